This design comes from an exercise in tuning for small area, a short achievable clock period and few clock cycles per item on the open sky130 flow, not from production work. RTL that was checked went through simulation tests only; none was proved equivalent to the original. Runs are listed by start time; runs that overlapped did not see each other's results, and the first one shown may already differ from the original design. The series may have gaps, and a smaller design here may also do less where the tests do not look. For runs 3 to 7, 10, 11 and 15, only the layout was checked, not whether the RTL still works. Power and IR drop assume default switching activity.

===== run.sh =====
#!/bin/bash
# synth_recipe.tcl (not shown) runs the flow's synth.tcl, then flattens the netlist and writes it again
# the make line also repeats each setting of config.mk as NAME=value (left out here)
make -C /OpenROAD-flow-scripts/flow DESIGN_CONFIG=/design/flow/config.mk WORK_HOME=/design/flow/orfs CLKGATE_MAP_FILE= SYNTH_SCRIPT=/design/flow/synth_recipe.tcl finish

===== config.mk =====
export PLATFORM = sky130hd
export DESIGN_NAME = pulse_tx_codec
export DESIGN_NICKNAME = pulse_tx_codec
export VERILOG_FILES = /design/flow/design.v
export SDC_FILE = /design/flow/constraint.sdc
export NUM_CORES = 4
export LEC_CHECK = 0
export CAP_MARGIN = 20
export CORE_MARGIN = 2
export CORE_UTILIZATION = 40
export SLEW_MARGIN = 20

===== constraint.sdc =====
create_clock -name core_clock -period 8.0 [get_ports {clk}]
set_input_delay 1.6000 -clock core_clock [delete_from_list [all_inputs] [get_ports {clk}]]
set_output_delay 1.6000 -clock core_clock [all_outputs]
set_load 0.01 [all_outputs]

===== design.v =====
module pulse_tx_codec (
    input  wire       clk,
    input  wire       rst,         
    input  wire       in_valid,
    input  wire [7:0] in_data,
    input  wire       in_last,
    output wire       in_ready,
    output wire       out_valid,
    output wire [7:0] out_data,
    input  wire       out_ready
);
    localparam [7:0] FLAG = 8'h55;
    localparam [1:0] S_IDLE  = 2'd0;    
    localparam [1:0] S_FILL  = 2'd1;    
    localparam [1:0] S_DRAIN = 2'd2;    
    localparam [1:0] S_CLOSE = 2'd3;    
    function [31:0] crc32_byte(input [31:0] crc_in, input [7:0] d);
        integer k;
        reg [31:0] r;
        begin
            r = crc_in ^ {24'd0, d};
            for (k = 0; k < 8; k = k + 1)
                r = r[0] ? ((r >> 1) ^ 32'hEDB8_8320) : (r >> 1);
            crc32_byte = r;
        end
    endfunction
    reg [1:0]  state;
    reg        lead;         
    reg [7:0]  buf_mem [0:253];
    reg [7:0]  n;            
    reg [7:0]  rd;           
    reg [7:0]  code;         
    reg        fcs_phase;    
    reg [1:0]  fcs_idx;
    reg        end_after;    
    reg        tail_empty;   
    reg [31:0] crc;
    wire [31:0] fcs = ~crc;
    wire [7:0]  fcs_byte = (fcs_idx == 2'd0) ? fcs[7:0]   :
                           (fcs_idx == 2'd1) ? fcs[15:8]  :
                           (fcs_idx == 2'd2) ? fcs[23:16] : fcs[31:24];
    assign in_ready = (state == S_IDLE) || ((state == S_FILL) && !fcs_phase);
    wire        take_in  = in_valid && in_ready;
    wire        take_fcs = (state == S_FILL) && fcs_phase;
    wire        take     = take_in || take_fcs;
    wire [7:0]  x        = fcs_phase ? fcs_byte : in_data;
    wire        x_last   = fcs_phase && (fcs_idx == 2'd3);
    wire [7:0] drain_byte = (rd == 8'd0) ? code : buf_mem[rd - 8'd1];
    wire [7:0] drain_wire = (drain_byte == FLAG) ? 8'h00 : drain_byte;
    assign out_valid = lead || (state == S_DRAIN) || (state == S_CLOSE);
    assign out_data  = (lead || state == S_CLOSE) ? FLAG : drain_wire;
    always @(posedge clk) begin
        if (rst) begin
            state      <= S_IDLE;
            lead       <= 1'b0;
            n          <= 8'd0;
            rd         <= 8'd0;
            code       <= 8'd0;
            fcs_phase  <= 1'b0;
            fcs_idx    <= 2'd0;
            end_after  <= 1'b0;
            tail_empty <= 1'b0;
            crc        <= 32'hFFFF_FFFF;
        end else begin
            if (lead && out_ready)
                lead <= 1'b0;
            if (take) begin
                if (state == S_IDLE)
                    lead <= 1'b1;
                if (take_in) begin
                    crc <= crc32_byte((state == S_IDLE) ? 32'hFFFF_FFFF : crc, in_data);
                    if (in_last)
                        fcs_phase <= 1'b1;
                end
                if (take_fcs)
                    fcs_idx <= fcs_idx + 2'd1;
                rd <= 8'd0;
                if (x == 8'h00) begin
                    code       <= n + 8'd1;
                    end_after  <= 1'b0;
                    tail_empty <= x_last;
                    state      <= S_DRAIN;
                end else begin
                    buf_mem[n] <= x;
                    n          <= n + 8'd1;
                    tail_empty <= 1'b0;
                    if (n == 8'd253) begin
                        code      <= 8'hFF;
                        end_after <= x_last;
                        state     <= S_DRAIN;
                    end else if (x_last) begin
                        code      <= n + 8'd2;
                        end_after <= 1'b1;
                        state     <= S_DRAIN;
                    end else begin
                        state     <= S_FILL;
                    end
                end
            end
            case (state)
                S_DRAIN: if (!lead && out_ready) begin
                    if (rd == code - 8'd1) begin
                        n  <= 8'd0;
                        rd <= 8'd0;
                        if (tail_empty) begin
                            code       <= 8'd1;
                            end_after  <= 1'b1;
                            tail_empty <= 1'b0;
                        end else if (end_after) begin
                            state <= S_CLOSE;
                        end else begin
                            state <= S_FILL;
                        end
                    end else begin
                        rd <= rd + 8'd1;
                    end
                end
                S_CLOSE: if (out_ready) begin
                    state     <= S_IDLE;
                    fcs_phase <= 1'b0;
                    fcs_idx   <= 2'd0;
                end
                default: ;
            endcase
        end
    end
endmodule

==> results of run 1 <==
## what timing repair did
action,CTS,global route
setup endpoints to repair,0,4
setup buffers,0,7
resized for setup,0,3
hold endpoints to repair,0,0
## critical path: cells and delay by family (launching register included)
family / cells / cell delay [ps]
AND/OR/NAND/NOR: 4 / 1990
flip-flops: 1 / 820
buffers and inverters: 1 / 580
AO/OA/AOI/OAI: 5 / 2120
## registers in the layout, summed over array words and instances, names as in the netlist
name	count
rd	8
lead	1
crc	32
tail_empty	1
fcs_idx	2
code	8
end_after	1
n	8
fcs_phase	1
state	2
buf_mem	2032
## final cells by class
class                   count  share of cell area (%)
well taps                2805                    3.69
repair buffers            189                    1.98
multi-input cells        2150                    21.7
clock buffers             246                    5.64
clock inverters           132                    1.38
inverters                  19                  0.0776
flip-flops and latches   2096                    65.5
diodes                      5                  0.0132
## worst max-delay path by stage
stage                                start                 endpoint  slack, ps  cells after the start
after floorplan                 in_data[0]  buf_mem[0][0]$_DFFE_PP_       1780                      2
after global placement    rd[0]$_SDFF_PP0_              out_data[6]        920                     13
after detailed placement  rd[0]$_SDFF_PP0_              out_data[2]        920                     13
after CTS                 rd[0]$_SDFF_PP0_              out_data[2]          8                     13
after global routing      rd[1]$_SDFF_PP0_              out_data[2]        -20                     12
final                     rd[3]$_SDFF_PP0_              out_data[0]         40                     10
## layer usage
metal / track usage [%] / part of all wire, %
met4: 6.58 / 3.0
met5: 0 / 0.022
met3: 3.76 / 8.0
met1: 29.4 / 41
met2: 32.7 / 48
## report_power, final
group	internal, mW	switching, mW	leakage (nW)	total, mW
clock network	5.36	4.22	3.25	9.58
logic	0.426	0.946	7.27	1.37
registers	12.3	0.0373	18.8	12.3
total	18.0	5.20	29.4	23.2
## kinds of logic (layout without fill, tap and decap cells)
kind of cell / Yosys count / after routing / synth area share [%]
multiplexers: 572 / 572 / 14.0
buffers and inverters: 304 / 586 / 2.10
AO/OA/AOI/OAI: 321 / 321 / 2.93
adder cells (fa/ha/maj): 13 / 13 / 0.193
other: 0 / 5 / 0
XOR/XNOR: 118 / 118 / 1.26
flip-flops: 2096 / 2096 / 73.7
AND/OR/NAND/NOR: 1126 / 1126 / 5.74
## per-stage QoR
| step | instances | hold slack, ps | instance area (um2) | power (mW) |
|---|---|---|---|---|
| final | 7642 | 485 | 95100 | 23.2 |
| after CTS | 7628 | 490 | 95000 | 23.4 |
| after detailed placement | 7250 | 474 | 88300 | 13.9 |
| after global placement | 7250 | 465 | 88300 | 13.9 |
| after global routing | 7638 | 508 | 95100 | 23.9 |
| after floorplan | 4550 | 451 | 84500 | 13.4 |
## cell usage in the layout (no fill, tap or decap), types with 35 or more instances in the layout
master,count
nor2_1,382
mux4_2,478
nand4_1,48
a21oi_1,36
mux2i_1,76
dfxtp_1,62
edfxtp_1,2032
a32oi_1,51
nand3_1,96
clkbuf_16,207
clkbuf_1,35
a211o_1,35
buf_4,135
xnor2_1,85
clkinv_1,56
nand2_1,459
==> results.txt, run 1 <==
post-layout util 45.3%; initial antenna violation count 11; GP Congestion 0.856; CTS Buf Count 206; Leak 29.4 nW; Vias 44400; FFs w/ async S/R, synth 0%; number of global-route vias before repair 43800; flops & latches, synth 2096; I/O Pins 23; initial DRC count 5553; crit path DAT 6360 ps; Multi-input gate area 20600 um2; 1st-pass router iterations 5; Total Nets Final 4688; crit-path max FO 19; top-count cell post-synth edfxtp_1; status finished clean; synth warn 1; largest net degree at the start of global routing 191; EDFF count, synth 2032; reg2reg end buf_mem[207][6]$_DFFE_PP_; dpl hpwl 136000 um; core area 210000 um2; Avg Cell Area, Syn 18.6 um2; hold wc startpoint crc[31]$_SDFFE_PP1P_; Skew-Pair Late Insertion Delay 870 ps; clock root buffer clkbuf_16; Pwr Density 244 nW/um2; CTS tree built; Clock Skews 54.0 ps; Post-CTS Hold Buffers 0; crit end category primary output; antenna viol nets, final 0; port buffer count 22; clk sinks 2096; Max VDD drop 0.260 mV; Post-Syn Area 84500 um2; Synth area leader edfxtp_1; GR Overflow Total 0; Cell variety after synth 92; drt via density 5.82; Fin. Hold Viols 0; post-layout worst setup margin 44.7 ps; FF-to-FF path depth 12; Final period util 99.4%; top cells by count, synth 2032 x edfxtp_1, 478 x mux4_2, 471 x nand2_1; Period minus WS final 7960 ps; Max Cap Viol 0; Syn-to-layout area delta 12.6%; total die area 215000 um2; Final TNS setup 0 ps; top cell type's share of synthesized area 72.2%; Rel. slew slack 20.5%; RSZ-0062 raised after global routing true; GRT Total Usage 20.7%; Die Span X 464 um; WL final 225000 um; crit path launch type register; Critical Path Max Stage Delay 910 ps; post-synthesis net count 4576; fmax 126 MHz; Critical Path Slowest Stage Cell o2111ai_1; Hold Path Depth 1; reg-to-reg slack, setup 2380 ps; Reg area 62300 um2; count of final setup violators 0; end of the worst hold path crc[31]$_SDFFE_PP1P_; top post-synthesis cells by area edfxtp_1 72%, mux4_2 13%, nand2_1 2.1%, nor2_1 1.7%, dfxtp_1 1.5%; worst path required time 6400 ps; pre-CTS setup slack 921 ps; Clock H-tree levels 4; crit path cell chain nor4_1 -> nor2_4 -> nand2_1 -> o2111ai_1 -> o311a_1 -> o41ai_2 -> a41o_2 -> nor4_4 -> a32oi_1 -> clkdlybuf4s50_1; wire per inst 29.5 um; Hold WC Path Type register to register; share of layout cells above drive strength 1 20.9%; initial core utilization 40.3%; Post-route DRC 0; Worst-Margin Slew 1190 ps; max-slew violation count 0; clk slew on worst S/H paths 60 ps; top_reg_cell synth edfxtp_1; # fillers 18000; CTS max path bufs 3; reg2reg start fcs_idx[0]$_SDFF_PP0_; first-pass GRT wire length 324000 um; Seq/Total Area, Yosys 73.7%; num rows 168; CP Class register to primary output; Syn Inst Count 4550; Die Y 464 um
Testbench counts, summed over its fixed seeds: cycles 188,669, items 900.
==> run 2: changes to the inputs <==
==> design.v (replaced) <==
module pulse_tx_codec (
    input  wire       clk,
    input  wire       rst,         
    input  wire       in_valid,
    input  wire [7:0] in_data,
    input  wire       in_last,
    output wire       in_ready,
    output wire       out_valid,
    output wire [7:0] out_data,
    input  wire       out_ready
);
    localparam [7:0] FLAG = 8'h55;
    localparam [2:0] W_IDLE  = 3'd0;    
    localparam [2:0] W_START = 3'd1;    
    localparam [2:0] W_DATA  = 3'd2;    
    localparam [2:0] W_FCS   = 3'd3;    
    localparam [2:0] W_CLOSE = 3'd4;    
    function [31:0] crc32_byte(input [31:0] crc_in, input [7:0] d);
        integer k;
        reg [31:0] r;
        begin
            r = crc_in ^ {24'd0, d};
            for (k = 0; k < 8; k = k + 1)
                r = r[0] ? ((r >> 1) ^ 32'hEDB8_8320) : (r >> 1);
            crc32_byte = r;
        end
    endfunction
    reg  [256*9-1:0] ring;
    reg  [7:0]  p;           
    reg  [7:0]  r;           
    reg  [7:0]  w;           
    reg  [8:0]  count;       
    reg  [2:0]  wst;
    reg  [7:0]  run;         
    reg  [1:0]  fidx;
    reg  [31:0] crc;
    reg         ov;
    reg  [7:0]  od;
    wire [8:0]  head = ring[256*9-1 -: 9];
    wire        head_term = head[8];
    wire [254:0] tb;
    genvar gi;
    generate
        for (gi = 1; gi <= 255; gi = gi + 1) begin : g_tb
            assign tb[gi-1] = ring[(255-gi)*9 + 8];
        end
    endgenerate
    reg  [7:0]  tdist;
    reg         found;
    integer     j;
    always @* begin
        tdist  = 8'd0;
        found = 1'b0;
        for (j = 254; j >= 0; j = j - 1)
            if (tb[j]) begin
                tdist  = j + 1;
                found = 1'b1;
            end
    end
    wire        nonempty  = (count != 9'd0);
    wire        at_head   = nonempty && (p == r);
    wire        code_ok   = found && ({1'b0, tdist} < count);
    wire        is_code   = head_term && !head[0];
    wire        can_load  = !ov || out_ready;
    wire        consume   = at_head && can_load && (!is_code || code_ok);
    wire [7:0]  code_wire = (tdist == FLAG) ? 8'h00 : tdist;
    wire [7:0]  rd_byte   = is_code ? code_wire : head[7:0];
    wire [7:0]  fcs_byte  = ~crc[7:0];
    wire [7:0]  x         = (wst == W_FCS) ? fcs_byte : in_data;
    reg         has_slot;
    reg  [8:0]  nslot;
    reg         uses_x;
    always @* begin
        has_slot = 1'b0;
        nslot    = {1'b1, 8'h00};
        uses_x   = 1'b0;
        case (wst)
            W_IDLE:  begin has_slot = in_valid; nslot = {1'b1, FLAG}; end
            W_START: begin has_slot = 1'b1; end
            W_DATA, W_FCS: begin
                has_slot = (wst == W_FCS) || in_valid || (run == 8'd254);
                if (run != 8'd254) begin
                    uses_x = 1'b1;
                    if (x != 8'h00)
                        nslot = {1'b0, (x == FLAG) ? 8'h00 : x};
                end
            end
            W_CLOSE: begin has_slot = 1'b1; nslot = {1'b1, FLAG}; end
            default: ;
        endcase
    end
    wire        can_write = !nonempty || ((p == w) && (!count[8] || consume));
    wire        write     = has_slot && can_write;
    wire        take_in   = write && uses_x && (wst == W_DATA);
    assign in_ready  = (wst == W_DATA) && (run != 8'd254) && can_write;
    assign out_valid = ov;
    assign out_data  = od;
    always @(posedge clk) begin
        p    <= p + 8'd1;
        ring <= {ring[255*9-1:0], write ? nslot : head};
        if (rst) begin
            count <= 9'd0;
            wst   <= W_IDLE;
            run   <= 8'd0;
            fidx  <= 2'd0;
            ov    <= 1'b0;
        end else begin
            if (consume) begin
                ov <= 1'b1;
                od <= rd_byte;
                r  <= p + 8'd1;
            end else if (out_ready) begin
                ov <= 1'b0;
            end
            if (write) begin
                w <= p + 8'd1;
                if (!nonempty)
                    r <= p;
            end
            count <= count + {8'd0, write} - {8'd0, consume};
            if (write) begin
                case (wst)
                    W_IDLE:  begin wst <= W_START; crc <= 32'hFFFF_FFFF; end
                    W_START: begin wst <= W_DATA; run <= 8'd0; end
                    W_DATA, W_FCS: begin
                        if (!uses_x || x == 8'h00)
                            run <= 8'd0;
                        else
                            run <= run + 8'd1;
                        if (uses_x) begin
                            if (wst == W_DATA) begin
                                crc <= crc32_byte(crc, in_data);
                                if (in_last) begin
                                    wst  <= W_FCS;
                                    fidx <= 2'd0;
                                end
                            end else begin
                                crc  <= {8'hFF, crc[31:8]};
                                fidx <= fidx + 2'd1;
                                if (fidx == 2'd3)
                                    wst <= W_CLOSE;
                            end
                        end
                    end
                    W_CLOSE: wst <= W_IDLE;
                    default: wst <= W_IDLE;
                endcase
            end
        end
    end
endmodule
==> run 2 against run 1 <==
Compared with the run above:
- worst hold slack worse by 190 ps
- utilization up 1.8 points
- sequential share of layout area up 9.4 points
- synthesized cell count down 24%
- synthesized area down 35%
- register-to-register slack worse by 1100 ps
- flip-flop and latch count up 295
- clock power up 5%
- total power up 2.1%
- critical path depth up 20
==> results.txt, run 2 <==
Die Span X 375 um; Final period util 84.0%; Post-route DRC 0; postcts setup bufs 0; Hold WC Path Type register to register; Total Nets Final 3723; top cells by count, synth 2335 x dfxtp_1, 116 x nor2_1, 96 x nor4_1; max-slew violation count 0; Clock H-tree levels 4; first-pass GRT wire length 119000 um; Cell variety after synth 86; Seq/Total Area, Yosys 88.0%; worst path required time 8730 ps; num rows 136; WL final 71800 um; Skew-Pair Late Insertion Delay 800 ps; CP top delay family compound AO/OA/AOI/OAI gates; number of global-route vias before repair 23100; Syn Inst Count 3467; hold wc startpoint ring[1975]$_DFF_P_; Final Non-Filler Cells 5663; synth warn 1; CTS Buf Count 209; Synth area leader dfxtp_1; EDFF count, synth 56; Max Cap Viol 0; CP Class register to register; crit path DAT 7450 ps; Post-CTS Hold Buffers 0; CTS max path bufs 3; Final TNS setup 0 ps; share of layout cells above drive strength 1 10.1%; I/O Pins 23; Max VDD drop 0.220 mV; buffers and inverters on the worst path 3; biggest regs ring: 2304 flops, crc: 32 flops, count: 9 flops; max FFs per register 2304; Worst-Margin Slew 1060 ps; wire per inst 12.7 um; GR Overflow Total 0; CTS tree built; reg-to-reg slack, setup 1280 ps; commonest non-fill, non-tap cell in the layout dfxtp_1; FFs w/ async S/R, synth 0%; Worst path most repeated cell a21oi_1; commonest non-fill, non-tap cells in the layout 2335 x dfxtp_1, 209 x clkbuf_16, 116 x nor2_1; register bank with the most flops ring; port buffer count 22; crit-path max FO 8; Critical Path Max Stage Delay 800 ps; clk slew on worst S/H paths 60 ps; Critical Path Slowest Stage Cell a2111oi_0; worst setup path startpoint ring[611]$_DFF_P_; Fin. Hold Viols 0; flops & latches, synth 2391; post_cts resized 0; clk sinks 2391; RSZ-0062 raised after global routing false; drt via density 4.22; Vias 23900; status finished clean; antenna viol nets, final 0; Clock Skews 31.2 ps; initial antenna violation count 7; initial core utilization 40.2%; top_reg_cell synth dfxtp_1; dpl hpwl 40100 um; GP Congestion 0.827; Syn-to-layout area delta 17.5%; Leak 24.8 nW; top-count cell post-synth dfxtp_1; core area 137000 um2; total die area 141000 um2; count of final setup violators 0; fmax 149 MHz; Post-Syn Area 55000 um2; post-synthesis net count 3504; Pwr Density 367 nW/um2; final hold slack 296 ps; clock root buffer clkbuf_16; Period minus WS final 6720 ps; top cell type's share of synthesized area 84.9%; Rel. slew slack 28.6%; top post-synthesis cells by area dfxtp_1 85%, edfxtp_1 3.1%, nor4_1 1.1%, xnor2_1 1.0%, nor2_1 0.79%; dpl cells 5269; Tot Pwr 23.7 mW; GRT Total Usage 10.3%; Die Y 375 um; 1st-pass router iterations 5; crit end category register; largest net degree at the start of global routing 48; crit path launch type register; initial DRC count 1374; Avg Cell Area, Syn 15.9 um2; reg2reg start ring[611]$_DFF_P_
## run 2: path summary, 6_finish.rpt
kind | endpoint | cells past startpoint
worst max-delay path | count[8]$_SDFF_PP0_ | 30
worst min-delay path | ring[1984]$_DFF_P_ | 0
worst max register to register | count[8]$_SDFF_PP0_ | 30
worst min register to register | ring[1984]$_DFF_P_ | 0
## run 2: power breakdown
part	internal (mW)	switching, mW
registers	12.5	0.224
logic	0.402	0.572
clock network	5.78	4.27
total	18.7	5.07
## run 2: cell families after synthesis
| group | Yosys count | share of synthesized area (%) |
|---|---|---|
| xor gates and xnor gates | 78 | 1.24 |
| DFF | 2391 | 88.0 |
| and+or+nand+nor | 562 | 5.51 |
| adders and majority gates | 24 | 0.559 |
| muxes | 4 | 0.0796 |
| buffers and inverters | 91 | 0.725 |
| AOI/OAI and AO/OA | 317 | 3.88 |
## run 2: stage by stage
stage	worst slack (ps)	util (%)	instance area (um2)
CTS	1320	47.2	64600
floorplan	2430	-	55000
finish	1280	47.2	64600
detailed placement	1380	41.9	57400
global placement	1590	41.9	57400
global route	764	47.2	64600
## run 2: routing by layer
layer,track usage (%),wire length (um),up-vias
met5,0,39,-
met4,4.80,2160,6
met3,3.32,4270,176
met2,12.9,26300,450
met1,15.8,39000,11200
li1,-,-,12100
## run 2: cell type report
| class | instances | area [um2] |
|---|---|---|
| flip-flops and latches | 2391 | 48400 |
| diodes | 1 | 2.50 |
| repair buffers | 30 | 280 |
| clock inverters | 94 | 1170 |
| clock buffers | 299 | 6020 |
| well taps | 1794 | 2240 |
| fillers | 11600 | 72300 |
| inverters | 69 | 259 |
| multi-input cells | 985 | 6240 |
Testbench counts for the RTL of run 2, summed over its fixed seeds: cycles 97,641, items 900.
==> run 3: changes to the inputs <==
==> design.v (replaced) <==
module pulse_tx_codec (
    input  wire       clk,
    input  wire       rst,         
    input  wire       in_valid,
    input  wire [7:0] in_data,
    input  wire       in_last,
    output wire       in_ready,
    output wire       out_valid,
    output wire [7:0] out_data,
    input  wire       out_ready
);
    localparam [7:0] FLAG = 8'h55;
    localparam [2:0] W_IDLE  = 3'd0;    
    localparam [2:0] W_START = 3'd1;    
    localparam [2:0] W_DATA  = 3'd2;    
    localparam [2:0] W_FCS   = 3'd3;    
    localparam [2:0] W_CLOSE = 3'd4;    
    function [31:0] crc32_byte(input [31:0] crc_in, input [7:0] d);
        integer k;
        reg [31:0] r;
        begin
            r = crc_in ^ {24'd0, d};
            for (k = 0; k < 8; k = k + 1)
                r = r[0] ? ((r >> 1) ^ 32'hEDB8_8320) : (r >> 1);
            crc32_byte = r;
        end
    endfunction
    reg         ia_v, ib_v;
    reg  [7:0]  ia_d, ib_d;
    reg         ia_l, ib_l;
    wire        pop;                     
    wire        in_fire = in_valid && !ib_v;
    assign in_ready = !ib_v;
    reg         oa_v, ob_v;
    reg  [7:0]  oa_d, ob_d;
    wire        push;                    
    wire [7:0]  push_d;
    wire        up_ready = !ob_v;
    assign out_valid = oa_v;
    assign out_data  = oa_d;
    reg  [256*9-1:0] ring;
    reg  [7:0]  p;           
    reg  [7:0]  r;           
    reg  [7:0]  w;           
    reg         rp, wp;      
    reg  [8:0]  count;       
    wire        empty = (count == 9'd0);
    wire        full  = count[8];
    wire [8:0]  head = ring[256*9-1 -: 9];
    wire        is_code = head[8] && !head[0];
    wire [255:0] tv0;
    genvar gi;
    generate
        for (gi = 0; gi < 256; gi = gi + 1) begin : g_tb
            if (gi >= 1 && gi <= 254)
                assign tv0[gi] = ring[(254-gi)*9 + 8];
            else
                assign tv0[gi] = 1'b0;
        end
    endgenerate
    wire [127:0] v1;  wire [128*1-1:0] i1;
    wire [63:0]  v2;  wire [64*2-1:0]  i2;
    wire [31:0]  v3;  wire [32*3-1:0]  i3;
    wire [15:0]  v4;  wire [16*4-1:0]  i4;
    wire [7:0]   v5;  wire [8*5-1:0]   i5;
    wire [3:0]   v6;  wire [4*6-1:0]   i6;
    wire [1:0]   v7;  wire [2*7-1:0]   i7;
    wire         v8;  wire [7:0]       i8;
    generate
        for (gi = 0; gi < 128; gi = gi + 1) begin : g_l1
            assign v1[gi] = tv0[2*gi] | tv0[2*gi+1];
            assign i1[gi] = !tv0[2*gi];
        end
        for (gi = 0; gi < 64; gi = gi + 1) begin : g_l2
            assign v2[gi] = v1[2*gi] | v1[2*gi+1];
            assign i2[gi*2 +: 2] = v1[2*gi] ? {1'b0, i1[2*gi]} : {1'b1, i1[2*gi+1]};
        end
        for (gi = 0; gi < 32; gi = gi + 1) begin : g_l3
            assign v3[gi] = v2[2*gi] | v2[2*gi+1];
            assign i3[gi*3 +: 3] = v2[2*gi] ? {1'b0, i2[4*gi +: 2]} : {1'b1, i2[4*gi+2 +: 2]};
        end
        for (gi = 0; gi < 16; gi = gi + 1) begin : g_l4
            assign v4[gi] = v3[2*gi] | v3[2*gi+1];
            assign i4[gi*4 +: 4] = v3[2*gi] ? {1'b0, i3[6*gi +: 3]} : {1'b1, i3[6*gi+3 +: 3]};
        end
        for (gi = 0; gi < 8; gi = gi + 1) begin : g_l5
            assign v5[gi] = v4[2*gi] | v4[2*gi+1];
            assign i5[gi*5 +: 5] = v4[2*gi] ? {1'b0, i4[8*gi +: 4]} : {1'b1, i4[8*gi+4 +: 4]};
        end
        for (gi = 0; gi < 4; gi = gi + 1) begin : g_l6
            assign v6[gi] = v5[2*gi] | v5[2*gi+1];
            assign i6[gi*6 +: 6] = v5[2*gi] ? {1'b0, i5[10*gi +: 5]} : {1'b1, i5[10*gi+5 +: 5]};
        end
        for (gi = 0; gi < 2; gi = gi + 1) begin : g_l7
            assign v7[gi] = v6[2*gi] | v6[2*gi+1];
            assign i7[gi*7 +: 7] = v6[2*gi] ? {1'b0, i6[12*gi +: 6]} : {1'b1, i6[12*gi+6 +: 6]};
        end
    endgenerate
    assign v8 = v7[0] | v7[1];
    assign i8 = v7[0] ? {1'b0, i7[0 +: 7]} : {1'b1, i7[7 +: 7]};
    wire [7:0]  code_n = v8 ? i8 : 8'hFF;
    reg  [7:0]  code_q;      
    reg         code_ok;
    wire        at_head = rp && !empty;
    wire        consume = at_head && up_ready && (!is_code || code_ok);
    assign push   = consume;
    assign push_d = is_code ? code_q : head[7:0];
    reg  [2:0]  wst;
    reg  [7:0]  run;         
    reg  [1:0]  fidx;
    reg  [31:0] crc;
    wire        run_full = (run == 8'd254);
    wire [7:0]  x = (wst == W_FCS) ? ~crc[7:0] : ia_d;
    reg         has_slot;
    reg  [8:0]  nslot;
    reg         uses_x;
    always @* begin
        has_slot = 1'b0;
        nslot    = {1'b1, 8'h00};
        uses_x   = 1'b0;
        case (wst)
            W_IDLE:  begin has_slot = ia_v; nslot = {1'b1, FLAG}; end
            W_START: begin has_slot = 1'b1; end
            W_DATA, W_FCS: begin
                has_slot = (wst == W_FCS) || ia_v || run_full;
                if (!run_full) begin
                    uses_x = 1'b1;
                    if (x != 8'h00)
                        nslot = {1'b0, (x == FLAG) ? 8'h00 : x};
                end
            end
            W_CLOSE: begin has_slot = 1'b1; nslot = {1'b1, FLAG}; end
            default: ;
        endcase
    end
    wire        can_write = empty || (wp && (!full || consume));
    wire        write     = has_slot && can_write;
    assign pop = write && uses_x && (wst == W_DATA);
    always @(posedge clk) begin
        p    <= p + 8'd1;
        ring <= {ring[255*9-1:0], write ? nslot : head};
        code_q  <= (code_n == FLAG) ? 8'h00 : code_n;
        if (consume)
            code_ok <= v8 ? ({1'b0, i8} + 9'd1 < count) : (count >= 9'd256);
        else if (write)
            code_ok <= v8 ? ({1'b0, i8} <= count) : (count >= 9'd254);
        else
            code_ok <= v8 ? ({1'b0, i8} < count) : (count >= 9'd255);
        rp <= consume || (!(write && empty) && (p + 8'd1 == r));
        wp <= write || (p + 8'd1 == w);
        if (consume)
            r <= p + 8'd1;
        else if (write && empty)
            r <= p;
        if (write)
            w <= p + 8'd1;
        if (!ia_v || pop) begin
            ia_v <= ib_v || in_fire;
            ia_d <= ib_v ? ib_d : in_data;
            ia_l <= ib_v ? ib_l : in_last;
            ib_v <= ib_v && in_fire;
            ib_d <= in_data;
            ib_l <= in_last;
        end else if (in_fire) begin
            ib_v <= 1'b1;
            ib_d <= in_data;
            ib_l <= in_last;
        end
        if (!oa_v || out_ready) begin
            oa_v <= ob_v || push;
            oa_d <= ob_v ? ob_d : push_d;
            ob_v <= ob_v && push;
            ob_d <= push_d;
        end else if (push) begin
            ob_v <= 1'b1;
            ob_d <= push_d;
        end
        if (rst) begin
            count <= 9'd0;
            wst   <= W_IDLE;
            run   <= 8'd0;
            fidx  <= 2'd0;
            ia_v  <= 1'b0;
            ib_v  <= 1'b0;
            oa_v  <= 1'b0;
            ob_v  <= 1'b0;
        end else begin
            count <= count + {8'd0, write} - {8'd0, consume};
            if (write) begin
                case (wst)
                    W_IDLE:  begin wst <= W_START; crc <= 32'hFFFF_FFFF; end
                    W_START: begin wst <= W_DATA; run <= 8'd0; end
                    W_DATA, W_FCS: begin
                        if (!uses_x || x == 8'h00)
                            run <= 8'd0;
                        else
                            run <= run + 8'd1;
                        if (uses_x) begin
                            if (wst == W_DATA) begin
                                crc <= crc32_byte(crc, ia_d);
                                if (ia_l) begin
                                    wst  <= W_FCS;
                                    fidx <= 2'd0;
                                end
                            end else begin
                                crc  <= {8'hFF, crc[31:8]};
                                fidx <= fidx + 2'd1;
                                if (fidx == 2'd3)
                                    wst <= W_CLOSE;
                            end
                        end
                    end
                    W_CLOSE: wst <= W_IDLE;
                    default: wst <= W_IDLE;
                endcase
            end
        end
    end
endmodule
==> run 3 against run 2 <==
Compared with the run above:
- non-clock buffer count did not move
- routed wire length fell by 3.8%
- combinational power rose by 2.1%
- highest routed layer unchanged
- synthesized area rose by 1.4%
- worst setup slack improved by 1600 ps
- critical path type unchanged
- synthesized cell count fell by 0.84%
- flip-flop and latch count rose by 40
- critical endpoint is now code_ok$_DFF_P_
- register-to-register slack improved by 1600 ps
- count of clock-buffer cells in the layout fell by 7
==> results.txt, run 3 <==
WL final 69100 um; Cell variety after synth 70; ant diodes 0; Post-CTS Hold Buffers 0; status finished clean; Seq/Total Area, Yosys 88.7%; Hold WC Path Type register to register; Period minus WS final 5160 ps; Fin. Hold Viols 0; Syn Inst Count 3438; commonest non-fill, non-tap cell in the layout dfxtp_1; design area 65600 um2; crit path launch type register; commonest non-fill, non-tap cells in the layout 2349 x dfxtp_1, 212 x clkbuf_16, 106 x nor2_1; Rel. slew slack 34.0%; core area 139000 um2; CP top delay family simple AND/OR/NAND/NOR gates; number of global-route vias before repair 23400; worst path required time 8740 ps; register bank with the most flops ring; total die area 143000 um2; dpl hpwl 36300 um; first-pass GRT wire length 118000 um; Final TNS setup 0 ps; crit end category register; initial antenna violation count 2; Vias 23300; Skew-Pair Late Insertion Delay 790 ps; Post-route DRC 0; Max Cap Viol 0; dpl cell area 58300 um2; share of layout cells above drive strength 1 10.4%; GR Overflow Total 0; Total Nets Final 3709; Post-Syn Area 55800 um2; count of final setup violators 0; flops & latches, synth 2431; fmax 194 MHz; synth warn 1; post_cts resized 0; biggest regs ring: 2304 flops, crc: 32 flops, count: 9 flops; top_reg_cell synth dfxtp_1; Avg Cell Area, Syn 16.2 um2; GP Congestion 0.793; CTS tree built; crit path DAT 5900 ps; Clock Skews 21.5 ps; top-count cell post-synth dfxtp_1; CP Class register to register; Die Span X 378 um; Synth area leader dfxtp_1; post-layout util 47.2%; postcts setup bufs 0; Pwr Density 370 nW/um2; top cell type's share of synthesized area 84.2%; largest net degree at the start of global routing 55; port buffer count 22; 1st-pass router iterations 5; post-synthesis net count 3493; clk slew on worst S/H paths 70 ps; buffers and inverters on the worst path 0; drt via density 4.09; Final period util 64.5%; CTS Buf Count 209; crit-path max FO 8; top cells by count, synth 2349 x dfxtp_1, 107 x nor2_1, 87 x o21ai_0; top post-synthesis cells by area dfxtp_1 84%, edfxtp_1 4.4%, xnor2_1 1.2%, ha_1 0.92%, o21ai_0 0.78%; EDFF count, synth 82; Syn-to-layout area delta 17.5%; clock root buffer clkbuf_16; Worst-Margin Slew 983 ps; Clock H-tree levels 4; initial DRC count 1148; max FFs per register 2304; max-slew violation count 0; antenna viol nets, final 0; wire per inst 12.1 um; Critical Path Slowest Stage Cell nor3_1; crit path cell chain nor4_1 -> nand4_1 -> nor3_1 -> o311a_1 -> a311o_1 -> nand3_1 -> nor3_1 -> ha_1 -> ha_1 -> nor2b_1 -> o21a_1 -> o21ai_0 -> nand2b_1 -> a21oi_1 -> o21ai_0 -> a211o_1 -> a21oi_1 -> mux2_1; Critical Path Max Stage Delay 720 ps; Leak 25.2 nW; Die Y 378 um; CTS max path bufs 3; GRT Total Usage 10.0%; clk sinks 2431; final hold slack 314 ps; I/O Pins 23; Max VDD drop 0.233 mV; FFs w/ async S/R, synth 0%; initial core utilization 40.2%; num rows 137; RSZ-0062 raised after global routing false
## run 3: cell types whose count changed after synthesis, sizes merged, moves of 10 or more
cell,delta
o21ai,+10
xnor2,+12
nand2,-38
nor3,-13
nor4,-31
edfxtp,+26
dfxtp,+14
mux2,+23
or3,-10
a211o,-10
nand3,-12
ha,+18
## run 3: final timing paths
kind,startpoint,endpoint,slack [ps],depth (start not counted)
setup reg to reg,ring[1565]$_DFF_P_,code_ok$_DFF_P_,2840,18
hold / removal,ring[383]$_DFF_P_,ring[392]$_DFF_P_,310,0
hold reg to reg,ring[383]$_DFF_P_,ring[392]$_DFF_P_,310,0
setup / recovery,ring[1565]$_DFF_P_,code_ok$_DFF_P_,2840,18
## run 3: where the power goes
part,leakage [nW],internal [mW],switching [mW]
Sequential,19.6,12.8,0.244
Combinational,2.02,0.411,0.583
Clock,3.55,5.98,4.22
## run 3: cell families after synthesis
family	count (synthesis)	synth area share (%)
DFF	2431	88.7
xor gates and xnor gates	90	1.41
buffers and inverters	101	0.708
muxes	27	0.542
AOI/OAI and AO/OA	301	3.38
adders and majority gates	42	0.955
and+or+nand+nor	446	4.34
## run 3: layout make-up
type / count / area [um2]
Clock buffer: 292 / 6050
Clock inverter: 97 / 1160
Fill cell: 11800 / 73500
Inverter: 76 / 285
Multi-Input combinational cell: 906 / 5950
Sequential cell: 2431 / 49500
Tap cell: 1876 / 2350
Timing Repair Buffer: 30 / 280
## run 3: routing by layer
layer,wire (um),share of wire (%),vias up,global-route usage [%]
met5,8,0.012,-,0
li1,-,-,11900,-
met3,3430,5.0,187,2.91
met2,25100,36,382,12.7
met4,2380,3.4,2,5.14
met1,38200,55,10900,15.2
## run 3: through the flow
stage               std cells  worst slack, ps  power (mW)
floorplan                3438             3690        14.0
global placement         5319             3080        14.3
detailed placement       5319             2950        14.3
CTS                      5708             2930        24.6
global route             5708             2520        25.3
finish                   5708             2840        24.3
==> run 4: changes to the inputs <==
--- a/config.mk
+++ b/config.mk
@@ -6,6 +6,8 @@
 export NUM_CORES = 4
 export LEC_CHECK = 0
+export ABC_CLOCK_PERIOD_IN_PS = 3300
 export CAP_MARGIN = 20
 export CORE_MARGIN = 2
 export CORE_UTILIZATION = 40
+export SETUP_SLACK_MARGIN = 4.7
 export SLEW_MARGIN = 20
==> run 4 against run 3 <==
Compared with the run above:
- via count rose by 0.69%
- count of clock-buffer cells in the layout is 18 higher
- final cell count rose by 0.65%
- synthesized cell count is the same
- worst hold slack worse by 4.7 ps
- highest routed layer is now met4
- maximum frequency rose by 20%
- largest cell class unchanged
- synthesized area is the same
==> results.txt, run 4 <==
status finished clean; max-slew violation count 0; initial antenna violation count 0; CTS max path bufs 3; design area 66300 um2; top-count cell post-synth dfxtp_1; Switching Fraction 20.7%; count of final setup violators 0; Multi-input gate area 6330 um2; crit path cell chain or4_4 -> or4b_4 -> nor4_4 -> and3_4 -> buf_6 -> and4_4 -> nor3_4 -> ha_1 -> ha_1 -> nor2b_1 -> o21a_1 -> o21ai_1 -> nand2b_1 -> a21oi_1 -> o21ai_1 -> a211o_1 -> a21oi_2 -> mux2_4; number of global-route vias before repair 23300; max FFs per register 2304; Clock Power Share 41.7%; top post-synthesis cells by area dfxtp_1 84%, edfxtp_1 4.4%, xnor2_1 1.2%, ha_1 0.92%, o21ai_0 0.78%; Post-CTS Hold Buffers 0; GP Congestion 0.804; Critical Path Slowest Stage Cell or4b_4; Worst-Margin Slew 900 ps; dpl cell area 58400 um2; I/O Pins 23; # fillers 11800; first-pass GRT wire length 116000 um; Clock H-tree levels 4; ant diodes 0; antenna viol nets, final 0; P_int 19.3 mW; Post-Syn Area 55800 um2; Logic pwr share 4.5%; crit path DAT 5040 ps; clock root buffer clkbuf_16; CTS Buf Count 208; Synth area leader dfxtp_1; WL final 69200 um; Syn-to-layout area delta 18.7%; fmax 232 MHz; buffers and inverters on the worst path 1; top_reg_cell synth dfxtp_1; share of layout cells above drive strength 1 13.2%; Skew-Pair Late Insertion Delay 790 ps; num rows 137; flops & latches, synth 2431; Pwr Density 367 nW/um2; drt via density 4.09; CP top delay family simple AND/OR/NAND/NOR gates; dpl hpwl 35900 um; initial DRC count 1133; worst path required time 8740 ps; Final period util 53.8%; CTS tree built; pre-CTS setup slack 3080 ps; GR Overflow Total 0; Die Y 378 um; GRT Total Usage 9.89%; Syn Inst Count 3438; Switching Power 5.04 mW; sequential share of power 53.8%; Max VDD drop 0.198 mV; EDFF count, synth 82; clk slew on worst S/H paths 60 ps; Seq/Total Area, Yosys 88.7%; top cell type's share of synthesized area 84.2%; commonest non-fill, non-tap cells in the layout 2333 x dfxtp_1, 216 x clkbuf_16, 99 x nor2_1; synth warn 1; port buffer count 22; initial core utilization 40.2%; Vias 23500; hold wc startpoint ring[1318]$_DFF_P_; Cell variety after synth 70; Fin. Hold Viols 0; Die Span X 378 um; Rel. slew slack 38.5%; Critical Path Max Stage Delay 610 ps; register bank with the most flops ring; Final TNS setup 0 ps; 1st-pass router iterations 5; crit end category register; reg2reg start ring[2258]$_DFF_P_; crit path launch type register; crit-path max FO 5; core area 139000 um2; CP Class register to register; top cells by count, synth 2349 x dfxtp_1, 107 x nor2_1, 87 x o21ai_0; RSZ-0062 raised after global routing true; FFs w/ async S/R, synth 0%; post-synthesis net count 3493; Post-route DRC 0; Max Cap Viol 0; Clock Skews 25.4 ps; wire per inst 12.0 um; Leak 25.5 nW; commonest non-fill, non-tap cell in the layout dfxtp_1; total die area 143000 um2; Hold WC Path Type register to register; Avg Cell Area, Syn 16.2 um2; Reg area 49500 um2; post-layout worst setup margin 3700 ps; worst setup path startpoint ring[2258]$_DFF_P_; largest net degree at the start of global routing 55; Total Nets Final 3746; clk sinks 2431; Period minus WS final 4300 ps; biggest regs ring: 2304 flops, crc: 32 flops, count: 9 flops
## run 4: cell counts after synthesis
Identical to the previous run, type by type.
## run 4: cell type report
class                           instances  area share [%]
Clock buffer                          310            9.41
Sequential cell                      2431            74.7
Tap cell                             1876            3.54
Multi-Input combinational cell        906            9.56
Timing Repair Buffer                   67           0.880
Clock inverter                         78            1.41
Timing Repair inverter                  1         0.00944
Inverter                               76           0.442
## run 4: what timing repair did
action                                  CTS  global route
resized for setup                        83            33
setup buffers                            22            17
gates cloned                              1             1
endpoints found under the setup margin   30            13
pin swaps                                26            23
## run 4: metrics by stage
step	util, %	hold WS [ps]	cells	power (mW)
after CTS	47.5	313	5727	24.6
after global placement	42.0	310	5316	14.3
after floorplan	-	310	3438	14.0
after global routing	47.7	317	5745	25.3
after detailed placement	42.0	312	5316	14.3
final	47.7	310	5745	24.3
## run 4: cells by family (layout without fill, tap and decap cells)
group,after synthesis,in the layout,synth area share (%)
muxes,27,27,0.542
and+or+nand+nor,446,446,4.34
DFF,2431,2431,88.7
xor gates and xnor gates,90,90,1.41
buffers and inverters,101,532,0.708
AOI/OAI and AO/OA,301,301,3.38
adders and majority gates,42,42,0.955
## run 4: final timing paths
path	to	slack [ps]	depth (start not counted)
max	code_ok$_DFF_P_	3700	18
min	ring[1327]$_DFF_P_	310	0
max reg2reg	code_ok$_DFF_P_	3700	18
min reg2reg	ring[1327]$_DFF_P_	310	0
## run 4: layer usage
metal	part of all wire (%)	track usage, %
met5	0	0
met4	2.8	4.41
met2	39	13.3
met3	4.7	3.13
met1	53	14.4
## run 4: power groups by stage
stage / sequential (mW) / clock [mW] / combinational (mW)
3_3_place_gp: 13.3 / 0 / 0.976
3_5_place_dp: 13.3 / 0 / 0.973
4_1_cts: 13.1 / 10.5 / 1.05
2_1_floorplan: 13.3 / 0 / 0.765
6_report: 13.1 / 10.1 / 1.09
5_1_grt: 13.2 / 11.0 / 1.22
==> run 5: changes to the inputs <==
==> design.v (replaced) <==
module pulse_tx_codec (
    input  wire       clk,
    input  wire       rst,         
    input  wire       in_valid,
    input  wire [7:0] in_data,
    input  wire       in_last,
    output wire       in_ready,
    output wire       out_valid,
    output wire [7:0] out_data,
    input  wire       out_ready
);
    localparam [7:0] FLAG = 8'h55;
    localparam [2:0] W_IDLE  = 3'd0;    
    localparam [2:0] W_START = 3'd1;    
    localparam [2:0] W_DATA  = 3'd2;    
    localparam [2:0] W_FCS   = 3'd3;    
    localparam [2:0] W_CLOSE = 3'd4;    
    function [31:0] crc32_byte(input [31:0] crc_in, input [7:0] d);
        integer k;
        reg [31:0] r;
        begin
            r = crc_in ^ {24'd0, d};
            for (k = 0; k < 8; k = k + 1)
                r = r[0] ? ((r >> 1) ^ 32'hEDB8_8320) : (r >> 1);
            crc32_byte = r;
        end
    endfunction
    function [6:0] first64(input [63:0] v);
        integer k;
        begin
            first64 = 7'd0;
            for (k = 63; k >= 0; k = k - 1)
                if (v[k]) first64 = {1'b1, k[5:0]};
        end
    endfunction
    reg         ia_v, ib_v, ir;
    reg  [7:0]  ia_d, ib_d;
    reg         ia_l, ib_l;
    wire        pop;                     
    wire        in_fire = in_valid && ir;
    assign in_ready = ir;
    reg         oa_v, ob_v;
    reg  [7:0]  oa_d, ob_d;
    wire        push;                    
    wire [7:0]  push_d;
    assign out_valid = oa_v;
    assign out_data  = oa_d;
    reg  [256*9-1:0] ring;
    reg  [7:0]  p;           
    reg  [7:0]  r;           
    reg  [7:0]  w;           
    reg         rp, wp;      
    reg         vp;          
    reg  [8:0]  count;       
    reg         empty, full;
    wire [8:0]  head = ring[256*9-1 -: 9];
    wire        is_code = head[8] && !head[0];
    wire [255:0] ta;
    genvar gi;
    generate
        for (gi = 0; gi < 256; gi = gi + 1) begin : g_ta
            if (gi >= 1 && gi <= 253)
                assign ta[gi] = ring[(253-gi)*9 + 8];
            else
                assign ta[gi] = 1'b0;
        end
    endgenerate
    wire [6:0]  f0 = first64(ta[63:0]);
    wire [6:0]  f1 = first64(ta[127:64]);
    wire [6:0]  f2 = first64(ta[191:128]);
    wire [6:0]  f3 = first64(ta[255:192]);
    reg  [6:0]  g0, g1, g2, g3;
    reg         g1_55;       
    wire        t254 = ring[8];
    wire        g3v  = g3[6] || t254;
    wire [5:0]  g3i  = g3[6] ? g3[5:0] : 6'd62;
    wire        found = g0[6] || g1[6] || g2[6] || g3v;
    wire [7:0]  code_n = g0[6] ? {2'd0, g0[5:0]} :
                         g1[6] ? {2'd1, g1[5:0]} :
                         g2[6] ? {2'd2, g2[5:0]} :
                         g3v   ? {2'd3, g3i}     : 8'hFF;
    wire        code_55 = !g0[6] && g1[6] && g1_55;
    reg  [7:0]  code_q;      
    reg         code_ok;
    wire        consume = rp && !empty && !ob_v && (!is_code || code_ok);
    assign push   = consume;
    assign push_d = is_code ? code_q : head[7:0];
    reg  [2:0]  wst;
    reg  [7:0]  run;         
    reg         run_full;    
    reg  [1:0]  fidx;
    reg  [31:0] crc;
    wire [7:0]  x = (wst == W_FCS) ? ~crc[7:0] : ia_d;
    reg         has_slot;
    reg  [8:0]  nslot;
    reg         uses_x;
    always @* begin
        has_slot = 1'b0;
        nslot    = {1'b1, 8'h00};
        uses_x   = 1'b0;
        case (wst)
            W_IDLE:  begin has_slot = ia_v; nslot = {1'b1, FLAG}; end
            W_START: begin has_slot = 1'b1; end
            W_DATA, W_FCS: begin
                has_slot = (wst == W_FCS) || ia_v || run_full;
                if (!run_full) begin
                    uses_x = 1'b1;
                    if (x != 8'h00)
                        nslot = {1'b0, (x == FLAG) ? 8'h00 : x};
                end
            end
            W_CLOSE: begin has_slot = 1'b1; nslot = {1'b1, FLAG}; end
            default: ;
        endcase
    end
    wire        write = has_slot && (empty || (wp && (!full || consume)));
    assign pop = write && uses_x && (wst == W_DATA);
    wire        inc = write && !consume;
    wire        dec = consume && !write;
    wire        c_eq0   = (count == 9'd0);
    wire        c_eq1   = (count == 9'd1);
    wire        c_eq254 = (count == 9'd254);
    wire        c_eq255 = (count == 9'd255);
    wire        empty_n = inc ? 1'b0 : (dec ? c_eq1 : c_eq0);
    wire        ge255_n = inc ? (c_eq254 || c_eq255) : (dec ? full : (c_eq255 || full));
    wire        rp_n = consume || (!(write && empty) && (p + 8'd1 == r));
    wire        wp_n = write || (p + 8'd1 == w);
    always @(posedge clk) begin
        p    <= p + 8'd1;
        ring <= {ring[255*9-1:0],
                 write ? nslot : {head[8] && vp && !consume, head[7:0]}};
        g0 <= f0;
        g1 <= f1;
        g2 <= f2;
        g3 <= f3;
        g1_55 <= (f1[5:0] == 6'd21);
        code_q  <= code_55 ? 8'h00 : code_n;
        code_ok <= found || ge255_n;
        rp <= rp_n;
        wp <= wp_n;
        vp <= !empty_n && (rp_n || (vp && !wp_n));
        if (consume)
            r <= p + 8'd1;
        else if (write && empty)
            r <= p;
        if (write)
            w <= p + 8'd1;
        if (!ia_v || pop) begin
            ia_v <= ib_v || in_fire;
            ia_d <= ib_v ? ib_d : in_data;
            ia_l <= ib_v ? ib_l : in_last;
            ib_v <= ib_v && in_fire;
            ir   <= !(ib_v && in_fire);
            ib_d <= in_data;
            ib_l <= in_last;
        end else if (in_fire) begin
            ib_v <= 1'b1;
            ir   <= 1'b0;
            ib_d <= in_data;
            ib_l <= in_last;
        end
        if (!oa_v || out_ready) begin
            oa_v <= ob_v || push;
            oa_d <= ob_v ? ob_d : push_d;
            ob_v <= ob_v && push;
            ob_d <= push_d;
        end else if (push) begin
            ob_v <= 1'b1;
            ob_d <= push_d;
        end
        if (rst) begin
            count    <= 9'd0;
            empty    <= 1'b1;
            full     <= 1'b0;
            vp       <= 1'b0;
            wst      <= W_IDLE;
            run      <= 8'd0;
            run_full <= 1'b0;
            fidx     <= 2'd0;
            ia_v     <= 1'b0;
            ib_v     <= 1'b0;
            ir       <= 1'b1;
            oa_v     <= 1'b0;
            ob_v     <= 1'b0;
        end else begin
            if (inc)
                count <= count + 9'd1;
            else if (dec)
                count <= count - 9'd1;
            empty <= empty_n;
            full  <= inc ? c_eq255 : (full && !dec);
            if (write) begin
                case (wst)
                    W_IDLE:  begin wst <= W_START; crc <= 32'hFFFF_FFFF; end
                    W_START: begin wst <= W_DATA; run <= 8'd0; run_full <= 1'b0; end
                    W_DATA, W_FCS: begin
                        if (!uses_x || x == 8'h00) begin
                            run      <= 8'd0;
                            run_full <= 1'b0;
                        end else begin
                            run      <= run + 8'd1;
                            run_full <= (run == 8'd253);
                        end
                        if (uses_x) begin
                            if (wst == W_DATA) begin
                                crc <= crc32_byte(crc, ia_d);
                                if (ia_l) begin
                                    wst  <= W_FCS;
                                    fidx <= 2'd0;
                                end
                            end else begin
                                crc  <= {8'hFF, crc[31:8]};
                                fidx <= fidx + 2'd1;
                                if (fidx == 2'd3)
                                    wst <= W_CLOSE;
                            end
                        end
                    end
                    W_CLOSE: wst <= W_IDLE;
                    default: wst <= W_IDLE;
                endcase
            end
        end
    end
endmodule
--- a/config.mk
+++ b/config.mk
@@ -6,8 +6,6 @@
 export NUM_CORES = 4
 export LEC_CHECK = 0
-export ABC_CLOCK_PERIOD_IN_PS = 3300
 export CAP_MARGIN = 20
 export CORE_MARGIN = 2
 export CORE_UTILIZATION = 40
-export SETUP_SLACK_MARGIN = 4.7
 export SLEW_MARGIN = 20
==> run 5 against run 4 <==
Compared with the run above:
- final cell count up 1.7%
- global-route usage down 0.22 points
- synthesized cell count up 3.5%
- maximum frequency up 13%
- count of clock-buffer cells in the layout down 7
- sequential share of layout area up 0.46 points
- non-clock buffer count down 40
- via count up 1.2%
- die area up 1.4%
- clock power up 5%
- utilization down 0.37 points
==> results.txt, run 5 <==
clock root buffer clkbuf_16; Rel. slew slack 52.3%; dpl cells 5445; largest net degree at the start of global routing 48; ant diodes 0; worst path required time 8660 ps; Hold Path Depth 0; Hold WC Path Type register to register; max-slew violation count 0; top-count cell post-synth dfxtp_1; crit path cell chain o41ai_1 -> a21oi_1 -> or2_1 -> inv_2 -> ha_1 -> inv_1 -> or4_1 -> a21oi_1 -> o21ai_0 -> xor2_1 -> nor2_1; drt via density 4.07; count of final setup violators 0; CP Depth 11; Fin. Hold Viols 0; initial DRC count 1149; Vias 23800; dpl cell area 59100 um2; Max VDD drop 0.195 mV; Critical Path Max Stage Delay 510 ps; Skew-Pair Late Insertion Delay 790 ps; Worst-Margin Slew 708 ps; clk slew on worst S/H paths 60 ps; Leak 25.5 nW; initial core utilization 40.1%; Pwr Density 371 nW/um2; flops & latches, synth 2465; initial antenna violation count 0; post-synthesis net count 3584; Avg Cell Area, Syn 15.9 um2; top cell type's share of synthesized area 84.2%; Post-CTS Hold Buffers 0; reg2reg end count[7]$_SDFFE_PP0P_; status finished clean; Syn Inst Count 3559; Cell variety after synth 75; RSZ-0062 raised after global routing false; EDFF count, synth 82; synth warn 1; Synth area leader dfxtp_1; Clock Skews 36.3 ps; commonest non-fill, non-tap cell in the layout dfxtp_1; WL final 68900 um; Die Span X 380 um; biggest regs ring: 2304 flops, crc: 32 flops, count: 9 flops; top cells by count, synth 2383 x dfxtp_1, 174 x nor2_1, 101 x nand2_1; Worst path most repeated cell a21oi_1; crit path launch type register; share of layout cells above drive strength 1 10.6%; reg2reg start ob_v$_SDFFE_PP0P_; Die Y 380 um; wire per inst 11.8 um; crit end category register; CP Class register to register; max FFs per register 2304; clk sinks 2465; total die area 145000 um2; buffers and inverters on the worst path 2; GRT Total Usage 9.67%; Period minus WS final 3820 ps; FFs w/ async S/R, synth 0%; FF-to-FF path depth 11; CTS max path bufs 3; Critical Path Slowest Stage Cell or4_1; I/O Pins 23; Clock H-tree levels 4; postcts setup bufs 0; top_reg_cell synth dfxtp_1; Worst Setup EP count[7]$_SDFFE_PP0P_; CP top delay family simple AND/OR/NAND/NOR gates; GR Overflow Total 0; Final TNS setup 0 ps; Final period util 47.7%; 1st-pass router iterations 4; crit-path max FO 20; antenna viol nets, final 0; top post-synthesis cells by area dfxtp_1 84%, edfxtp_1 4.3%, nor2_1 1.2%, xnor2_1 1.0%, a21oi_1 0.87%; Max Cap Viol 0; Total Nets Final 3799; CTS Buf Count 217; commonest non-fill, non-tap cells in the layout 2383 x dfxtp_1, 220 x clkbuf_16, 174 x nor2_1; dpl hpwl 36100 um; Syn-to-layout area delta 17.8%; core area 141000 um2; Post-route DRC 0; fmax 262 MHz; post_cts resized 0; GP Congestion 0.785; num rows 138; port buffer count 22; final hold slack 300 ps; first-pass GRT wire length 117000 um; Final Non-Filler Cells 5842; worst setup path startpoint ob_v$_SDFFE_PP0P_; CTS tree built; register bank with the most flops ring; Post-Syn Area 56600 um2; crit path DAT 4480 ps; design area 66700 um2; number of global-route vias before repair 23700; reg-to-reg slack, setup 4180 ps; Seq/Total Area, Yosys 88.6%
## run 5: cell count changes in the layout (fill, tap and decap cells not counted), moves of 26 or more
| cell | previous run | this run |
|---|---|---|
| nor2_1 | 99 | 174 |
| nor3_1 | 32 | 60 |
| nand2_1 | 51 | 101 |
| ha_1 | 38 | 12 |
| dfxtp_1 | 2333 | 2383 |
| buf_4 | 41 | 5 |
## run 5: layer usage
| layer | GRT usage (%) | part of all wire, % | vias up |
|---|---|---|---|
| met2 | 12.8 | 38 | 312 |
| met1 | 14.3 | 54 | 11100 |
| met5 | 0 | 0 | - |
| li1 | - | - | 12200 |
| met3 | 2.66 | 4.2 | 175 |
| met4 | 4.75 | 3.2 | 0 |
## run 5: cell type report
class | count | area, um2
Timing Repair Buffer | 27 | 258
Clock buffer | 303 | 6290
Clock inverter | 94 | 1280
Tap cell | 1890 | 2360
Multi-Input combinational cell | 994 | 6090
Sequential cell | 2465 | 50200
Fill cell | 12100 | 74400
Inverter | 69 | 259
## run 5: metrics by stage
step                power, mW  setup slack (ps)  util, %
CTS                      25.1              4160     47.3
floorplan                14.2              4860        -
detailed placement       14.4              4180     41.9
global route             25.8              3850     47.3
finish                   24.7              4180     47.3
global placement         14.4              4200     41.9
## run 5: logic make-up (layout without fill, tap and decap cells)
kind of cell             Yosys count  in the layout  synth area share (%)
XOR/XNOR                         102            102                  1.87
multiplexers                      26             26                 0.515
flip-flops                      2465           2465                  88.6
AO/OA/AOI/OAI                    299            299                  3.32
adder cells (fa/ha/maj)           12             12                 0.265
buffers and inverters            100            493                 0.674
AND/OR/NAND/NOR                  555            555                  4.76
## run 5: worst min path at each step
stage / startpoint / slack [ps] / to
after CTS: ring[2192]$_DFF_P_ / 300 / ring[2201]$_DFF_P_
final: ring[2192]$_DFF_P_ / 300 / ring[2201]$_DFF_P_
after floorplan: ring[991]$_DFF_P_ / 310 / ring[1000]$_DFF_P_
after global routing: ring[2192]$_DFF_P_ / 310 / ring[2201]$_DFF_P_
after global placement: ring[29]$_DFF_P_ / 310 / ring[38]$_DFF_P_
after detailed placement: ring[92]$_DFF_P_ / 310 / ring[101]$_DFF_P_
## run 5: where the power goes
part / total, mW / switching (mW) / internal (mW) / leakage, nW
combinational: 0.887 / 0.495 / 0.391 / 1.88
sequential: 13.3 / 0.272 / 13.0 / 20.0
clock: 10.6 / 4.36 / 6.21 / 3.70
total: 24.7 / 5.13 / 19.6 / 25.5
==> run 6: changes to the inputs <==
--- a/design.v
+++ b/design.v
@@ -52,6 +52,7 @@
     reg         rp, wp;      
     reg         vp;          
-    reg  [8:0]  count;       
-    reg         empty, full;
+    reg         empty;       
+    reg         full;        
+    reg         c255;        
     wire [8:0]  head = ring[256*9-1 -: 9];
     wire        is_code = head[8] && !head[0];
@@ -118,10 +119,9 @@
     wire        inc = write && !consume;
     wire        dec = consume && !write;
-    wire        c_eq0   = (count == 9'd0);
-    wire        c_eq1   = (count == 9'd1);
-    wire        c_eq254 = (count == 9'd254);
-    wire        c_eq255 = (count == 9'd255);
-    wire        empty_n = inc ? 1'b0 : (dec ? c_eq1 : c_eq0);
-    wire        ge255_n = inc ? (c_eq254 || c_eq255) : (dec ? full : (c_eq255 || full));
+    wire        c1      = !empty && !full && (r + 8'd1 == w);
+    wire        c254    = !empty && !full && (w + 8'd2 == r);
+    wire        empty_n = inc ? 1'b0 : (dec ? c1 : empty);
+    wire        full_n  = inc ? c255 : (dec ? 1'b0 : full);
+    wire        c255_n  = inc ? c254 : (dec ? full : c255);
     wire        rp_n = consume || (!(write && empty) && (p + 8'd1 == r));
     wire        wp_n = write || (p + 8'd1 == w);
@@ -136,5 +136,5 @@
         g1_55 <= (f1[5:0] == 6'd21);
         code_q  <= code_55 ? 8'h00 : code_n;
-        code_ok <= found || ge255_n;
+        code_ok <= found || full_n || c255_n;
         rp <= rp_n;
         wp <= wp_n;
@@ -170,7 +170,7 @@
         end
         if (rst) begin
-            count    <= 9'd0;
             empty    <= 1'b1;
             full     <= 1'b0;
+            c255     <= 1'b0;
             vp       <= 1'b0;
             wst      <= W_IDLE;
@@ -184,10 +184,7 @@
             ob_v     <= 1'b0;
         end else begin
-            if (inc)
-                count <= count + 9'd1;
-            else if (dec)
-                count <= count - 9'd1;
             empty <= empty_n;
-            full  <= inc ? c_eq255 : (full && !dec);
+            full  <= full_n;
+            c255  <= c255_n;
             if (write) begin
                 case (wst)
--- a/config.mk
+++ b/config.mk
@@ -9,3 +9,4 @@
 export CORE_MARGIN = 2
 export CORE_UTILIZATION = 40
+export SETUP_SLACK_MARGIN = 4.8
 export SLEW_MARGIN = 20
==> run 6 against run 5 <==
Compared with the run above:
- still clean on timing, DRC and antenna
- total power fell by 3.7%
- worst hold slack got worse by 6.5 ps
- final area fell by 0.69%
- synthesized area fell by 0.30%
- sequential power barely moved
- clock skew rose by 21 ps
- via count rose by 0.31%
- critical path depth fell by 10
- first-iteration DRC count rose by 3.0%
- utilization rose by 0.073 points
- highest routed layer unchanged
==> results.txt, run 6 <==
Clock H-tree levels 4; dpl cell area 58900 um2; biggest regs ring: 2304 flops, crc: 32 flops; top post-synthesis cells by area dfxtp_1 84%, edfxtp_1 4.4%, nor2_1 1.1%, xnor2_1 1.1%, a21oi_1 0.86%; GRT Total Usage 9.80%; Compound-Gate Fraction of Synth Area 3.51%; crit path DAT 1460 ps; initial DRC count 1184; max FFs per register 2304; Critical Path Max Stage Delay 370 ps; Max Cap Viol 0; Syn Inst Count 3549; register bank with the most flops ring; Final period util 38.3%; dpl cells 5415; Critical Path Slowest Stage Cell edfxtp_1; num rows 137; commonest non-fill, non-tap cell in the layout dfxtp_1; CP Class register to primary output; clk sinks 2457; FFs w/ async S/R, synth 0%; initial core utilization 40.4%; crit path cell chain dlygate4sd2_1; buffers and inverters on the worst path 1; Cell variety after synth 76; Pwr Density 359 nW/um2; largest net degree at the start of global routing 51; Adder-Cell Fraction of Synth Area 0.151%; core area 140000 um2; Seq/Total Area, Yosys 88.6%; number of global-route vias before repair 23700; antenna viol nets, final 0; Skew-Pair Late Insertion Delay 800 ps; wire per inst 12.0 um; post-synthesis net count 3568; Leak 25.3 nW; Die Y 380 um; top cells by count, synth 2375 x dfxtp_1, 166 x nor2_1, 97 x a21oi_1; GP Congestion 0.754; clock root buffer clkbuf_16; GR Overflow Total 0; count of final setup violators 0; Post-route DRC 0; Period minus WS final 3060 ps; top_reg_cell synth dfxtp_1; port buffer count 22; Fin. Hold Viols 0; WL final 69700 um; Die Span X 380 um; I/O Pins 23; status finished clean; max-slew violation count 0; 1st-pass router iterations 5; Clock Skews 57.7 ps; clk slew on worst S/H paths 60 ps; CTS tree built; Rel. slew slack 40.5%; flops & latches, synth 2457; design area 66200 um2; EDFF count, synth 82; synth warn 1; Max VDD drop 0.235 mV; total die area 144000 um2; Hold WC Path Type register to register; RSZ-0062 raised after global routing false; Simple-Gate Fraction of Synth Area 4.64%; Vias 23800; Synth area leader dfxtp_1; drt via density 4.10; Avg Cell Area, Syn 15.9 um2; Final TNS setup 0 ps; worst path required time 6400 ps; Post-Syn Area 56500 um2; Syn-to-layout area delta 17.3%; first-pass GRT wire length 118000 um; crit-path max FO 1; initial antenna violation count 0; CTS max path bufs 3; CTS Buf Count 212; Total Nets Final 3776; Worst-Margin Slew 891 ps; crit end category primary output; top cell type's share of synthesized area 84.2%; top-count cell post-synth dfxtp_1; post-synthesis mux area share 0.496%; Final Non-Filler Cells 5811; fmax 327 MHz; share of layout cells above drive strength 1 10.3%; largest family of logic cells by synthesized area simple AND/OR/NAND/NOR gates; dpl hpwl 36900 um; XOR/XNOR Fraction of Synth Area 1.94%; crit path launch type register; CP top delay family flip-flops; commonest non-fill, non-tap cells in the layout 2375 x dfxtp_1, 216 x clkbuf_16, 165 x nor2_1
[run 6: cell types whose count changed after synthesis, moves of 5 or more]
cell and delta:
nand2_1 -18, o21ai_1 +13, nand3_1 +12, nor4_1 +11, nand2b_1 -9, dfxtp_1 -8, nor2_1 -8, ha_1 -6
or3_1 +6, and3_1 -5, clkbuf_1 +5, o41ai_1 -5
[run 6: per-layer routing]
layer / vias to the layer above / global-route usage [%] / wire length, um
met2: 331 / 13.2 / 27100
met1: 11100 / 14.2 / 37100
met4: 0 / 5.00 / 2370
met3: 172 / 2.75 / 3100
met5: - / 0 / 0
li1: 12200 / - / -
[run 6: logic make-up after synthesis]
| logic type | Yosys count |
|---|---|
| simple gates | 535 |
| flops | 2457 |
| buf+inv | 101 |
| fa+ha+maj | 7 |
| xor+xnor | 108 |
| compound gates | 316 |
| mux | 25 |
[run 6: repair_timing]
item | CTS | global route
setup buffers | 0 | 3
endpoints found under the hold margin | 0 | 0
gates resized for setup | 11 | 1
hold buffers | 0 | 0
pin swaps | 1 | 1
endpoints found under the setup margin | 20 | 9
gates cloned | 1 | 0
[run 6: report_power, final]
part	internal, mW	switching, mW	total (mW)
Sequential	12.8	0.201	13.0
Combinational	0.238	0.326	0.564
Clock	5.97	4.28	10.2
[run 6: area by class of cell]
class | instances | area [um2]
clock buffers | 315 | 6260
flip-flops and latches | 2457 | 50000
repair buffers | 29 | 260
clock inverters | 76 | 1040
diodes | 1 | 2.50
fillers | 12000 | 73600
well taps | 1876 | 2350
inverters | 65 | 244
multi-input cells | 992 | 6080
[run 6: per-stage QoR]
| step | hold WS [ps] | utilization (%) | worst slack (ps) | total power, mW |
|---|---|---|---|---|
| 2_1_floorplan | 310 | - | 4990 | 13.7 |
| 5_1_grt | 296 | 47.4 | 4850 | 24.8 |
| 6_report | 293 | 47.4 | 4940 | 23.8 |
| 3_5_place_dp | 312 | 42.1 | 4270 | 13.8 |
| 3_3_place_gp | 310 | 42.1 | 4250 | 13.8 |
| 4_1_cts | 290 | 47.3 | 4840 | 24.2 |
[run 6: path summary, 6_finish.rpt]
kind / cells past startpoint / endpoint / slack (ps) / start
worst max register to register: 8 / ib_d[1]$_DFFE_PP_ / 5030 / ring[2295]$_DFF_P_
worst min-delay path: 0 / ring[1741]$_DFF_P_ / 290 / ring[1732]$_DFF_P_
worst min register to register: 0 / ring[1741]$_DFF_P_ / 290 / ring[1732]$_DFF_P_
worst max-delay path: 1 / out_data[5] / 4940 / oa_d[5]$_DFFE_PN_
==> run 7: changes to the inputs <==
--- a/config.mk
+++ b/config.mk
@@ -8,5 +8,6 @@
 export CAP_MARGIN = 20
 export CORE_MARGIN = 2
-export CORE_UTILIZATION = 40
+export CORE_UTILIZATION = 55
+export CTS_BUF_LIST = sky130_fd_sc_hd__clkbuf_8
 export SETUP_SLACK_MARGIN = 4.8
 export SLEW_MARGIN = 20
==> run 7 against run 6 <==
Compared with the run above:
- final cell count is 5.0% lower
- maximum frequency is 2.8% lower
- synthesized cell count stayed put
- die area is 27% lower
- combinational power is 5.7% higher
- clock skew is 24 ps higher
- largest cell class unchanged
==> results.txt, run 7 <==
crit-path max FO 17; CTS max path bufs 4; Reg area 50000 um2; top_reg_cell synth dfxtp_1; Clock H-tree levels 5; flops & latches, synth 2457; Avg Cell Area, Syn 15.9 um2; 1st-pass router iterations 7; sequential share of power 56.5%; clk slew on worst S/H paths 60 ps; buffers and inverters on the worst path 1; register bank with the most flops ring; Max VDD drop 0.190 mV; WL final 77600 um; worst setup path startpoint rst; P_int 18.2 mW; Pwr Density 353 nW/um2; crit end category register; crit path launch type input pin; Switching Fraction 20.8%; biggest regs ring: 2304 flops, crc: 32 flops; Logic pwr share 2.6%; Fin. Hold Viols 0; reg-to-reg slack, setup 5070 ps; Clock Skews 81.4 ps; Rel. slew slack 40.0%; total die area 105000 um2; Period minus WS final 3150 ps; antenna viol nets, final 0; status finished clean; count of final setup violators 0; clk sinks 2457; Post-route DRC 0; Syn Inst Count 3549; fmax 317 MHz; clock root buffer clkbuf_8; Max Cap Viol 0; FFs w/ async S/R, synth 0%; CP Class input pin to register; drt via density 4.53; Seq/Total Area, Yosys 88.6%; num rows 117; Skew-Pair Late Insertion Delay 950 ps; CTS Buf Count 361; initial DRC count 1357; first-pass GRT wire length 131000 um; pre-CTS setup slack 3910 ps; reg2reg start ring[2295]$_DFF_P_; # fillers 7329; Final TNS setup 0 ps; Hold WC Path Type register to register; Post-Syn Area 56500 um2; initial antenna violation count 4; GRT Total Usage 15.0%; GP Congestion 0.773; wire per inst 14.1 um; GR Overflow Total 0; max FFs per register 2304; RSZ-0062 raised after global routing false; top cell type's share of synthesized area 84.2%; Post-CTS Hold Buffers 0; CP top delay family buffers and inverters; Die Y 324 um; post-synthesis net count 3568; Switching Power 4.80 mW; FF-to-FF path depth 8; top-count cell post-synth dfxtp_1; synth warn 1; share of layout cells above drive strength 1 13.5%; Clock Power Share 40.9%; number of global-route vias before repair 26200; Critical Path Max Stage Delay 770 ps; CTS tree built; commonest non-fill, non-tap cells in the layout 2374 x dfxtp_1, 428 x clkbuf_8, 182 x inv_1; largest net degree at the start of global routing 54; Vias 25000; post-layout worst setup margin 4850 ps; Total Nets Final 3925; top post-synthesis cells by area dfxtp_1 84%, edfxtp_1 4.4%, nor2_1 1.1%, xnor2_1 1.1%, a21oi_1 0.86%; Worst Setup EP crc[1]$_SDFFCE_PP1P_; Syn-to-layout area delta 15.7%; I/O Pins 23; Worst-Margin Slew 890 ps; Cell variety after synth 76; core area 102000 um2; crit path DAT 3660 ps; Multi-input gate area 6110 um2; dpl hpwl 42400 um; initial core utilization 55.5%; crit path cell chain clkdlybuf4s50_1 -> a211oi_1 -> o21ai_0 -> nor2_4; Leak 25.8 nW; CP Depth 4; Critical Path Slowest Stage Cell clkdlybuf4s50_1; port buffer count 22; commonest non-fill, non-tap cell in the layout dfxtp_1; EDFF count, synth 82; Final period util 39.4%; worst path required time 8500 ps; reg2reg end ib_d[5]$_DFFE_PP_; top cells by count, synth 2375 x dfxtp_1, 166 x nor2_1, 97 x a21oi_1; Synth area leader dfxtp_1; max-slew violation count 0; Die Span X 324 um
run 7: changes by cell type in the layout (fill, tap and decap cells not counted), sizes merged, moves of 5 or more:
cell,delta
inv,+117
clkbuf,+113
buf,+7
clkinv,-8
dlygate4sd2,-10
bufinv,-5
run 7: logic make-up (layout without fill, tap and decap cells):
logic type / Yosys count / after routing / synth area share [%]
adder cells (fa/ha/maj): 7 / 7 / 0.151
AND/OR/NAND/NOR: 535 / 536 / 4.64
multiplexers: 25 / 25 / 0.496
AO/OA/AOI/OAI: 316 / 317 / 3.51
XOR/XNOR: 108 / 108 / 1.94
other: 0 / 2 / 0
buffers and inverters: 101 / 700 / 0.687
flip-flops: 2457 / 2457 / 88.6
run 7: metal layers:
layer | GRT usage (%) | share of wire [%]
met1 | 21.6 | 51
met4 | 7.48 | 2.9
met2 | 21.2 | 42
met5 | 0 | 0
met3 | 3.80 | 4.1
run 7: power groups by stage:
stage | combinational (mW) | clock, mW | sequential, mW
floorplan | 0.470 | 0 | 13.2
detailed placement | 0.577 | 0 | 13.3
CTS | 0.588 | 9.76 | 13.0
global route | 0.670 | 10.3 | 13.1
global placement | 0.576 | 0 | 13.3
finish | 0.596 | 9.43 | 13.0
run 7: how the worst min path moves through the flow:
stage                          to  slack [ps]          startpoint  cells past startpoint
2_1_floorplan  ring[1000]$_DFF_P_         310   ring[991]$_DFF_P_                      0
5_1_grt         ring[120]$_DFF_P_         270   ring[111]$_DFF_P_                      0
3_3_place_gp     ring[92]$_DFF_P_         310    ring[83]$_DFF_P_                      0
6_report         ring[95]$_DFF_P_         270    ring[86]$_DFF_P_                      0
3_5_place_dp   ring[1110]$_DFF_P_         310  ring[1101]$_DFF_P_                      0
4_1_cts          ring[95]$_DFF_P_         260    ring[86]$_DFF_P_                      0
run 7: final cells by class:
| cell class | count | area share, % |
|---|---|---|
| Inverter | 65 | 0.377 |
| Multi-Input combinational cell | 993 | 9.36 |
| Sequential cell | 2457 | 76.6 |
| Tap cell | 1368 | 2.62 |
| Clock buffer | 428 | 9.02 |
| Clock inverter | 179 | 1.67 |
| Antenna cell | 2 | 0.00766 |
| Timing Repair Buffer | 28 | 0.372 |
run 7: stage by stage:
step                      hold slack, ps  total power, mW  instance area (um2)  utilization (%)  instances
after floorplan                      310             13.7                56500                -       3549
after global placement               310             13.8                58300             57.3       4906
after detailed placement             312             13.9                58300             57.3       4906
after CTS                            261             23.4                65200             64.1       5514
after global routing                 267             24.1                65300             64.2       5519
final                                265             23.0                65300             64.2       5520
run 7: timing repair:
item                       4_1_cts  5_1_grt
gates cloned                     1        1
gates resized for setup         43        2
setup buffers                    0        3
setup endpoints to repair       31       41
pin swaps                        1        3
run 7: worst reg2reg max path: stages (launching register included):
cell	delay [ps]
dfxtp_1	350
nand2b_1	420
o211ai_4	220
a21boi_2	290
o21ai_4	100
inv_4	280
nand2_2	160
o21ai_4	380
or2_2	370
==> run 8: changes to the inputs <==
--- a/design.v
+++ b/design.v
@@ -56,5 +56,7 @@
     reg         c255;        
     wire [8:0]  head = ring[256*9-1 -: 9];
-    wire        is_code = head[8] && !head[0];
+    wire [8:0]  next_head = ring[255*9-1 -: 9];
+    reg         is_code;     
+    reg         head_ok;     
     wire [255:0] ta;
     genvar gi;
@@ -83,6 +85,5 @@
     wire        code_55 = !g0[6] && g1[6] && g1_55;
     reg  [7:0]  code_q;      
-    reg         code_ok;
-    wire        consume = rp && !empty && !ob_v && (!is_code || code_ok);
+    wire        consume = rp && !empty && !ob_v && head_ok;
     assign push   = consume;
     assign push_d = is_code ? code_q : head[7:0];
@@ -115,5 +116,7 @@
         endcase
     end
-    wire        write = has_slot && (empty || (wp && (!full || consume)));
+    wire        write_nc = has_slot && (empty || (wp && !full));
+    wire        write_c  = has_slot && (empty || wp);
+    wire        write    = consume ? write_c : write_nc;
     assign pop = write && uses_x && (wst == W_DATA);
     wire        inc = write && !consume;
@@ -136,5 +139,6 @@
         g1_55 <= (f1[5:0] == 6'd21);
         code_q  <= code_55 ? 8'h00 : code_n;
-        code_ok <= found || full_n || c255_n;
+        is_code <= next_head[8] && !next_head[0];
+        head_ok <= !(next_head[8] && !next_head[0]) || found || full_n || c255_n;
         rp <= rp_n;
         wp <= wp_n;
@@ -146,4 +150,8 @@
         if (write)
             w <= p + 8'd1;
+        if (ir) begin
+            ib_d <= in_data;
+            ib_l <= in_last;
+        end
         if (!ia_v || pop) begin
             ia_v <= ib_v || in_fire;
@@ -152,11 +160,7 @@
             ib_v <= ib_v && in_fire;
             ir   <= !(ib_v && in_fire);
-            ib_d <= in_data;
-            ib_l <= in_last;
         end else if (in_fire) begin
             ib_v <= 1'b1;
             ir   <= 1'b0;
-            ib_d <= in_data;
-            ib_l <= in_last;
         end
         if (!oa_v || out_ready) begin
@@ -169,4 +173,29 @@
             ob_d <= push_d;
         end
+        if (write) begin
+            case (wst)
+                W_IDLE:  crc <= 32'hFFFF_FFFF;
+                W_START: begin run <= 8'd0; run_full <= 1'b0; end
+                W_DATA, W_FCS: begin
+                    if (!uses_x || x == 8'h00) begin
+                        run      <= 8'd0;
+                        run_full <= 1'b0;
+                    end else begin
+                        run      <= run + 8'd1;
+                        run_full <= (run == 8'd253);
+                    end
+                    if (uses_x) begin
+                        if (wst == W_DATA) begin
+                            crc  <= crc32_byte(crc, ia_d);
+                            fidx <= 2'd0;
+                        end else begin
+                            crc  <= {8'hFF, crc[31:8]};
+                            fidx <= fidx + 2'd1;
+                        end
+                    end
+                end
+                default: ;
+            endcase
+        end
         if (rst) begin
             empty    <= 1'b1;
@@ -175,7 +204,4 @@
             vp       <= 1'b0;
             wst      <= W_IDLE;
-            run      <= 8'd0;
-            run_full <= 1'b0;
-            fidx     <= 2'd0;
             ia_v     <= 1'b0;
             ib_v     <= 1'b0;
@@ -189,30 +215,8 @@
             if (write) begin
                 case (wst)
-                    W_IDLE:  begin wst <= W_START; crc <= 32'hFFFF_FFFF; end
-                    W_START: begin wst <= W_DATA; run <= 8'd0; run_full <= 1'b0; end
-                    W_DATA, W_FCS: begin
-                        if (!uses_x || x == 8'h00) begin
-                            run      <= 8'd0;
-                            run_full <= 1'b0;
-                        end else begin
-                            run      <= run + 8'd1;
-                            run_full <= (run == 8'd253);
-                        end
-                        if (uses_x) begin
-                            if (wst == W_DATA) begin
-                                crc <= crc32_byte(crc, ia_d);
-                                if (ia_l) begin
-                                    wst  <= W_FCS;
-                                    fidx <= 2'd0;
-                                end
-                            end else begin
-                                crc  <= {8'hFF, crc[31:8]};
-                                fidx <= fidx + 2'd1;
-                                if (fidx == 2'd3)
-                                    wst <= W_CLOSE;
-                            end
-                        end
-                    end
-                    W_CLOSE: wst <= W_IDLE;
+                    W_IDLE:  wst <= W_START;
+                    W_START: wst <= W_DATA;
+                    W_DATA:  if (uses_x && ia_l) wst <= W_FCS;
+                    W_FCS:   if (uses_x && fidx == 2'd3) wst <= W_CLOSE;
                     default: wst <= W_IDLE;
                 endcase
--- a/config.mk
+++ b/config.mk
@@ -9,5 +9,4 @@
 export CORE_MARGIN = 2
 export CORE_UTILIZATION = 55
-export CTS_BUF_LIST = sky130_fd_sc_hd__clkbuf_8
-export SETUP_SLACK_MARGIN = 4.8
+export SETUP_SLACK_MARGIN = 5.0
 export SLEW_MARGIN = 20
==> run 8 against run 7 <==
Compared with the run above:
- clock skew is 49 ps lower
- still clean on timing, DRC and antenna
- highest routed layer unchanged
- largest cell class unchanged
- maximum frequency rose by 8.9%
- sequential share of layout area barely moved
- count of clock-buffer cells in the layout decreased by 107
==> results.txt, run 8 <==
Clock Skews 32.8 ps; reg2reg start ob_v$_SDFFE_PP0P_; register bank with the most flops ring; status finished clean; crit-path max FO 1; commonest non-fill, non-tap cell in the layout dfxtp_1; initial core utilization 55.4%; clk sinks 2458; crit path cell chain buf_2; count of final setup violators 0; Logic pwr share 3.3%; fmax 346 MHz; Final period util 36.2%; CTS Buf Count 211; hold wc startpoint ring[79]$_DFF_P_; GP Congestion 0.761; final hold slack 299 ps; 1st-pass router iterations 4; Syn-to-layout area delta 16.1%; max FFs per register 2304; dpl hpwl 39300 um; sequential share of power 54.8%; Pwr Density 371 nW/um2; Leak 25.4 nW; Critical Path Slowest Stage Cell edfxtp_1; Critical Path Max Stage Delay 370 ps; Rel. slew slack 45.6%; Die Span X 324 um; commonest non-fill, non-tap cells in the layout 2362 x dfxtp_1, 214 x clkbuf_16, 184 x nor2_1; P_int 19.3 mW; Max VDD drop 0.225 mV; Worst-Margin Slew 811 ps; Period minus WS final 2890 ps; Post-CTS Hold Buffers 0; wire per inst 13.7 um; biggest regs ring: 2304 flops, crc: 32 flops; crit path DAT 1290 ps; Avg Cell Area, Syn 15.9 um2; max-slew violation count 0; Switching Fraction 20.7%; Clock H-tree levels 4; # fillers 7210; Post-route DRC 0; CTS tree built; first-pass GRT wire length 122000 um; post-synthesis net count 3570; Total Nets Final 3779; RSZ-0062 raised after global routing false; top_reg_cell synth dfxtp_1; Clock Power Share 41.9%; clk slew on worst S/H paths 60 ps; ant diodes 0; Vias 23900; Post-Syn Area 56400 um2; Max Cap Viol 0; synth warn 1; top post-synthesis cells by area dfxtp_1 84%, edfxtp_1 5.0%, nor2_1 1.2%, xnor2_1 1.2%, a21oi_1 0.87%; I/O Pins 23; reg-to-reg slack, setup 5250 ps; EDFF count, synth 93; crit end category primary output; Tot Pwr 24.3 mW; drt via density 4.50; CP Class register to primary output; top cells by count, synth 2365 x dfxtp_1, 184 x nor2_1, 100 x nand2_1; GRT Total Usage 14.2%; num rows 117; Skew-Pair Late Insertion Delay 770 ps; port buffer count 22; Cell variety after synth 75; worst setup path startpoint oa_d[0]$_DFFE_PN_; crit path launch type register; Syn Inst Count 3551; initial DRC count 1049; reg2reg end r[1]$_DFFE_PP_; share of layout cells above drive strength 1 10.2%; initial antenna violation count 0; FF-to-FF path depth 6; flops & latches, synth 2458; Fin. Hold Viols 0; Synth area leader dfxtp_1; core area 102000 um2; FFs w/ async S/R, synth 0%; WL final 72600 um; GR Overflow Total 0; Die Y 324 um; largest net degree at the start of global routing 39; Switching Power 5.02 mW; worst path required time 6400 ps; post-layout util 64.4%; top cell type's share of synthesized area 83.9%; Hold Path Depth 0; number of global-route vias before repair 24300; Final TNS setup 0 ps; buffers and inverters on the worst path 1; CTS max path bufs 3; Seq/Total Area, Yosys 88.9%; end of the worst hold path ring[88]$_DFF_P_; CP top delay family flip-flops; top-count cell post-synth dfxtp_1; clock root buffer clkbuf_16; total die area 105000 um2; antenna viol nets, final 0; Hold WC Path Type register to register
-- run 8: cell count changes after synthesis, moves of 10 or more --
| cell | before | now |
|---|---|---|
| nor2_1 | 166 | 184 |
| dfxtp_1 | 2375 | 2365 |
| o21ai_1 | 14 | 1 |
| nor4_1 | 71 | 58 |
| nand2_1 | 83 | 100 |
| edfxtp_1 | 82 | 93 |
-- run 8: timing repair --
action                                  4_1_cts  5_1_grt
endpoints found under the setup margin       18       14
gates resized for setup                      40        4
endpoints found under the hold margin         0        0
setup buffers                                 1        0
-- run 8: final cells by class --
type | count | area (um2) | area share, %
clock buffers | 321 | 6320 | 9.65
repair buffers | 26 | 200 | 0.306
well taps | 1368 | 1710 | 2.61
clock inverters | 65 | 931 | 1.42
inverters | 72 | 270 | 0.413
flip-flops and latches | 2458 | 50100 | 76.6
multi-input cells | 991 | 5900 | 9.02
-- run 8: metrics by stage --
step           std cells  setup WS (ps)  cell area [um2]
6_report            5301           5110            65500
5_1_grt             5301           5020            65500
4_1_cts             5301           4960            65500
3_5_place_dp        4914           4800            58300
3_3_place_gp        4914           4890            58200
2_1_floorplan       3551           5420            56400
-- run 8: worst max-delay path by stage --
stage	end	slack, ps	cells after the start
finish	out_data[0]	5110	1
global route	out_data[3]	5020	1
floorplan	crc[0]$_SDFFCE_PP1P_	5420	6
CTS	in_ready	4960	1
global placement	ob_d[1]$_DFFE_PP_	4890	3
detailed placement	ob_d[4]$_DFFE_PP_	4800	3
-- run 8: cell families (layout without fill, tap and decap cells) --
kind of cell / Yosys count / count (layout) / synth area share, %
AOI/OAI and AO/OA: 296 / 296 / 3.29
xor gates and xnor gates: 102 / 102 / 1.63
adders and majority gates: 7 / 7 / 0.151
buffers and inverters: 102 / 484 / 0.690
DFF: 2458 / 2458 / 88.9
muxes: 28 / 28 / 0.552
and+or+nand+nor: 558 / 558 / 4.80
-- run 8: power by group through the flow --
| stage | sequential, mW | clock, mW | combinational, mW |
|---|---|---|---|
| 2_1_floorplan | 13.4 | 0 | 0.654 |
| 3_3_place_gp | 13.6 | 0 | 0.795 |
| 3_5_place_dp | 13.6 | 0 | 0.803 |
| 4_1_cts | 13.3 | 10.5 | 0.810 |
| 5_1_grt | 13.4 | 11.0 | 0.895 |
| 6_report | 13.3 | 10.2 | 0.799 |
-- run 8: metal layers --
metal / up-vias / track usage (%) / part of all wire, % / wire, um
met5: - / 0 / 0 / 0
li1: 12100 / - / - / -
met2: 337 / 20.6 / 42 / 30400
met1: 11200 / 20.2 / 52 / 37400
met4: 0 / 5.68 / 2.3 / 1660
met3: 149 / 3.79 / 4.2 / 3070
Testbench counts for the RTL of run 8, summed over its fixed seeds: cycles 97,647, items 900.
==> run 9: changes to the inputs <==
--- a/config.mk
+++ b/config.mk
@@ -8,5 +8,7 @@
 export CAP_MARGIN = 20
 export CORE_MARGIN = 2
-export CORE_UTILIZATION = 55
+export CORE_UTILIZATION = 60
+export CTS_CLUSTER_DIAMETER = 80
+export CTS_CLUSTER_SIZE = 30
 export SETUP_SLACK_MARGIN = 5.0
 export SLEW_MARGIN = 20
==> run 9 against run 8 <==
Compared with the run above:
- synthesized area did not move
- global-route usage up 0.13 points
- synthesized cell count stayed put
- non-clock buffer count is the same
- sequential power is essentially flat
- combinational power decreased by 1%
- critical path depth unchanged
- final area down 7.4%
- largest cell class unchanged
- largest power group unchanged
==> results.txt, run 9 <==
status finished clean; Post-CTS Hold Buffers 0; Leak 23.1 nW; antenna viol nets, final 0; EDFF count, synth 93; initial antenna violation count 0; dpl hpwl 39100 um; Synth area leader dfxtp_1; commonest non-fill, non-tap cell in the layout dfxtp_1; worst path required time 6400 ps; fmax 327 MHz; RSZ-0062 raised after global routing true; Max Cap Viol 0; Post-Syn Area 56400 um2; Skew-Pair Late Insertion Delay 700 ps; Final TNS setup 0 ps; Die Y 311 um; max FFs per register 2304; WL final 68300 um; Rel. slew slack 32.3%; core area 93200 um2; Seq/Total Area, Yosys 88.9%; dpl cell area 58100 um2; port buffer count 22; drt via density 4.70; post-layout util 65.1%; Syn Inst Count 3551; synth warn 1; Period minus WS final 3060 ps; crit path cell chain buf_2; GR Overflow Total 0; biggest regs ring: 2304 flops, crc: 32 flops; max-slew violation count 0; first-pass GRT wire length 115000 um; GP Congestion 0.806; Fin. Hold Viols 0; CTS Buf Count 93; share of layout cells above drive strength 1 4.59%; num rows 112; CP top delay family flip-flops; Avg Cell Area, Syn 15.9 um2; 1st-pass router iterations 5; Final period util 38.3%; commonest non-fill, non-tap cells in the layout 2363 x dfxtp_1, 184 x nor2_1, 100 x nand2_1; design area 60700 um2; Total Nets Final 3661; Critical Path Max Stage Delay 540 ps; Clock Skews 31.8 ps; Critical Path Slowest Stage Cell edfxtp_1; Max VDD drop 0.221 mV; initial DRC count 1155; crit path launch type register; flops & latches, synth 2458; wire per inst 13.9 um; CTS tree built; Hold WC Path Type register to register; crit end category primary output; Vias 23100; Post-route DRC 0; buffers and inverters on the worst path 1; Clock H-tree levels 3; GRT Total Usage 14.3%; top cell type's share of synthesized area 83.9%; FFs w/ async S/R, synth 0%; register bank with the most flops ring; Worst-Margin Slew 1010 ps; top post-synthesis cells by area dfxtp_1 84%, edfxtp_1 5.0%, nor2_1 1.2%, xnor2_1 1.2%, a21oi_1 0.87%; top-count cell post-synth dfxtp_1; CTS max path bufs 3; number of global-route vias before repair 22800; clk slew on worst S/H paths 110 ps; Die Span X 311 um; ant diodes 0; I/O Pins 23; crit-path max FO 1; post-synthesis net count 3570; Cell variety after synth 75; initial core utilization 60.5%; count of final setup violators 0; largest net degree at the start of global routing 40; top_reg_cell synth dfxtp_1; clock root buffer clkbuf_16; top cells by count, synth 2365 x dfxtp_1, 184 x nor2_1, 100 x nand2_1; total die area 96500 um2; crit path DAT 1460 ps; # fillers 6637; CP Class register to primary output; Syn-to-layout area delta 7.53%; Pwr Density 323 nW/um2; clk sinks 2458
-- run 9: cell types whose count changed in the layout (fill, tap and decap cells not counted), sizes merged --
cell,before,now
clkbuf,322,102
inv,77,78
buf,13,9
dlygate4sd2,0,1
bufinv,14,0
clkinv,44,6
clkinvlp,2,0
-- run 9: path summary, 6_finish.rpt --
check / startpoint / to / slack [ps] / depth (start not counted)
worst max-delay path: oa_d[5]$_DFFE_PN_ / out_data[5] / 4940 / 1
worst min register to register: ring[1111]$_DFF_P_ / ring[1120]$_DFF_P_ / 310 / 0
worst max register to register: ob_v$_SDFFE_PP0P_ / r[4]$_DFFE_PP_ / 5310 / 6
worst min-delay path: ring[1111]$_DFF_P_ / ring[1120]$_DFF_P_ / 310 / 0
-- run 9: final cells by class --
cell class	count	area [um2]	share of cell area [%]
Clock buffer	98	2350	3.87
Tap cell	1254	1570	2.59
Sequential cell	2458	50100	82.7
Multi-Input combinational cell	991	5890	9.72
Inverter	72	270	0.446
Clock inverter	12	228	0.375
Timing Repair Buffer	26	204	0.336
-- run 9: what timing repair did --
| item | 4_1_cts | 5_1_grt |
|---|---|---|
| endpoints found under the setup margin | 10 | 21 |
| setup buffers | 1 | 0 |
| gates resized for setup | 28 | 9 |
-- run 9: through the flow --
stage	instances	hold WS [ps]	total power [mW]	setup WS [ps]
after floorplan	3551	310	14.1	5420
after global placement	4800	310	14.3	4890
after detailed placement	4800	312	14.4	4830
after CTS	4911	312	19.8	4870
after global routing	4911	324	20.4	4870
final	4911	307	19.6	4940
-- run 9: power by group --
part           leakage, nW  internal [mW]  switching, mW
combinational         1.89          0.325          0.462
sequential            20.0           13.0          0.303
clock                 1.25           2.17           3.37
-- run 9: logic make-up after synthesis --
family	Yosys count	synth area share (%)
AO/OA/AOI/OAI	296	3.29
XOR/XNOR	102	1.63
adder cells (fa/ha/maj)	7	0.151
buffers and inverters	102	0.690
flip-flops	2458	88.9
multiplexers	28	0.552
AND/OR/NAND/NOR	558	4.80
-- run 9: worst register-to-register path: stages, from the launching register on --
cell,delay (ps)
dfxtp_2,500
and4b_1,260
o32ai_2,360
nand2b_1,390
inv_1,330
nand2_1,180
nand2_1,300
-- run 9: metal layers --
metal	track usage, %	routed length [um]	vias to the layer above
li1	-	-	11800
met1	21.4	35700	10900
met2	20.7	28200	267
met3	2.81	2180	131
met4	5.21	2230	0
met5	0	0	-
==> run 10: changes to the inputs <==
--- a/design.v
+++ b/design.v
@@ -26,17 +26,5 @@
         end
     endfunction
-    function [6:0] first64(input [63:0] v);
-        integer k;
-        begin
-            first64 = 7'd0;
-            for (k = 63; k >= 0; k = k - 1)
-                if (v[k]) first64 = {1'b1, k[5:0]};
-        end
-    endfunction
-    reg         ia_v, ib_v, ir;
-    reg  [7:0]  ia_d, ib_d;
-    reg         ia_l, ib_l;
-    wire        pop;                     
-    wire        in_fire = in_valid && ir;
+    reg         ir;          
     assign in_ready = ir;
     reg         oa_v, ob_v;
@@ -47,7 +35,6 @@
     assign out_data  = oa_d;
     reg  [256*9-1:0] ring;
-    reg  [7:0]  p;           
-    reg  [7:0]  r;           
-    reg  [7:0]  w;           
+    reg  [7:0]  da;          
+    reg  [7:0]  db;          
     reg         rp, wp;      
     reg         vp;          
@@ -69,8 +56,41 @@
         end
     endgenerate
-    wire [6:0]  f0 = first64(ta[63:0]);
-    wire [6:0]  f1 = first64(ta[127:64]);
-    wire [6:0]  f2 = first64(ta[191:128]);
-    wire [6:0]  f3 = first64(ta[255:192]);
+    wire [6:0]  f0, f1, f2, f3;
+    genvar gg;
+    generate
+        for (gg = 0; gg < 4; gg = gg + 1) begin : g_grp
+            wire [63:0] b = ta[64*gg +: 64];
+            wire [31:0] v1; wire [31:0]    i1;
+            wire [15:0] v2; wire [16*2-1:0] i2;
+            wire [7:0]  v3; wire [8*3-1:0]  i3;
+            wire [3:0]  v4; wire [4*4-1:0]  i4;
+            wire [1:0]  v5; wire [2*5-1:0]  i5;
+            for (gi = 0; gi < 32; gi = gi + 1) begin : l1
+                assign v1[gi] = b[2*gi] | b[2*gi+1];
+                assign i1[gi] = !b[2*gi];
+            end
+            for (gi = 0; gi < 16; gi = gi + 1) begin : l2
+                assign v2[gi] = v1[2*gi] | v1[2*gi+1];
+                assign i2[gi*2 +: 2] = v1[2*gi] ? {1'b0, i1[2*gi]} : {1'b1, i1[2*gi+1]};
+            end
+            for (gi = 0; gi < 8; gi = gi + 1) begin : l3
+                assign v3[gi] = v2[2*gi] | v2[2*gi+1];
+                assign i3[gi*3 +: 3] = v2[2*gi] ? {1'b0, i2[4*gi +: 2]} : {1'b1, i2[4*gi+2 +: 2]};
+            end
+            for (gi = 0; gi < 4; gi = gi + 1) begin : l4
+                assign v4[gi] = v3[2*gi] | v3[2*gi+1];
+                assign i4[gi*4 +: 4] = v3[2*gi] ? {1'b0, i3[6*gi +: 3]} : {1'b1, i3[6*gi+3 +: 3]};
+            end
+            for (gi = 0; gi < 2; gi = gi + 1) begin : l5
+                assign v5[gi] = v4[2*gi] | v4[2*gi+1];
+                assign i5[gi*5 +: 5] = v4[2*gi] ? {1'b0, i4[8*gi +: 4]} : {1'b1, i4[8*gi+4 +: 4]};
+            end
+            wire [6:0] fr = {v5[0] | v5[1], v5[0] ? {1'b0, i5[0 +: 5]} : {1'b1, i5[5 +: 5]}};
+            if (gg == 0) begin : a0 assign f0 = fr; end
+            if (gg == 1) begin : a1 assign f1 = fr; end
+            if (gg == 2) begin : a2 assign f2 = fr; end
+            if (gg == 3) begin : a3 assign f3 = fr; end
+        end
+    endgenerate
     reg  [6:0]  g0, g1, g2, g3;
     reg         g1_55;       
@@ -93,5 +113,5 @@
     reg  [1:0]  fidx;
     reg  [31:0] crc;
-    wire [7:0]  x = (wst == W_FCS) ? ~crc[7:0] : ia_d;
+    wire [7:0]  x = (wst == W_FCS) ? ~crc[7:0] : in_data;
     reg         has_slot;
     reg  [8:0]  nslot;
@@ -102,8 +122,8 @@
         uses_x   = 1'b0;
         case (wst)
-            W_IDLE:  begin has_slot = ia_v; nslot = {1'b1, FLAG}; end
+            W_IDLE:  begin has_slot = in_valid; nslot = {1'b1, FLAG}; end
             W_START: begin has_slot = 1'b1; end
             W_DATA, W_FCS: begin
-                has_slot = (wst == W_FCS) || ia_v || run_full;
+                has_slot = (wst == W_FCS) || in_valid || run_full;
                 if (!run_full) begin
                     uses_x = 1'b1;
@@ -119,16 +139,33 @@
     wire        write_c  = has_slot && (empty || wp);
     wire        write    = consume ? write_c : write_nc;
-    assign pop = write && uses_x && (wst == W_DATA);
+    wire        take = write && uses_x && (wst == W_DATA);
     wire        inc = write && !consume;
     wire        dec = consume && !write;
-    wire        c1      = !empty && !full && (r + 8'd1 == w);
-    wire        c254    = !empty && !full && (w + 8'd2 == r);
+    wire        c1      = (db == 8'd1);
+    wire        c254    = !empty && (da == 8'd2);
     wire        empty_n = inc ? 1'b0 : (dec ? c1 : empty);
     wire        full_n  = inc ? c255 : (dec ? 1'b0 : full);
     wire        c255_n  = inc ? c254 : (dec ? full : c255);
-    wire        rp_n = consume || (!(write && empty) && (p + 8'd1 == r));
-    wire        wp_n = write || (p + 8'd1 == w);
+    wire        rp_n = consume || (!(write && empty) && (da == 8'd1));
+    wire        wp_n = write || (db == 8'd1);
+    wire        head_ok_n = !(next_head[8] && !next_head[0]) || found || full_n || c255_n;
+    reg  [2:0]  wst_n;
+    always @* begin
+        wst_n = wst;
+        if (write)
+            case (wst)
+                W_IDLE:  wst_n = W_START;
+                W_START: wst_n = W_DATA;
+                W_DATA:  if (uses_x && in_last) wst_n = W_FCS;
+                W_FCS:   if (uses_x && fidx == 2'd3) wst_n = W_CLOSE;
+                default: wst_n = W_IDLE;
+            endcase
+    end
+    wire        run_full_n = write ? (uses_x && x != 8'h00 && run == 8'd253) : run_full;
+    wire        ob_v_n = (!oa_v || out_ready) ? (ob_v && push) : (ob_v || push);
+    wire        consume_n = rp_n && !empty_n && !ob_v_n && head_ok_n;
+    wire        ir_n = (wst_n == W_DATA) && !run_full_n &&
+                       (empty_n || (wp_n && (!full_n || consume_n)));
     always @(posedge clk) begin
-        p    <= p + 8'd1;
         ring <= {ring[255*9-1:0],
                  write ? nslot : {head[8] && vp && !consume, head[7:0]}};
@@ -140,28 +177,18 @@
         code_q  <= code_55 ? 8'h00 : code_n;
         is_code <= next_head[8] && !next_head[0];
-        head_ok <= !(next_head[8] && !next_head[0]) || found || full_n || c255_n;
+        head_ok <= head_ok_n;
         rp <= rp_n;
         wp <= wp_n;
         vp <= !empty_n && (rp_n || (vp && !wp_n));
         if (consume)
-            r <= p + 8'd1;
+            da <= 8'd0;
         else if (write && empty)
-            r <= p;
+            da <= 8'd255;
+        else
+            da <= da - 8'd1;
         if (write)
-            w <= p + 8'd1;
-        if (ir) begin
-            ib_d <= in_data;
-            ib_l <= in_last;
-        end
-        if (!ia_v || pop) begin
-            ia_v <= ib_v || in_fire;
-            ia_d <= ib_v ? ib_d : in_data;
-            ia_l <= ib_v ? ib_l : in_last;
-            ib_v <= ib_v && in_fire;
-            ir   <= !(ib_v && in_fire);
-        end else if (in_fire) begin
-            ib_v <= 1'b1;
-            ir   <= 1'b0;
-        end
+            db <= 8'd0;
+        else
+            db <= db - 8'd1;
         if (!oa_v || out_ready) begin
             oa_v <= ob_v || push;
@@ -176,16 +203,13 @@
             case (wst)
                 W_IDLE:  crc <= 32'hFFFF_FFFF;
-                W_START: begin run <= 8'd0; run_full <= 1'b0; end
+                W_START: run <= 8'd0;
                 W_DATA, W_FCS: begin
-                    if (!uses_x || x == 8'h00) begin
-                        run      <= 8'd0;
-                        run_full <= 1'b0;
-                    end else begin
-                        run      <= run + 8'd1;
-                        run_full <= (run == 8'd253);
-                    end
+                    if (!uses_x || x == 8'h00)
+                        run <= 8'd0;
+                    else
+                        run <= run + 8'd1;
                     if (uses_x) begin
                         if (wst == W_DATA) begin
-                            crc  <= crc32_byte(crc, ia_d);
+                            crc  <= crc32_byte(crc, in_data);
                             fidx <= 2'd0;
                         end else begin
@@ -204,7 +228,6 @@
             vp       <= 1'b0;
             wst      <= W_IDLE;
-            ia_v     <= 1'b0;
-            ib_v     <= 1'b0;
-            ir       <= 1'b1;
+            run_full <= 1'b0;
+            ir       <= 1'b0;
             oa_v     <= 1'b0;
             ob_v     <= 1'b0;
@@ -213,13 +236,7 @@
             full  <= full_n;
             c255  <= c255_n;
-            if (write) begin
-                case (wst)
-                    W_IDLE:  wst <= W_START;
-                    W_START: wst <= W_DATA;
-                    W_DATA:  if (uses_x && ia_l) wst <= W_FCS;
-                    W_FCS:   if (uses_x && fidx == 2'd3) wst <= W_CLOSE;
-                    default: wst <= W_IDLE;
-                endcase
-            end
+            wst      <= wst_n;
+            run_full <= run_full_n;
+            ir       <= ir_n;
         end
     end
==> flow/run.sh (new file) <==
#!/bin/bash
set -euo pipefail
MARGIN=5.3
sed "s/SETUP_SLACK_MARGIN=[0-9.]*/SETUP_SLACK_MARGIN=${MARGIN}/" standard.sh > standard_margin.sh
grep -q "SETUP_SLACK_MARGIN=${MARGIN}" standard_margin.sh
bash standard_margin.sh > flow.log 2>&1
==> standard.sh (new file) <==
#!/bin/bash
# synth_recipe.tcl (not shown) runs the flow's synth.tcl, then flattens the netlist and writes it again
# the make line also repeats each setting of config.mk as NAME=value (left out here)
make -C /OpenROAD-flow-scripts/flow DESIGN_CONFIG=/design/flow/config.mk WORK_HOME=/design/flow/orfs CLKGATE_MAP_FILE= SYNTH_SCRIPT=/design/flow/synth_recipe.tcl "${@:-finish}"
removed: run.sh
==> run 10 against run 9 <==
Compared with the run above:
- still clean
- clock power rose by 1%
- global-route usage rose by 0.15 points
- final area fell by 1.9%
- clock skew fell by 0.65 ps
- highest routed layer unchanged
==> results.txt, run 10 <==
Die Y 306 um; num rows 110; Post-Syn Area 54600 um2; clock root buffer clkbuf_16; RSZ-0062 raised after global routing true; GRT Total Usage 14.4%; reg-to-reg slack, setup 5450 ps; wire per inst 14.1 um; clk sinks 2430; largest net degree at the start of global routing 61; Max Cap Viol 0; commonest non-fill, non-tap cell in the layout dfxtp_1; CP Class register to primary output; CTS Buf Count 94; Critical Path Max Stage Delay 390 ps; dpl cells 4521; top_reg_cell synth dfxtp_1; Skew-Pair Late Insertion Delay 710 ps; dpl cell area 56500 um2; port buffer count 22; Rel. slew slack 47.6%; initial antenna violation count 0; CTS tree built; share of layout cells above drive strength 1 6.42%; CTS max path bufs 3; EDFF count, synth 58; CP top delay family flip-flops; top-count cell post-synth dfxtp_1; top layer in use met4; dpl hpwl 37100 um; crit path DAT 1250 ps; crit end category primary output; Fin. Hold Viols 0; Pwr Density 321 nW/um2; GR Overflow Total 0; Seq/Total Area, Yosys 90.2%; met2 WL post-DR 27300 um; max-slew violation count 0; Leak 23.0 nW; I/O Pins 23; commonest non-fill, non-tap cells in the layout 2370 x dfxtp_1, 137 x nor2_1, 95 x clkbuf_16; Final period util 35.6%; Syn-to-layout area delta 9.03%; Period minus WS final 2850 ps; Max VDD drop 0.212 mV; Final Non-Filler Cells 4665; initial core utilization 60.6%; 1st-pass router iterations 5; fmax 351 MHz; Total Nets Final 3493; Die Span X 306 um; max FFs per register 2304; buffers and inverters on the worst path 1; Synth area leader dfxtp_1; worst path required time 6400 ps; crit path launch type register; biggest regs ring: 2304 flops, crc: 32 flops; design area 59500 um2; final hold slack 309 ps; Avg Cell Area, Syn 16.3 um2; WL final 65900 um; antenna viol nets, final 0; drt via density 4.63; top cells by count, synth 2372 x dfxtp_1, 138 x nor2_1, 77 x o21ai_0; register bank with the most flops ring; total die area 93400 um2; Met3 Routed Length 2080 um; M1 WL 34700 um; Worst-Margin Slew 784 ps; Cell variety after synth 63; Critical Path Slowest Stage Cell edfxtp_1; Tot Pwr 19.1 mW; ant diodes 0; top post-synthesis cells by area dfxtp_1 87%, edfxtp_1 3.2%, nor2_1 0.95%, xnor2_1 0.80%, o21ai_0 0.71%; flops & latches, synth 2430; first-pass GRT wire length 111000 um; Final TNS setup 0 ps; Post-CTS Hold Buffers 0; Hold WC Path Type register to register; clk slew on worst S/H paths 110 ps; Clock Skews 31.2 ps; crit path cell chain buf_2; top cell type's share of synthesized area 87.0%; number of global-route vias before repair 21900; Post-route DRC 0; status finished clean; crit-path max FO 1; Syn Inst Count 3346; post-synthesis net count 3367; count of final setup violators 0; Clock H-tree levels 3; synth warn 1; initial DRC count 1210; core area 90100 um2; GP Congestion 0.803; Vias 21600; FFs w/ async S/R, synth 0%; # fillers 6185
==> run 10: cell types whose count changed after synthesis, moves of 14 or more <==
cell,change
xnor2_1,-26
nor2_1,-46
nor3_1,-18
xor2_1,-16
nand2_1,-28
edfxtp_1,-35
nor2b_1,+14
a21oi_1,-24
==> run 10: routing by layer <==
metal | up-vias | global-route usage (%)
met1 | 10100 | 21.5
met3 | 136 | 2.81
met2 | 245 | 21.1
li1 | 11100 | -
met5 | - | 0
met4 | 0 | 5.12
==> run 10: worst paths after layout <==
path                     startpoint                   to  cells past startpoint
setup / recovery  oa_d[1]$_DFFE_PN_          out_data[1]                      1
hold / removal    ring[169]$_DFF_P_    ring[178]$_DFF_P_                      0
setup reg to reg  wst[0]$_SDFF_PP0_  run_full$_SDFF_PP0_                      7
hold reg to reg   ring[169]$_DFF_P_    ring[178]$_DFF_P_                      0
==> run 10: cells by family after synthesis <==
logic type	synth area share, %
compound gates	3.06
xor+xnor	1.25
fa+ha+maj	0.183
buf+inv	0.582
flops	90.2
mux	0.367
simple gates	4.40
==> run 10: final cells by class <==
class                      count  area [um2]  area share (%)
multi-input combinational    835        5470            9.19
tap                         1176        1470            2.47
clock inverter                16         285           0.479
inverter                      59         221           0.372
sequential                  2430       49200            82.7
clock buffer                  97        2380            4.01
timing repair buffer          52         465           0.782
==> run 10: timing repair <==
action	CTS	global route
setup endpoints to repair	78	39
setup buffers	20	8
resized for setup	75	21
pin swaps	14	9
gates cloned	1	2
==> run 10: power by group <==
group	switching [mW]	total, mW	internal [mW]
logic	0.335	0.635	0.300
registers	0.213	12.8	12.6
clock network	3.38	5.60	2.22
total	3.93	19.1	15.2
==> run 10: per-stage QoR <==
step	setup WS [ps]	utilization [%]
floorplan	4840	-
global placement	3850	62.6
detailed placement	3900	62.6
CTS	5090	65.8
global route	5050	66.0
finish	5150	66.0
==> run 11: changes to the inputs <==
==> run.sh (new file) <==
#!/bin/bash
# synth_recipe.tcl (not shown) runs the flow's synth.tcl, then flattens the netlist and writes it again
# the make line also repeats each setting of config.mk as NAME=value (left out here)
make -C /OpenROAD-flow-scripts/flow DESIGN_CONFIG=/design/flow/config.mk WORK_HOME=/design/flow/orfs CLKGATE_MAP_FILE= SYNTH_SCRIPT=/design/flow/synth_recipe.tcl finish
removed: flow/run.sh
removed: standard.sh
==> run 11 against run 10 <==
Compared with the run above:
- critical path depth up 6
- flip-flop and latch count unchanged
- maximum frequency down 2.6%
- combinational power down about 10%
- total power down 1.2%
- utilization down 0.40 points
- sequential power about the same
- worst hold slack better by 9.5 ps
- final cell count down 0.28%
- routed wire length down 1.7%
- die area unchanged
- critical path type is now input pin to register
- critical endpoint is now crc[20]$_SDFFCE_PN1P_
- largest cell class unchanged
- highest routed layer unchanged
==> results.txt, run 11 <==
status finished clean; CP top delay family XOR/XNOR gates; Tot Pwr 18.9 mW; Pwr Density 319 nW/um2; dpl hpwl 36600 um; post-layout util 65.6%; GR Overflow Total 0; max-slew violation count 0; CTS tree built; flops & latches, synth 2430; clk slew on worst S/H paths 100 ps; EDFF count, synth 58; number of global-route vias before repair 21900; drt via density 4.64; Avg Cell Area, Syn 16.3 um2; reg2reg start wst[0]$_SDFF_PP0_; Cell variety after synth 63; CP Class input pin to register; Vias 21600; Die Y 306 um; GRT Total Usage 14.2%; ant diodes 0; P_int 15.0 mW; top_reg_cell synth dfxtp_1; worst path required time 8560 ps; Switching Power 3.81 mW; reg2reg end run_full$_SDFF_PP0_; commonest non-fill, non-tap cells in the layout 2372 x dfxtp_1, 137 x nor2_1, 93 x clkbuf_16; 1st-pass router iterations 5; crit path DAT 3480 ps; Die Span X 306 um; top cell type's share of synthesized area 87.0%; sequential share of power 68.1%; hold wc startpoint ring[1931]$_DFF_P_; Critical Path Max Stage Delay 510 ps; Hold Path Depth 0; largest net degree at the start of global routing 60; crit path cell chain dlygate4sd2_1 -> xnor2_4 -> xnor2_2 -> xor3_2 -> xnor2_2 -> or3_1 -> nand3_1; first-pass GRT wire length 110000 um; Clock H-tree levels 3; initial DRC count 1175; top-count cell post-synth dfxtp_1; CTS max path bufs 3; Final period util 36.5%; Syn-to-layout area delta 8.37%; num rows 110; RSZ-0062 raised after global routing false; count of final setup violators 0; Critical Path Slowest Stage Cell xor3_2; port buffer count 22; Hold WC Path Type register to register; Leak 22.9 nW; Clock Skews 27.9 ps; Rel. slew slack 30.2%; top cells by count, synth 2372 x dfxtp_1, 138 x nor2_1, 77 x o21ai_0; clock root buffer clkbuf_16; buffers and inverters on the worst path 1; crit-path max FO 4; Final TNS setup 0 ps; Worst path most repeated cell xnor2_2; FFs w/ async S/R, synth 0%; Post-Syn Area 54600 um2; WL final 64800 um; biggest regs ring: 2304 flops, crc: 32 flops; clk sinks 2430; initial antenna violation count 0; top post-synthesis cells by area dfxtp_1 87%, edfxtp_1 3.2%, nor2_1 0.95%, xnor2_1 0.80%, o21ai_0 0.71%; max FFs per register 2304; total die area 93400 um2; initial core utilization 60.6%; commonest non-fill, non-tap cell in the layout dfxtp_1; Fin. Hold Viols 0; Max VDD drop 0.238 mV; Syn Inst Count 3346; core area 90100 um2; Post-CTS Hold Buffers 0; crit end category register; Worst-Margin Slew 1040 ps; post-synthesis net count 3367; crit path launch type input pin; reg-to-reg slack, setup 5390 ps; share of layout cells above drive strength 1 5.12%; Clock Power Share 28.8%; fmax 342 MHz; Seq/Total Area, Yosys 90.2%; Synth area leader dfxtp_1; Post-route DRC 0; Max Cap Viol 0; wire per inst 13.9 um; CTS Buf Count 92; Total Nets Final 3481; Period minus WS final 2920 ps; register bank with the most flops ring; Switching Fraction 20.2%; antenna viol nets, final 0; synth warn 1; I/O Pins 23; # fillers 6290; Logic pwr share 3.0%; GP Congestion 0.801; Skew-Pair Late Insertion Delay 690 ps; FF-to-FF path depth 6; end of the worst hold path ring[1940]$_DFF_P_
[run 11: cell counts after synthesis]
Identical to the previous run, type by type.
[run 11: how the worst max path moves through the flow]
stage                     slack [ps]  depth (start not counted)               endpoint              start
final                           5080                          7  crc[20]$_SDFFCE_PN1P_         in_data[4]
after global routing            5010                          1            out_data[0]  oa_d[0]$_DFFE_PN_
after CTS                       4940                          7          ir$_SDFF_PP0_         in_data[1]
after detailed placement        3570                          7          ir$_SDFF_PP0_         in_data[1]
after global placement          3680                          7          ir$_SDFF_PP0_         in_data[1]
after floorplan                 4830                          6  crc[20]$_SDFFCE_PN1P_         in_data[3]
[run 11: logic make-up (layout without fill, tap and decap cells)]
group	Yosys count	after routing	synth area share [%]
DFF	2430	2430	90.2
and+or+nand+nor	472	473	4.40
AOI/OAI and AO/OA	267	267	3.06
buffers and inverters	84	213	0.582
xor gates and xnor gates	67	67	1.25
muxes	18	18	0.367
adders and majority gates	8	8	0.183
[run 11: timing repair]
item	4_1_cts	5_1_grt
setup buffers	12	8
cloned	0	1
gates resized for setup	31	15
pin swaps	9	9
endpoints found under the setup margin	57	26
[run 11: layer usage]
| layer | GRT usage (%) | part of all wire [%] | vias to the layer above |
|---|---|---|---|
| met1 | 21.2 | 53 | 10200 |
| met2 | 20.9 | 41 | 202 |
| met4 | 4.74 | 2.6 | 0 |
| met3 | 2.79 | 3.2 | 113 |
| met5 | 0 | 0 | - |
| li1 | - | - | 11100 |
[run 11: per-stage QoR]
stage                     instances  worst slack (ps)  instance area (um2)  hold slack [ps]
after floorplan                3346              4830                54700              310
after global placement         4520              3680                56300              310
after detailed placement       4521              3570                56400              312
after CTS                      4643              4940                59100              313
after global routing           4652              5010                59200              309
final                          4652              5080                59200              318
[run 11: area by class of cell]
class / instances / area [um2] / share of cell area (%)
Inverter: 59 / 221 / 0.374
Sequential cell: 2430 / 49200 / 83.2
Clock inverter: 11 / 164 / 0.277
Timing Repair Buffer: 44 / 412 / 0.696
Tap cell: 1176 / 1470 / 2.49
Multi-Input combinational cell: 833 / 5320 / 8.99
Clock buffer: 99 / 2350 / 3.97
[run 11: power groups by stage]
| stage | combinational [mW] | sequential, mW | clock [mW] |
|---|---|---|---|
| 3_3_place_gp | 0.493 | 13.1 | 0 |
| 4_1_cts | 0.560 | 12.9 | 5.65 |
| 3_5_place_dp | 0.517 | 13.1 | 0 |
| 5_1_grt | 0.641 | 12.9 | 6.07 |
| 6_report | 0.570 | 12.8 | 5.44 |
| 2_1_floorplan | 0.406 | 13.0 | 0 |
==> run 12: changes to the inputs <==
--- a/design.v
+++ b/design.v
@@ -30,8 +30,9 @@
     reg         oa_v, ob_v;
     reg  [7:0]  oa_d, ob_d;
+    reg  [7:0]  od;          
     wire        push;                    
     wire [7:0]  push_d;
     assign out_valid = oa_v;
-    assign out_data  = oa_d;
+    assign out_data  = od;
     reg  [256*9-1:0] ring;
     reg  [7:0]  da;          
@@ -191,7 +192,9 @@
         else
             db <= db - 8'd1;
+        od <= (!oa_v || out_ready) ? (ob_v ? ob_d : push_d) : oa_d;
         if (!oa_v || out_ready) begin
             oa_v <= ob_v || push;
-            oa_d <= ob_v ? ob_d : push_d;
+            if (ob_v || push)
+                oa_d <= ob_v ? ob_d : push_d;
             ob_v <= ob_v && push;
             ob_d <= push_d;
==> flow/run.sh (new file) <==
#!/bin/bash
set -euo pipefail
MARGIN=5.5
sed "s/SETUP_SLACK_MARGIN=[0-9.]*/SETUP_SLACK_MARGIN=${MARGIN}/" standard.sh > standard_margin.sh
grep -q "SETUP_SLACK_MARGIN=${MARGIN}" standard_margin.sh
bash standard_margin.sh > flow.log 2>&1
==> standard.sh (new file) <==
#!/bin/bash
# synth_recipe.tcl (not shown) runs the flow's synth.tcl, then flattens the netlist and writes it again
# the make line also repeats each setting of config.mk as NAME=value (left out here)
make -C /OpenROAD-flow-scripts/flow DESIGN_CONFIG=/design/flow/config.mk WORK_HOME=/design/flow/orfs CLKGATE_MAP_FILE= SYNTH_SCRIPT=/design/flow/synth_recipe.tcl "${@:-finish}"
removed: run.sh
==> run 12 against run 11 <==
Compared with the run above:
- clock skew up 0.58 ps
- flip-flop and latch count rose by 8
- via count rose by 0.12%
- register-to-register slack improved by 250 ps
- die area about the same
- routed wire length up 3.0%
- total power up 1.1%
- worst hold slack hardly changed
- count of clock-buffer cells in the layout did not move
- largest power group unchanged
==> results.txt, run 12 <==
1st-pass router iterations 5; Period minus WS final 2760 ps; I/O Pins 23; number of global-route vias before repair 21900; Switching Power 3.87 mW; P_int 15.2 mW; design area 59900 um2; Final Non-Filler Cells 4678; top-count cell post-synth dfxtp_1; top cells by count, synth 2380 x dfxtp_1, 149 x nor2_1, 80 x a21oi_1; crit path DAT 1160 ps; largest net degree at the start of global routing 54; Seq/Total Area, Yosys 90.5%; Leak 23.3 nW; Total Nets Final 3506; clk sinks 2438; clk slew on worst S/H paths 100 ps; Synth area leader dfxtp_1; top post-synthesis cells by area dfxtp_1 87%, edfxtp_1 3.2%, nor2_1 1.0%, xnor2_1 0.91%, a21oi_1 0.73%; Final TNS setup 0 ps; Tot Pwr 19.1 mW; crit end category primary output; Switching Fraction 20.3%; Post-Syn Area 54600 um2; register bank with the most flops ring; CP top delay family flip-flops; post-layout worst setup margin 5240 ps; Clock Power Share 29.0%; Critical Path Slowest Stage Cell dfxtp_2; Fin. Hold Viols 0; GR Overflow Total 0; crit path cell chain buf_6; Post-route DRC 0; crit-path max FO 1; status finished clean; first-pass GRT wire length 111000 um; clock root buffer clkbuf_16; Syn Inst Count 3333; EDFF count, synth 58; port buffer count 22; Max VDD drop 0.206 mV; dpl cell area 56500 um2; dpl cells 4509; initial antenna violation count 0; initial DRC count 1094; Final period util 34.5%; top_reg_cell synth dfxtp_1; antenna viol nets, final 0; max FFs per register 2304; reg-to-reg slack, setup 5640 ps; CP Class register to primary output; Logic pwr share 3.4%; share of layout cells above drive strength 1 7.85%; CTS Buf Count 93; Clock Skews 28.5 ps; sequential share of power 67.6%; top cell type's share of synthesized area 87.3%; Critical Path Max Stage Delay 340 ps; Vias 21600; # fillers 6174; num rows 110; Die Span X 306 um; flops & latches, synth 2438; Max Cap Viol 0; worst path required time 6400 ps; initial core utilization 60.6%; buffers and inverters on the worst path 1; commonest non-fill, non-tap cells in the layout 2372 x dfxtp_1, 143 x nor2_1, 95 x clkbuf_16; commonest non-fill, non-tap cell in the layout dfxtp_1; GP Congestion 0.782; Pwr Density 318 nW/um2; fmax 362 MHz; CTS tree built; RSZ-0062 raised after global routing true; Syn-to-layout area delta 9.68%; Hold WC Path Type register to register; dpl hpwl 37100 um; pre-CTS setup slack 4010 ps; Worst-Margin Slew 908 ps; wire per inst 14.3 um; Cell variety after synth 64; Clock H-tree levels 3; GRT Total Usage 14.4%; WL final 66800 um; count of final setup violators 0; FFs w/ async S/R, synth 0%; biggest regs ring: 2304 flops, crc: 32 flops; Avg Cell Area, Syn 16.4 um2; max-slew violation count 0; drt via density 4.62; Rel. slew slack 39.2%; crit path launch type register; total die area 93400 um2; CTS max path bufs 3; synth warn 1; Skew-Pair Late Insertion Delay 710 ps; post-synthesis net count 3354; core area 90100 um2; Die Y 306 um
## run 12: repair_timing
action                     4_1_cts  5_1_grt
resized for setup               97       39
hold buffers                     0        0
gates cloned                     2        1
pin swaps                       21       26
setup buffers                   41       13
setup endpoints to repair      130       71
## run 12: final timing paths
path | startpoint | end | cells after the start
worst min-delay path | ring[463]$_DFF_P_ | ring[472]$_DFF_P_ | 0
worst min register to register | ring[463]$_DFF_P_ | ring[472]$_DFF_P_ | 0
worst max register to register | wst[0]$_SDFF_PP0_ | ir$_SDFF_PP0_ | 9
worst max-delay path | ir$_SDFF_PP0_ | in_ready | 1
## run 12: metrics by stage
step	utilization [%]	hold WS, ps
floorplan	-	310
global placement	62.7	310
detailed placement	62.7	312
CTS	66.2	320
global route	66.4	322
finish	66.4	318
## run 12: area by class of cell
class                           count  area (um2)  area share, %
Sequential cell                  2438       49400           82.5
Multi-Input combinational cell    806        5310           8.87
Clock buffer                       99        2370           3.96
Tap cell                         1176        1470           2.46
Timing Repair Buffer               83         883           1.48
Inverter                           63         246          0.412
Clock inverter                     12         196          0.328
Antenna cell                        1        2.50        0.00418
## run 12: power groups by stage
stage / clock network (mW) / registers (mW) / logic [mW]
after floorplan: 0 / 13.1 / 0.403
after global placement: 0 / 13.2 / 0.481
after detailed placement: 0 / 13.2 / 0.503
after CTS: 5.72 / 12.9 / 0.628
after global routing: 6.11 / 12.9 / 0.726
final: 5.52 / 12.9 / 0.657
## run 12: per-layer routing
metal,share of wire [%],global-route usage (%)
met1,52,21.3
met3,2.8,2.67
met4,3.3,5.05
met2,42,21.5
met5,0,0
## run 12: cell families after synthesis
| logic type | count (synthesis) | share of synthesized area, % |
|---|---|---|
| DFF | 2438 | 90.5 |
| and+or+nand+nor | 455 | 4.23 |
| AOI/OAI and AO/OA | 240 | 2.68 |
| buffers and inverters | 89 | 0.635 |
| xor gates and xnor gates | 67 | 1.10 |
| muxes | 36 | 0.717 |
| adders and majority gates | 8 | 0.183 |
Testbench counts for the RTL of run 12, summed over its fixed seeds: cycles 97,641, items 900.
==> run 13: changes to the inputs <==
==> flow/run.sh (replaced) <==
#!/bin/bash
set -euo pipefail
MARGIN=5.35
sed "s/SETUP_SLACK_MARGIN=[0-9.]*/SETUP_SLACK_MARGIN=${MARGIN}/" standard.sh > standard_margin.sh
grep -q "SETUP_SLACK_MARGIN=${MARGIN}" standard_margin.sh
bash standard_margin.sh > flow.log 2>&1
==> run 13 against run 12 <==
Compared with the run above:
- final area fell by 0.60%
- highest routed layer unchanged
- global-route usage fell by 0.19 points
- worst hold slack improved by 8.2 ps
- utilization fell by 0.40 points
- first-iteration DRC count rose by 6.7%
- register-to-register slack got worse by 120 ps
- largest cell class unchanged
- critical path type unchanged
- routed wire length fell by 2.6%
==> results.txt, run 13 <==
first-pass GRT wire length 110000 um; max FFs per register 2304; post-layout worst setup margin 5270 ps; CTS max path bufs 3; crit-path max FO 2; worst path required time 6400 ps; flops & latches, synth 2438; Hold WC Path Type register to register; FFs w/ async S/R, synth 0%; Pwr Density 319 nW/um2; top post-synthesis cells by area dfxtp_1 87%, edfxtp_1 3.2%, nor2_1 1.0%, xnor2_1 0.91%, a21oi_1 0.73%; clk sinks 2438; Syn-to-layout area delta 9.01%; Fin. Hold Viols 0; RSZ-0062 raised after global routing true; CP top delay family flip-flops; Period minus WS final 2730 ps; EDFF count, synth 58; biggest regs ring: 2304 flops, crc: 32 flops; initial antenna violation count 1; Synth area leader dfxtp_1; CTS tree built; Die Y 306 um; clock root buffer clkbuf_16; largest net degree at the start of global routing 54; Met3 Routed Length 1960 um; Critical Path Max Stage Delay 340 ps; crit path launch type register; Skew-Pair Late Insertion Delay 680 ps; crit end category primary output; Seq/Total Area, Yosys 90.5%; top_reg_cell synth dfxtp_1; Total Nets Final 3484; M1 WL 34600 um; post-synthesis net count 3354; met2 WL post-DR 26600 um; clk slew on worst S/H paths 110 ps; commonest non-fill, non-tap cells in the layout 2377 x dfxtp_1, 146 x nor2_1, 96 x clkbuf_16; GR Overflow Total 0; Cell variety after synth 64; top-count cell post-synth dfxtp_1; total die area 93400 um2; register bank with the most flops ring; crit path cell chain buf_6; Multi-input gate area 5260 um2; GRT Total Usage 14.2%; buffers and inverters on the worst path 1; final hold slack 326 ps; Post-Syn Area 54600 um2; initial DRC count 1167; I/O Pins 23; # fillers 6231; Rel. slew slack 39.6%; num rows 110; top cell type's share of synthesized area 87.3%; 1st-pass router iterations 5; status finished clean; fmax 366 MHz; Final period util 34.1%; share of layout cells above drive strength 1 6.75%; WL final 65000 um; top cells by count, synth 2380 x dfxtp_1, 149 x nor2_1, 80 x a21oi_1; synth warn 1; pre-CTS setup slack 4060 ps; GP Congestion 0.817; max-slew violation count 0; wire per inst 14.0 um; Die Span X 306 um; number of global-route vias before repair 21700; commonest non-fill, non-tap cell in the layout dfxtp_1; Clock Skews 14.7 ps; Leak 23.1 nW; Clock H-tree levels 3; Reg area 49400 um2; Post-route DRC 0; Critical Path Slowest Stage Cell dfxtp_2; Vias 21400; Max Cap Viol 0; crit path DAT 1130 ps; count of final setup violators 0; CTS Buf Count 92; initial core utilization 60.6%; Avg Cell Area, Syn 16.4 um2; dpl hpwl 36100 um; CP Class register to primary output; drt via density 4.61; Post-CTS Hold Buffers 0; port buffer count 22; top layer in use met4; Max VDD drop 0.241 mV; Worst-Margin Slew 903 ps; antenna viol nets, final 0; Syn Inst Count 3333; Final TNS setup 0 ps; core area 90100 um2
==> run 13: cell counts after synthesis <==
No cell type changed its count.
==> run 13: layout make-up <==
cell class / instances / area share, %
diodes: 1 / 0.00420
clock buffers: 104 / 4.12
clock inverters: 7 / 0.181
inverters: 63 / 0.414
multi-input cells: 806 / 8.83
flip-flops and latches: 2438 / 83.0
well taps: 1176 / 2.47
repair buffers: 62 / 0.994
==> run 13: timing repair <==
item | 4_1_cts | 5_1_grt
cloned | 1 | 0
endpoints found under the setup margin | 110 | 21
resized for setup | 72 | 18
pin swaps | 17 | 10
hold endpoints to repair | 0 | 0
setup buffers | 31 | 4
==> run 13: power breakdown <==
part | internal, mW | leakage, nW | switching [mW]
registers | 12.7 | 19.7 | 0.201
logic | 0.282 | 2.11 | 0.306
clock network | 2.22 | 1.25 | 3.28
==> run 13: worst paths after layout <==
| check | startpoint | to | slack [ps] | depth (start not counted) |
|---|---|---|---|---|
| min | ring[126]$_DFF_P_ | ring[135]$_DFF_P_ | 330 | 0 |
| min reg2reg | ring[126]$_DFF_P_ | ring[135]$_DFF_P_ | 330 | 0 |
| max | oa_v$_SDFFE_PP0N_ | out_valid | 5270 | 1 |
| max reg2reg | wst[0]$_SDFF_PP0_ | ir$_SDFF_PP0_ | 5520 | 10 |
==> run 13: metrics by stage <==
step                      power (mW)  cells  area [um2]  utilization, %
after floorplan                 13.5   3333       54900               -
after CTS                       19.2   4652       59500            66.0
final                           19.0   4657       59500            66.0
after detailed placement        13.7   4509       56500            62.7
after global placement          13.6   4508       56500            62.7
after global routing            19.7   4656       59500            66.0
==> run 13: routing by layer <==
layer	up-vias	track usage [%]
met3	124	2.73
met1	10100	21.6
met2	234	20.7
li1	11000	-
met5	-	0
met4	0	4.50
==> run 13: cell families (layout without fill, tap and decap cells) <==
family / Yosys count / after routing / share of synthesized area, %
flops: 2438 / 2438 / 90.5
simple gates: 455 / 455 / 4.23
compound gates: 240 / 240 / 2.68
buf+inv: 89 / 236 / 0.635
xor+xnor: 67 / 67 / 1.10
mux: 36 / 36 / 0.717
fa+ha+maj: 8 / 8 / 0.183
other cells: 0 / 1 / 0
==> run 14: changes to the inputs <==
--- a/config.mk
+++ b/config.mk
@@ -8,6 +8,6 @@
 export CAP_MARGIN = 20
 export CORE_MARGIN = 2
-export CORE_UTILIZATION = 60
-export CTS_CLUSTER_DIAMETER = 80
+export CORE_UTILIZATION = 66
+export CTS_CLUSTER_DIAMETER = 60
 export CTS_CLUSTER_SIZE = 30
 export SETUP_SLACK_MARGIN = 5.0
==> run 14 against run 13 <==
Compared with the run above:
- utilization is 7.8 points higher
- largest power group unchanged
- sequential share of layout area is 1.3 points lower
- final cell count is 0.84% lower
- critical path type unchanged
- non-clock buffer count is 8 higher
- count of clock-buffer cells in the layout is 13 higher
- synthesized area stayed put
- synthesized cell count stayed put
- maximum frequency is 0.45% lower
- total power is 5.1% higher
- flip-flop and latch count stayed put
- final area is 1.6% higher
==> results.txt, run 14 <==
Final TNS setup 0 ps; antenna viol nets, final 0; CTS tree built; Post-CTS Hold Buffers 0; port buffer count 22; Syn-to-layout area delta 10.8%; CP Depth 1; flops & latches, synth 2438; CTS max path bufs 3; dpl hpwl 36300 um; register bank with the most flops ring; post-layout worst setup margin 5260 ps; Seq/Total Area, Yosys 90.5%; GR Overflow Total 0; max-slew violation count 0; first-pass GRT wire length 116000 um; Worst-Margin Slew 962 ps; CTS Buf Count 107; CP Class register to primary output; core area 82000 um2; clk sinks 2438; drt via density 4.71; GP Congestion 0.769; Max Cap Viol 0; crit path cell chain buf_2; reg2reg start wst[2]$_SDFF_PP0_; Max VDD drop 0.267 mV; Clock Skews 30.0 ps; EDFF count, synth 58; clk slew on worst S/H paths 100 ps; Cell variety after synth 64; top cell type's share of synthesized area 87.3%; initial antenna violation count 1; worst path required time 6400 ps; clock root buffer clkbuf_16; FF-to-FF path depth 10; worst setup path startpoint od[4]$_DFF_P_; Die Y 292 um; Period minus WS final 2740 ps; I/O Pins 23; Die Span X 292 um; count of final setup violators 0; initial DRC count 971; crit path DAT 1140 ps; CP top delay family flip-flops; total die area 85000 um2; buffers and inverters on the worst path 1; Post-Syn Area 54600 um2; share of layout cells above drive strength 1 8.66%; biggest regs ring: 2304 flops, crc: 32 flops; largest net degree at the start of global routing 54; synth warn 1; top-count cell post-synth dfxtp_1; Pwr Density 330 nW/um2; Avg Cell Area, Syn 16.4 um2; crit-path max FO 1; Hold WC Path Type register to register; reg-to-reg slack, setup 5460 ps; Tot Pwr 19.9 mW; Total Nets Final 3508; Skew-Pair Late Insertion Delay 690 ps; Clock H-tree levels 3; commonest non-fill, non-tap cell in the layout dfxtp_1; Rel. slew slack 35.6%; pre-CTS setup slack 4040 ps; 1st-pass router iterations 5; FFs w/ async S/R, synth 0%; top_reg_cell synth dfxtp_1; Synth area leader dfxtp_1; Leak 23.6 nW; Post-route DRC 0; num rows 105; commonest non-fill, non-tap cells in the layout 2375 x dfxtp_1, 145 x nor2_1, 110 x clkbuf_16; fmax 365 MHz; # fillers 4887; Vias 21800; hold wc startpoint ring[2077]$_DFF_P_; GRT Total Usage 16.6%; crit end category primary output; crit path launch type register; Worst Setup EP out_data[4]; top post-synthesis cells by area dfxtp_1 87%, edfxtp_1 3.2%, nor2_1 1.0%, xnor2_1 0.91%, a21oi_1 0.73%; number of global-route vias before repair 22500; reg2reg end run_full$_SDFF_PP0_; Fin. Hold Viols 0; top cells by count, synth 2380 x dfxtp_1, 149 x nor2_1, 80 x a21oi_1; initial core utilization 66.6%; max FFs per register 2304; Critical Path Max Stage Delay 330 ps; RSZ-0062 raised after global routing true; status finished clean; Final period util 34.3%; Syn Inst Count 3333; post-synthesis net count 3354; WL final 69400 um; Critical Path Slowest Stage Cell dfxtp_1; wire per inst 15.0 um
[run 14: routing by layer]
metal | up-vias | routed length, um | share of wire [%] | global-route usage [%]
met1 | 10300 | 34900 | 50 | 24.3
met4 | 0 | 1780 | 2.6 | 4.68
met2 | 231 | 30500 | 44 | 25.7
li1 | 11100 | - | - | -
met5 | - | 0 | 0 | 0
met3 | 134 | 2240 | 3.2 | 3.03
[run 14: cells by family (layout without fill, tap and decap cells)]
family	Yosys count	count (layout)	synth area share [%]
XOR/XNOR	67	67	1.10
other	0	2	0
adder cells (fa/ha/maj)	8	8	0.183
buffers and inverters	89	301	0.635
AND/OR/NAND/NOR	455	456	4.23
flip-flops	2438	2438	90.5
AO/OA/AOI/OAI	240	240	2.68
multiplexers	36	36	0.717
[run 14: layout make-up]
| type | instances | area [um2] | share of cell area (%) |
|---|---|---|---|
| antenna | 2 | 5.00 | 0.00827 |
| clock inverter | 51 | 631 | 1.04 |
| sequential | 2438 | 49400 | 81.7 |
| inverter | 63 | 246 | 0.408 |
| multi-input combinational | 807 | 5310 | 8.77 |
| tap | 1070 | 1340 | 2.21 |
| clock buffer | 117 | 2790 | 4.61 |
| timing repair buffer | 70 | 778 | 1.29 |
[run 14: through the flow]
step | hold WS (ps) | area, um2 | instances | util (%)
floorplan | 310 | 54900 | 3333 | -
finish | 321 | 60500 | 4618 | 73.8
global placement | 310 | 56400 | 4401 | 68.8
CTS | 313 | 60400 | 4611 | 73.6
global route | 322 | 60500 | 4616 | 73.8
detailed placement | 312 | 56400 | 4402 | 68.8
[run 14: worst min-delay path by stage]
stage,end,slack (ps),depth (start not counted)
floorplan,ring[1000]$_DFF_P_,310,0
global route,ring[76]$_DFF_P_,320,0
CTS,ring[76]$_DFF_P_,310,0
global placement,ring[939]$_DFF_P_,310,0
finish,ring[2086]$_DFF_P_,320,0
detailed placement,ring[1091]$_DFF_P_,310,0
[run 14: timing repair]
item                       4_1_cts  5_1_grt
gates cloned                     3        1
setup endpoints to repair      102       51
pin swaps                       19       10
resized for setup               72       25
setup buffers                   38        4
[run 14: power breakdown]
| part | internal, mW | leakage (nW) | switching, mW | total [mW] |
|---|---|---|---|---|
| registers | 12.7 | 19.7 | 0.221 | 12.9 |
| logic | 0.341 | 2.20 | 0.328 | 0.669 |
| clock network | 2.67 | 1.66 | 3.69 | 6.36 |
| total | 15.7 | 23.6 | 4.24 | 19.9 |
==> run 15: changes to the inputs <==
--- a/design.v
+++ b/design.v
@@ -51,6 +51,6 @@
     generate
         for (gi = 0; gi < 256; gi = gi + 1) begin : g_ta
-            if (gi >= 1 && gi <= 253)
-                assign ta[gi] = ring[(253-gi)*9 + 8];
+            if (gi >= 1 && gi <= 254)
+                assign ta[gi] = ring[(254-gi)*9 + 8];
             else
                 assign ta[gi] = 1'b0;
@@ -94,15 +94,10 @@
         end
     endgenerate
-    reg  [6:0]  g0, g1, g2, g3;
-    reg         g1_55;       
-    wire        t254 = ring[8];
-    wire        g3v  = g3[6] || t254;
-    wire [5:0]  g3i  = g3[6] ? g3[5:0] : 6'd62;
-    wire        found = g0[6] || g1[6] || g2[6] || g3v;
-    wire [7:0]  code_n = g0[6] ? {2'd0, g0[5:0]} :
-                         g1[6] ? {2'd1, g1[5:0]} :
-                         g2[6] ? {2'd2, g2[5:0]} :
-                         g3v   ? {2'd3, g3i}     : 8'hFF;
-    wire        code_55 = !g0[6] && g1[6] && g1_55;
+    wire        found = f0[6] || f1[6] || f2[6] || f3[6];
+    wire [7:0]  code_n = f0[6] ? {2'd0, f0[5:0]} :
+                         f1[6] ? {2'd1, f1[5:0]} :
+                         f2[6] ? {2'd2, f2[5:0]} :
+                         f3[6] ? {2'd3, f3[5:0]} : 8'hFF;
+    wire        code_55 = !f0[6] && f1[6] && (f1[5:0] == 6'd21);
     reg  [7:0]  code_q;      
     wire        consume = rp && !empty && !ob_v && head_ok;
@@ -171,9 +166,4 @@
         ring <= {ring[255*9-1:0],
                  write ? nslot : {head[8] && vp && !consume, head[7:0]}};
-        g0 <= f0;
-        g1 <= f1;
-        g2 <= f2;
-        g3 <= f3;
-        g1_55 <= (f1[5:0] == 6'd21);
         code_q  <= code_55 ? 8'h00 : code_n;
         is_code <= next_head[8] && !next_head[0];
--- a/config.mk
+++ b/config.mk
@@ -8,6 +8,6 @@
 export CAP_MARGIN = 20
 export CORE_MARGIN = 2
-export CORE_UTILIZATION = 66
-export CTS_CLUSTER_DIAMETER = 60
+export CORE_UTILIZATION = 60
+export CTS_CLUSTER_DIAMETER = 80
 export CTS_CLUSTER_SIZE = 30
 export SETUP_SLACK_MARGIN = 5.0
==> run 15 against run 14 <==
Compared with the run above:
- largest power group unchanged
- count of clock-buffer cells in the layout is 14 lower
- synthesized cell count is 1.3% lower
- critical path depth rose by 6
- clock power down 16%
- worst setup slack worse by 110 ps
- sequential power is essentially flat
- worst hold slack improved by 2.8 ps
- global-route usage fell by 2.4 points
- die area up 9.1%
- largest cell class unchanged
- final cell count is 0.65% higher
- maximum frequency down 3.7%
==> results.txt, run 15 <==
status finished clean; Clock Power Share 28.8%; biggest regs ring: 2304 flops, crc: 32 flops; commonest non-fill, non-tap cell in the layout dfxtp_1; top cells by count, synth 2351 x dfxtp_1, 151 x nor2_1, 77 x a21oi_1; total die area 92800 um2; Die Y 305 um; drt via density 4.68; Synth area leader dfxtp_1; core area 89700 um2; EDFF count, synth 58; top_reg_cell synth dfxtp_1; CTS max path bufs 3; Cell variety after synth 74; GP Congestion 0.814; initial core utilization 60.4%; crit path cell chain nor4_4 -> nand4_4 -> or4_4 -> or4_4 -> nor2b_4 -> nand2_1 -> or4b_1; commonest non-fill, non-tap cells in the layout 2333 x dfxtp_1, 147 x nor2_1, 94 x clkbuf_16; top post-synthesis cells by area dfxtp_1 87%, edfxtp_1 3.2%, nor2_1 1.0%, xnor2_1 0.97%, a21oi_1 0.71%; clk sinks 2409; max FFs per register 2304; Hold WC Path Type register to register; flops & latches, synth 2409; fmax 351 MHz; Post-Syn Area 54200 um2; dpl cells 4474; I/O Pins 23; antenna viol nets, final 0; crit-path max FO 4; Clock H-tree levels 3; CTS tree built; top-count cell post-synth dfxtp_1; Max VDD drop 0.242 mV; Syn Inst Count 3291; first-pass GRT wire length 109000 um; P_int 14.9 mW; sequential share of power 68.2%; count of final setup violators 0; Total Nets Final 3475; port buffer count 22; Critical Path Slowest Stage Cell or4_4; Logic pwr share 3.0%; Seq/Total Area, Yosys 90.0%; post-synthesis net count 3312; largest net degree at the start of global routing 45; clk slew on worst S/H paths 110 ps; initial antenna violation count 7; 1st-pass router iterations 5; Final Non-Filler Cells 4648; Max Cap Viol 0; dpl hpwl 36600 um; Skew-Pair Late Insertion Delay 690 ps; wire per inst 14.1 um; Switching Fraction 19.8%; Critical Path Max Stage Delay 620 ps; Syn-to-layout area delta 10.1%; initial DRC count 1157; synth warn 1; ant diodes 0; register bank with the most flops ring; Worst-Margin Slew 822 ps; worst path required time 8570 ps; RSZ-0062 raised after global routing true; Vias 21700; Worst path most repeated cell or4_4; CP Class register to register; share of layout cells above drive strength 1 9.71%; crit path DAT 3420 ps; Post-CTS Hold Buffers 0; Fin. Hold Viols 0; WL final 65500 um; Die Span X 305 um; Clock Skews 20.9 ps; num rows 110; FFs w/ async S/R, synth 0%; Final TNS setup 0 ps; Period minus WS final 2850 ps; max-slew violation count 0; crit end category register; Post-route DRC 0; top cell type's share of synthesized area 86.8%; Final period util 35.6%; Leak 23.3 nW; Switching Power 3.69 mW; number of global-route vias before repair 21800; # fillers 6190; clock root buffer clkbuf_16; crit path launch type register; Pwr Density 312 nW/um2; Avg Cell Area, Syn 16.5 um2; GR Overflow Total 0; Rel. slew slack 44.4%; GRT Total Usage 14.2%; CTS Buf Count 90
[run 15: cell types whose count changed in the layout (fill, tap and decap cells not counted), sizes merged, moves of 7 or more]
| cell | delta |
|---|---|
| dfxtp | -29 |
| o21ai | -27 |
| inv | -26 |
| buf | +25 |
| nor3 | -25 |
| clkbuf | -16 |
| clkinv | -15 |
| or4 | +12 |
| o31ai | +11 |
| nand3 | -9 |
| mux2i | -7 |
[run 15: path summary, 6_finish.rpt]
check        cells past startpoint                 to  slack (ps)                from
max                              7    head_ok$_DFF_P_        5150  ring[2060]$_DFF_P_
min                              0  ring[265]$_DFF_P_         320   ring[256]$_DFF_P_
max reg2reg                      7    head_ok$_DFF_P_        5150  ring[2060]$_DFF_P_
min reg2reg                      0  ring[265]$_DFF_P_         320   ring[256]$_DFF_P_
[run 15: cell type report]
cell class	count	area [um2]	area share, %
flip-flops and latches	2409	48800	81.8
multi-input cells	799	5890	9.86
clock buffers	103	2390	4.00
well taps	1176	1470	2.46
repair buffers	92	778	1.30
inverters	62	245	0.411
clock inverters	7	86.3	0.145
[run 15: worst max-delay path, delay by kind of cell, from the launching register on]
kind,cells,cell delay [ps]
flops,1,380
simple gates,7,2340
[run 15: metal layers]
metal | vias to the layer above | part of all wire (%) | global-route usage, %
li1 | 11000 | - | -
met3 | 106 | 4.3 | 3.05
met5 | - | 0.041 | 0
met4 | 4 | 2.2 | 4.97
met2 | 275 | 41 | 20.3
met1 | 10400 | 53 | 21.6
[run 15: through the flow]
stage	hold slack [ps]	utilization [%]	total power [mW]	area (um2)	setup WS [ps]
floorplan	310	-	13.3	54600	4830
global placement	310	62.7	13.4	56300	3890
detailed placement	312	62.7	13.4	56300	3810
CTS	321	66.2	18.8	59400	5140
global route	330	66.5	19.3	59700	5060
finish	324	66.5	18.6	59700	5150
[run 15: power groups by stage]
stage | registers (mW) | logic, mW | clock network (mW)
after detailed placement | 13.0 | 0.476 | 0
after CTS | 12.7 | 0.532 | 5.55
after global routing | 12.7 | 0.618 | 5.99
after floorplan | 12.9 | 0.389 | 0
final | 12.7 | 0.559 | 5.36
after global placement | 12.9 | 0.454 | 0
[run 15: kinds of logic (layout without fill, tap and decap cells)]
family | Yosys count | in the layout | synth area share, %
simple gates | 441 | 441 | 4.44
fa+ha+maj | 8 | 8 | 0.185
flops | 2409 | 2409 | 90.0
mux | 28 | 28 | 0.572
xor+xnor | 72 | 72 | 1.16
buf+inv | 84 | 264 | 0.582
compound gates | 249 | 250 | 3.02
[run 15: timing repair]
item                                    4_1_cts  5_1_grt
endpoints found under the setup margin      100       27
setup buffers                                42       20
cloned                                        2        0
hold endpoints to repair                      0        0
pin swaps                                    31       25
resized for setup                           114       39
==> run 16: changes to the inputs <==
--- a/design.v
+++ b/design.v
@@ -51,6 +51,6 @@
     generate
         for (gi = 0; gi < 256; gi = gi + 1) begin : g_ta
-            if (gi >= 1 && gi <= 254)
-                assign ta[gi] = ring[(254-gi)*9 + 8];
+            if (gi >= 1 && gi <= 253)
+                assign ta[gi] = ring[(253-gi)*9 + 8];
             else
                 assign ta[gi] = 1'b0;
@@ -94,10 +94,15 @@
         end
     endgenerate
-    wire        found = f0[6] || f1[6] || f2[6] || f3[6];
-    wire [7:0]  code_n = f0[6] ? {2'd0, f0[5:0]} :
-                         f1[6] ? {2'd1, f1[5:0]} :
-                         f2[6] ? {2'd2, f2[5:0]} :
-                         f3[6] ? {2'd3, f3[5:0]} : 8'hFF;
-    wire        code_55 = !f0[6] && f1[6] && (f1[5:0] == 6'd21);
+    reg  [6:0]  g0, g1, g2, g3;
+    reg         g1_55;       
+    wire        t254 = ring[8];
+    wire        g3v  = g3[6] || t254;
+    wire [5:0]  g3i  = g3[6] ? g3[5:0] : 6'd62;
+    wire        found = g0[6] || g1[6] || g2[6] || g3v;
+    wire [7:0]  code_n = g0[6] ? {2'd0, g0[5:0]} :
+                         g1[6] ? {2'd1, g1[5:0]} :
+                         g2[6] ? {2'd2, g2[5:0]} :
+                         g3v   ? {2'd3, g3i}     : 8'hFF;
+    wire        code_55 = !g0[6] && g1[6] && g1_55;
     reg  [7:0]  code_q;      
     wire        consume = rp && !empty && !ob_v && head_ok;
@@ -166,4 +171,9 @@
         ring <= {ring[255*9-1:0],
                  write ? nslot : {head[8] && vp && !consume, head[7:0]}};
+        g0 <= f0;
+        g1 <= f1;
+        g2 <= f2;
+        g3 <= f3;
+        g1_55 <= (f1[5:0] == 6'd21);
         code_q  <= code_55 ? 8'h00 : code_n;
         is_code <= next_head[8] && !next_head[0];
--- a/config.mk
+++ b/config.mk
@@ -10,5 +10,5 @@
 export CORE_UTILIZATION = 60
 export CTS_CLUSTER_DIAMETER = 80
-export CTS_CLUSTER_SIZE = 30
+export CTS_CLUSTER_SIZE = 34
 export SETUP_SLACK_MARGIN = 5.0
 export SLEW_MARGIN = 20
==> run 16 against run 15 <==
Compared with the run above:
- still clean
- global-route usage decreased by 0.061 points
- utilization decreased by 0.71 points
- non-clock buffer count decreased by 31
- die area increased by 0.71%
- sequential power about the same
- count of clock-buffer cells in the layout decreased by 12
- synthesized cell count increased by 1.3%
- largest power group unchanged
- routed wire length decreased by 1.0%
- clock power decreased by 0.9%
- first-iteration DRC count increased by 8.8%
- critical endpoint is now out_valid
==> results.txt, run 16 <==
initial core utilization 60.6%; 1st-pass router iterations 4; clk sinks 2438; initial antenna violation count 1; FFs w/ async S/R, synth 0%; crit path DAT 1120 ps; clock root buffer clkbuf_16; Clock H-tree levels 3; final hold slack 323 ps; status finished clean; top cells by count, synth 2380 x dfxtp_1, 149 x nor2_1, 80 x a21oi_1; CP Depth 1; Clock Skews 19.0 ps; ant diodes 0; top-count cell post-synth dfxtp_1; register bank with the most flops ring; top_reg_cell synth dfxtp_1; GRT Total Usage 14.2%; crit-path max FO 2; GP Congestion 0.817; antenna viol nets, final 0; dpl hpwl 36100 um; Post-CTS Hold Buffers 0; Syn-to-layout area delta 8.68%; Total Nets Final 3475; max-slew violation count 0; top cell type's share of synthesized area 87.3%; initial DRC count 1259; commonest non-fill, non-tap cell in the layout dfxtp_1; largest net degree at the start of global routing 54; Final Non-Filler Cells 4648; commonest non-fill, non-tap cells in the layout 2377 x dfxtp_1, 146 x nor2_1, 86 x clkbuf_16; Leak 23.0 nW; post-layout worst setup margin 5280 ps; biggest regs ring: 2304 flops, crc: 32 flops; port buffer count 22; Post-Syn Area 54600 um2; clk slew on worst S/H paths 110 ps; num rows 110; number of global-route vias before repair 21600; buffers and inverters on the worst path 1; Avg Cell Area, Syn 16.4 um2; Seq/Total Area, Yosys 90.5%; Synth area leader dfxtp_1; first-pass GRT wire length 109000 um; I/O Pins 23; crit end category primary output; flops & latches, synth 2438; Syn Inst Count 3333; Final period util 33.9%; Post-route DRC 0; Pwr Density 316 nW/um2; Die Span X 306 um; CTS tree built; Max VDD drop 0.224 mV; CTS max path bufs 3; FF-to-FF path depth 7; crit path cell chain buf_6; Skew-Pair Late Insertion Delay 680 ps; CP top delay family flip-flops; Fin. Hold Viols 0; Final TNS setup 0 ps; Cell variety after synth 64; CTS Buf Count 84; Critical Path Slowest Stage Cell dfxtp_2; Worst-Margin Slew 939 ps; pre-CTS setup slack 4060 ps; fmax 368 MHz; core area 90100 um2; Hold WC Path Type register to register; dpl cells 4509; CP Class register to primary output; Rel. slew slack 37.2%; Period minus WS final 2720 ps; top post-synthesis cells by area dfxtp_1 87%, edfxtp_1 3.2%, nor2_1 1.0%, xnor2_1 0.91%, a21oi_1 0.73%; GR Overflow Total 0; post-synthesis net count 3354; RSZ-0062 raised after global routing true; Hold Path Depth 0; EDFF count, synth 58; WL final 64800 um; Max Cap Viol 0; Critical Path Max Stage Delay 340 ps; total die area 93400 um2; crit path launch type register; drt via density 4.61; max FFs per register 2304; Die Y 306 um; share of layout cells above drive strength 1 6.60%; worst path required time 6400 ps; Vias 21400; synth warn 1; Tot Pwr 18.8 mW; wire per inst 13.9 um; count of final setup violators 0
## run 16: layout make-up
type	instances	area [um2]
flip-flops and latches	2438	49400
fillers	6273	30800
multi-input cells	806	5260
clock buffers	91	2180
well taps	1176	1470
repair buffers	61	597
inverters	63	246
clock inverters	13	193
## run 16: layer usage
metal | global-route usage (%) | part of all wire, % | up-vias
met5 | 0 | 0 | -
met4 | 4.67 | 2.7 | 0
met3 | 2.68 | 3.2 | 118
met2 | 20.6 | 41 | 217
met1 | 21.5 | 53 | 10100
li1 | - | - | 11000
## run 16: path summary, 6_finish.rpt
kind / start / end / slack [ps]
max: oa_v$_SDFFE_PP0N_ / out_valid / 5280
max reg2reg: ring[2168]$_DFF_P_ / g0[0]$_DFF_P_ / 5560
min: ring[793]$_DFF_P_ / ring[802]$_DFF_P_ / 320
min reg2reg: ring[793]$_DFF_P_ / ring[802]$_DFF_P_ / 320
## run 16: cell families (layout without fill, tap and decap cells)
kind of cell / count (synthesis) / in the layout / share of synthesized area [%]
buffers and inverters: 89 / 228 / 0.635
multiplexers: 36 / 36 / 0.717
AO/OA/AOI/OAI: 240 / 240 / 2.68
flip-flops: 2438 / 2438 / 90.5
adder cells (fa/ha/maj): 8 / 8 / 0.183
XOR/XNOR: 67 / 67 / 1.10
AND/OR/NAND/NOR: 455 / 455 / 4.23
## run 16: metrics by stage
stage               util, %  cell area (um2)
floorplan                 -            54900
global placement       62.7            56500
detailed placement     62.7            56500
CTS                    65.8            59300
global route           65.8            59300
finish                 65.8            59300
## run 16: timing repair
action,in CTS,in global routing
gates resized for setup,77,13
endpoints found under the hold margin,0,0
endpoints found under the setup margin,110,21
setup buffers,30,4
pin swaps,18,10
gates cloned,1,0
## run 16: report_power, final
group	internal [mW]	total, mW	switching [mW]
logic	0.284	0.590	0.306
clock network	2.02	5.31	3.29
registers	12.7	12.9	0.199
total	15.0	18.8	3.79
Testbench counts for the RTL of run 16, summed over its fixed seeds: cycles 97,641, items 900.
==> run 17: changes to the inputs <==
==> flow/run.sh (replaced) <==
#!/bin/bash
set -euo pipefail
MARGIN=5.3
sed "s/SETUP_SLACK_MARGIN=[0-9.]*/SETUP_SLACK_MARGIN=${MARGIN}/" standard.sh > standard_margin.sh
grep -q "SETUP_SLACK_MARGIN=${MARGIN}" standard_margin.sh
bash standard_margin.sh > flow.log 2>&1
==> run 17 against run 16 <==
Compared with the run above:
- synthesized area did not move
- routed wire length down 0.34%
- worst setup slack worse by 13 ps
- flip-flop and latch count unchanged
- final area shrank 0.14%
- synthesized cell count did not move
- via count is 0.47% higher
- largest cell class unchanged
==> results.txt, run 17 <==
status finished clean; num rows 110; P_int 14.9 mW; reg-to-reg slack, setup 5480 ps; Total Nets Final 3472; initial core utilization 60.6%; final hold slack 322 ps; crit end category primary output; max FFs per register 2304; Rel. slew slack 40.7%; Clock H-tree levels 3; flops & latches, synth 2438; wire per inst 13.9 um; Critical Path Slowest Stage Cell dfxtp_2; Syn-to-layout area delta 8.53%; crit path DAT 1130 ps; fmax 367 MHz; Clock Skews 35.6 ps; top-count cell post-synth dfxtp_1; worst setup path startpoint oa_v$_SDFFE_PP0N_; share of layout cells above drive strength 1 6.41%; EDFF count, synth 58; largest net degree at the start of global routing 54; commonest non-fill, non-tap cell in the layout dfxtp_1; clk sinks 2438; Reg area 49400 um2; ant diodes 0; biggest regs ring: 2304 flops, crc: 32 flops; CP Class register to primary output; Max Cap Viol 0; Switching Fraction 20.1%; Switching Power 3.76 mW; port buffer count 22; clock root buffer clkbuf_16; CTS tree built; Seq/Total Area, Yosys 90.5%; commonest non-fill, non-tap cells in the layout 2373 x dfxtp_1, 146 x nor2_1, 85 x clkbuf_16; register bank with the most flops ring; top cell type's share of synthesized area 87.3%; initial antenna violation count 2; FF-to-FF path depth 5; worst path required time 6400 ps; buffers and inverters on the worst path 1; post-layout util 65.7%; Final period util 34.1%; sequential share of power 68.9%; Worst-Margin Slew 887 ps; Tot Pwr 18.7 mW; Final TNS setup 0 ps; I/O Pins 23; Die Y 306 um; crit path launch type register; antenna viol nets, final 0; post-synthesis net count 3354; Syn Inst Count 3333; CP Depth 1; number of global-route vias before repair 21500; Period minus WS final 2730 ps; Cell variety after synth 64; GP Congestion 0.781; RSZ-0062 raised after global routing true; reg2reg end run[6]$_SDFFCE_PP0P_; Logic pwr share 3.1%; top post-synthesis cells by area dfxtp_1 87%, edfxtp_1 3.2%, nor2_1 1.0%, xnor2_1 0.91%, a21oi_1 0.73%; Max VDD drop 0.215 mV; count of final setup violators 0; total die area 93400 um2; Hold WC Path Type register to register; synth warn 1; Skew-Pair Late Insertion Delay 690 ps; GRT Total Usage 14.1%; top cells by count, synth 2380 x dfxtp_1, 149 x nor2_1, 80 x a21oi_1; GR Overflow Total 0; initial DRC count 1118; WL final 64600 um; Post-Syn Area 54600 um2; Critical Path Max Stage Delay 340 ps; Worst Setup EP out_valid; drt via density 4.64; FFs w/ async S/R, synth 0%; dpl hpwl 36900 um; CTS Buf Count 83; crit path cell chain buf_6; # fillers 6204; crit-path max FO 2; Multi-input gate area 5230 um2; CTS max path bufs 3; Synth area leader dfxtp_1; max-slew violation count 0; Avg Cell Area, Syn 16.4 um2; Leak 23.0 nW; Post-route DRC 0; first-pass GRT wire length 109000 um; Pwr Density 316 nW/um2; Die Span X 306 um; reg2reg start ob_v$_SDFFE_PP0P_; CP top delay family flip-flops; core area 90100 um2; clk slew on worst S/H paths 110 ps; 1st-pass router iterations 5; top_reg_cell synth dfxtp_1; Clock Power Share 28.0%; Vias 21500; Fin. Hold Viols 0
-- run 17: cell counts after synthesis --
No cell type changed its count.
-- run 17: cell families (layout without fill, tap and decap cells) --
logic type | count (synthesis) | in the layout | share of synthesized area (%)
adders and majority gates | 8 | 8 | 0.183
and+or+nand+nor | 455 | 455 | 4.23
AOI/OAI and AO/OA | 240 | 240 | 2.68
muxes | 36 | 36 | 0.717
DFF | 2438 | 2438 | 90.5
xor gates and xnor gates | 67 | 67 | 1.10
buffers and inverters | 89 | 221 | 0.635
-- run 17: power by group through the flow --
stage | logic, mW | registers, mW | clock network [mW]
final | 0.577 | 12.9 | 5.24
after global routing | 0.646 | 12.9 | 5.83
after CTS | 0.579 | 12.9 | 5.43
after detailed placement | 0.503 | 13.2 | 0
after global placement | 0.476 | 13.2 | 0
after floorplan | 0.403 | 13.1 | 0
-- run 17: timing repair --
| item | in CTS | in global routing |
|---|---|---|
| endpoints found under the setup margin | 99 | 16 |
| gates resized for setup | 79 | 10 |
| gates cloned | 1 | 0 |
| pin swaps | 17 | 8 |
| hold buffers | 0 | 0 |
| setup buffers | 26 | 6 |
-- run 17: stage by stage --
stage | setup WS (ps) | cell area [um2] | std cells
after detailed placement | 4090 | 56500 | 4509
final | 5270 | 59300 | 4641
after global placement | 4000 | 56500 | 4508
after global routing | 5210 | 59300 | 4641
after CTS | 5200 | 59200 | 4635
after floorplan | 4850 | 54900 | 3333
-- run 17: cell type report --
cell class                      count  area share (%)
Clock buffer                       90            3.64
Multi-Input combinational cell    806            8.83
Timing Repair Buffer               59            1.01
Clock inverter                      9           0.260
Tap cell                         1176            2.48
Sequential cell                  2438            83.4
Inverter                           63           0.416
-- run 17: metal layers --
metal  vias up  GRT usage, %  part of all wire (%)
met5         -             0                     0
met4         0          4.81                   2.8
met3       114          2.36                   3.0
met2       236          20.8                    41
met1     10200          21.1                    53
li1      11000             -                     -
-- run 17: worst min path at each step --
| stage | start | slack [ps] | end | cells after the start |
|---|---|---|---|---|
| floorplan | ring[991]$_DFF_P_ | 310 | ring[1000]$_DFF_P_ | 0 |
| global placement | ring[802]$_DFF_P_ | 310 | ring[811]$_DFF_P_ | 0 |
| detailed placement | ring[1105]$_DFF_P_ | 310 | ring[1114]$_DFF_P_ | 0 |
| CTS | ring[207]$_DFF_P_ | 320 | ring[216]$_DFF_P_ | 0 |
| global route | ring[2199]$_DFF_P_ | 320 | ring[2208]$_DFF_P_ | 0 |
| finish | ring[207]$_DFF_P_ | 320 | ring[216]$_DFF_P_ | 0 |
-- run 17: worst register-to-register path, cell delays in order (launching register included) --
cell	delay (ps)
dfxtp_1	460
nand3b_1	270
a21boi_0	560
o21ai_4	180
buf_12	200
nor2_1	490
==> run 18: changes to the inputs <==
==> flow/run.sh (replaced) <==
#!/bin/bash
set -euo pipefail
MARGIN=5.35
sed "s/SETUP_SLACK_MARGIN=[0-9.]*/SETUP_SLACK_MARGIN=${MARGIN}/" standard.sh > standard_margin.sh
grep -q "SETUP_SLACK_MARGIN=${MARGIN}" standard_margin.sh
bash standard_margin.sh > flow.log 2>&1
--- a/config.mk
+++ b/config.mk
@@ -8,5 +8,5 @@
 export CAP_MARGIN = 20
 export CORE_MARGIN = 2
-export CORE_UTILIZATION = 60
+export CORE_UTILIZATION = 63
 export CTS_CLUSTER_DIAMETER = 80
 export CTS_CLUSTER_SIZE = 34
==> run 18 against run 17 <==
Compared with the run above:
- largest power group unchanged
- clock power grew 2%
- clock skew shrank 14 ps
- worst hold slack lost 4.2 ps
- via count is essentially flat
- synthesized area is the same
- worst setup slack gained 11 ps
- utilization grew 3.8 points
- flip-flop and latch count is the same
- first-iteration DRC count shrank 18%
- combinational power grew 11%
- sequential power is essentially flat
==> results.txt, run 18 <==
top cell type's share of synthesized area 87.3%; first-pass GRT wire length 108000 um; fmax 368 MHz; CP Class register to primary output; CTS Buf Count 84; initial core utilization 63.8%; hold wc startpoint ring[1042]$_DFF_P_; buffers and inverters on the worst path 1; Worst Setup EP in_ready; Die Y 298 um; crit path DAT 1120 ps; register bank with the most flops ring; post-layout worst setup margin 5280 ps; initial antenna violation count 1; Clock H-tree levels 3; Vias 21500; status finished clean; Avg Cell Area, Syn 16.4 um2; number of global-route vias before repair 21500; post-layout util 69.5%; drt via density 4.66; Leak 23.1 nW; # fillers 5567; share of layout cells above drive strength 1 6.82%; num rows 107; total die area 89000 um2; Fin. Hold Viols 0; Pwr Density 317 nW/um2; Final Non-Filler Cells 4619; GR Overflow Total 0; CP top delay family flip-flops; CP Depth 1; Seq/Total Area, Yosys 90.5%; core area 85500 um2; Syn Inst Count 3333; CTS tree built; largest net degree at the start of global routing 54; top_reg_cell synth dfxtp_1; Clock Skews 21.1 ps; clock root buffer clkbuf_16; FFs w/ async S/R, synth 0%; dpl cells 4476; crit-path max FO 1; clk slew on worst S/H paths 110 ps; Hold WC Path Type register to register; top-count cell post-synth dfxtp_1; Rel. slew slack 36.3%; initial DRC count 918; I/O Pins 23; biggest regs ring: 2304 flops, crc: 32 flops; GRT Total Usage 14.5%; dpl hpwl 35600 um; wire per inst 14.0 um; CTS max path bufs 3; Post-route DRC 0; FF-to-FF path depth 7; crit end category primary output; Max Cap Viol 0; pre-CTS setup slack 4040 ps; reg2reg start ring[1700]$_DFF_P_; reg-to-reg slack, setup 5520 ps; WL final 64500 um; ant diodes 0; Final TNS setup 0 ps; Final period util 34.0%; Cell variety after synth 64; max-slew violation count 0; clk sinks 2438; GP Congestion 0.765; EDFF count, synth 58; Worst-Margin Slew 952 ps; Critical Path Max Stage Delay 340 ps; reg2reg end g1_55$_DFF_P_; crit path cell chain buf_6; Die Span X 298 um; Max VDD drop 0.262 mV; count of final setup violators 0; 1st-pass router iterations 7; commonest non-fill, non-tap cell in the layout dfxtp_1; antenna viol nets, final 0; commonest non-fill, non-tap cells in the layout 2376 x dfxtp_1, 144 x nor2_1, 85 x clkbuf_16; RSZ-0062 raised after global routing true; top cells by count, synth 2380 x dfxtp_1, 149 x nor2_1, 80 x a21oi_1; Period minus WS final 2720 ps; Post-Syn Area 54600 um2; worst path required time 6400 ps; Tot Pwr 18.8 mW; Total Nets Final 3481; crit path launch type register; max FFs per register 2304; synth warn 1; Post-CTS Hold Buffers 0; top post-synthesis cells by area dfxtp_1 87%, edfxtp_1 3.2%, nor2_1 1.0%, xnor2_1 0.91%, a21oi_1 0.73%; Skew-Pair Late Insertion Delay 670 ps; post-synthesis net count 3354; Hold Path Depth 0; Synth area leader dfxtp_1; port buffer count 22; Critical Path Slowest Stage Cell dfxtp_2; worst setup path startpoint ir$_SDFF_PP0_; Syn-to-layout area delta 8.88%; flops & latches, synth 2438
-- run 18: power by group --
group | switching, mW | internal [mW]
Sequential | 0.198 | 12.7
Combinational | 0.320 | 0.319
Clock | 3.32 | 2.01
-- run 18: logic make-up (layout without fill, tap and decap cells) --
group | Yosys count | count (layout) | synth area share [%]
AND/OR/NAND/NOR | 455 | 455 | 4.23
multiplexers | 36 | 36 | 0.717
XOR/XNOR | 67 | 67 | 1.10
adder cells (fa/ha/maj) | 8 | 8 | 0.183
buffers and inverters | 89 | 230 | 0.635
flip-flops | 2438 | 2438 | 90.5
AO/OA/AOI/OAI | 240 | 241 | 2.68
-- run 18: cell type report --
| cell class | count | area (um2) | share of cell area (%) |
|---|---|---|---|
| sequential | 2438 | 49400 | 83.1 |
| clock buffer | 88 | 2150 | 3.61 |
| timing repair buffer | 66 | 697 | 1.17 |
| tap | 1144 | 1430 | 2.41 |
| clock inverter | 13 | 244 | 0.410 |
| multi-input combinational | 807 | 5290 | 8.89 |
| inverter | 63 | 246 | 0.415 |
-- run 18: routing by layer --
layer | vias up | global-route usage [%] | share of wire [%]
met3 | 118 | 2.38 | 2.9
met2 | 211 | 21.4 | 41
met1 | 10200 | 22.1 | 53
li1 | 11000 | - | -
met5 | - | 0 | 0
met4 | 0 | 4.81 | 2.9
-- run 18: how the worst min path moves through the flow --
stage | end | slack (ps)
6_report | ring[1051]$_DFF_P_ | 320
4_1_cts | ring[1051]$_DFF_P_ | 310
2_1_floorplan | ring[1000]$_DFF_P_ | 310
5_1_grt | ring[1040]$_DFF_P_ | 330
3_3_place_gp | ring[732]$_DFF_P_ | 310
3_5_place_dp | ring[103]$_DFF_P_ | 310
-- run 18: metrics by stage --
stage | area [um2] | hold WS [ps]
detailed placement | 56500 | 312
finish | 59400 | 318
CTS | 59400 | 309
floorplan | 54900 | 310
global route | 59400 | 328
global placement | 56500 | 310
-- run 18: what timing repair did --
action,4_1_cts,5_1_grt
setup buffers,33,5
gates resized for setup,81,18
pin swaps,14,6
setup endpoints to repair,110,32
cloned,4,0

[static timing again, ports no longer ideal]
No port has a modelled driver above. Below, the same layouts with a new extraction and two added sets of constraints.
Step 1, drivers: a clkbuf_16 drives clk and a buf_2 each remaining input, both assumed.
Step 2 adds t to the input delays and takes it off the output delays; t is the mean of the earliest and latest rising clock arrival at the registers after step 1. Input paths then give back, and output paths get back, about the clock's delay inside the block.
Slacks: ideal / step 1 / step 2; pairs: ideal / step 1.
| run | t (ns) | slack for setup (ns) | worst data-port slew with drivers (ns) |
|---|---|---|---|
| run 1 | 0.946 | 0.045 / -0.056 / 0.890 | 0.05 |
| run 2 | 0.865 | 1.279 / 1.279 / 1.279 | 0.08 |
| run 3 | 0.845 | 2.837 / 2.837 / 2.837 | 0.04 |
| run 4 | 0.844 | 3.697 / 3.697 / 3.697 | 0.03 |
| run 5 | 0.855 | 4.184 / 4.184 / 4.184 | 0.04 |
| run 6 | 0.838 | 4.937 / 4.871 / 4.303 | 0.07 |
| run 7 | 0.957 | 4.849 / 4.868 / 3.929 | 0.06 |
| run 8 | 0.826 | 5.108 / 5.038 / 4.806 | 0.04 |
| run 9 | 0.754 | 4.938 / 4.875 / 4.844 | 0.04 |
| run 10 | 0.754 | 5.155 / 5.094 / 4.598 | 0.04 |
| run 11 | 0.740 | 5.078 / 5.042 / 4.383 | 0.04 |
| run 12 | 0.752 | 5.237 / 5.175 / 4.724 | 0.05 |
| run 13 | 0.733 | 5.271 / 5.209 / 4.671 | 0.04 |
| run 14 | 0.744 | 5.259 / 5.192 / 4.654 | 0.04 |
| run 15 | 0.733 | 5.153 / 5.143 / 4.608 | 0.12 |
| run 16 | 0.734 | 5.285 / 5.221 / 4.668 | 0.04 |
| run 17 | 0.731 | 5.272 / 5.210 / 4.664 | 0.04 |
| run 18 | 0.725 | 5.283 / 5.219 / 4.670 | 0.04 |
After both steps setup and hold are still met in every run listed. The setup slack of run 7, which loses most, moves by +0.019 ns with the drivers and by -0.920 ns with both steps.
